From an optimization exercise on the open Yosys and OpenROAD flow, aimed at a short achievable clock period and few clock cycles per item; shortcuts taken in it are not production practice.
Where RTL was checked, it was by simulation tests only, not by an equivalence proof against the original.
Order is by start time. A run may have started before the one above it ended, and the first run may already hold edits.
Some runs may be left out. An edit can pass the tests and still lose a function that they never use.
For run 1, only the layout was checked, not whether the RTL still works.
No activity file was given, so power comes from the tool's default toggle rates.

==> design/flow/run.sh <==
#!/bin/bash
# synth_recipe.tcl (not shown) runs the flow's synth.tcl, then flattens the netlist and writes it again
# the make line also repeats each setting of config.mk as NAME=value (left out here)
make -C /OpenROAD-flow-scripts/flow DESIGN_CONFIG=/design/flow/config.mk WORK_HOME=/design/flow/orfs CLKGATE_MAP_FILE= SYNTH_SCRIPT=/design/flow/synth_recipe.tcl finish
==> design/flow/config.mk <==
export PLATFORM = sky130hd
export DESIGN_NAME = ansc
export DESIGN_NICKNAME = ansc
export VERILOG_FILES = /design/flow/design.v
export SDC_FILE = /design/flow/constraint.sdc
export NUM_CORES = 4
export LEC_CHECK = 0
export CAP_MARGIN = 20
export CORE_MARGIN = 2
export CORE_UTILIZATION = 40
export SLEW_MARGIN = 20
==> design/flow/constraint.sdc <==
create_clock -name core_clock -period 8.0 [get_ports {clk}]
set_input_delay 1.6000 -clock core_clock [delete_from_list [all_inputs] [get_ports {clk}]]
set_output_delay 1.6000 -clock core_clock [all_outputs]
set_load 0.01 [all_outputs]
==> design/flow/design.v <==
module ansc (
    input  wire        clk,
    input  wire        rst,           
    input  wire        cmd_valid,
    input  wire [63:0] cmd_word,
    output wire        cmd_ready,
    input  wire [11:0] reg_addr,
    output reg  [31:0] reg_rdata,
    output reg         fb_en,
    output reg         fb_we,
    output reg  [15:0] fb_addr,
    output reg  [7:0]  fb_wdata,
    input  wire [7:0]  fb_rdata
);
    localparam NSLOT       = 4;
    localparam MAX_PAYLOAD = 32;
    localparam OP_CKCLR   = 4'h1;
    localparam OP_CKBYTE  = 4'h2;
    localparam OP_CKBUF   = 4'h3;
    localparam OP_SEGNEW  = 4'h4;
    localparam OP_SEGSER  = 4'h5;
    localparam OP_SEGDES  = 4'h6;
    localparam OP_SEGCLR  = 4'h7;
    localparam OP_SETRXF  = 4'h8;
    localparam OP_SETTXF  = 4'h9;
    localparam OP_SETTXS  = 4'hA;
    localparam OP_MARKTXC = 4'hB;
    localparam C_OK        = 8'h00;
    localparam C_MALFORMED = 8'h01;
    localparam C_ILLEGAL   = 8'h10;
    localparam C_SLOT      = 8'h11;
    localparam C_NOSEG     = 8'h12;
    localparam C_RANGE     = 8'h13;
    localparam C_CAPACITY  = 8'h14;
    localparam S_IDLE    = 3'd0;
    localparam S_EXEC    = 3'd1;
    localparam S_RD_REQ  = 3'd2;
    localparam S_RD_WAIT = 3'd3;
    localparam S_WR      = 3'd4;
    localparam S_FINISH  = 3'd5;
    reg [3:0]  sum0, sum1;
    reg [7:0]  status_code;
    reg        status_err;
    reg [16:0] reslen;
    reg        s_valid [0:NSLOT-1];
    reg        s_syn   [0:NSLOT-1];
    reg [6:0]  s_seq   [0:NSLOT-1];
    reg        s_ack   [0:NSLOT-1];
    reg [6:0]  s_ackn  [0:NSLOT-1];
    reg [5:0]  s_plen  [0:NSLOT-1];
    reg        s_rxf_v [0:NSLOT-1];
    reg [31:0] s_rxf   [0:NSLOT-1];
    reg        s_txf_v [0:NSLOT-1];
    reg [31:0] s_txf   [0:NSLOT-1];
    reg        s_txs_v [0:NSLOT-1];
    reg [31:0] s_txs   [0:NSLOT-1];
    reg        s_txc   [0:NSLOT-1];
    reg [7:0]  payload [0:NSLOT*MAX_PAYLOAD-1];
    reg [2:0]  state;
    reg [63:0] cmd;
    reg [16:0] idx;         
    reg [16:0] cnt;         
    reg [6:0]  hdr_a;       
    reg        hdr_a_flag;
    assign cmd_ready = (state == S_IDLE);
    wire [3:0]  c_op    = cmd[63:60];
    wire [3:0]  c_slot  = cmd[59:56];
    wire [7:0]  c_seqi  = cmd[55:48];
    wire [7:0]  c_ackni = cmd[47:40];
    wire        c_syni  = cmd[39];
    wire        c_acki  = cmd[38];
    wire [15:0] c_addr  = cmd[31:16];
    wire [15:0] c_len   = cmd[15:0];
    wire [7:0]  c_data  = cmd[7:0];
    wire [31:0] c_id    = cmd[31:0];
    wire [1:0]  sidx = c_slot[1:0];
    reg illegal;
    always @(*) begin
        case (c_op)
            OP_CKCLR:   illegal = (cmd[59:0] != 60'd0);
            OP_CKBYTE:  illegal = (cmd[59:8] != 52'd0);
            OP_CKBUF:   illegal = (cmd[59:32] != 28'd0);
            OP_SEGNEW:  illegal = (cmd[37:32] != 6'd0);
            OP_SEGSER:  illegal = (cmd[55:32] != 24'd0) || (cmd[15:0] != 16'd0);
            OP_SEGDES:  illegal = (cmd[55:32] != 24'd0);
            OP_SEGCLR:  illegal = (cmd[55:0] != 56'd0);
            OP_SETRXF,
            OP_SETTXF,
            OP_SETTXS:  illegal = (cmd[55:32] != 24'd0);
            OP_MARKTXC: illegal = (cmd[55:0] != 56'd0);
            default:    illegal = 1'b1;
        endcase
    end
    wire uses_slot  = (c_op >= OP_SEGNEW) && (c_op <= OP_MARKTXC);
    wire needs_seg  = (c_op == OP_SEGSER) || (c_op >= OP_SETRXF && c_op <= OP_MARKTXC);
    wire bad_slot   = (c_slot >= NSLOT);
    wire no_seg     = !s_valid[sidx];
    wire [16:0] addr_plus_len = {1'b0, c_addr} + {1'b0, c_len};
    wire [16:0] ser_len       = 17'd2 + {11'd0, s_plen[sidx]};
    wire [17:0] addr_plus_ser = {2'b0, c_addr} + {1'b0, ser_len};
    reg range_err;
    always @(*) begin
        case (c_op)
            OP_CKBUF, OP_SEGNEW, OP_SEGDES: range_err = addr_plus_len > 17'h10000;
            OP_SEGSER:                      range_err = addr_plus_ser > 18'h10000;
            default:                        range_err = 1'b0;
        endcase
    end
    wire malformed = (c_op == OP_SEGDES) && (c_len < 16'd2);
    reg cap_err;
    always @(*) begin
        case (c_op)
            OP_SEGNEW: cap_err = c_len > MAX_PAYLOAD;
            OP_SEGDES: cap_err = (c_len - 16'd2) > MAX_PAYLOAD;
            default:   cap_err = 1'b0;
        endcase
    end
    reg [7:0] exec_code;
    always @(*) begin
        if (illegal)                    exec_code = C_ILLEGAL;
        else if (uses_slot && bad_slot) exec_code = C_SLOT;
        else if (needs_seg && no_seg)   exec_code = C_NOSEG;
        else if (range_err)             exec_code = C_RANGE;
        else if (malformed)             exec_code = C_MALFORMED;
        else if (cap_err)               exec_code = C_CAPACITY;
        else                            exec_code = C_OK;
    end
    function [3:0] mod15_add;
        input [3:0] a;
        input [3:0] b;
        reg   [4:0] t;
        begin
            t = {1'b0, a} + {1'b0, b};
            if (t >= 5'd15) t = t - 5'd15;
            mod15_add = t[3:0];
        end
    endfunction
    function [7:0] ck_byte;    
        input [3:0] s0;
        input [3:0] s1;
        input [7:0] b;
        reg   [3:0] a0, a1;
        begin
            a0 = mod15_add(s0, b[7:4]);
            a1 = mod15_add(s1, a0);
            a0 = mod15_add(a0, b[3:0]);
            a1 = mod15_add(a1, a0);
            ck_byte = {a1, a0};
        end
    endfunction
    wire [7:0] ck_cmd = ck_byte(sum0, sum1, c_data);
    wire [7:0] ck_mem = ck_byte(sum0, sum1, fb_rdata);
    wire [16:0] idx_m2    = idx - 17'd2;                         
    wire [6:0] pay_rd_idx = {sidx, idx_m2[4:0]};                 
    wire [16:0] cur_addr  = {1'b0, c_addr} + idx;
    always @(*) begin
        fb_en    = 1'b0;
        fb_we    = 1'b0;
        fb_addr  = cur_addr[15:0];
        fb_wdata = 8'd0;
        case (state)
            S_RD_REQ: fb_en = 1'b1;
            S_WR: begin
                fb_en = 1'b1;
                fb_we = 1'b1;
                if (idx == 17'd0)      fb_wdata = {s_syn[sidx], s_seq[sidx]};
                else if (idx == 17'd1) fb_wdata = {s_ack[sidx], s_ackn[sidx]};
                else                   fb_wdata = payload[pay_rd_idx];
            end
            default: ;
        endcase
    end
    integer i;
    wire       pay_we_new = (state == S_RD_WAIT) && (c_op == OP_SEGNEW);
    wire       pay_we_des = (state == S_RD_WAIT) && (c_op == OP_SEGDES) && (idx >= 17'd2);
    wire [6:0] pay_wr_idx = pay_we_new ? {sidx, idx[4:0]} : {sidx, idx_m2[4:0]};
    always @(posedge clk) begin
        if (pay_we_new || pay_we_des)
            payload[pay_wr_idx] <= fb_rdata;
    end
    always @(posedge clk) begin
        if (rst) begin
            state       <= S_IDLE;
            cmd         <= 64'd0;
            idx         <= 17'd0;
            cnt         <= 17'd0;
            hdr_a       <= 7'd0;
            hdr_a_flag  <= 1'b0;
            sum0        <= 4'd0;
            sum1        <= 4'd0;
            status_code <= 8'd0;
            status_err  <= 1'b0;
            reslen      <= 17'd0;
            for (i = 0; i < NSLOT; i = i + 1) begin
                s_valid[i] <= 1'b0;
                s_syn[i]   <= 1'b0;
                s_seq[i]   <= 7'd0;
                s_ack[i]   <= 1'b0;
                s_ackn[i]  <= 7'd0;
                s_plen[i]  <= 6'd0;
                s_rxf_v[i] <= 1'b0;
                s_rxf[i]   <= 32'd0;
                s_txf_v[i] <= 1'b0;
                s_txf[i]   <= 32'd0;
                s_txs_v[i] <= 1'b0;
                s_txs[i]   <= 32'd0;
                s_txc[i]   <= 1'b0;
            end
        end else begin
            case (state)
                S_IDLE: begin
                    if (cmd_valid) begin
                        cmd   <= cmd_word;
                        state <= S_EXEC;
                    end
                end
                S_EXEC: begin
                    idx <= 17'd0;
                    if (exec_code != C_OK) begin
                        status_code <= exec_code;
                        if (exec_code[4]) status_err <= 1'b1;
                        state <= S_IDLE;
                    end else begin
                        case (c_op)
                            OP_CKCLR: begin
                                sum0 <= 4'd0;
                                sum1 <= 4'd0;
                                status_code <= C_OK;
                                state <= S_IDLE;
                            end
                            OP_CKBYTE: begin
                                sum0 <= ck_cmd[3:0];
                                sum1 <= ck_cmd[7:4];
                                status_code <= C_OK;
                                state <= S_IDLE;
                            end
                            OP_CKBUF, OP_SEGNEW, OP_SEGDES: begin
                                cnt <= {1'b0, c_len};
                                state <= (c_len == 16'd0) ? S_FINISH : S_RD_REQ;
                            end
                            OP_SEGSER: begin
                                cnt <= ser_len;
                                state <= S_WR;
                            end
                            OP_SEGCLR: begin
                                s_valid[sidx] <= 1'b0;
                                s_syn[sidx]   <= 1'b0;
                                s_seq[sidx]   <= 7'd0;
                                s_ack[sidx]   <= 1'b0;
                                s_ackn[sidx]  <= 7'd0;
                                s_plen[sidx]  <= 6'd0;
                                s_rxf_v[sidx] <= 1'b0;
                                s_rxf[sidx]   <= 32'd0;
                                s_txf_v[sidx] <= 1'b0;
                                s_txf[sidx]   <= 32'd0;
                                s_txs_v[sidx] <= 1'b0;
                                s_txs[sidx]   <= 32'd0;
                                s_txc[sidx]   <= 1'b0;
                                status_code <= C_OK;
                                state <= S_IDLE;
                            end
                            OP_SETRXF: begin
                                s_rxf[sidx]   <= c_id;
                                s_rxf_v[sidx] <= 1'b1;
                                status_code <= C_OK;
                                state <= S_IDLE;
                            end
                            OP_SETTXF: begin
                                s_txf[sidx]   <= c_id;
                                s_txf_v[sidx] <= 1'b1;
                                status_code <= C_OK;
                                state <= S_IDLE;
                            end
                            OP_SETTXS: begin
                                s_txs[sidx]   <= c_id;
                                s_txs_v[sidx] <= 1'b1;
                                status_code <= C_OK;
                                state <= S_IDLE;
                            end
                            OP_MARKTXC: begin
                                s_txc[sidx] <= 1'b1;
                                status_code <= C_OK;
                                state <= S_IDLE;
                            end
                            default: state <= S_IDLE;
                        endcase
                    end
                end
                S_RD_REQ: begin
                    state <= S_RD_WAIT;
                end
                S_RD_WAIT: begin
                    if (c_op == OP_CKBUF) begin
                        sum0 <= ck_mem[3:0];
                        sum1 <= ck_mem[7:4];
                    end
                    if (c_op == OP_SEGDES && idx == 17'd0) begin
                        hdr_a_flag <= fb_rdata[7];
                        hdr_a      <= fb_rdata[6:0];
                    end
                    if (c_op == OP_SEGDES && idx == 17'd1) begin
                        s_ack[sidx]  <= fb_rdata[7];
                        s_ackn[sidx] <= fb_rdata[6:0];
                    end
                    idx <= idx + 17'd1;
                    state <= (idx + 17'd1 == cnt) ? S_FINISH : S_RD_REQ;
                end
                S_WR: begin
                    idx <= idx + 17'd1;
                    if (idx + 17'd1 == cnt) begin
                        reslen <= cnt;
                        status_code <= C_OK;
                        state <= S_IDLE;
                    end
                end
                S_FINISH: begin
                    status_code <= C_OK;
                    if (c_op == OP_SEGNEW || c_op == OP_SEGDES) begin
                        s_valid[sidx] <= 1'b1;
                        s_rxf_v[sidx] <= 1'b0;
                        s_rxf[sidx]   <= 32'd0;
                        s_txf_v[sidx] <= 1'b0;
                        s_txf[sidx]   <= 32'd0;
                        s_txs_v[sidx] <= 1'b0;
                        s_txs[sidx]   <= 32'd0;
                        s_txc[sidx]   <= 1'b0;
                    end
                    if (c_op == OP_SEGNEW) begin
                        s_syn[sidx]  <= c_syni;
                        s_seq[sidx]  <= c_seqi[6:0];
                        s_ack[sidx]  <= c_acki;
                        s_ackn[sidx] <= c_ackni[6:0];
                        s_plen[sidx] <= c_len[5:0];
                    end
                    if (c_op == OP_SEGDES) begin
                        s_syn[sidx]  <= hdr_a_flag;
                        s_seq[sidx]  <= hdr_a;
                        s_plen[sidx] <= c_len[5:0] - 6'd2;
                    end
                    state <= S_IDLE;
                end
                default: state <= S_IDLE;
            endcase
        end
    end
    wire [1:0] r_slot = reg_addr[4:3];
    always @(*) begin
        reg_rdata = 32'd0;
        if (reg_addr[11:5] == 7'b0001000) begin        
            case (reg_addr[2:0])
                3'd0: reg_rdata = {s_valid[r_slot], 15'd0, s_syn[r_slot], s_seq[r_slot],
                                   s_ack[r_slot], s_ackn[r_slot]};
                3'd1: reg_rdata = {26'd0, s_plen[r_slot]};
                3'd2: reg_rdata = {28'd0, s_txs_v[r_slot], s_txf_v[r_slot],
                                   s_rxf_v[r_slot], s_txc[r_slot]};
                3'd3: reg_rdata = s_rxf[r_slot];
                3'd4: reg_rdata = s_txf[r_slot];
                3'd5: reg_rdata = s_txs[r_slot];
                default: reg_rdata = 32'd0;
            endcase
        end else begin
            case (reg_addr)
                12'h000: reg_rdata = {23'd0, status_err, status_code};
                12'h001: reg_rdata = {24'd0, sum1, sum0};
                12'h002: reg_rdata = {15'd0, reslen};
                12'h003: reg_rdata = NSLOT;
                12'h004: reg_rdata = MAX_PAYLOAD;
                12'h005: reg_rdata = 32'h0001_0000;
                default: reg_rdata = 32'd0;
            endcase
        end
    end
endmodule
==> impl_metrics.json, run 1 <==
{
  "outcome": "complete, no violations",
  "path_clk_slew_ns": 0.06,
  "root_buffer": "clkbuf_16",
  "grt_max_degree": 133,
  "synth_adder_area_share": 0.0188,
  "slew_violations": 0,
  "final_util": 0.457,
  "netlist_area_um2": 73600,
  "grt_pass1_wl_mm": 306,
  "hpwl_mm": 133,
  "htree_levels": 4,
  "final_cells": 7465,
  "cts_tree": "built",
  "coreArea_um2": 183000,
  "cp_cell_sequence": "inv_1, ha_4, xor2_4, buf_4, mux4_2, nand2_1, a21oi_1, or4_1, mux2i_1, o22ai_1, clkdlybuf4s50_1",
  "die_width_um": 433,
  "cts_buffers": 173,
  "drc_errors": 0,
  "vias_per_cell": 5.81,
  "io_pins": 146,
  "skew_ns": 0.0771,
  "yosys.area_share.simple": 0.0914,
  "synthCells": 4723,
  "synthMuxAreaShare": 0.156,
  "synth_comb_area_leader": "multiplexers",
  "hold_class": "reg -> reg",
  "drtAntennaViolNets": 0,
  "grt_usage": 0.225,
  "p_leak_uw": 0.0282,
  "regToRegSetupSlack_ns": 1.31,
  "slowest_stage": "xor2_4",
  "critPathLaunchType": "register",
  "antenna_found_initial": 13,
  "dp.cells": 7143,
  "cap_violations": 0,
  "ys_seq_area_frac": 0.656,
  "syn-mean-instance-area_um2": 15.6,
  "final-setup-viol-count": 0,
  "rows": 157,
  "wl_per_cell_um": 28.4,
  "cpPeakStageDelay_ns": 0.85,
  "syn-num-nets": 4914,
  "max_freq_mhz": 138,
  "end_kind": "output port",
  "cts.sinks": 1655,
  "hold_viol": 0,
  "p_per_area_nw_per_um2": 222,
  "drive_gt1_frac": 0.187,
  "grt_pass1_vias": 42907,
  "drt_iter0_drc": 4744,
  "globalRouteOverflowTotal": 0,
  "gp_congestion": 0.897,
  "synthXorXnorAreaFrac": 0.00952,
  "max_slew_margin": 0.252,
  "synthTopCellsByArea": "edfxtp_1, mux4_2, dfxtp_1, nor2_1, nand2_1",
  "clockBufferDepth": 3,
  "cts_setup_buffers": 0,
  "cts.hold.buffers_added": 0,
  "synth_top_area_frac": 0.618,
  "fillers": 15807,
  "synth_edf_count": 1516,
  "path_class": "reg -> out",
  "start_util": 0.403,
  "dieArea_um2": 187000,
  "clk_latency_ns": 0.84,
  "finalNetCount": 5045,
  "async_flop_share": 0,
  "fin_setup_tns_ns": 0,
  "synth_compound_area_frac": 0.0449,
  "synth-seq-cells": 1655,
  "cp.arrival_ns": 5.66,
  "synth.largest_area_cell": "edfxtp_1",
  "path_max_fanout": 15,
  "ys.flop_type": "edfxtp_1",
  "dr.pass1.iters": 6,
  "final.min_clock_period_ns": 7.26,
  "num_vias": 43363,
  "io_buffers": 145,
  "worst_pin_slew_ns": 1.12,
  "cts-resized-gates": 0,
  "yosys_warnings": 1,
  "ir_worst_vdd_mv": 0.184,
  "wl_mm": 212,
  "syn_to_final_growth_pct": 13.6,
  "die_h_um": 433,
  "ys_types": 80,
  "rsz0062_at_grt": "no",
  "fin_crit_sh": 0.907,
  "cp.required_ns": 6.40
}
report_power, final:
part | total [uW] | internal [uW] | leakage (uW) | switching, uW
clock network | 7810 | 4310 | 0.00266 | 3510
registers | 9590 | 9530 | 0.0154 | 60.1
logic | 1160 | 402 | 0.0101 | 760
total | 18600 | 14200 | 0.0282 | 4330
cells in the final DEF (no fill, tap or decap), types with 22 or more instances in the layout:
cell,netlist,routed
clkdlybuf4s50_1,0,133
a22oi_1,34,34
nand2_1,349,340
and3_1,183,183
clkinv_1,3,38
nor3_1,89,88
nand2b_1,36,34
nor2_1,370,367
inv_1,102,102
clkbuf_16,0,173
o21ai_0,83,79
a21o_1,35,35
xor2_1,27,25
and2_1,176,175
clkbuf_1,235,47
mux2i_1,64,64
dfxtp_1,139,136
a21oi_1,204,204
buf_4,10,132
edfxtp_1,1516,1516
mux4_2,469,469
clkinv_2,0,25
ha_1,93,92
xnor2_1,53,52
mux2_2,22,22
nand3_1,49,49
cell type report:
class                           instances  area, um2  share of cell area
Clock inverter                         90        898              0.0107
Multi-Input combinational cell       2638      23800               0.284
Timing Repair Buffer                  278       2550              0.0305
Sequential cell                      1655      48300               0.578
Tap cell                             2464       3080              0.0369
Inverter                              108        405             0.00485
Antenna cell                            4       10.0            0.000120
Clock buffer                          228       4610              0.0551
cells by family after synthesis:
logic type,after synthesis
simple gates,1378
buf+inv,430
xor+xnor,80
fa+ha+maj,104
flops,1655
compound gates,520
mux,556
cell usage after synthesis (all sizes together) (8+ instances only):
cell type,count
edfxtp,1516
nor2b,22
a22oi,34
or4,16
nand2,352
a211oi,13
mux2i,64
nand2b,36
or3,12
mux2,23
nor2,370
nor4,19
dfxtp,139
a31oi,19
xor2,27
nand3,49
and2,177
o211ai,15
o21ai,86
nor3,89
fa,11
o31ai,9
and3,183
a211o,8
a21o,35
nor3b,12
ha,93
buf,87
a2111oi,9
mux4,469
or2,8
a21oi,204
clkbuf,235
xnor2,53
inv,105
nand4,17
o22ai,18
per-layer routing:
layer  vias to the layer above  GRT usage  wire length, um
met1                     22628      0.305            85900
met3                       310     0.0417            16100
met5                         -          0               57
met4                         3     0.0735             6630
met2                      1809      0.366           103000
li1                      18613          -                -
stage by stage:
stage	setup WS (ns)	total power, uW	hold slack [ns]	cell area, um2
after detailed placement	0.396	10900	0.456	78100
after global routing	0.627	19100	0.483	83600
final	0.741	18600	0.460	83600
after global placement	0.359	10900	0.448	78100
after floorplan	0.962	10400	0.436	73600
after CTS	0.761	18700	0.465	83600
final timing paths:
check	startpoint	endpoint	depth (start not counted)
min	cmd[36]	cmd[36]	2
max	idx[1]	fb_wdata[5]	11
max reg2reg	register	s_txf[2][28]	14
min reg2reg	cmd[36]	cmd[36]	2
registers in the layout, summed over array words and instances, names as in the netlist, 4 cells and up, named ones only:
name and flops:
s_rxf 128, cmd 64, sum0 4, s_valid 4
payload 1024, status_code 4, s_txf_v 4, s_txs 128
s_ackn 28, s_syn 4, idx 17, s_plen 24
reslen 16, s_txs_v 4, s_seq 28, s_rxf_v 4
hdr_a 7, sum1 4, s_txf 128, cnt 16
s_ack 4, s_txc 4
worst max-delay path, delay by kind of cell, from the launching register on:
kind	cells	cell delay (ns)
adders and majority gates	1	0.28
muxes	2	0.78
buffers and inverters	3	1.21
xor gates and xnor gates	1	0.85
and+or+nand+nor	2	0.72
AOI/OAI and AO/OA	2	0.50
DFF	1	0.52
==> run 2, diff against run 1 <==
==> design/flow/design.v (replaced) <==
module ansc (
    input  wire        clk,
    input  wire        rst,           
    input  wire        cmd_valid,
    input  wire [63:0] cmd_word,
    output wire        cmd_ready,
    input  wire [11:0] reg_addr,
    output reg  [31:0] reg_rdata,
    output wire        fb_en,
    output wire        fb_we,
    output wire [15:0] fb_addr,
    output wire [7:0]  fb_wdata,
    input  wire [7:0]  fb_rdata
);
    localparam NSLOT       = 4;
    localparam MAX_PAYLOAD = 32;
    localparam OP_CKCLR   = 4'h1;
    localparam OP_CKBYTE  = 4'h2;
    localparam OP_CKBUF   = 4'h3;
    localparam OP_SEGNEW  = 4'h4;
    localparam OP_SEGSER  = 4'h5;
    localparam OP_SEGDES  = 4'h6;
    localparam OP_SEGCLR  = 4'h7;
    localparam OP_SETRXF  = 4'h8;
    localparam OP_SETTXF  = 4'h9;
    localparam OP_SETTXS  = 4'hA;
    localparam OP_MARKTXC = 4'hB;
    localparam C_OK        = 8'h00;
    localparam C_MALFORMED = 8'h01;
    localparam C_ILLEGAL   = 8'h10;
    localparam C_SLOT      = 8'h11;
    localparam C_NOSEG     = 8'h12;
    localparam C_RANGE     = 8'h13;
    localparam C_CAPACITY  = 8'h14;
    reg [3:0]  sum0, sum1;
    reg [7:0]  status_code;
    reg        status_err;
    reg [16:0] reslen;
    reg        s_valid [0:NSLOT-1];
    reg        s_syn   [0:NSLOT-1];
    reg [6:0]  s_seq   [0:NSLOT-1];
    reg        s_ack   [0:NSLOT-1];
    reg [6:0]  s_ackn  [0:NSLOT-1];
    reg [5:0]  s_plen  [0:NSLOT-1];
    reg [5:0]  s_thr   [0:NSLOT-1];    
    reg        s_rxf_v [0:NSLOT-1];
    reg [31:0] s_rxf   [0:NSLOT-1];
    reg        s_txf_v [0:NSLOT-1];
    reg [31:0] s_txf   [0:NSLOT-1];
    reg        s_txs_v [0:NSLOT-1];
    reg [31:0] s_txs   [0:NSLOT-1];
    reg        s_txc   [0:NSLOT-1];
    reg [7:0]  payload [0:NSLOT*MAX_PAYLOAD-1];
    reg        busy;         
    reg [15:0] bcnt;         
    reg        acc_en;       
    reg        acc_we;       
    reg [15:0] acc_left;     
    reg [15:0] acc_addr;     
    reg [7:0]  wdata_q;      
    reg [4:0]  widx;         
    reg [1:0]  x_slot;       
    reg        cap_v;        
    reg        cap_ck;       
    reg        cap_des;      
    reg [5:0]  cap_idx;      
    assign cmd_ready = !busy;
    wire        accept  = !busy && cmd_valid;
    wire [3:0]  w_op    = cmd_word[63:60];
    wire [3:0]  w_slot  = cmd_word[59:56];
    wire [15:0] w_addr  = cmd_word[31:16];
    wire [15:0] w_len   = cmd_word[15:0];
    wire [1:0]  ws      = w_slot[1:0];
    reg illegal;
    always @(*) begin
        case (w_op)
            OP_CKCLR:   illegal = (cmd_word[59:0] != 60'd0);
            OP_CKBYTE:  illegal = (cmd_word[59:8] != 52'd0);
            OP_CKBUF:   illegal = (cmd_word[59:32] != 28'd0);
            OP_SEGNEW:  illegal = (cmd_word[37:32] != 6'd0);
            OP_SEGSER:  illegal = (cmd_word[55:32] != 24'd0) || (cmd_word[15:0] != 16'd0);
            OP_SEGDES:  illegal = (cmd_word[55:32] != 24'd0);
            OP_SEGCLR:  illegal = (cmd_word[55:0] != 56'd0);
            OP_SETRXF,
            OP_SETTXF,
            OP_SETTXS:  illegal = (cmd_word[55:32] != 24'd0);
            OP_MARKTXC: illegal = (cmd_word[55:0] != 56'd0);
            default:    illegal = 1'b1;
        endcase
    end
    wire uses_slot = (w_op >= OP_SEGNEW) && (w_op <= OP_MARKTXC);
    wire needs_seg = (w_op == OP_SEGSER) || (w_op >= OP_SETRXF && w_op <= OP_MARKTXC);
    wire bad_slot  = (w_slot[3:2] != 2'b00);
    wire no_seg    = !s_valid[ws];
    wire [16:0] addr_plus_len = {1'b0, w_addr} + {1'b0, w_len};
    wire        len_range_err = addr_plus_len > 17'h10000;
    wire        ser_range_err = (w_addr[15:6] == 10'h3FF) && (w_addr[5:0] > s_thr[ws]);
    reg range_err;
    always @(*) begin
        case (w_op)
            OP_CKBUF, OP_SEGNEW, OP_SEGDES: range_err = len_range_err;
            OP_SEGSER:                      range_err = ser_range_err;
            default:                        range_err = 1'b0;
        endcase
    end
    wire malformed = (w_op == OP_SEGDES) && (w_len < 16'd2);
    reg cap_err;
    always @(*) begin
        case (w_op)
            OP_SEGNEW: cap_err = w_len > MAX_PAYLOAD;
            OP_SEGDES: cap_err = (w_len - 16'd2) > MAX_PAYLOAD;
            default:   cap_err = 1'b0;
        endcase
    end
    reg [7:0] exec_code;
    always @(*) begin
        if (illegal)                    exec_code = C_ILLEGAL;
        else if (uses_slot && bad_slot) exec_code = C_SLOT;
        else if (needs_seg && no_seg)   exec_code = C_NOSEG;
        else if (range_err)             exec_code = C_RANGE;
        else if (malformed)             exec_code = C_MALFORMED;
        else if (cap_err)               exec_code = C_CAPACITY;
        else                            exec_code = C_OK;
    end
    wire ok = (exec_code == C_OK);
    wire ser_ok = (w_op == OP_SEGSER) && (w_slot[3:2] == 2'b00) &&
                  (cmd_word[55:32] == 24'd0) && (cmd_word[15:0] == 16'd0) &&
                  s_valid[ws] && !ser_range_err;
    function [3:0] mod15_add;
        input [3:0] a;
        input [3:0] b;
        reg   [4:0] t;
        begin
            t = {1'b0, a} + {1'b0, b};
            if (t >= 5'd15) t = t - 5'd15;
            mod15_add = t[3:0];
        end
    endfunction
    function [7:0] ck_byte;    
        input [3:0] s0;
        input [3:0] s1;
        input [7:0] b;
        reg   [3:0] a0, a1;
        begin
            a0 = mod15_add(s0, b[7:4]);
            a1 = mod15_add(s1, a0);
            a0 = mod15_add(a0, b[3:0]);
            a1 = mod15_add(a1, a0);
            ck_byte = {a1, a0};
        end
    endfunction
    wire [7:0] ck_cmd = ck_byte(sum0, sum1, cmd_word[7:0]);
    wire [7:0] ck_mem = ck_byte(sum0, sum1, fb_rdata);
    assign fb_en    = acc_en | accept;
    assign fb_we    = acc_we | (accept && ser_ok);
    assign fb_addr  = busy ? acc_addr : w_addr;
    assign fb_wdata = busy ? wdata_q : {s_syn[ws], s_seq[ws]};
    wire        is_ckbuf  = (w_op == OP_CKBUF);
    wire        is_segnew = (w_op == OP_SEGNEW);
    wire        is_segdes = (w_op == OP_SEGDES);
    wire        is_segser = (w_op == OP_SEGSER);
    wire        len_nz    = (w_len != 16'd0);
    wire        rd_cmd    = ok && (is_ckbuf || is_segnew || is_segdes) && len_nz;
    wire [15:0] len_m1    = w_len - 16'd1;
    wire [5:0]  ser_plen  = s_plen[ws];
    reg [15:0] acc_bcnt;       
    always @(*) begin
        acc_bcnt = 16'd0;
        if (ok) begin
            if (is_ckbuf)
                acc_bcnt = w_len;
            else if (is_segnew)
                acc_bcnt = len_nz ? len_m1 : 16'd0;
            else if (is_segdes)
                acc_bcnt = (w_len == 16'd2) ? 16'd2 : len_m1;
            else if (is_segser)
                acc_bcnt = {10'd0, ser_plen} + 16'd1;
        end
    end
    integer i;
    wire       pay_we     = cap_v && !cap_ck && (cap_idx >= 6'd2);
    wire [5:0] cap_idx_m2 = cap_idx - 6'd2;
    wire [6:0] pay_wr_idx = {x_slot, cap_idx_m2[4:0]};
    always @(posedge clk) begin
        if (pay_we)
            payload[pay_wr_idx] <= fb_rdata;
    end
    always @(posedge clk) begin
        if (rst) begin
            busy        <= 1'b0;
            bcnt        <= 16'd0;
            acc_en      <= 1'b0;
            acc_we      <= 1'b0;
            acc_left    <= 16'd0;
            acc_addr    <= 16'd0;
            wdata_q     <= 8'd0;
            widx        <= 5'd0;
            x_slot      <= 2'd0;
            cap_v       <= 1'b0;
            cap_ck      <= 1'b0;
            cap_des     <= 1'b0;
            cap_idx     <= 6'd0;
            sum0        <= 4'd0;
            sum1        <= 4'd0;
            status_code <= 8'd0;
            status_err  <= 1'b0;
            reslen      <= 17'd0;
            for (i = 0; i < NSLOT; i = i + 1) begin
                s_valid[i] <= 1'b0;
                s_syn[i]   <= 1'b0;
                s_seq[i]   <= 7'd0;
                s_ack[i]   <= 1'b0;
                s_ackn[i]  <= 7'd0;
                s_plen[i]  <= 6'd0;
                s_thr[i]   <= 6'd62;
                s_rxf_v[i] <= 1'b0;
                s_rxf[i]   <= 32'd0;
                s_txf_v[i] <= 1'b0;
                s_txf[i]   <= 32'd0;
                s_txs_v[i] <= 1'b0;
                s_txs[i]   <= 32'd0;
                s_txc[i]   <= 1'b0;
            end
        end else begin
            if (cap_v) begin
                cap_idx <= cap_idx + 6'd1;
                if (cap_ck) begin
                    sum0 <= ck_mem[3:0];
                    sum1 <= ck_mem[7:4];
                end else if (cap_des && cap_idx == 6'd0) begin
                    s_syn[x_slot] <= fb_rdata[7];
                    s_seq[x_slot] <= fb_rdata[6:0];
                end else if (cap_des && cap_idx == 6'd1) begin
                    s_ack[x_slot]  <= fb_rdata[7];
                    s_ackn[x_slot] <= fb_rdata[6:0];
                end
            end
            cap_v <= acc_en && !acc_we;
            if (busy) begin
                bcnt <= bcnt - 16'd1;
                busy <= (bcnt != 16'd1);
                if (acc_en) begin
                    acc_addr <= acc_addr + 16'd1;
                    acc_left <= acc_left - 16'd1;
                    acc_en   <= (acc_left != 16'd0);
                    acc_we   <= acc_we && (acc_left != 16'd0);
                    wdata_q  <= payload[{x_slot, widx}];
                    widx     <= widx + 5'd1;
                end
            end
            if (accept) begin
                status_code <= exec_code;
                if (exec_code[4]) status_err <= 1'b1;
                busy     <= (acc_bcnt != 16'd0);
                bcnt     <= acc_bcnt;
                x_slot   <= ws;
                acc_addr <= w_addr + 16'd1;
                widx     <= 5'd0;
                wdata_q  <= {s_ack[ws], s_ackn[ws]};
                cap_ck   <= is_ckbuf;
                cap_des  <= is_segdes;
                cap_idx  <= is_segnew ? 6'd2 : 6'd0;
                cap_v    <= rd_cmd;
                if (rd_cmd) begin
                    acc_left <= len_m1 - 16'd1;
                    acc_en   <= (len_m1 != 16'd0);
                    acc_we   <= 1'b0;
                end else if (ok && is_segser) begin
                    acc_left <= {10'd0, ser_plen};
                    acc_en   <= 1'b1;
                    acc_we   <= 1'b1;
                end else begin
                    acc_left <= 16'd0;
                    acc_en   <= 1'b0;
                    acc_we   <= 1'b0;
                end
                if (ok) begin
                    case (w_op)
                        OP_CKCLR: begin
                            sum0 <= 4'd0;
                            sum1 <= 4'd0;
                        end
                        OP_CKBYTE: begin
                            sum0 <= ck_cmd[3:0];
                            sum1 <= ck_cmd[7:4];
                        end
                        OP_SEGNEW, OP_SEGDES: begin
                            s_valid[ws] <= 1'b1;
                            s_rxf_v[ws] <= 1'b0;
                            s_rxf[ws]   <= 32'd0;
                            s_txf_v[ws] <= 1'b0;
                            s_txf[ws]   <= 32'd0;
                            s_txs_v[ws] <= 1'b0;
                            s_txs[ws]   <= 32'd0;
                            s_txc[ws]   <= 1'b0;
                            if (is_segnew) begin
                                s_syn[ws]  <= cmd_word[39];
                                s_seq[ws]  <= cmd_word[54:48];
                                s_ack[ws]  <= cmd_word[38];
                                s_ackn[ws] <= cmd_word[46:40];
                                s_plen[ws] <= w_len[5:0];
                                s_thr[ws]  <= 6'd62 - w_len[5:0];
                            end else begin
                                s_plen[ws] <= w_len[5:0] - 6'd2;
                                s_thr[ws]  <= 6'd0 - w_len[5:0];
                            end
                        end
                        OP_SEGSER: begin
                            reslen <= {11'd0, ser_plen} + 17'd2;
                        end
                        OP_SEGCLR: begin
                            s_valid[ws] <= 1'b0;
                            s_syn[ws]   <= 1'b0;
                            s_seq[ws]   <= 7'd0;
                            s_ack[ws]   <= 1'b0;
                            s_ackn[ws]  <= 7'd0;
                            s_plen[ws]  <= 6'd0;
                            s_thr[ws]   <= 6'd62;
                            s_rxf_v[ws] <= 1'b0;
                            s_rxf[ws]   <= 32'd0;
                            s_txf_v[ws] <= 1'b0;
                            s_txf[ws]   <= 32'd0;
                            s_txs_v[ws] <= 1'b0;
                            s_txs[ws]   <= 32'd0;
                            s_txc[ws]   <= 1'b0;
                        end
                        OP_SETRXF: begin
                            s_rxf[ws]   <= cmd_word[31:0];
                            s_rxf_v[ws] <= 1'b1;
                        end
                        OP_SETTXF: begin
                            s_txf[ws]   <= cmd_word[31:0];
                            s_txf_v[ws] <= 1'b1;
                        end
                        OP_SETTXS: begin
                            s_txs[ws]   <= cmd_word[31:0];
                            s_txs_v[ws] <= 1'b1;
                        end
                        OP_MARKTXC: begin
                            s_txc[ws] <= 1'b1;
                        end
                        default: ;
                    endcase
                end
            end
        end
    end
    wire [1:0] r_slot = reg_addr[4:3];
    always @(*) begin
        reg_rdata = 32'd0;
        if (reg_addr[11:5] == 7'b0001000) begin        
            case (reg_addr[2:0])
                3'd0: reg_rdata = {s_valid[r_slot], 15'd0, s_syn[r_slot], s_seq[r_slot],
                                   s_ack[r_slot], s_ackn[r_slot]};
                3'd1: reg_rdata = {26'd0, s_plen[r_slot]};
                3'd2: reg_rdata = {28'd0, s_txs_v[r_slot], s_txf_v[r_slot],
                                   s_rxf_v[r_slot], s_txc[r_slot]};
                3'd3: reg_rdata = s_rxf[r_slot];
                3'd4: reg_rdata = s_txf[r_slot];
                3'd5: reg_rdata = s_txs[r_slot];
                default: reg_rdata = 32'd0;
            endcase
        end else begin
            case (reg_addr)
                12'h000: reg_rdata = {23'd0, status_err, status_code};
                12'h001: reg_rdata = {24'd0, sum1, sum0};
                12'h002: reg_rdata = {15'd0, reslen};
                12'h003: reg_rdata = NSLOT;
                12'h004: reg_rdata = MAX_PAYLOAD;
                12'h005: reg_rdata = 32'h0001_0000;
                default: reg_rdata = 32'd0;
            endcase
        end
    end
endmodule
==> run 2 against run 1 <==
Still clean on timing, DRC and antenna. Utilization shrank 0.25 points. Die area grew 0.77%. Hold slack gained 0.00090 ns. Sequential cell count shrank 24. Worst setup slack lost 0.021 ns. Total power shrank 0.79%. Area after synthesis grew 0.78%. Global-route usage grew 0.073 points. Clock skew shrank 0.044 ns. Sequential power shrank 1%. Fmax shrank 0.29%. Largest power group unchanged.
==> impl_metrics.json, run 2 <==
{
  "outcome": "complete, no violations",
  "synthXorXnorAreaFrac": 0.0150,
  "synth.largest_area_cell": "edfxtp_1",
  "largest-register": "payload",
  "synthMuxAreaShare": 0.167,
  "root_buffer": "clkbuf_16",
  "synth_comb_area_leader": "multiplexers",
  "cts.sinks": 1631,
  "ir_worst_vdd_mv": 0.197,
  "yosysMostFrequentCell": "edfxtp_1",
  "dp.cells": 7291,
  "cp.required_ns": 8.72,
  "synthTopCellsByArea": "edfxtp_1, mux4_2, nor2_1, dfxtp_1, nand2_1",
  "htree_levels": 4,
  "yosys_warnings": 1,
  "ys_seq_area_frac": 0.647,
  "grt_pass1_wl_mm": 309,
  "start_util": 0.401,
  "hpwl_mm": 135,
  "cp.arrival_ns": 8.00,
  "cts_tree": "built",
  "end_kind": "register",
  "p_per_area_nw_per_um2": 219,
  "r2r-start": "sum0[0]",
  "dpl_cell_area_um2": 78800,
  "hold_class": "reg -> reg",
  "path_max_fanout": 4,
  "holdPathStages": 2,
  "final.min_clock_period_ns": 7.28,
  "drtAntennaViolNets": 0,
  "num_vias": 44192,
  "cts-resized-gates": 0,
  "ys_types": 89,
  "syn_to_final_growth_pct": 13.3,
  "vias_per_cell": 5.81,
  "grt_max_degree": 131,
  "fin_area_um2": 84100,
  "p_int_uw": 14100,
  "power_frac_comb": 0.075,
  "synth_compound_area_frac": 0.0411,
  "p_leak_uw": 0.0265,
  "synth_common_cells": "edfxtp_1, nor2_1, mux4_2",
  "yosys.area_share.simple": 0.0892,
  "drc_errors": 0,
  "io_pins": 146,
  "grtUsageMet3": 0.0329,
  "syn-mean-instance-area_um2": 15.3,
  "critPathLaunchType": "input pin",
  "p_sw_frac": 0.233,
  "slew_violations": 0,
  "final-setup-viol-count": 0,
  "syn-num-nets": 5030,
  "holdPathEnd": "status_code[2]",
  "p_switching_uw": 4300,
  "layout_commonest_cell": "edfxtp_1",
  "rsz0062_at_grt": "no",
  "drive_gt1_frac": 0.199,
  "worst_pin_slew_ns": 1.03,
  "seqPwrFrac": 0.514,
  "largest_register_ffs": 1024,
  "wl_mm": 213,
  "clockBufferDepth": 3,
  "path_class": "in -> reg",
  "fin_total_pwr_uw": 18400,
  "met1_usage": 0.308,
  "worst_r2r_path_depth": 28,
  "synth_top_area_frac": 0.622,
  "use_met2": 0.370,
  "globalRouteOverflowTotal": 0,
  "hold_path.startpoint": "status_code[2]",
  "dr.pass1.iters": 7,
  "grt_pass1_vias": 43832,
  "gp_congestion": 0.875,
  "finalNetCount": 5165,
  "grt_usage": 0.226,
  "io_buffers": 145,
  "async_flop_share": 0,
  "max_slew_margin": 0.315,
  "synth_edf_count": 1536,
  "synth_adder_area_share": 0.0177,
  "wl_per_cell_um": 28.1,
  "clk_latency_ns": 0.83,
  "rr_endpoint": "sum1[1]",
  "drt_iter0_drc": 4855,
  "coreArea_um2": 185000,
  "rows": 158,
  "synthCells": 4844,
  "regToRegSetupSlack_ns": 1.46,
  "die_width_um": 435,
  "ys.flop_type": "edfxtp_1",
  "cts_buffers": 166,
  "synth-seq-cells": 1631,
  "skew_ns": 0.0333,
  "antenna_found_initial": 7,
  "cts.hold.buffers_added": 0,
  "hold_viol": 0,
  "p_clk_frac": 0.411,
  "final_cells": 7601,
  "die_h_um": 435,
  "max_freq_mhz": 137,
  "hold_ws_ns": 0.461,
  "dieArea_um2": 189000,
  "fin_crit_sh": 0.910,
  "grt.busiest_layer": "met2",
  "netlist_area_um2": 74200,
  "cts_setup_buffers": 0,
  "final_cell_mix": "edfxtp_1, nor2_1, mux4_2, nand2_1, clkbuf_16",
  "path_clk_slew_ns": 0.06,
  "cap_violations": 0
}
[run 2: cell type report]
cell class	count	area, um2
fillers	16148	101000
multi-input cells	2793	24600
inverters	84	315
well taps	2480	3100
flip-flops and latches	1631	48000
clock inverters	91	767
repair buffers	303	2780
clock buffers	215	4460
diodes	4	10.0
[run 2: power by group through the flow]
stage | Combinational, uW | Clock [uW] | Sequential, uW
6_report | 1370 | 7580 | 9470
5_1_grt | 1470 | 8000 | 9470
4_1_cts | 1370 | 7670 | 9470
3_5_place_dp | 1360 | 0 | 9650
3_3_place_gp | 1350 | 0 | 9640
2_1_floorplan | 784 | 0 | 9630
[run 2: worst max-delay path: stages]
cell             delay, ns
clkdlybuf4s50_1       0.62
clkinv_1              0.20
fa_1                  0.55
buf_4                 0.16
nor2b_1               0.14
o21ai_0               0.09
o21ai_0               0.18
buf_4                 0.16
xor2_1                0.26
ha_1                  0.26
fa_1                  0.49
ha_1                  0.23
a21oi_1               0.12
nor2_1                0.05
a221o_1               0.34
xor2_1                0.17
ha_1                  0.19
inv_1                 0.06
fa_1                  0.56
inv_1                 0.06
ha_1                  0.19
a21oi_1               0.11
o311ai_0              0.17
buf_4                 0.20
nor2_1                0.08
a21oi_1               0.04
or4b_2                0.63
o21ai_0               0.09
[run 2: worst max path at each step]
stage                start  endpoint  slack [ns]  depth (start not counted)
2_1_floorplan  cmd_word[5]   sum1[1]        0.29                         25
3_3_place_gp   cmd_word[5]   sum1[1]      -0.008                         28
3_5_place_dp   cmd_word[5]   sum1[1]        0.05                         28
4_1_cts        cmd_word[5]   sum1[1]        0.82                         28
5_1_grt        cmd_word[5]   sum1[1]        0.37                         28
6_report       cmd_word[5]   sum1[1]        0.72                         28
[run 2: metal layers]
layer,vias up,wire length (um)
met5,-,7
met4,2,7460
met3,400,15100
met2,1925,104000
met1,22850,87400
li1,19015,-
[run 2: kinds of logic (layout without fill, tap and decap cells)]
logic type,after synthesis,after routing
fa+ha+maj,99,99
compound gates,461,461
flops,1631,1631
other cells,0,4
mux,639,639
xor+xnor,127,127
simple gates,1467,1467
buf+inv,420,693
[run 2: through the flow]
step	utilization	TNS (ns)	worst slack (ns)
after global routing	0.455	0	0.374
after CTS	0.455	0	0.819
final	0.455	0	0.719
after floorplan	-	0	0.294
after global placement	0.426	-0.00818	-0.00818
after detailed placement	0.426	0	0.0528
Testbench counts for the RTL of run 2, summed over its fixed seeds: cycles 44,229, cmds 4,000.
==> run 3, diff against run 2 <==
==> design/flow/design.v (replaced) <==
module ansc (
    input  wire        clk,
    input  wire        rst,           
    input  wire        cmd_valid,
    input  wire [63:0] cmd_word,
    output wire        cmd_ready,
    input  wire [11:0] reg_addr,
    output reg  [31:0] reg_rdata,
    output wire        fb_en,
    output wire        fb_we,
    output wire [15:0] fb_addr,
    output wire [7:0]  fb_wdata,
    input  wire [7:0]  fb_rdata
);
    localparam NSLOT       = 4;
    localparam MAX_PAYLOAD = 32;
    localparam OP_CKCLR   = 4'h1;
    localparam OP_CKBYTE  = 4'h2;
    localparam OP_CKBUF   = 4'h3;
    localparam OP_SEGNEW  = 4'h4;
    localparam OP_SEGSER  = 4'h5;
    localparam OP_SEGDES  = 4'h6;
    localparam OP_SEGCLR  = 4'h7;
    localparam OP_SETRXF  = 4'h8;
    localparam OP_SETTXF  = 4'h9;
    localparam OP_SETTXS  = 4'hA;
    localparam OP_MARKTXC = 4'hB;
    localparam C_OK        = 8'h00;
    localparam C_MALFORMED = 8'h01;
    localparam C_ILLEGAL   = 8'h10;
    localparam C_SLOT      = 8'h11;
    localparam C_NOSEG     = 8'h12;
    localparam C_RANGE     = 8'h13;
    localparam C_CAPACITY  = 8'h14;
    integer i;
    function [15:0] inc16;
        input [15:0] x;
        integer q;
        begin
            for (q = 0; q < 16; q = q + 1)
                inc16[q] = x[q] ^ ((x & ((16'd1 << q) - 16'd1)) == ((16'd1 << q) - 16'd1));
        end
    endfunction
    function gt64k;
        input [15:0] a;
        input [15:0] b;
        reg   [15:0] g, t, p, z;
        integer q, d;
        begin
            g = a & b;
            t = a | b;
            p = a ^ b;
            for (d = 1; d < 16; d = d * 2) begin
                for (q = 15; q >= 0; q = q - 1) begin
                    if (q >= d) begin
                        g[q] = g[q] | (t[q] & g[q-d]);
                        t[q] = t[q] & t[q-d];
                    end
                end
            end
            z[0] = !p[0];
            for (q = 1; q < 16; q = q + 1)
                z[q] = (p[q] == (a[q-1] | b[q-1]));
            gt64k = g[15] && !(&z);
        end
    endfunction
    function gt6;
        input [5:0] a;
        input [5:0] b;
        reg   [5:0] g, e;
        begin
            g = a & ~b;
            e = ~(a ^ b);
            gt6 = g[5] | (e[5] & g[4]) | (e[5] & e[4] & g[3]) |
                  (e[5] & e[4] & e[3] & g[2]) | (e[5] & e[4] & e[3] & e[2] & g[1]) |
                  (e[5] & e[4] & e[3] & e[2] & e[1] & g[0]);
        end
    endfunction
    function [5:0] sub2_6;         
        input [5:0] x;
        integer q;
        begin
            sub2_6 = 6'd0;
            for (q = 0; q < 64; q = q + 1)
                if (x == q) sub2_6 = q - 2;
        end
    endfunction
    function [5:0] rsub62_6;       
        input [5:0] x;
        integer q;
        begin
            rsub62_6 = 6'd0;
            for (q = 0; q < 64; q = q + 1)
                if (x == q) rsub62_6 = 62 - q;
        end
    endfunction
    function [5:0] neg_6;          
        input [5:0] x;
        integer q;
        begin
            neg_6 = 6'd0;
            for (q = 0; q < 64; q = q + 1)
                if (x == q) neg_6 = 64 - q;
        end
    endfunction
    function [3:0] rotl;
        input [3:0] x;
        rotl = {x[2:0], x[3]};
    endfunction
    function [3:0] eac4;           
        input [3:0] a;
        input [3:0] b;
        reg   [3:0] g, t, p, c;
        integer q;
        begin
            g = a & b;
            t = a | b;
            p = a ^ b;
            for (q = 0; q < 4; q = q + 1)
                c[q] = g[(q+3)%4] |
                       (t[(q+3)%4] & g[(q+2)%4]) |
                       (t[(q+3)%4] & t[(q+2)%4] & g[(q+1)%4]) |
                       (t[(q+3)%4] & t[(q+2)%4] & t[(q+1)%4] & g[q]);
            eac4 = p ^ c;
        end
    endfunction
    function [3:0] canon;          
        input [3:0] x;
        canon = (x == 4'hF) ? 4'h0 : x;
    endfunction
    function [7:0] ck_byte;
        input [3:0] s0;
        input [3:0] t1;            
        input [7:0] b;
        reg   [3:0] h2, c0s, c0c, c1s, c1c;
        begin
            h2  = rotl(b[7:4]);
            c0s = s0 ^ b[7:4] ^ b[3:0];
            c0c = (s0 & b[7:4]) | (s0 & b[3:0]) | (b[7:4] & b[3:0]);
            c1s = t1 ^ h2 ^ b[3:0];
            c1c = (t1 & h2) | (t1 & b[3:0]) | (h2 & b[3:0]);
            ck_byte = {canon(eac4(c1s, rotl(c1c))), canon(eac4(c0s, rotl(c0c)))};
        end
    endfunction
    reg [3:0]  sum0, sum1;
    reg [7:0]  status_code;
    reg        status_err;
    reg [16:0] reslen;
    reg        s_valid [0:NSLOT-1];
    reg        s_syn   [0:NSLOT-1];
    reg [6:0]  s_seq   [0:NSLOT-1];
    reg        s_ack   [0:NSLOT-1];
    reg [6:0]  s_ackn  [0:NSLOT-1];
    reg [5:0]  s_plen  [0:NSLOT-1];
    reg [5:0]  s_thr   [0:NSLOT-1];    
    reg        s_rxf_v [0:NSLOT-1];
    reg [31:0] s_rxf   [0:NSLOT-1];
    reg        s_txf_v [0:NSLOT-1];
    reg [31:0] s_txf   [0:NSLOT-1];
    reg        s_txs_v [0:NSLOT-1];
    reg [31:0] s_txs   [0:NSLOT-1];
    reg        s_txc   [0:NSLOT-1];
    reg [7:0]  payload [0:NSLOT*MAX_PAYLOAD-1];
    reg        busy;         
    reg [15:0] k;            
    reg [15:0] end_n;        
    reg        end_late;     
    reg        acc_en;       
    reg        acc_wr;       
    reg [15:0] acc_addr;     
    reg [7:0]  wdata_q;      
    reg [4:0]  widx;         
    reg [1:0]  x_slot;       
    reg        cap_v;        
    reg        cap_ck;       
    reg        cap_h0;       
    reg        cap_h1;       
    reg [4:0]  pidx;         
    assign cmd_ready = !busy;
    wire        accept  = !busy && cmd_valid;
    wire [3:0]  w_op    = cmd_word[63:60];
    wire [3:0]  w_slot  = cmd_word[59:56];
    wire [15:0] w_addr  = cmd_word[31:16];
    wire [15:0] w_len   = cmd_word[15:0];
    wire [1:0]  ws      = w_slot[1:0];
    wire z_slot  = (cmd_word[59:56] == 4'd0);
    wire z_55_40 = (cmd_word[55:40] == 16'd0);
    wire z_39_38 = (cmd_word[39:38] == 2'd0);
    wire z_37_32 = (cmd_word[37:32] == 6'd0);
    wire z_31_16 = (cmd_word[31:16] == 16'd0);
    wire z_15_8  = (cmd_word[15:8] == 8'd0);
    wire z_7_0   = (cmd_word[7:0] == 8'd0);
    wire z_55_32 = z_55_40 && z_39_38 && z_37_32;
    wire slot_lo = (w_slot[3:2] == 2'b00);
    wire op1 = (w_op == OP_CKCLR);
    wire op2 = (w_op == OP_CKBYTE);
    wire op3 = (w_op == OP_CKBUF);
    wire op4 = (w_op == OP_SEGNEW);
    wire op5 = (w_op == OP_SEGSER);
    wire op6 = (w_op == OP_SEGDES);
    wire op7 = (w_op == OP_SEGCLR);
    wire op8 = (w_op == OP_SETRXF);
    wire op9 = (w_op == OP_SETTXF);
    wire opA = (w_op == OP_SETTXS);
    wire opB = (w_op == OP_MARKTXC);
    wire illegal = !((op1 && z_slot && z_55_32 && z_31_16 && z_15_8 && z_7_0) ||
                     (op2 && z_slot && z_55_32 && z_31_16 && z_15_8) ||
                     (op3 && z_slot && z_55_32) ||
                     (op4 && z_37_32) ||
                     (op5 && z_55_32 && z_15_8 && z_7_0) ||
                     ((op6 || op8 || op9 || opA) && z_55_32) ||
                     ((op7 || opB) && z_55_32 && z_31_16 && z_15_8 && z_7_0));
    wire len_hi_z = (w_len[15:6] == 10'd0);
    wire len_nz   = (w_len != 16'd0);
    wire len_ge2  = (w_len[15:1] != 15'd0);
    wire len_eq2  = (w_len == 16'd2);
    wire len_gt32 = !len_hi_z || (w_len[5] && (w_len[4:0] != 5'd0));
    wire len_gt34 = !len_hi_z || (w_len[5] && ((w_len[4:2] != 3'd0) || (w_len[1] && w_len[0])));
    wire len_range = gt64k(w_addr, w_len);            
    wire addr_top  = (w_addr[15:6] == 10'h3FF);
    reg [3:0] ser_fit;
    always @(*) begin
        for (i = 0; i < NSLOT; i = i + 1)
            ser_fit[i] = s_valid[i] && !(addr_top && gt6(w_addr[5:0], s_thr[i]));
    end
    wire ser_range = !ser_fit[ws] && s_valid[ws];
    wire s_ok = slot_lo && s_valid[ws];
    wire ok_ckclr   = op1 && z_slot && z_55_32 && z_31_16 && z_15_8 && z_7_0;
    wire ok_ckbyte  = op2 && z_slot && z_55_32 && z_31_16 && z_15_8;
    wire ok_ckbuf   = op3 && z_slot && z_55_32 && !len_range;
    wire ok_segnew  = op4 && z_37_32 && slot_lo && !len_range && !len_gt32;
    wire ok_segser  = op5 && z_55_32 && z_15_8 && z_7_0 && slot_lo && ser_fit[ws];
    wire ok_segdes  = op6 && z_55_32 && slot_lo && !len_range && len_ge2 && !len_gt34;
    wire ok_segclr  = op7 && z_55_32 && z_31_16 && z_15_8 && z_7_0 && slot_lo;
    wire ok_setrxf  = op8 && z_55_32 && s_ok;
    wire ok_settxf  = op9 && z_55_32 && s_ok;
    wire ok_settxs  = opA && z_55_32 && s_ok;
    wire ok_marktxc = opB && z_55_32 && z_31_16 && z_15_8 && z_7_0 && s_ok;
    wire uses_slot = op4 || op5 || op6 || op7 || op8 || op9 || opA || opB;
    wire needs_seg = op5 || op8 || op9 || opA || opB;
    reg [7:0] exec_code;
    always @(*) begin
        if (illegal)                                 exec_code = C_ILLEGAL;
        else if (uses_slot && !slot_lo)              exec_code = C_SLOT;
        else if (needs_seg && !s_valid[ws])          exec_code = C_NOSEG;
        else if (((op3 || op4 || op6) && len_range) ||
                 (op5 && ser_range))                 exec_code = C_RANGE;
        else if (op6 && !len_ge2)                    exec_code = C_MALFORMED;
        else if ((op4 && len_gt32) || (op6 && len_gt34))
                                                     exec_code = C_CAPACITY;
        else                                         exec_code = C_OK;
    end
    wire [3:0] ck_t1  = eac4(sum1, rotl(sum0));
    wire [7:0] ck_cmd = ck_byte(sum0, ck_t1, cmd_word[7:0]);
    wire [7:0] ck_mem = ck_byte(sum0, ck_t1, fb_rdata);
    assign fb_en    = acc_en | accept;
    assign fb_we    = (acc_en && acc_wr) | (accept && ok_segser);
    assign fb_addr  = busy ? acc_addr : w_addr;
    assign fb_wdata = busy ? wdata_q : {s_syn[ws], s_seq[ws]};
    wire        rd_cmd   = (ok_ckbuf || ok_segnew || ok_segdes) && len_nz;
    wire        acc_busy = (ok_ckbuf && len_nz) || (ok_segnew && len_ge2) || ok_segdes ||
                           ok_segser;
    wire [5:0]  ser_plen = s_plen[ws];
    wire [15:0] k_inc   = inc16(k);
    wire        k_end   = end_late ? (k == end_n) : (k_inc == end_n);
    wire        acc_end = (k_inc == end_n);
    wire pay_we = cap_v && !cap_ck && !cap_h0 && !cap_h1;
    always @(posedge clk) begin
        if (pay_we)
            payload[{x_slot, pidx}] <= fb_rdata;
    end
    always @(posedge clk) begin
        if (rst) begin
            busy        <= 1'b0;
            k           <= 16'd0;
            end_n       <= 16'd0;
            end_late    <= 1'b0;
            acc_en      <= 1'b0;
            acc_wr      <= 1'b0;
            acc_addr    <= 16'd0;
            wdata_q     <= 8'd0;
            widx        <= 5'd0;
            x_slot      <= 2'd0;
            cap_v       <= 1'b0;
            cap_ck      <= 1'b0;
            cap_h0      <= 1'b0;
            cap_h1      <= 1'b0;
            pidx        <= 5'd0;
            sum0        <= 4'd0;
            sum1        <= 4'd0;
            status_code <= 8'd0;
            status_err  <= 1'b0;
            reslen      <= 17'd0;
            for (i = 0; i < NSLOT; i = i + 1) begin
                s_valid[i] <= 1'b0;
                s_syn[i]   <= 1'b0;
                s_seq[i]   <= 7'd0;
                s_ack[i]   <= 1'b0;
                s_ackn[i]  <= 7'd0;
                s_plen[i]  <= 6'd0;
                s_thr[i]   <= 6'd62;
                s_rxf_v[i] <= 1'b0;
                s_rxf[i]   <= 32'd0;
                s_txf_v[i] <= 1'b0;
                s_txf[i]   <= 32'd0;
                s_txs_v[i] <= 1'b0;
                s_txs[i]   <= 32'd0;
                s_txc[i]   <= 1'b0;
            end
        end else begin
            if (cap_v) begin
                if (cap_ck) begin
                    sum0 <= ck_mem[3:0];
                    sum1 <= ck_mem[7:4];
                end else if (cap_h0) begin
                    s_syn[x_slot] <= fb_rdata[7];
                    s_seq[x_slot] <= fb_rdata[6:0];
                    cap_h0 <= 1'b0;
                    cap_h1 <= 1'b1;
                end else if (cap_h1) begin
                    s_ack[x_slot]  <= fb_rdata[7];
                    s_ackn[x_slot] <= fb_rdata[6:0];
                    cap_h1 <= 1'b0;
                end else begin
                    pidx <= pidx + 5'd1;
                end
            end
            cap_v <= acc_en && !acc_wr;
            if (busy) begin
                k    <= k_inc;
                busy <= !k_end;
                if (acc_en) begin
                    acc_addr <= inc16(acc_addr);
                    acc_en   <= !acc_end;
                    wdata_q  <= payload[{x_slot, widx}];
                    widx     <= widx + 5'd1;
                end
            end
            if (accept) begin
                status_code <= exec_code;
                if (exec_code[4]) status_err <= 1'b1;
                busy     <= acc_busy;
                k        <= ok_segser ? 16'hFFFF : 16'd1;
                end_n    <= ok_segser ? {10'd0, ser_plen} : w_len;
                end_late <= op3 || (op6 && len_eq2);
                x_slot   <= ws;
                acc_addr <= inc16(w_addr);
                acc_en   <= (rd_cmd && len_ge2) || ok_segser;
                acc_wr   <= ok_segser;
                widx     <= 5'd0;
                wdata_q  <= {s_ack[ws], s_ackn[ws]};
                cap_v    <= rd_cmd;
                cap_ck   <= op3;
                cap_h0   <= op6;
                cap_h1   <= 1'b0;
                pidx     <= 5'd0;
                if (ok_ckclr) begin
                    sum0 <= 4'd0;
                    sum1 <= 4'd0;
                end
                if (ok_ckbyte) begin
                    sum0 <= ck_cmd[3:0];
                    sum1 <= ck_cmd[7:4];
                end
                if (ok_segser)
                    reslen <= {11'd0, ser_plen} + 17'd2;
                for (i = 0; i < NSLOT; i = i + 1) begin
                    if (ws == i) begin
                        if (ok_segnew || ok_segdes || ok_segclr) begin
                            s_valid[i] <= !ok_segclr;
                            s_rxf_v[i] <= 1'b0;
                            s_rxf[i]   <= 32'd0;
                            s_txf_v[i] <= 1'b0;
                            s_txf[i]   <= 32'd0;
                            s_txs_v[i] <= 1'b0;
                            s_txs[i]   <= 32'd0;
                            s_txc[i]   <= 1'b0;
                        end
                        if (ok_segnew) begin
                            s_syn[i]  <= cmd_word[39];
                            s_seq[i]  <= cmd_word[54:48];
                            s_ack[i]  <= cmd_word[38];
                            s_ackn[i] <= cmd_word[46:40];
                            s_plen[i] <= w_len[5:0];
                            s_thr[i]  <= rsub62_6(w_len[5:0]);
                        end
                        if (ok_segdes) begin
                            s_plen[i] <= sub2_6(w_len[5:0]);
                            s_thr[i]  <= neg_6(w_len[5:0]);
                        end
                        if (ok_segclr) begin
                            s_syn[i]  <= 1'b0;
                            s_seq[i]  <= 7'd0;
                            s_ack[i]  <= 1'b0;
                            s_ackn[i] <= 7'd0;
                            s_plen[i] <= 6'd0;
                            s_thr[i]  <= 6'd62;
                        end
                        if (ok_setrxf) begin
                            s_rxf[i]   <= cmd_word[31:0];
                            s_rxf_v[i] <= 1'b1;
                        end
                        if (ok_settxf) begin
                            s_txf[i]   <= cmd_word[31:0];
                            s_txf_v[i] <= 1'b1;
                        end
                        if (ok_settxs) begin
                            s_txs[i]   <= cmd_word[31:0];
                            s_txs_v[i] <= 1'b1;
                        end
                        if (ok_marktxc)
                            s_txc[i] <= 1'b1;
                    end
                end
            end
        end
    end
    wire       rg_slot = (reg_addr[11:5] == 7'b0001000);    
    wire       rg_glob = (reg_addr[11:3] == 9'd0);          
    reg  [31:0] rd_or;
    integer rs, rf;
    always @(*) begin
        rd_or = 32'd0;
        for (rs = 0; rs < NSLOT; rs = rs + 1) begin
            for (rf = 0; rf < 6; rf = rf + 1) begin
                if (rg_slot && reg_addr[4:3] == rs && reg_addr[2:0] == rf) begin
                    case (rf)
                        0: rd_or = rd_or | {s_valid[rs], 15'd0, s_syn[rs], s_seq[rs],
                                            s_ack[rs], s_ackn[rs]};
                        1: rd_or = rd_or | {26'd0, s_plen[rs]};
                        2: rd_or = rd_or | {28'd0, s_txs_v[rs], s_txf_v[rs],
                                            s_rxf_v[rs], s_txc[rs]};
                        3: rd_or = rd_or | s_rxf[rs];
                        4: rd_or = rd_or | s_txf[rs];
                        default: rd_or = rd_or | s_txs[rs];
                    endcase
                end
            end
        end
        if (rg_glob && reg_addr[2:0] == 3'd0) rd_or = rd_or | {23'd0, status_err, status_code};
        if (rg_glob && reg_addr[2:0] == 3'd1) rd_or = rd_or | {24'd0, sum1, sum0};
        if (rg_glob && reg_addr[2:0] == 3'd2) rd_or = rd_or | {15'd0, reslen};
        if (rg_glob && reg_addr[2:0] == 3'd3) rd_or = rd_or | NSLOT;
        if (rg_glob && reg_addr[2:0] == 3'd4) rd_or = rd_or | MAX_PAYLOAD;
        if (rg_glob && reg_addr[2:0] == 3'd5) rd_or = rd_or | 32'h0001_0000;
        reg_rdata = rd_or;
    end
endmodule
--- a/design/flow/config.mk
+++ b/design/flow/config.mk
@@ -6,6 +6,8 @@
 export NUM_CORES = 4
 export LEC_CHECK = 0
+export ABC_CLOCK_PERIOD_IN_PS = 2000
 export CAP_MARGIN = 20
 export CORE_MARGIN = 2
 export CORE_UTILIZATION = 40
+export SETUP_SLACK_MARGIN = 3.5
 export SLEW_MARGIN = 20
==> run 3 against run 2 <==
Highest routed layer unchanged. Critical path type is now in -> out. Synthesized cell count up 7.1%. Largest cell class unchanged. Clock power up 5.5%. Sequential share of layout area down 4.4 points. Utilization up 2.0 points. Still clean.
==> impl_metrics.json, run 3 <==
{
  "cp.required_ns": 6.40,
  "cp.arrival_ns": 3.87,
  "die_h_um": 423,
  "synth_common_cells": "edfxtp_1, dfxtp_1, nor2_1",
  "fillers": 15159,
  "final_cell_mix": "edfxtp_1, dfxtp_1, nor2_1, nand2_1, a22o_1",
  "final_util": 0.475,
  "grt_pass1_wl_mm": 339,
  "final-setup-viol-count": 0,
  "clk_latency_ns": 0.85,
  "cap_violations": 0,
  "finalNetCount": 5603,
  "synth-seq-cells": 1636,
  "syn-mean-instance-area_um2": 13.6,
  "cp_cell_sequence": "buf_6, nor4_4, buf_6, or4b_4, nor2_4, buf_6, buf_6, buf_12, buf_6, a22o_1, a221oi_1, nand4_1, buf_2",
  "vias_per_cell": 6.21,
  "hold_class": "reg -> reg",
  "ys_types": 88,
  "synth_compound_area_frac": 0.121,
  "hpwl_mm": 152,
  "clockBufferDepth": 3,
  "fin_setup_tns_ns": 0,
  "ys_seq_area_frac": 0.621,
  "io_pins": 146,
  "end_kind": "output port",
  "worst_pin_slew_ns": 1.27,
  "synthCells": 5186,
  "slew_violations": 0,
  "wl_per_cell_um": 30.4,
  "num_vias": 48828,
  "dieArea_um2": 179000,
  "syn-num-nets": 5397,
  "path_class": "in -> out",
  "final.min_clock_period_ns": 5.47,
  "rsz0062_at_grt": "yes",
  "synth_comb_area_leader": "compound AO/OA/AOI/OAI gates",
  "drtAntennaViolNets": 0,
  "layout_commonest_cell": "edfxtp_1",
  "antenna_found_initial": 14,
  "netlist_area_um2": 70300,
  "yosysMostFrequentCell": "edfxtp_1",
  "worst_path_dominant_cell_family": "simple AND/OR/NAND/NOR gates",
  "cp_common_cell": "buf_6",
  "cts_buffers": 171,
  "path_max_fanout": 6,
  "fin_crit_sh": 0.684,
  "htree_levels": 4,
  "max_freq_mhz": 183,
  "outcome": "complete, no violations",
  "async_flop_share": 0,
  "ys.flop_type": "edfxtp_1",
  "dpl_cell_area_um2": 74600,
  "fin_area_um2": 82800,
  "synth.largest_area_cell": "edfxtp_1",
  "synthMuxAreaShare": 0.109,
  "critPathLaunchType": "input pin",
  "synth_edf_count": 1088,
  "largest-register": "payload",
  "cpPeakStageDelay_ns": 0.54,
  "dr.pass1.iters": 8,
  "max_slew_margin": 0.153,
  "grt_pass1_vias": 46943,
  "synth_top_area_frac": 0.465,
  "cts_tree": "built",
  "skew_ns": 0.0739,
  "start_util": 0.404,
  "rows": 153,
  "path_buf_inv": 7,
  "yosys_warnings": 11,
  "hold_viol": 0,
  "synth_adder_area_share": 0.0238,
  "cts.sinks": 1636,
  "p_per_area_nw_per_um2": 216,
  "synthTopCellsByArea": "edfxtp_1, dfxtp_1, mux4_2, a22o_1, nor2_1",
  "wl_mm": 239,
  "yosys.area_share.simple": 0.0833,
  "slowest_stage": "or4b_4",
  "ir_worst_vdd_mv": 0.163,
  "grt_usage": 0.259,
  "die_width_um": 423,
  "drc_errors": 0,
  "largest_register_ffs": 1024,
  "synthXorXnorAreaFrac": 0.0116,
  "coreArea_um2": 174000,
  "path_clk_slew_ns": 0.06,
  "globalRouteOverflowTotal": 0,
  "drt_iter0_drc": 6521,
  "p_leak_uw": 0.0277,
  "drive_gt1_frac": 0.211,
  "gp_congestion": 1.01,
  "syn_to_final_growth_pct": 17.7,
  "root_buffer": "clkbuf_16",
  "io_buffers": 145,
  "grt_max_degree": 150
}
## run 3: changes by cell type in the layout (fill, tap and decap cells not counted), sizes merged, moves of 89 or more
| cell | delta |
|---|---|
| dfxtp | +453 |
| edfxtp | -448 |
| a22o | +315 |
| nor2 | -170 |
| buf | +168 |
| mux4 | -165 |
| clkdlybuf4s50 | -106 |
| a2bb2oi | +89 |
## run 3: report_power, final
part	switching, uW	leakage [uW]	internal, uW
logic	575	0.0107	234
clock network	3460	0.00274	4540
registers	33.0	0.0143	9030
## run 3: stage by stage
stage | hold slack, ns | worst slack [ns] | total power [uW] | instances
finish | 0.456 | 2.53 | 17900 | 7865
global route | 0.483 | 2.49 | 18300 | 7863
CTS | 0.452 | 2.60 | 17900 | 7828
detailed placement | 0.445 | 0.971 | 9980 | 7406
global placement | 0.443 | 1.09 | 9970 | 7404
floorplan | 0.421 | 3.16 | 9580 | 5186
## run 3: layout make-up
class                   instances  area (um2)  share of cell area
clock buffers                 231        4690              0.0567
diodes                          5        12.5            0.000151
flip-flops and latches       1636       43700               0.528
clock inverters                85         978              0.0118
inverters                     148         593             0.00717
well taps                    2325        2910              0.0351
repair buffers                413        4040              0.0488
multi-input cells            3022       25900               0.313
## run 3: path summary, 6_finish.rpt
kind                startpoint            end  slack (ns)  cells after the start
setup / recovery  reg_addr[11]  reg_rdata[10]        2.53                     13
hold / removal     s_thr[3][0]    s_thr[3][0]        0.46                      2
setup reg to reg       widx[0]     wdata_q[1]        3.70                      8
hold reg to reg    s_thr[3][0]    s_thr[3][0]        0.46                      2
## run 3: cells by family after synthesis
group                    count (synthesis)
flip-flops                            1636
AND/OR/NAND/NOR                       1297
AO/OA/AOI/OAI                         1125
buffers and inverters                  529
multiplexers                           382
adder cells (fa/ha/maj)                124
XOR/XNOR                                93
## run 3: per-layer routing
layer  share of wire  track usage
met5         0.00035            0
met4           0.061        0.135
met3           0.093       0.0524
met2            0.45        0.395
met1            0.40        0.349
## run 3: worst register-to-register path: cells and delay by family, from the launching register on
| family | cells | cell delay (ns) |
|---|---|---|
| AO/OA/AOI/OAI | 3 | 1.08 |
| buffers and inverters | 1 | 0.66 |
| flip-flops | 1 | 0.85 |
| multiplexers | 3 | 1.45 |
| AND/OR/NAND/NOR | 1 | 0.09 |
## run 3: repair_timing
item                       4_1_cts  5_1_grt
gates cloned                     6        2
setup buffers                  100       29
hold buffers                     0        0
setup endpoints to repair      642      353
pin swaps                      108       54
resized for setup              604      110
Testbench counts for the RTL of run 3, summed over its fixed seeds: cycles 44,229, cmds 4,000.
==> run 4, diff against run 3 <==
==> design/flow/design.v (replaced) <==
module ansc (
    input  wire        clk,
    input  wire        rst,           
    input  wire        cmd_valid,
    input  wire [63:0] cmd_word,
    output wire        cmd_ready,
    input  wire [11:0] reg_addr,
    output reg  [31:0] reg_rdata,
    output wire        fb_en,
    output wire        fb_we,
    output wire [15:0] fb_addr,
    output wire [7:0]  fb_wdata,
    input  wire [7:0]  fb_rdata
);
    localparam NSLOT       = 4;
    localparam MAX_PAYLOAD = 32;
    localparam OP_CKCLR   = 4'h1;
    localparam OP_CKBYTE  = 4'h2;
    localparam OP_CKBUF   = 4'h3;
    localparam OP_SEGNEW  = 4'h4;
    localparam OP_SEGSER  = 4'h5;
    localparam OP_SEGDES  = 4'h6;
    localparam OP_SEGCLR  = 4'h7;
    localparam OP_SETRXF  = 4'h8;
    localparam OP_SETTXF  = 4'h9;
    localparam OP_SETTXS  = 4'hA;
    localparam OP_MARKTXC = 4'hB;
    localparam C_OK        = 8'h00;
    localparam C_MALFORMED = 8'h01;
    localparam C_ILLEGAL   = 8'h10;
    localparam C_SLOT      = 8'h11;
    localparam C_NOSEG     = 8'h12;
    localparam C_RANGE     = 8'h13;
    localparam C_CAPACITY  = 8'h14;
    reg [3:0]  sum0, sum1;
    reg [7:0]  status_code;
    reg        status_err;
    reg [16:0] reslen;
    reg        s_valid [0:NSLOT-1];
    reg        s_syn   [0:NSLOT-1];
    reg [6:0]  s_seq   [0:NSLOT-1];
    reg        s_ack   [0:NSLOT-1];
    reg [6:0]  s_ackn  [0:NSLOT-1];
    reg [5:0]  s_plen  [0:NSLOT-1];
    reg [5:0]  s_thr   [0:NSLOT-1];    
    reg        s_rxf_v [0:NSLOT-1];
    reg [31:0] s_rxf   [0:NSLOT-1];
    reg        s_txf_v [0:NSLOT-1];
    reg [31:0] s_txf   [0:NSLOT-1];
    reg        s_txs_v [0:NSLOT-1];
    reg [31:0] s_txs   [0:NSLOT-1];
    reg        s_txc   [0:NSLOT-1];
    reg [7:0]  payload [0:NSLOT*MAX_PAYLOAD-1];
    reg        busy;         
    reg [15:0] bcnt;         
    reg        acc_en;       
    reg        acc_we;       
    reg [15:0] acc_left;     
    reg [15:0] acc_addr;     
    reg [7:0]  wdata_q;      
    reg [4:0]  widx;         
    reg [1:0]  x_slot;       
    reg        cap_v;        
    reg        cap_ck;       
    reg        cap_des;      
    reg [5:0]  cap_idx;      
    assign cmd_ready = !busy;
    wire        accept  = !busy && cmd_valid;
    wire [3:0]  w_op    = cmd_word[63:60];
    wire [3:0]  w_slot  = cmd_word[59:56];
    wire [15:0] w_addr  = cmd_word[31:16];
    wire [15:0] w_len   = cmd_word[15:0];
    wire [1:0]  ws      = w_slot[1:0];
    integer i;
    reg illegal;
    always @(*) begin
        case (w_op)
            OP_CKCLR:   illegal = (cmd_word[59:0] != 60'd0);
            OP_CKBYTE:  illegal = (cmd_word[59:8] != 52'd0);
            OP_CKBUF:   illegal = (cmd_word[59:32] != 28'd0);
            OP_SEGNEW:  illegal = (cmd_word[37:32] != 6'd0);
            OP_SEGSER:  illegal = (cmd_word[55:32] != 24'd0) || (cmd_word[15:0] != 16'd0);
            OP_SEGDES:  illegal = (cmd_word[55:32] != 24'd0);
            OP_SEGCLR:  illegal = (cmd_word[55:0] != 56'd0);
            OP_SETRXF,
            OP_SETTXF,
            OP_SETTXS:  illegal = (cmd_word[55:32] != 24'd0);
            OP_MARKTXC: illegal = (cmd_word[55:0] != 56'd0);
            default:    illegal = 1'b1;
        endcase
    end
    wire uses_slot = (w_op >= OP_SEGNEW) && (w_op <= OP_MARKTXC);
    wire needs_seg = (w_op == OP_SEGSER) || (w_op >= OP_SETRXF && w_op <= OP_MARKTXC);
    wire bad_slot  = (w_slot[3:2] != 2'b00);
    wire no_seg    = !s_valid[ws];
    wire [16:0] addr_plus_len = {1'b0, w_addr} + {1'b0, w_len};
    wire        len_range_err = addr_plus_len > 17'h10000;
    wire        addr_top      = (w_addr[15:6] == 10'h3FF);
    wire        ser_range_err = addr_top && (w_addr[5:0] > s_thr[ws]);
    reg range_err;
    always @(*) begin
        case (w_op)
            OP_CKBUF, OP_SEGNEW, OP_SEGDES: range_err = len_range_err;
            OP_SEGSER:                      range_err = ser_range_err;
            default:                        range_err = 1'b0;
        endcase
    end
    wire malformed = (w_op == OP_SEGDES) && (w_len < 16'd2);
    reg cap_err;
    always @(*) begin
        case (w_op)
            OP_SEGNEW: cap_err = w_len > MAX_PAYLOAD;
            OP_SEGDES: cap_err = (w_len - 16'd2) > MAX_PAYLOAD;
            default:   cap_err = 1'b0;
        endcase
    end
    reg [7:0] exec_code;
    always @(*) begin
        if (illegal)                    exec_code = C_ILLEGAL;
        else if (uses_slot && bad_slot) exec_code = C_SLOT;
        else if (needs_seg && no_seg)   exec_code = C_NOSEG;
        else if (range_err)             exec_code = C_RANGE;
        else if (malformed)             exec_code = C_MALFORMED;
        else if (cap_err)               exec_code = C_CAPACITY;
        else                            exec_code = C_OK;
    end
    wire z_slot  = (cmd_word[59:56] == 4'd0);
    wire z_55_40 = (cmd_word[55:40] == 16'd0);
    wire z_39_38 = (cmd_word[39:38] == 2'd0);
    wire z_37_32 = (cmd_word[37:32] == 6'd0);
    wire z_31_16 = (cmd_word[31:16] == 16'd0);
    wire z_15_8  = (cmd_word[15:8] == 8'd0);
    wire z_7_0   = (cmd_word[7:0] == 8'd0);
    wire z_55_32 = z_55_40 && z_39_38 && z_37_32;
    wire slot_lo = (w_slot[3:2] == 2'b00);
    wire op1 = (w_op == OP_CKCLR);
    wire op2 = (w_op == OP_CKBYTE);
    wire op3 = (w_op == OP_CKBUF);
    wire op4 = (w_op == OP_SEGNEW);
    wire op5 = (w_op == OP_SEGSER);
    wire op6 = (w_op == OP_SEGDES);
    wire op7 = (w_op == OP_SEGCLR);
    wire op8 = (w_op == OP_SETRXF);
    wire op9 = (w_op == OP_SETTXF);
    wire opA = (w_op == OP_SETTXS);
    wire opB = (w_op == OP_MARKTXC);
    wire [6:0] small_sum   = {1'b0, w_addr[5:0]} + {1'b0, w_len[5:0]};
    wire       small_range = addr_top && (small_sum > 7'd64);
    wire       len_hi_z    = (w_len[15:6] == 10'd0);
    wire       len_le32    = len_hi_z && (w_len[5:0] <= 6'd32);
    wire       len_2_34    = len_hi_z && (w_len[5:0] >= 6'd2) && (w_len[5:0] <= 6'd34);
    wire       len_nz      = (w_len != 16'd0);
    wire       len_ge2     = (w_len[15:1] != 15'd0);
    wire s_ok     = slot_lo && s_valid[ws];
    wire ok_ckclr  = op1 && z_slot && z_55_32 && z_31_16 && z_15_8 && z_7_0;
    wire ok_ckbyte = op2 && z_slot && z_55_32 && z_31_16 && z_15_8;
    wire ok_ckbuf  = op3 && z_slot && z_55_32 && !len_range_err;
    wire ok_segnew = op4 && z_37_32 && slot_lo && len_le32 && !small_range;
    wire ok_segdes = op6 && z_55_32 && slot_lo && len_2_34 && !small_range;
    wire ok_segclr = op7 && z_55_32 && z_31_16 && z_15_8 && z_7_0 && slot_lo;
    wire ok_setrxf = op8 && z_55_32 && s_ok;
    wire ok_settxf = op9 && z_55_32 && s_ok;
    wire ok_settxs = opA && z_55_32 && s_ok;
    wire ok_marktxc = opB && z_55_32 && z_31_16 && z_15_8 && z_7_0 && s_ok;
    reg [3:0] ser_fit;
    always @(*) begin
        for (i = 0; i < NSLOT; i = i + 1)
            ser_fit[i] = s_valid[i] && !(addr_top && (w_addr[5:0] > s_thr[i]));
    end
    wire ok_segser = op5 && slot_lo && z_55_32 && z_15_8 && z_7_0 && ser_fit[ws];
    function [3:0] rotl;
        input [3:0] x;
        rotl = {x[2:0], x[3]};
    endfunction
    function [3:0] eac_add;       
        input [3:0] a;
        input [3:0] b;
        reg   [4:0] t;
        begin
            t = {1'b0, a} + {1'b0, b};
            eac_add = t[3:0] + {3'd0, t[4]};
        end
    endfunction
    function [3:0] canon;         
        input [3:0] x;
        canon = (x == 4'hF) ? 4'h0 : x;
    endfunction
    function [7:0] ck_byte;       
        input [3:0] s0;
        input [3:0] t1;           
        input [7:0] b;
        reg   [3:0] c0s, c0c, c1s, c1c;
        begin
            c0s = s0 ^ b[7:4] ^ b[3:0];
            c0c = (s0 & b[7:4]) | (s0 & b[3:0]) | (b[7:4] & b[3:0]);
            c1s = t1 ^ rotl(b[7:4]) ^ b[3:0];
            c1c = (t1 & rotl(b[7:4])) | (t1 & b[3:0]) | (rotl(b[7:4]) & b[3:0]);
            ck_byte = {canon(eac_add(c1s, rotl(c1c))), canon(eac_add(c0s, rotl(c0c)))};
        end
    endfunction
    wire [3:0] ck_t1  = eac_add(sum1, rotl(sum0));
    wire [7:0] ck_cmd = ck_byte(sum0, ck_t1, cmd_word[7:0]);
    wire [7:0] ck_mem = ck_byte(sum0, ck_t1, fb_rdata);
    assign fb_en    = acc_en | accept;
    assign fb_we    = acc_we | (accept && ok_segser);
    assign fb_addr  = busy ? acc_addr : w_addr;
    assign fb_wdata = busy ? wdata_q : {s_syn[ws], s_seq[ws]};
    wire        rd_cmd    = (ok_ckbuf || ok_segnew || ok_segdes) && len_nz;
    wire [15:0] len_m1    = w_len - 16'd1;
    wire [5:0]  ser_plen  = s_plen[ws];
    wire        acc_busy  = (ok_ckbuf && len_nz) || (ok_segnew && len_ge2) || ok_segdes ||
                            ok_segser;
    reg [15:0] acc_bcnt;       
    always @(*) begin
        if (ok_ckbuf)
            acc_bcnt = w_len;
        else if (ok_segdes && (w_len == 16'd2))
            acc_bcnt = 16'd2;
        else if (ok_segser)
            acc_bcnt = {10'd0, ser_plen} + 16'd1;
        else
            acc_bcnt = len_m1;
    end
    wire       pay_we     = cap_v && !cap_ck && (cap_idx >= 6'd2);
    wire [5:0] cap_idx_m2 = cap_idx - 6'd2;
    wire [6:0] pay_wr_idx = {x_slot, cap_idx_m2[4:0]};
    always @(posedge clk) begin
        if (pay_we)
            payload[pay_wr_idx] <= fb_rdata;
    end
    always @(posedge clk) begin
        if (rst) begin
            busy        <= 1'b0;
            bcnt        <= 16'd0;
            acc_en      <= 1'b0;
            acc_we      <= 1'b0;
            acc_left    <= 16'd0;
            acc_addr    <= 16'd0;
            wdata_q     <= 8'd0;
            widx        <= 5'd0;
            x_slot      <= 2'd0;
            cap_v       <= 1'b0;
            cap_ck      <= 1'b0;
            cap_des     <= 1'b0;
            cap_idx     <= 6'd0;
            sum0        <= 4'd0;
            sum1        <= 4'd0;
            status_code <= 8'd0;
            status_err  <= 1'b0;
            reslen      <= 17'd0;
            for (i = 0; i < NSLOT; i = i + 1) begin
                s_valid[i] <= 1'b0;
                s_syn[i]   <= 1'b0;
                s_seq[i]   <= 7'd0;
                s_ack[i]   <= 1'b0;
                s_ackn[i]  <= 7'd0;
                s_plen[i]  <= 6'd0;
                s_thr[i]   <= 6'd62;
                s_rxf_v[i] <= 1'b0;
                s_rxf[i]   <= 32'd0;
                s_txf_v[i] <= 1'b0;
                s_txf[i]   <= 32'd0;
                s_txs_v[i] <= 1'b0;
                s_txs[i]   <= 32'd0;
                s_txc[i]   <= 1'b0;
            end
        end else begin
            if (cap_v) begin
                cap_idx <= cap_idx + 6'd1;
                if (cap_ck) begin
                    sum0 <= ck_mem[3:0];
                    sum1 <= ck_mem[7:4];
                end else if (cap_des && cap_idx == 6'd0) begin
                    s_syn[x_slot] <= fb_rdata[7];
                    s_seq[x_slot] <= fb_rdata[6:0];
                end else if (cap_des && cap_idx == 6'd1) begin
                    s_ack[x_slot]  <= fb_rdata[7];
                    s_ackn[x_slot] <= fb_rdata[6:0];
                end
            end
            cap_v <= acc_en && !acc_we;
            if (busy) begin
                bcnt <= bcnt - 16'd1;
                busy <= (bcnt != 16'd1);
                if (acc_en) begin
                    acc_addr <= acc_addr + 16'd1;
                    acc_left <= acc_left - 16'd1;
                    acc_en   <= (acc_left != 16'd0);
                    acc_we   <= acc_we && (acc_left != 16'd0);
                    wdata_q  <= payload[{x_slot, widx}];
                    widx     <= widx + 5'd1;
                end
            end
            if (accept) begin
                status_code <= exec_code;
                if (exec_code[4]) status_err <= 1'b1;
                busy     <= acc_busy;
                bcnt     <= acc_bcnt;
                x_slot   <= ws;
                acc_addr <= w_addr + 16'd1;
                widx     <= 5'd0;
                wdata_q  <= {s_ack[ws], s_ackn[ws]};
                cap_ck   <= op3;
                cap_des  <= op6;
                cap_idx  <= op4 ? 6'd2 : 6'd0;
                cap_v    <= rd_cmd;
                acc_left <= ok_segser ? {10'd0, ser_plen} : len_m1 - 16'd1;
                acc_en   <= (rd_cmd && len_ge2) || ok_segser;
                acc_we   <= ok_segser;
                if (ok_ckclr) begin
                    sum0 <= 4'd0;
                    sum1 <= 4'd0;
                end
                if (ok_ckbyte) begin
                    sum0 <= ck_cmd[3:0];
                    sum1 <= ck_cmd[7:4];
                end
                if (ok_segser)
                    reslen <= {11'd0, ser_plen} + 17'd2;
                for (i = 0; i < NSLOT; i = i + 1) begin
                    if (ws == i) begin
                        if (ok_segnew || ok_segdes || ok_segclr) begin
                            s_valid[i] <= !ok_segclr;
                            s_rxf_v[i] <= 1'b0;
                            s_rxf[i]   <= 32'd0;
                            s_txf_v[i] <= 1'b0;
                            s_txf[i]   <= 32'd0;
                            s_txs_v[i] <= 1'b0;
                            s_txs[i]   <= 32'd0;
                            s_txc[i]   <= 1'b0;
                        end
                        if (ok_segnew) begin
                            s_syn[i]  <= cmd_word[39];
                            s_seq[i]  <= cmd_word[54:48];
                            s_ack[i]  <= cmd_word[38];
                            s_ackn[i] <= cmd_word[46:40];
                            s_plen[i] <= w_len[5:0];
                            s_thr[i]  <= 6'd62 - w_len[5:0];
                        end
                        if (ok_segdes) begin
                            s_plen[i] <= w_len[5:0] - 6'd2;
                            s_thr[i]  <= 6'd0 - w_len[5:0];
                        end
                        if (ok_segclr) begin
                            s_syn[i]  <= 1'b0;
                            s_seq[i]  <= 7'd0;
                            s_ack[i]  <= 1'b0;
                            s_ackn[i] <= 7'd0;
                            s_plen[i] <= 6'd0;
                            s_thr[i]  <= 6'd62;
                        end
                        if (ok_setrxf) begin
                            s_rxf[i]   <= cmd_word[31:0];
                            s_rxf_v[i] <= 1'b1;
                        end
                        if (ok_settxf) begin
                            s_txf[i]   <= cmd_word[31:0];
                            s_txf_v[i] <= 1'b1;
                        end
                        if (ok_settxs) begin
                            s_txs[i]   <= cmd_word[31:0];
                            s_txs_v[i] <= 1'b1;
                        end
                        if (ok_marktxc)
                            s_txc[i] <= 1'b1;
                    end
                end
            end
        end
    end
    wire [1:0] r_slot = reg_addr[4:3];
    always @(*) begin
        reg_rdata = 32'd0;
        if (reg_addr[11:5] == 7'b0001000) begin        
            case (reg_addr[2:0])
                3'd0: reg_rdata = {s_valid[r_slot], 15'd0, s_syn[r_slot], s_seq[r_slot],
                                   s_ack[r_slot], s_ackn[r_slot]};
                3'd1: reg_rdata = {26'd0, s_plen[r_slot]};
                3'd2: reg_rdata = {28'd0, s_txs_v[r_slot], s_txf_v[r_slot],
                                   s_rxf_v[r_slot], s_txc[r_slot]};
                3'd3: reg_rdata = s_rxf[r_slot];
                3'd4: reg_rdata = s_txf[r_slot];
                3'd5: reg_rdata = s_txs[r_slot];
                default: reg_rdata = 32'd0;
            endcase
        end else begin
            case (reg_addr)
                12'h000: reg_rdata = {23'd0, status_err, status_code};
                12'h001: reg_rdata = {24'd0, sum1, sum0};
                12'h002: reg_rdata = {15'd0, reslen};
                12'h003: reg_rdata = NSLOT;
                12'h004: reg_rdata = MAX_PAYLOAD;
                12'h005: reg_rdata = 32'h0001_0000;
                default: reg_rdata = 32'd0;
            endcase
        end
    end
endmodule
==> run 4 against run 3 <==
Still clean on timing, DRC and antenna. Die area is 4.4% higher. Clock skew shrank 0.020 ns. Sequential power hardly changed. Routed wire length grew 3.2%. Hold slack got worse by 0.0074 ns. Critical path depth down 5. Combinational power rose by 53%. Cell count increased by 8.8%. Critical path type unchanged. Critical endpoint is now reg_rdata[2].
==> impl_metrics.json, run 4 <==
{
  "critPathLaunchType": "input pin",
  "io_buffers": 145,
  "htree_levels": 4,
  "yosys_warnings": 11,
  "ys.flop_type": "edfxtp_1",
  "start_util": 0.402,
  "p_leak_uw": 0.0296,
  "worst_pin_slew_ns": 1.29,
  "final.min_clock_period_ns": 5.13,
  "syn-num-nets": 5938,
  "clockBufferDepth": 3,
  "largest-register": "payload",
  "rsz0062_at_grt": "yes",
  "async_flop_share": 0,
  "synthCells": 5726,
  "netlist_area_um2": 73400,
  "drive_gt1_frac": 0.289,
  "globalRouteOverflowTotal": 0,
  "routed-wl-met3_mm": 21.3,
  "final_cell_mix": "edfxtp_1, dfxtp_1, nand2_1, mux4_2, nor2_1",
  "io_pins": 146,
  "max_slew_margin": 0.139,
  "die_h_um": 432,
  "p_per_area_nw_per_um2": 201,
  "drt_iter0_drc": 6406,
  "vias_per_cell": 6.18,
  "clk_latency_ns": 0.83,
  "wl_per_cell_um": 28.8,
  "cts.sinks": 1631,
  "synth_edf_count": 1088,
  "max_freq_mhz": 195,
  "wl_mm": 246,
  "p_sw_frac": 0.232,
  "syn-mean-instance-area_um2": 12.8,
  "p_switching_uw": 4230,
  "gp_congestion": 0.923,
  "ir_worst_vdd_mv": 0.235,
  "final-setup-viol-count": 0,
  "cp.arrival_ns": 3.53,
  "synth_common_cells": "edfxtp_1, nand2_1, dfxtp_1",
  "dp.cells": 7912,
  "drtAntennaViolNets": 0,
  "synth.largest_area_cell": "edfxtp_1",
  "worst_slack_ns": 2.87,
  "end_kind": "output port",
  "path_class": "in -> out",
  "die_width_um": 432,
  "finalNetCount": 6238,
  "p_int_uw": 14000,
  "cts.hold.buffers_added": 0,
  "highest_layer": "met5",
  "hold_viol": 0,
  "cap_violations": 0,
  "path_clk_slew_ns": 0.06,
  "coreArea_um2": 183000,
  "fin_setup_tns_ns": 0,
  "synth-seq-cells": 1631,
  "synth_top_area_frac": 0.445,
  "num_vias": 52858,
  "grt_pass1_wl_mm": 344,
  "slew_violations": 0,
  "synthTopCellsByArea": "edfxtp_1, dfxtp_1, mux4_2, nand2_1, a21oi_1",
  "yosysMostFrequentCell": "edfxtp_1",
  "dieArea_um2": 187000,
  "wl_met1_mm": 94.5,
  "path_max_fanout": 6,
  "root_buffer": "clkbuf_16",
  "seqPwrFrac": 0.495,
  "grt_usage": 0.248,
  "p_clk_frac": 0.437,
  "hold_ws_ns": 0.449,
  "fillers": 15478,
  "largest_register_ffs": 1024,
  "hold_class": "reg -> reg",
  "syn_to_final_growth_pct": 23.4,
  "final_cells": 8559,
  "dr.pass1.iters": 7,
  "cts_tree": "built",
  "grt_max_degree": 130,
  "fin_crit_sh": 0.641,
  "ys_types": 88,
  "cp.required_ns": 6.40,
  "cts_buffers": 170,
  "drc_errors": 0,
  "rows": 157,
  "grt_pass1_vias": 50190,
  "ys_seq_area_frac": 0.593,
  "layout_commonest_cell": "edfxtp_1",
  "power_frac_comb": 0.068,
  "met2WireLength_mm": 116,
  "outcome": "complete, no violations",
  "hpwl_mm": 138,
  "antenna_found_initial": 12,
  "skew_ns": 0.0536,
  "pre_cts_ws_ns": 1.07
}
## run 4: cell families (layout without fill, tap and decap cells)
group                    count (synthesis)  in the layout  synth area share
buffers and inverters                  573           1011            0.0297
AND/OR/NAND/NOR                       1722           1726             0.104
XOR/XNOR                               120            120            0.0143
multiplexers                           532            532             0.147
AO/OA/AOI/OAI                         1022           1022            0.0878
other                                    0              6                 0
adder cells (fa/ha/maj)                126            126            0.0238
flip-flops                            1631           1631             0.593
## run 4: final cells by class
type                    count  area [um2]  area share
inverters                  95         387     0.00427
flip-flops and latches   1631       43600       0.481
multi-input cells        3526       30900       0.341
diodes                      6        15.0    0.000166
clock buffers             241        4880      0.0539
repair buffers            602        7220      0.0797
well taps                2385        2980      0.0329
clock inverters            73         704     0.00777
## run 4: power by group through the flow
stage / clock (uW) / sequential (uW) / combinational (uW)
6_report: 7970 / 9030 / 1240
5_1_grt: 8390 / 9030 / 1300
3_3_place_gp: 0 / 9210 / 935
2_1_floorplan: 0 / 9210 / 551
3_5_place_dp: 0 / 9210 / 951
4_1_cts: 8050 / 9030 / 1130
## run 4: path summary, 6_finish.rpt
path,from,end,slack [ns],cells after the start
worst max-delay path,reg_addr[3],reg_rdata[2],2.87,8
worst max register to register,sum1[0],sum1[3],3.42,24
worst min register to register,s_txf[3][27],s_txf[3][27],0.45,2
worst min-delay path,s_txf[3][27],s_txf[3][27],0.45,2
## run 4: per-stage QoR
stage               total power, uW  instance area [um2]   util
floorplan                      9760                74300      -
global placement              10100                77800  0.426
detailed placement            10200                77800  0.426
CTS                           18200                87000  0.476
global route                  18700                90600  0.496
finish                        18200                90600  0.496
## run 4: worst max-delay path: stages
cell       delay, ns
clkbuf_16       0.17
buf_16          0.14
mux4_2          0.55
mux2i_1         0.18
o21ai_2         0.10
a222oi_1        0.38
o22ai_2         0.21
buf_2           0.19
## run 4: repair_timing
| action | in CTS | in global routing |
|---|---|---|
| setup buffers | 169 | 95 |
| gates cloned | 31 | 31 |
| pin swaps | 135 | 279 |
| gates resized for setup | 689 | 576 |
| setup endpoints to repair | 673 | 600 |
## run 4: metal layers
metal | global-route usage | up-vias
met5 | 0 | -
met4 | 0.122 | 2
met3 | 0.0451 | 676
met2 | 0.397 | 2930
met1 | 0.327 | 26857
li1 | - | 22393
Testbench counts for the RTL of run 4, summed over its fixed seeds: cycles 44,229, cmds 4,000.
==> run 5, diff against run 4 <==
==> design/flow/design.v (replaced) <==
module ansc (
    input  wire        clk,
    input  wire        rst,           
    input  wire        cmd_valid,
    input  wire [63:0] cmd_word,
    output wire        cmd_ready,
    input  wire [11:0] reg_addr,
    output reg  [31:0] reg_rdata,
    output wire        fb_en,
    output wire        fb_we,
    output wire [15:0] fb_addr,
    output wire [7:0]  fb_wdata,
    input  wire [7:0]  fb_rdata
);
    localparam NSLOT       = 4;
    localparam MAX_PAYLOAD = 32;
    localparam OP_CKCLR   = 4'h1;
    localparam OP_CKBYTE  = 4'h2;
    localparam OP_CKBUF   = 4'h3;
    localparam OP_SEGNEW  = 4'h4;
    localparam OP_SEGSER  = 4'h5;
    localparam OP_SEGDES  = 4'h6;
    localparam OP_SEGCLR  = 4'h7;
    localparam OP_SETRXF  = 4'h8;
    localparam OP_SETTXF  = 4'h9;
    localparam OP_SETTXS  = 4'hA;
    localparam OP_MARKTXC = 4'hB;
    localparam C_OK        = 8'h00;
    localparam C_MALFORMED = 8'h01;
    localparam C_ILLEGAL   = 8'h10;
    localparam C_SLOT      = 8'h11;
    localparam C_NOSEG     = 8'h12;
    localparam C_RANGE     = 8'h13;
    localparam C_CAPACITY  = 8'h14;
    integer i;
    function [15:0] inc16;
        input [15:0] x;
        integer q;
        begin
            for (q = 0; q < 16; q = q + 1)
                inc16[q] = x[q] ^ ((x & ((16'd1 << q) - 16'd1)) == ((16'd1 << q) - 16'd1));
        end
    endfunction
    function gt64k;
        input [15:0] a;
        input [15:0] b;
        reg   [15:0] g, t, p, z;
        integer q, d;
        begin
            g = a & b;
            t = a | b;
            p = a ^ b;
            for (d = 1; d < 16; d = d * 2) begin
                for (q = 15; q >= 0; q = q - 1) begin
                    if (q >= d) begin
                        g[q] = g[q] | (t[q] & g[q-d]);
                        t[q] = t[q] & t[q-d];
                    end
                end
            end
            z[0] = !p[0];
            for (q = 1; q < 16; q = q + 1)
                z[q] = (p[q] == (a[q-1] | b[q-1]));
            gt64k = g[15] && !(&z);
        end
    endfunction
    function gt6;
        input [5:0] a;
        input [5:0] b;
        reg   [5:0] g, e;
        begin
            g = a & ~b;
            e = ~(a ^ b);
            gt6 = g[5] | (e[5] & g[4]) | (e[5] & e[4] & g[3]) |
                  (e[5] & e[4] & e[3] & g[2]) | (e[5] & e[4] & e[3] & e[2] & g[1]) |
                  (e[5] & e[4] & e[3] & e[2] & e[1] & g[0]);
        end
    endfunction
    function [5:0] sub2_6;         
        input [5:0] x;
        integer q;
        begin
            sub2_6 = 6'd0;
            for (q = 0; q < 64; q = q + 1)
                if (x == q) sub2_6 = q - 2;
        end
    endfunction
    function [5:0] rsub62_6;       
        input [5:0] x;
        integer q;
        begin
            rsub62_6 = 6'd0;
            for (q = 0; q < 64; q = q + 1)
                if (x == q) rsub62_6 = 62 - q;
        end
    endfunction
    function [5:0] neg_6;          
        input [5:0] x;
        integer q;
        begin
            neg_6 = 6'd0;
            for (q = 0; q < 64; q = q + 1)
                if (x == q) neg_6 = 64 - q;
        end
    endfunction
    function [3:0] rotl;
        input [3:0] x;
        rotl = {x[2:0], x[3]};
    endfunction
    function [3:0] eac4;           
        input [3:0] a;
        input [3:0] b;
        reg   [3:0] g, t, p, c;
        integer q;
        begin
            g = a & b;
            t = a | b;
            p = a ^ b;
            for (q = 0; q < 4; q = q + 1)
                c[q] = g[(q+3)%4] |
                       (t[(q+3)%4] & g[(q+2)%4]) |
                       (t[(q+3)%4] & t[(q+2)%4] & g[(q+1)%4]) |
                       (t[(q+3)%4] & t[(q+2)%4] & t[(q+1)%4] & g[q]);
            eac4 = p ^ c;
        end
    endfunction
    function [3:0] canon;          
        input [3:0] x;
        canon = (x == 4'hF) ? 4'h0 : x;
    endfunction
    function [7:0] ck_byte;
        input [3:0] s0;
        input [3:0] t1;            
        input [7:0] b;
        reg   [3:0] h2, c0s, c0c, c1s, c1c;
        begin
            h2  = rotl(b[7:4]);
            c0s = s0 ^ b[7:4] ^ b[3:0];
            c0c = (s0 & b[7:4]) | (s0 & b[3:0]) | (b[7:4] & b[3:0]);
            c1s = t1 ^ h2 ^ b[3:0];
            c1c = (t1 & h2) | (t1 & b[3:0]) | (h2 & b[3:0]);
            ck_byte = {canon(eac4(c1s, rotl(c1c))), canon(eac4(c0s, rotl(c0c)))};
        end
    endfunction
    reg [3:0]  sum0, sum1;
    reg [7:0]  status_code;
    reg        status_err;
    reg [16:0] reslen;
    reg        s_valid [0:NSLOT-1];
    reg        s_syn   [0:NSLOT-1];
    reg [6:0]  s_seq   [0:NSLOT-1];
    reg        s_ack   [0:NSLOT-1];
    reg [6:0]  s_ackn  [0:NSLOT-1];
    reg [5:0]  s_plen  [0:NSLOT-1];
    reg [5:0]  s_thr   [0:NSLOT-1];    
    reg        s_rxf_v [0:NSLOT-1];
    reg [31:0] s_rxf   [0:NSLOT-1];
    reg        s_txf_v [0:NSLOT-1];
    reg [31:0] s_txf   [0:NSLOT-1];
    reg        s_txs_v [0:NSLOT-1];
    reg [31:0] s_txs   [0:NSLOT-1];
    reg        s_txc   [0:NSLOT-1];
    reg [7:0]  payload [0:NSLOT*MAX_PAYLOAD-1];
    reg        busy;         
    reg [15:0] k;            
    reg [15:0] end_n;        
    reg        end_late;     
    reg        acc_en;       
    reg        acc_wr;       
    reg [15:0] acc_addr;     
    reg [7:0]  wdata_q;      
    reg [4:0]  widx;         
    reg [1:0]  x_slot;       
    reg        cap_v;        
    reg        cap_ck;       
    reg        cap_h0;       
    reg        cap_h1;       
    reg [4:0]  pidx;         
    assign cmd_ready = !busy;
    wire        accept  = !busy && cmd_valid;
    wire [3:0]  w_op    = cmd_word[63:60];
    wire [3:0]  w_slot  = cmd_word[59:56];
    wire [15:0] w_addr  = cmd_word[31:16];
    wire [15:0] w_len   = cmd_word[15:0];
    wire [1:0]  ws      = w_slot[1:0];
    wire z_slot  = (cmd_word[59:56] == 4'd0);
    wire z_55_40 = (cmd_word[55:40] == 16'd0);
    wire z_39_38 = (cmd_word[39:38] == 2'd0);
    wire z_37_32 = (cmd_word[37:32] == 6'd0);
    wire z_31_16 = (cmd_word[31:16] == 16'd0);
    wire z_15_8  = (cmd_word[15:8] == 8'd0);
    wire z_7_0   = (cmd_word[7:0] == 8'd0);
    wire z_55_32 = z_55_40 && z_39_38 && z_37_32;
    wire slot_lo = (w_slot[3:2] == 2'b00);
    wire op1 = (w_op == OP_CKCLR);
    wire op2 = (w_op == OP_CKBYTE);
    wire op3 = (w_op == OP_CKBUF);
    wire op4 = (w_op == OP_SEGNEW);
    wire op5 = (w_op == OP_SEGSER);
    wire op6 = (w_op == OP_SEGDES);
    wire op7 = (w_op == OP_SEGCLR);
    wire op8 = (w_op == OP_SETRXF);
    wire op9 = (w_op == OP_SETTXF);
    wire opA = (w_op == OP_SETTXS);
    wire opB = (w_op == OP_MARKTXC);
    wire illegal = !((op1 && z_slot && z_55_32 && z_31_16 && z_15_8 && z_7_0) ||
                     (op2 && z_slot && z_55_32 && z_31_16 && z_15_8) ||
                     (op3 && z_slot && z_55_32) ||
                     (op4 && z_37_32) ||
                     (op5 && z_55_32 && z_15_8 && z_7_0) ||
                     ((op6 || op8 || op9 || opA) && z_55_32) ||
                     ((op7 || opB) && z_55_32 && z_31_16 && z_15_8 && z_7_0));
    wire len_hi_z = (w_len[15:6] == 10'd0);
    wire len_nz   = (w_len != 16'd0);
    wire len_ge2  = (w_len[15:1] != 15'd0);
    wire len_eq2  = (w_len == 16'd2);
    wire len_gt32 = !len_hi_z || (w_len[5] && (w_len[4:0] != 5'd0));
    wire len_gt34 = !len_hi_z || (w_len[5] && ((w_len[4:2] != 3'd0) || (w_len[1] && w_len[0])));
    wire len_range = gt64k(w_addr, w_len);            
    wire addr_top  = (w_addr[15:6] == 10'h3FF);
    reg [3:0] ser_fit;
    always @(*) begin
        for (i = 0; i < NSLOT; i = i + 1)
            ser_fit[i] = s_valid[i] && !(addr_top && gt6(w_addr[5:0], s_thr[i]));
    end
    wire ser_range = !ser_fit[ws] && s_valid[ws];
    wire s_ok = slot_lo && s_valid[ws];
    wire ok_ckclr   = op1 && z_slot && z_55_32 && z_31_16 && z_15_8 && z_7_0;
    wire ok_ckbyte  = op2 && z_slot && z_55_32 && z_31_16 && z_15_8;
    wire ok_ckbuf   = op3 && z_slot && z_55_32 && !len_range;
    wire ok_segnew  = op4 && z_37_32 && slot_lo && !len_range && !len_gt32;
    wire ok_segser  = op5 && z_55_32 && z_15_8 && z_7_0 && slot_lo && ser_fit[ws];
    wire ok_segdes  = op6 && z_55_32 && slot_lo && !len_range && len_ge2 && !len_gt34;
    wire ok_segclr  = op7 && z_55_32 && z_31_16 && z_15_8 && z_7_0 && slot_lo;
    wire ok_setrxf  = op8 && z_55_32 && s_ok;
    wire ok_settxf  = op9 && z_55_32 && s_ok;
    wire ok_settxs  = opA && z_55_32 && s_ok;
    wire ok_marktxc = opB && z_55_32 && z_31_16 && z_15_8 && z_7_0 && s_ok;
    wire uses_slot = op4 || op5 || op6 || op7 || op8 || op9 || opA || opB;
    wire needs_seg = op5 || op8 || op9 || opA || opB;
    reg [7:0] exec_code;
    always @(*) begin
        if (illegal)                                 exec_code = C_ILLEGAL;
        else if (uses_slot && !slot_lo)              exec_code = C_SLOT;
        else if (needs_seg && !s_valid[ws])          exec_code = C_NOSEG;
        else if (((op3 || op4 || op6) && len_range) ||
                 (op5 && ser_range))                 exec_code = C_RANGE;
        else if (op6 && !len_ge2)                    exec_code = C_MALFORMED;
        else if ((op4 && len_gt32) || (op6 && len_gt34))
                                                     exec_code = C_CAPACITY;
        else                                         exec_code = C_OK;
    end
    wire [3:0] ck_t1  = eac4(sum1, rotl(sum0));
    wire [7:0] ck_cmd = ck_byte(sum0, ck_t1, cmd_word[7:0]);
    wire [7:0] ck_mem = ck_byte(sum0, ck_t1, fb_rdata);
    wire ser_we_a = op5 && z_55_32 && z_15_8 && z_7_0;       
    wire ser_en_b = !op5 || (slot_lo && ser_fit[ws]);         
    assign fb_en    = acc_en | (accept && ser_en_b);
    assign fb_we    = busy ? acc_wr : ser_we_a;
    assign fb_addr  = busy ? acc_addr : w_addr;
    assign fb_wdata = busy ? wdata_q : {s_syn[ws], s_seq[ws]};
    wire        rd_cmd   = (ok_ckbuf || ok_segnew || ok_segdes) && len_nz;
    wire        acc_busy = (ok_ckbuf && len_nz) || (ok_segnew && len_ge2) || ok_segdes ||
                           ok_segser;
    wire [5:0]  ser_plen = s_plen[ws];
    wire [15:0] k_inc   = inc16(k);
    wire        k_end   = end_late ? (k == end_n) : (k_inc == end_n);
    wire        acc_end = (k_inc == end_n);
    wire pay_we = cap_v && !cap_ck && !cap_h0 && !cap_h1;
    always @(posedge clk) begin
        if (pay_we)
            payload[{x_slot, pidx}] <= fb_rdata;
    end
    always @(posedge clk) begin
        if (rst) begin
            busy        <= 1'b0;
            k           <= 16'd0;
            end_n       <= 16'd0;
            end_late    <= 1'b0;
            acc_en      <= 1'b0;
            acc_wr      <= 1'b0;
            acc_addr    <= 16'd0;
            wdata_q     <= 8'd0;
            widx        <= 5'd0;
            x_slot      <= 2'd0;
            cap_v       <= 1'b0;
            cap_ck      <= 1'b0;
            cap_h0      <= 1'b0;
            cap_h1      <= 1'b0;
            pidx        <= 5'd0;
            sum0        <= 4'd0;
            sum1        <= 4'd0;
            status_code <= 8'd0;
            status_err  <= 1'b0;
            reslen      <= 17'd0;
            for (i = 0; i < NSLOT; i = i + 1) begin
                s_valid[i] <= 1'b0;
                s_syn[i]   <= 1'b0;
                s_seq[i]   <= 7'd0;
                s_ack[i]   <= 1'b0;
                s_ackn[i]  <= 7'd0;
                s_plen[i]  <= 6'd0;
                s_thr[i]   <= 6'd62;
                s_rxf_v[i] <= 1'b0;
                s_rxf[i]   <= 32'd0;
                s_txf_v[i] <= 1'b0;
                s_txf[i]   <= 32'd0;
                s_txs_v[i] <= 1'b0;
                s_txs[i]   <= 32'd0;
                s_txc[i]   <= 1'b0;
            end
        end else begin
            if (cap_v) begin
                if (cap_ck) begin
                    sum0 <= ck_mem[3:0];
                    sum1 <= ck_mem[7:4];
                end else if (cap_h0) begin
                    s_syn[x_slot] <= fb_rdata[7];
                    s_seq[x_slot] <= fb_rdata[6:0];
                    cap_h0 <= 1'b0;
                    cap_h1 <= 1'b1;
                end else if (cap_h1) begin
                    s_ack[x_slot]  <= fb_rdata[7];
                    s_ackn[x_slot] <= fb_rdata[6:0];
                    cap_h1 <= 1'b0;
                end else begin
                    pidx <= pidx + 5'd1;
                end
            end
            cap_v <= acc_en && !acc_wr;
            if (busy) begin
                k    <= k_inc;
                busy <= !k_end;
                if (acc_en) begin
                    acc_addr <= inc16(acc_addr);
                    acc_en   <= !acc_end;
                    wdata_q  <= payload[{x_slot, widx}];
                    widx     <= widx + 5'd1;
                end
            end
            if (accept) begin
                status_code <= exec_code;
                if (exec_code[4]) status_err <= 1'b1;
                busy     <= acc_busy;
                k        <= ok_segser ? 16'hFFFF : 16'd1;
                end_n    <= ok_segser ? {10'd0, ser_plen} : w_len;
                end_late <= op3 || (op6 && len_eq2);
                x_slot   <= ws;
                acc_addr <= inc16(w_addr);
                acc_en   <= (rd_cmd && len_ge2) || ok_segser;
                acc_wr   <= ok_segser;
                widx     <= 5'd0;
                wdata_q  <= {s_ack[ws], s_ackn[ws]};
                cap_v    <= rd_cmd;
                cap_ck   <= op3;
                cap_h0   <= op6;
                cap_h1   <= 1'b0;
                pidx     <= 5'd0;
                if (ok_ckclr) begin
                    sum0 <= 4'd0;
                    sum1 <= 4'd0;
                end
                if (ok_ckbyte) begin
                    sum0 <= ck_cmd[3:0];
                    sum1 <= ck_cmd[7:4];
                end
                if (ok_segser)
                    reslen <= {11'd0, ser_plen} + 17'd2;
                for (i = 0; i < NSLOT; i = i + 1) begin
                    if (ws == i) begin
                        if (ok_segnew || ok_segdes || ok_segclr) begin
                            s_valid[i] <= !ok_segclr;
                            s_rxf_v[i] <= 1'b0;
                            s_rxf[i]   <= 32'd0;
                            s_txf_v[i] <= 1'b0;
                            s_txf[i]   <= 32'd0;
                            s_txs_v[i] <= 1'b0;
                            s_txs[i]   <= 32'd0;
                            s_txc[i]   <= 1'b0;
                        end
                        if (ok_segnew) begin
                            s_syn[i]  <= cmd_word[39];
                            s_seq[i]  <= cmd_word[54:48];
                            s_ack[i]  <= cmd_word[38];
                            s_ackn[i] <= cmd_word[46:40];
                            s_plen[i] <= w_len[5:0];
                            s_thr[i]  <= rsub62_6(w_len[5:0]);
                        end
                        if (ok_segdes) begin
                            s_plen[i] <= sub2_6(w_len[5:0]);
                            s_thr[i]  <= neg_6(w_len[5:0]);
                        end
                        if (ok_segclr) begin
                            s_syn[i]  <= 1'b0;
                            s_seq[i]  <= 7'd0;
                            s_ack[i]  <= 1'b0;
                            s_ackn[i] <= 7'd0;
                            s_plen[i] <= 6'd0;
                            s_thr[i]  <= 6'd62;
                        end
                        if (ok_setrxf) begin
                            s_rxf[i]   <= cmd_word[31:0];
                            s_rxf_v[i] <= 1'b1;
                        end
                        if (ok_settxf) begin
                            s_txf[i]   <= cmd_word[31:0];
                            s_txf_v[i] <= 1'b1;
                        end
                        if (ok_settxs) begin
                            s_txs[i]   <= cmd_word[31:0];
                            s_txs_v[i] <= 1'b1;
                        end
                        if (ok_marktxc)
                            s_txc[i] <= 1'b1;
                    end
                end
            end
        end
    end
    wire [1:0] r_slot = reg_addr[4:3];
    always @(*) begin
        reg_rdata = 32'd0;
        if (reg_addr[11:5] == 7'b0001000) begin        
            case (reg_addr[2:0])
                3'd0: reg_rdata = {s_valid[r_slot], 15'd0, s_syn[r_slot], s_seq[r_slot],
                                   s_ack[r_slot], s_ackn[r_slot]};
                3'd1: reg_rdata = {26'd0, s_plen[r_slot]};
                3'd2: reg_rdata = {28'd0, s_txs_v[r_slot], s_txf_v[r_slot],
                                   s_rxf_v[r_slot], s_txc[r_slot]};
                3'd3: reg_rdata = s_rxf[r_slot];
                3'd4: reg_rdata = s_txf[r_slot];
                3'd5: reg_rdata = s_txs[r_slot];
                default: reg_rdata = 32'd0;
            endcase
        end else begin
            case (reg_addr)
                12'h000: reg_rdata = {23'd0, status_err, status_code};
                12'h001: reg_rdata = {24'd0, sum1, sum0};
                12'h002: reg_rdata = {15'd0, reslen};
                12'h003: reg_rdata = NSLOT;
                12'h004: reg_rdata = MAX_PAYLOAD;
                12'h005: reg_rdata = 32'h0001_0000;
                default: reg_rdata = 32'd0;
            endcase
        end
    end
endmodule
==> run 5 against run 4 <==
Critical endpoint is now reg_rdata[4]. Synthesized cell count decreased by 2.8%. Routed wire length decreased by 1.1%. Worst setup slack worse by 0.18 ns. Sequential cell count is 5 higher. Largest cell class unchanged. Count of clock-buffer cells in the layout decreased by 13. Via count down 4.0%. Combinational power decreased by 19%.
==> impl_metrics.json, run 5 <==
{
  "yosysMostFrequentCell": "edfxtp_1",
  "final_cell_mix": "edfxtp_1, nand2_1, dfxtp_1, a21oi_1, nand3_1",
  "cts.sinks": 1636,
  "end_kind": "output port",
  "grt_pass1_wl_mm": 348,
  "grt_usage": 0.258,
  "hold_class": "reg -> reg",
  "synth.largest_area_cell": "edfxtp_1",
  "syn-num-nets": 5776,
  "rsz0062_at_grt": "yes",
  "p_leak_uw": 0.0277,
  "synthCells": 5565,
  "finalNetCount": 5990,
  "worst_slack_ns": 2.69,
  "grt_pass1_vias": 48708,
  "final.min_clock_period_ns": 5.31,
  "ys.flop_type": "edfxtp_1",
  "htree_levels": 4,
  "cts_buffers": 172,
  "p_clk_frac": 0.437,
  "path_clk_slew_ns": 0.05,
  "cp.required_ns": 6.40,
  "largest-register": "payload",
  "cts.hold.buffers_added": 0,
  "wl_mm": 244,
  "synth_edf_count": 1088,
  "critPathLaunchType": "input pin",
  "rr_endpoint": "sum1[1]",
  "clk_latency_ns": 0.84,
  "synth_common_cells": "edfxtp_1, nand2_1, a21oi_1",
  "start_util": 0.403,
  "synth_top_area_frac": 0.454,
  "hold_path.startpoint": "s_txf[2][17]",
  "dr.pass1.iters": 9,
  "final_util": 0.478,
  "worst_r2r_path_depth": 17,
  "cp.arrival_ns": 3.71,
  "pre_cts_ws_ns": 1.13,
  "root_buffer": "clkbuf_16",
  "p_int_uw": 13700,
  "fin_total_pwr_uw": 17900,
  "hpwl_mm": 146,
  "max_slew_margin": 0.208,
  "fin_setup_tns_ns": 0,
  "rows": 155,
  "ir_worst_vdd_mv": 0.235,
  "clockBufferDepth": 3,
  "layout_commonest_cell": "edfxtp_1",
  "syn_to_final_growth_pct": 18.5,
  "max_freq_mhz": 188,
  "coreArea_um2": 179000,
  "ys_seq_area_frac": 0.606,
  "synthTopCellsByArea": "edfxtp_1, dfxtp_1, mux4_2, a21oi_1, nand2_1",
  "worst_pin_slew_ns": 1.19,
  "wl_per_cell_um": 29.5,
  "async_flop_share": 0,
  "synth-seq-cells": 1636,
  "largest_register_ffs": 1024,
  "ys_types": 86,
  "final-setup-viol-count": 0,
  "drc_errors": 0,
  "die_h_um": 428,
  "p_per_area_nw_per_um2": 209,
  "p_switching_uw": 4130,
  "io_buffers": 145,
  "cts_tree": "built",
  "netlist_area_um2": 72000,
  "holdPathStages": 2,
  "r2r-start": "sum0[2]",
  "antenna_found_initial": 8,
  "final_cells": 8267,
  "regToRegSetupSlack_ns": 3.84,
  "seqPwrFrac": 0.507,
  "drive_gt1_frac": 0.223,
  "holdPathEnd": "s_txf[2][17]",
  "cap_violations": 0,
  "gp_congestion": 0.925,
  "dieArea_um2": 183000,
  "slew_violations": 0,
  "syn-mean-instance-area_um2": 12.9,
  "io_pins": 146,
  "dp.cells": 7746,
  "path_class": "in -> out",
  "grt_max_degree": 116,
  "path_max_fanout": 18,
  "outcome": "complete, no violations",
  "p_sw_frac": 0.231,
  "drt_iter0_drc": 6577,
  "fin_crit_sh": 0.663,
  "globalRouteOverflowTotal": 0,
  "hold_viol": 0,
  "die_width_um": 428,
  "power_frac_comb": 0.057,
  "yosys_warnings": 11,
  "skew_ns": 0.0639,
  "vias_per_cell": 6.14,
  "drtAntennaViolNets": 0,
  "num_vias": 50719
}
[run 5: cell types whose count changed after synthesis, moves of 52 or more]
cell,previous run,this run
inv_1,92,144
a21oi_1,463,563
o21ai_0,132,60
buf_2,5,65
a32oi_1,64,7
nor2_1,419,311
clkbuf_1,400,325
[run 5: kinds of logic after synthesis]
group,count (synthesis),synth area share
muxes,465,0.135
and+or+nand+nor,1624,0.103
xor gates and xnor gates,97,0.0120
adders and majority gates,125,0.0234
AOI/OAI and AO/OA,1027,0.0883
DFF,1636,0.606
buffers and inverters,591,0.0323
[run 5: worst max path at each step]
stage                      start            end  slack (ns)  cells past startpoint
floorplan            cmd_word[1]    s_seq[3][0]        3.32                     12
global placement     reg_addr[1]  reg_rdata[16]        1.17                     11
detailed placement   reg_addr[1]  reg_rdata[16]        1.13                     11
CTS                 reg_addr[10]   reg_rdata[4]        2.95                     11
global route         reg_addr[0]   reg_rdata[4]        2.77                      7
finish               reg_addr[0]   reg_rdata[4]        2.69                      7
[run 5: area by class of cell]
cell class	count	area, um2
sequential	1636	43700
clock inverter	77	718
clock buffer	228	4710
tap	2355	2950
multi-input combinational	3346	27400
fill	15386	93300
antenna	2	5.00
inverter	146	561
timing repair buffer	477	5280
[run 5: per-stage QoR]
step / hold WS, ns / instance area, um2
3_5_place_dp: 0.449 / 76000
6_report: 0.460 / 85300
3_3_place_gp: 0.446 / 75900
4_1_cts: 0.460 / 84400
2_1_floorplan: 0.427 / 72400
5_1_grt: 0.473 / 85300
[run 5: what timing repair did]
action                     CTS  global route
setup endpoints to repair  653           482
pin swaps                   74            69
setup buffers              139            40
gates resized for setup    668           150
hold endpoints to repair     0             0
gates cloned                28             7
[run 5: power by group through the flow]
stage	combinational [uW]	sequential [uW]	clock (uW)
finish	1010	9050	7790
global route	1050	9040	8180
CTS	956	9050	7860
detailed placement	808	9230	0
global placement	798	9230	0
floorplan	422	9220	0
[run 5: critical path: stages]
cell      delay [ns]
buf_4           0.27
nor3_2          0.09
buf_6           0.14
nor2b_4         0.13
a222oi_1        1.02
o21ai_2         0.22
buf_2           0.22
[run 5: layer usage]
| layer | vias to the layer above | GRT usage | share of wire |
|---|---|---|---|
| met1 | 25884 | 0.344 | 0.39 |
| met2 | 2707 | 0.401 | 0.46 |
| met4 | 4 | 0.140 | 0.063 |
| met3 | 613 | 0.0477 | 0.089 |
| li1 | 21511 | - | - |
| met5 | - | 0 | 0.000094 |
Testbench counts for the RTL of run 5, summed over its fixed seeds: cycles 44,229, cmds 4,000.
==> run 6, diff against run 5 <==
--- a/design/flow/config.mk
+++ b/design/flow/config.mk
@@ -7,7 +7,7 @@
 export LEC_CHECK = 0
 export ABC_CLOCK_PERIOD_IN_PS = 2000
-export CAP_MARGIN = 20
+export CAP_MARGIN = 50
 export CORE_MARGIN = 2
 export CORE_UTILIZATION = 40
 export SETUP_SLACK_MARGIN = 3.5
-export SLEW_MARGIN = 20
+export SLEW_MARGIN = 70
==> run 6 against run 5 <==
Still clean. Utilization grew 2.2 points. Sequential share of layout area shrank 2.2 points. Hold slack gained 0.0024 ns. Synthesized cell count is the same. Area after synthesis is the same. Final area grew 4.6%. Clock power grew 6.8%. Count of clock-buffer cells in the layout grew 7. Via count grew 0.89%. Sequential power is essentially flat. First-iteration DRC count grew 1.2%. Total power grew 3.3%. Critical endpoint is now reg_rdata[1]. Highest routed layer unchanged.
==> impl_metrics.json, run 6 <==
{
  "outcome": "complete, no violations",
  "wl_mm": 244,
  "critPathLaunchType": "input pin",
  "cts_buffers": 174,
  "path_max_fanout": 5,
  "finalNetCount": 6119,
  "async_flop_share": 0,
  "max_slew_margin": 0.665,
  "seqPwrFrac": 0.491,
  "worst_pin_slew_ns": 0.503,
  "r2r-start": "sum0[0]",
  "worst_r2r_path_depth": 18,
  "start_util": 0.403,
  "gp_congestion": 0.925,
  "clockBufferDepth": 3,
  "cap_violations": 0,
  "p_switching_uw": 4220,
  "rows": 155,
  "fin_crit_sh": 0.644,
  "clk_latency_ns": 0.85,
  "wl_per_cell_um": 29.1,
  "path_clk_slew_ns": 0.06,
  "final_cells": 8405,
  "startpoint": "reg_addr[3]",
  "ir_worst_vdd_mv": 0.221,
  "io_buffers": 145,
  "rsz0062_at_grt": "yes",
  "p_int_uw": 14200,
  "grt_pass1_wl_mm": 352,
  "antenna_found_initial": 3,
  "drt_iter0_drc": 6655,
  "hold_path.startpoint": "s_txs[3][9]",
  "cp.arrival_ns": 3.55,
  "ys.flop_type": "edfxtp_1",
  "netlist_area_um2": 72000,
  "coreArea_um2": 179000,
  "die_width_um": 428,
  "slew_violations": 0,
  "rr_endpoint": "sum1[1]",
  "p_leak_uw": 0.0291,
  "holdPathStages": 2,
  "fin_setup_tns_ns": 0,
  "final-setup-viol-count": 0,
  "power_frac_comb": 0.058,
  "hold_viol": 0,
  "drc_errors": 0,
  "skew_ns": 0.0563,
  "syn-mean-instance-area_um2": 12.9,
  "die_h_um": 428,
  "largest_register_ffs": 1024,
  "cts_tree": "built",
  "cp.required_ns": 6.40,
  "synth_common_cells": "edfxtp_1, nand2_1, a21oi_1",
  "synth-seq-cells": 1636,
  "p_clk_frac": 0.451,
  "grt_max_degree": 68,
  "regToRegSetupSlack_ns": 3.99,
  "io_pins": 146,
  "grt_pass1_vias": 49624,
  "dieArea_um2": 183000,
  "final.min_clock_period_ns": 5.15,
  "yosys.area_share.simple": 0.103,
  "hold_class": "reg -> reg",
  "dr.pass1.iters": 6,
  "synthMuxAreaShare": 0.135,
  "max_freq_mhz": 194,
  "vias_per_cell": 6.09,
  "yosysMostFrequentCell": "edfxtp_1",
  "largest-register": "payload",
  "synth_comb_area_leader": "multiplexers",
  "syn_to_final_growth_pct": 23.9,
  "synth_compound_area_frac": 0.0883,
  "drive_gt1_frac": 0.277,
  "synthCells": 5565,
  "p_sw_frac": 0.229,
  "synth_top_area_frac": 0.454,
  "synthXorXnorAreaFrac": 0.0120,
  "globalRouteOverflowTotal": 0,
  "yosys_warnings": 11,
  "syn-num-nets": 5776,
  "synth.largest_area_cell": "edfxtp_1",
  "hpwl_mm": 155,
  "synth_edf_count": 1088,
  "synth_adder_area_share": 0.0234,
  "drtAntennaViolNets": 0,
  "htree_levels": 4,
  "path_class": "in -> out",
  "dp.cells": 7875,
  "final_cell_mix": "edfxtp_1, nand2_1, dfxtp_1, a21oi_1, nand3_1",
  "root_buffer": "clkbuf_16",
  "synthTopCellsByArea": "edfxtp_1, dfxtp_1, mux4_2, a21oi_1, nand2_1",
  "ys_types": 86,
  "ys_seq_area_frac": 0.606,
  "grt_usage": 0.260,
  "crit_path_end": "reg_rdata[1]",
  "fillers": 14896,
  "p_per_area_nw_per_um2": 207,
  "layout_commonest_cell": "edfxtp_1",
  "final_util": 0.499,
  "num_vias": 51172,
  "end_kind": "output port",
  "cts.sinks": 1636
}
run 6: cell counts after synthesis:
Identical to the previous run, type by type.
run 6: worst min-delay path by stage:
stage	end	slack, ns
6_report	s_txs[3][9]	0.46
3_5_place_dp	s_thr[2][0]	0.45
5_1_grt	s_txs[1][5]	0.47
2_1_floorplan	s_thr[1][0]	0.43
4_1_cts	s_thr[2][0]	0.46
3_3_place_gp	s_txs[3][15]	0.45
run 6: worst max-delay path: stages:
cell,delay [ns]
clkbuf_16,0.16
buf_12,0.15
buf_16,0.14
buf_6,0.11
mux4_2,0.48
mux2i_1,0.14
o311a_1,0.34
o21ai_4,0.26
buf_6,0.15
run 6: cell families (layout without fill, tap and decap cells):
group	after synthesis	after routing
compound gates	1027	1027
xor+xnor	97	97
mux	465	465
flops	1636	1636
buf+inv	591	1068
fa+ha+maj	125	125
other cells	0	2
simple gates	1624	1630
run 6: power groups by stage:
stage	combinational [uW]	sequential (uW)	clock, uW
4_1_cts	1000	9040	8400
2_1_floorplan	422	9220	0
5_1_grt	1120	9040	8730
3_3_place_gp	798	9230	0
6_report	1080	9040	8320
3_5_place_dp	855	9230	0
run 6: final cells by class:
type | count | area [um2] | area share
clock buffers | 235 | 4830 | 0.0542
well taps | 2355 | 2950 | 0.0330
flip-flops and latches | 1636 | 43700 | 0.490
repair buffers | 606 | 7070 | 0.0793
diodes | 2 | 5.00 | 0.0000561
multi-input cells | 3344 | 29000 | 0.326
clock inverters | 81 | 1060 | 0.0119
inverters | 146 | 561 | 0.00628
run 6: through the flow:
stage | total power [uW] | worst slack (ns) | hold slack (ns) | cell area [um2]
after global placement | 10000 | 1.17 | 0.446 | 75900
after global routing | 18900 | 2.85 | 0.475 | 89200
after detailed placement | 10100 | 1.59 | 0.451 | 79300
after floorplan | 9640 | 3.32 | 0.427 | 72400
after CTS | 18400 | 2.84 | 0.459 | 88000
final | 18400 | 2.85 | 0.462 | 89200
run 6: routing by layer:
metal | vias to the layer above | track usage | part of all wire
li1 | 21811 | - | -
met1 | 26037 | 0.343 | 0.39
met2 | 2732 | 0.406 | 0.46
met3 | 590 | 0.0519 | 0.088
met4 | 2 | 0.138 | 0.059
met5 | - | 0 | 0.000053
run 6: timing repair:
item                                    4_1_cts  5_1_grt
setup buffers                               120       49
pin swaps                                    85       71
gates resized for setup                     580      103
hold buffers                                  0        0
gates cloned                                 27        3
endpoints found under the setup margin      354      213
==> run 7, diff against run 6 <==
--- a/design/flow/design.v
+++ b/design/flow/design.v
@@ -254,6 +254,6 @@
     wire [7:0] ck_cmd = ck_byte(sum0, ck_t1, cmd_word[7:0]);
     wire [7:0] ck_mem = ck_byte(sum0, ck_t1, fb_rdata);
-    wire ser_we_a = op5 && z_55_32 && z_15_8 && z_7_0;       
-    wire ser_en_b = !op5 || (slot_lo && ser_fit[ws]);         
+    wire ser_we_a = op5 && z_55_32;                                   
+    wire ser_en_b = !op5 || (z_15_8 && z_7_0 && slot_lo && ser_fit[ws]);  
     assign fb_en    = acc_en | (accept && ser_en_b);
     assign fb_we    = busy ? acc_wr : ser_we_a;
--- a/design/flow/config.mk
+++ b/design/flow/config.mk
@@ -7,7 +7,7 @@
 export LEC_CHECK = 0
 export ABC_CLOCK_PERIOD_IN_PS = 2000
-export CAP_MARGIN = 50
+export CAP_MARGIN = 20
 export CORE_MARGIN = 2
 export CORE_UTILIZATION = 40
 export SETUP_SLACK_MARGIN = 3.5
-export SLEW_MARGIN = 70
+export SLEW_MARGIN = 20
==> run 7 against run 6 <==
Die area is 0.43% higher. Total power shrank 0.50%. Sequential power is essentially flat. Non-clock buffer count is 156 lower. Combinational power decreased by 6%. Still clean on timing, DRC and antenna. Fmax increased by 0.31%. Final area shrank 3.8%.
==> impl_metrics.json, run 7 <==
{
  "p_switching_uw": 4240,
  "start_util": 0.401,
  "die_width_um": 429,
  "p_leak_uw": 0.0278,
  "pre_cts_ws_ns": 1.21,
  "worst_pin_slew_ns": 1.14,
  "worst_slack_ns": 2.87,
  "max_freq_mhz": 195,
  "wl_met1_mm": 91.9,
  "netlist_area_um2": 72300,
  "synth_comb_area_leader": "multiplexers",
  "worst_r2r_path_depth": 17,
  "grt_max_degree": 235,
  "io_pins": 146,
  "synth_edf_count": 1088,
  "wl_mm": 234,
  "final_cells": 8272,
  "multi_input_area_um2": 27500,
  "seq_area_um2": 43700,
  "drt_iter0_drc": 6393,
  "syn-mean-instance-area_um2": 13.0,
  "rsz0062_at_grt": "yes",
  "dieArea_um2": 184000,
  "regToRegSetupSlack_ns": 3.96,
  "root_buffer": "clkbuf_16",
  "dr.pass1.iters": 9,
  "final-setup-viol-count": 0,
  "largest_register_ffs": 1024,
  "grt_pass1_vias": 48385,
  "drtAntennaViolNets": 0,
  "hold_class": "reg -> reg",
  "yosysMostFrequentCell": "edfxtp_1",
  "synth_compound_area_frac": 0.0894,
  "clk_latency_ns": 0.85,
  "hpwl_mm": 138,
  "path_class": "in -> out",
  "final_cell_mix": "edfxtp_1, nand2_1, a21oi_1, dfxtp_1, mux4_2",
  "rr_endpoint": "sum1[0]",
  "clockBufferDepth": 3,
  "cts.hold.buffers_added": 0,
  "final.min_clock_period_ns": 5.13,
  "yosys_warnings": 11,
  "cts_tree": "built",
  "synth-seq-cells": 1636,
  "p_clk_frac": 0.451,
  "synthTopCellsByArea": "edfxtp_1, dfxtp_1, mux4_2, a21oi_1, nand2_1",
  "yosys.area_share.simple": 0.100,
  "slew_violations": 0,
  "ys_seq_area_frac": 0.604,
  "fillers": 15692,
  "startpoint": "reg_addr[4]",
  "largest-register": "payload",
  "cts.sinks": 1636,
  "cts_buffers": 173,
  "vias_per_cell": 6.06,
  "syn_to_final_growth_pct": 18.6,
  "io_buffers": 145,
  "dp.cells": 7760,
  "drc_errors": 0,
  "hold_viol": 0,
  "p_int_uw": 14100,
  "htree_levels": 4,
  "path_clk_slew_ns": 0.05,
  "outcome": "complete, no violations",
  "ys_types": 85,
  "antenna_found_initial": 22,
  "rows": 156,
  "cp_cell_sequence": "buf_16, or2_4, nor3_4, and2_2, a221oi_2, a31oi_4, buf_2",
  "synthMuxAreaShare": 0.139,
  "wl_per_cell_um": 28.3,
  "fin_total_pwr_uw": 18300,
  "synth_top_area_frac": 0.452,
  "cp.arrival_ns": 3.53,
  "async_flop_share": 0,
  "met2WireLength_mm": 109,
  "max_slew_margin": 0.242,
  "ys.flop_type": "edfxtp_1",
  "gp_congestion": 0.904,
  "seqPwrFrac": 0.493,
  "ir_worst_vdd_mv": 0.169,
  "skew_ns": 0.0881,
  "power_frac_comb": 0.056,
  "cp.required_ns": 6.40,
  "grt_pass1_wl_mm": 336,
  "grt_usage": 0.246,
  "path_max_fanout": 19,
  "synth_adder_area_share": 0.0233,
  "routed-wl-met3_mm": 19.6,
  "fin_setup_tns_ns": 0,
  "crit_path_end": "reg_rdata[6]",
  "slowest_stage": "nor3_4",
  "layout_commonest_cell": "edfxtp_1",
  "highest_layer": "met5",
  "synthCells": 5572,
  "cap_violations": 0,
  "coreArea_um2": 180000,
  "fin_crit_sh": 0.642,
  "globalRouteOverflowTotal": 0,
  "synth.largest_area_cell": "edfxtp_1",
  "synth_common_cells": "edfxtp_1, nand2_1, a21oi_1",
  "p_sw_frac": 0.231,
  "r2r-start": "sum0[0]",
  "p_per_area_nw_per_um2": 214,
  "finalNetCount": 5960,
  "cpPeakStageDelay_ns": 0.38,
  "die_h_um": 429,
  "synthXorXnorAreaFrac": 0.0120,
  "drive_gt1_frac": 0.223,
  "num_vias": 50163,
  "end_kind": "output port",
  "critPathLaunchType": "input pin",
  "syn-num-nets": 5783
}
run 7: changes by cell type after synthesis, moves of 14 or more:
cell,before,now
o21ai_0,60,116
a22o_1,93,13
nand2b_1,17,76
a221oi_1,36,19
nor2_1,311,265
xor2_1,31,46
a22oi_1,52,72
and3_1,9,26
mux4_2,403,419
a32o_1,1,42
nor2b_1,38,23
nor3_1,69,53
xnor2_1,65,51
run 7: layer usage:
| layer | track usage | vias to the layer above |
|---|---|---|
| met1 | 0.325 | 25566 |
| met4 | 0.126 | 8 |
| met2 | 0.390 | 2542 |
| li1 | - | 21467 |
| met5 | 0 | - |
| met3 | 0.0447 | 580 |
run 7: through the flow:
stage	hold slack, ns	utilization	area (um2)
CTS	0.453	0.471	84900
global placement	0.438	0.423	76200
finish	0.451	0.476	85800
detailed placement	0.445	0.423	76200
global route	0.463	0.476	85700
floorplan	0.427	-	72600
run 7: logic make-up (layout without fill, tap and decap cells):
kind of cell,count (synthesis),after routing
flops,1636,1636
simple gates,1577,1581
buf+inv,594,910
other cells,0,10
mux,479,479
xor+xnor,98,98
compound gates,1063,1063
fa+ha+maj,125,125
run 7: layout make-up:
cell class	count	area share
timing repair buffer	450	0.0601
multi-input combinational	3346	0.321
clock buffer	224	0.0545
clock inverter	94	0.0142
antenna	10	0.000292
sequential	1636	0.509
inverter	142	0.00652
tap	2370	0.0346
run 7: power groups by stage:
| stage | Clock [uW] | Combinational, uW | Sequential (uW) |
|---|---|---|---|
| 2_1_floorplan | 0 | 435 | 9220 |
| 3_3_place_gp | 0 | 829 | 9220 |
| 3_5_place_dp | 0 | 840 | 9230 |
| 4_1_cts | 8370 | 976 | 9040 |
| 5_1_grt | 8710 | 1070 | 9040 |
| 6_report | 8280 | 1020 | 9040 |
run 7: worst min path at each step:
stage	start	end	slack (ns)	depth (start not counted)
after floorplan	s_thr[0][0]	s_thr[0][0]	0.43	2
after global placement	s_txf[0][24]	s_txf[0][24]	0.44	2
after detailed placement	s_txf[2][17]	s_txf[2][17]	0.45	2
after CTS	s_txs[2][31]	s_txs[2][31]	0.45	2
after global routing	s_txs[2][28]	s_txs[2][28]	0.46	2
final	s_txs[1][13]	s_txs[1][13]	0.45	2
run 7: repair_timing:
item / in CTS / in global routing
setup buffers: 120 / 28
gates resized for setup: 730 / 94
pin swaps: 97 / 74
hold endpoints to repair: 0 / 0
setup endpoints to repair: 653 / 349
gates cloned: 28 / 7
run 7: critical path, delay by kind of cell:
family,cells,cell delay [ns]
AOI/OAI and AO/OA,2,0.49
buffers and inverters,2,0.39
and+or+nand+nor,3,1.04
Testbench counts for the RTL of run 7, summed over its fixed seeds: cycles 44,229, cmds 4,000.
==> run 8, diff against run 7 <==
--- a/design/flow/config.mk
+++ b/design/flow/config.mk
@@ -7,7 +7,7 @@
 export LEC_CHECK = 0
 export ABC_CLOCK_PERIOD_IN_PS = 2000
-export CAP_MARGIN = 20
+export CAP_MARGIN = 50
 export CORE_MARGIN = 2
 export CORE_UTILIZATION = 40
 export SETUP_SLACK_MARGIN = 3.5
-export SLEW_MARGIN = 20
+export SLEW_MARGIN = 70
==> run 8 against run 7 <==
Global-route usage hardly changed. Worst setup slack better by 0.089 ns. Non-clock buffer count is 96 higher. Die area stayed put. Register-to-register slack better by 0.04 ns. Final area is 3.3% higher. Sequential share of layout area is 1.6 points lower. Total power is 0.93% lower. Critical endpoint is now fb_en. Largest power group unchanged.
==> impl_metrics.json, run 8 <==
{
  "outcome": "complete, no violations",
  "fin_total_pwr_uw": 18200,
  "yosysMostFrequentCell": "edfxtp_1",
  "grt_max_degree": 70,
  "slew_violations": 0,
  "synthXorXnorAreaFrac": 0.0120,
  "path_class": "in -> out",
  "clk_latency_ns": 0.84,
  "max_freq_mhz": 198,
  "path_max_fanout": 11,
  "fin_crit_sh": 0.631,
  "grt_pass1_vias": 48837,
  "yosys.area_share.simple": 0.100,
  "synthCells": 5572,
  "drtAntennaViolNets": 0,
  "root_buffer": "clkbuf_16",
  "netlist_area_um2": 72300,
  "io_pins": 146,
  "path_clk_slew_ns": 0.06,
  "wl_per_cell_um": 27.7,
  "syn-mean-instance-area_um2": 13.0,
  "drive_gt1_frac": 0.263,
  "synth_compound_area_frac": 0.0894,
  "ys_types": 85,
  "cts_buffers": 173,
  "syn_to_final_growth_pct": 22.6,
  "final.min_clock_period_ns": 5.04,
  "vias_per_cell": 6.05,
  "synthMuxAreaShare": 0.139,
  "rows": 156,
  "worst_pin_slew_ns": 0.549,
  "cts_tree": "built",
  "synth_edf_count": 1088,
  "wl_mm": 231,
  "hpwl_mm": 147,
  "largest-register": "payload",
  "critPathLaunchType": "input pin",
  "grt_usage": 0.246,
  "rsz0062_at_grt": "yes",
  "p_leak_uw": 0.0287,
  "synth_top_area_frac": 0.452,
  "synth_common_cells": "edfxtp_1, nand2_1, a21oi_1",
  "syn-num-nets": 5783,
  "htree_levels": 4,
  "max_slew_margin": 0.634,
  "fin_area_um2": 88600,
  "cap_violations": 0,
  "end_kind": "output port",
  "hold_class": "reg -> reg",
  "dpl_cell_area_um2": 79400,
  "fin_setup_tns_ns": 0,
  "grt_pass1_wl_mm": 337,
  "yosys_warnings": 11,
  "die_h_um": 429,
  "cp.required_ns": 6.40,
  "synthTopCellsByArea": "edfxtp_1, dfxtp_1, mux4_2, a21oi_1, nand2_1",
  "largest_register_ffs": 1024,
  "io_buffers": 145,
  "ys.flop_type": "edfxtp_1",
  "die_width_um": 429,
  "ir_worst_vdd_mv": 0.191,
  "cts.hold.buffers_added": 0,
  "synth_comb_area_leader": "multiplexers",
  "async_flop_share": 0,
  "finalNetCount": 6052,
  "antenna_found_initial": 17,
  "layout_commonest_cell": "edfxtp_1",
  "p_per_area_nw_per_um2": 205,
  "skew_ns": 0.0838,
  "drc_errors": 0,
  "final_cell_mix": "edfxtp_1, nand2_1, a21oi_1, dfxtp_1, mux4_2",
  "clockBufferDepth": 3,
  "drt_iter0_drc": 5875,
  "coreArea_um2": 180000,
  "start_util": 0.401,
  "ys_seq_area_frac": 0.604,
  "cp.arrival_ns": 3.44,
  "num_vias": 50520,
  "globalRouteOverflowTotal": 0,
  "synth.largest_area_cell": "edfxtp_1",
  "final-setup-viol-count": 0,
  "gp_congestion": 0.904,
  "cts.sinks": 1636,
  "dieArea_um2": 184000,
  "synth_adder_area_share": 0.0233,
  "dr.pass1.iters": 6,
  "synth-seq-cells": 1636,
  "hold_viol": 0,
  "hold_ws_ns": 0.450
}
==> run 8: through the flow <==
step                instances  utilization  worst slack [ns]
floorplan                5572            -              3.36
global placement         7759        0.423             0.849
detailed placement       7872        0.441              1.50
CTS                      8305        0.487              2.99
global route             8351        0.492              2.89
finish                   8355        0.492              2.96
==> run 8: cells by family (layout without fill, tap and decap cells) <==
kind of cell / after synthesis / in the layout
xor gates and xnor gates: 98 / 98
and+or+nand+nor: 1577 / 1577
other: 0 / 8
AOI/OAI and AO/OA: 1063 / 1063
DFF: 1636 / 1636
buffers and inverters: 594 / 999
muxes: 479 / 479
adders and majority gates: 125 / 125
==> run 8: what timing repair did <==
action | CTS | global route
pin swaps | 99 | 52
setup buffers | 97 | 28
cloned | 25 | 2
gates resized for setup | 576 | 84
endpoints found under the setup margin | 568 | 275
==> run 8: power breakdown <==
group	internal, uW	leakage, uW	switching, uW	total (uW)
registers	9020	0.0143	20.8	9040
clock network	4560	0.00276	3500	8050
logic	398	0.0117	678	1080
total	14000	0.0287	4200	18200
==> run 8: metal layers <==
layer | vias to the layer above | global-route usage | routed length (um)
li1 | 21655 | - | -
met1 | 25611 | 0.324 | 89700
met2 | 2699 | 0.394 | 109000
met3 | 551 | 0.0451 | 20200
met4 | 4 | 0.118 | 12000
met5 | - | 0 | 26
==> run 8: path summary, 6_finish.rpt <==
path	startpoint	end	slack, ns	depth (start not counted)
setup / recovery	cmd_word[4]	fb_en	2.96	9
hold / removal	s_txs[1][13]	s_txs[1][13]	0.45	2
setup reg to reg	sum1[1]	sum1[2]	4.00	18
hold reg to reg	s_txs[1][13]	s_txs[1][13]	0.45	2
==> run 8: critical path: stages <==
cell and delay (ns):
buf_4 0.17, buf_12 0.17, or4_4 0.58, nor3_4 0.24, nand2_4 0.10, nor3b_4 0.21
o21ai_1 0.10, nand2b_1 0.11, buf_2 0.15
==> run 8: final cells by class <==
type                    count  area (um2)
diodes                      8        20.0
clock buffers             240        4750
clock inverters            71         965
fillers                 15289       91500
inverters                 142         562
multi-input cells        3342       28800
flip-flops and latches   1636       43700
well taps                2370        2970
repair buffers            546        6880
==> run 9, diff against run 8 <==
--- a/design/flow/config.mk
+++ b/design/flow/config.mk
@@ -7,7 +7,7 @@
 export LEC_CHECK = 0
 export ABC_CLOCK_PERIOD_IN_PS = 2000
-export CAP_MARGIN = 50
+export CAP_MARGIN = 60
 export CORE_MARGIN = 2
 export CORE_UTILIZATION = 40
-export SETUP_SLACK_MARGIN = 3.5
-export SLEW_MARGIN = 70
+export SETUP_SLACK_MARGIN = 4.0
+export SLEW_MARGIN = 80
==> run 9 against run 8 <==
Clock power is 2% lower. Sequential power hardly changed. Non-clock buffer count is 480 higher. Count of clock-buffer cells in the layout is 11 lower.
==> impl_metrics.json, run 9 <==
{
  "grt_pass1_vias": 50953,
  "cts_tree": "built",
  "grt_pass1_wl_mm": 347,
  "die_h_um": 429,
  "final_cells": 8823,
  "fin_total_pwr_uw": 18300,
  "seqPwrFrac": 0.495,
  "rsz0062_at_grt": "yes",
  "cts.hold.buffers_added": 0,
  "max_freq_mhz": 190,
  "max_slew_margin": 0.730,
  "antenna_found_initial": 9,
  "path_clk_slew_ns": 0.06,
  "syn-num-nets": 5783,
  "globalRouteOverflowTotal": 0,
  "ys_types": 85,
  "cp_common_cell": "buf_6",
  "fillers": 14140,
  "async_flop_share": 0,
  "critPathLaunchType": "input pin",
  "drive_gt1_frac": 0.387,
  "cpPeakStageDelay_ns": 0.45,
  "hold_viol": 0,
  "cts_buffers": 170,
  "rr_endpoint": "wdata_q[0]",
  "worst_path_dominant_cell_family": "buffers and inverters",
  "hpwl_mm": 160,
  "holdPathEnd": "s_txs[2][9]",
  "worst_r2r_path_depth": 11,
  "clk_latency_ns": 0.82,
  "fin_crit_sh": 0.657,
  "final-setup-viol-count": 0,
  "skew_ns": 0.0409,
  "r2r-start": "widx[0]",
  "ir_worst_vdd_mv": 0.202,
  "cp.arrival_ns": 3.66,
  "netlist_area_um2": 72300,
  "layout_commonest_cell": "edfxtp_1",
  "end_kind": "output port",
  "dp.cells": 8177,
  "synth-seq-cells": 1636,
  "path_max_fanout": 5,
  "root_buffer": "clkbuf_16",
  "io_pins": 146,
  "fin_area_um2": 97500,
  "hold_class": "reg -> reg",
  "clockBufferDepth": 3,
  "dpl_cell_area_um2": 84100,
  "worst_pin_slew_ns": 0.405,
  "die_width_um": 429,
  "vias_per_cell": 6.07,
  "drt_iter0_drc": 6457,
  "cap_violations": 0,
  "grt_usage": 0.253,
  "final.min_clock_period_ns": 5.26,
  "htree_levels": 4,
  "path_buf_inv": 5,
  "drtAntennaViolNets": 0,
  "start_util": 0.401,
  "cp.required_ns": 6.40,
  "synth.largest_area_cell": "edfxtp_1",
  "p_int_uw": 14100,
  "seq_area_um2": 43700,
  "finalNetCount": 6529,
  "grt_max_degree": 48,
  "synth_edf_count": 1088,
  "pre_cts_ws_ns": 1.40,
  "hold_path.startpoint": "s_txs[2][9]",
  "multi_input_area_um2": 31600,
  "syn-mean-instance-area_um2": 13.0,
  "p_sw_frac": 0.230,
  "wl_mm": 251,
  "synth_top_area_frac": 0.452,
  "drc_errors": 0,
  "fin_setup_tns_ns": 0,
  "slew_violations": 0,
  "p_leak_uw": 0.0326,
  "cts.sinks": 1636,
  "yosysMostFrequentCell": "edfxtp_1",
  "largest-register": "payload",
  "ys_seq_area_frac": 0.604,
  "worst_slack_ns": 2.74,
  "synthCells": 5572,
  "synth_common_cells": "edfxtp_1, nand2_1, a21oi_1",
  "holdPathStages": 2,
  "p_clk_frac": 0.433,
  "p_switching_uw": 4210,
  "path_class": "in -> out",
  "cp_cell_sequence": "clkdlybuf4s50_1, nor2_4, nand2_4, nor3_4, nor4b_4, buf_4, a222oi_1, buf_2, buf_6, o21ai_4, buf_6",
  "final_cell_mix": "edfxtp_1, dfxtp_1, nand2_1, mux4_2, a21oi_1",
  "dr.pass1.iters": 7,
  "slowest_stage": "clkdlybuf4s50_1",
  "regToRegSetupSlack_ns": 4.17,
  "gp_congestion": 0.903,
  "num_vias": 53526,
  "synthTopCellsByArea": "edfxtp_1, dfxtp_1, mux4_2, a21oi_1, nand2_1",
  "p_per_area_nw_per_um2": 187,
  "outcome": "complete, no violations",
  "dieArea_um2": 184000,
  "largest_register_ffs": 1024,
  "io_buffers": 145,
  "yosys_warnings": 11,
  "coreArea_um2": 180000,
  "rows": 156,
  "wl_per_cell_um": 28.4,
  "syn_to_final_growth_pct": 34.9,
  "ys.flop_type": "edfxtp_1",
  "power_frac_comb": 0.072
}
## run 9: cell counts after synthesis
No cell type changed its count.
## run 9: how the worst max path moves through the flow
stage | from | endpoint | slack [ns] | cells after the start
finish | reg_addr[6] | reg_rdata[1] | 2.74 | 11
global route | reg_addr[11] | reg_rdata[1] | 2.64 | 14
CTS | reg_addr[11] | reg_rdata[1] | 2.74 | 14
detailed placement | reg_addr[1] | reg_rdata[16] | 1.40 | 14
global placement | reg_addr[1] | reg_rdata[4] | 1.07 | 10
floorplan | cmd_word[25] | fb_en | 3.36 | 9
## run 9: area by class of cell
cell class	count	area share
Antenna cell	1	0.0000257
Clock buffer	229	0.0479
Clock inverter	77	0.00856
Inverter	142	0.00649
Multi-Input combinational cell	3342	0.325
Sequential cell	1636	0.448
Tap cell	2370	0.0304
Timing Repair Buffer	1026	0.134
## run 9: timing repair
action                     in CTS  in global routing
setup endpoints to repair     685                462
resized for setup             845                582
cloned                         17                 32
setup buffers                 167                103
pin swaps                      92                284
## run 9: metrics by stage
step | hold WS [ns] | utilization
2_1_floorplan | 0.427 | -
3_3_place_gp | 0.439 | 0.426
3_5_place_dp | 0.445 | 0.467
4_1_cts | 0.452 | 0.516
5_1_grt | 0.467 | 0.541
6_report | 0.449 | 0.541
## run 9: kinds of logic after synthesis
logic type,share of synthesized area
AOI/OAI and AO/OA,0.0894
xor gates and xnor gates,0.0120
adders and majority gates,0.0233
buffers and inverters,0.0322
DFF,0.604
muxes,0.139
and+or+nand+nor,0.100
## run 9: worst reg2reg max path, cell delays in order (launching register included)
cell             delay [ns]
dfxtp_4                0.45
buf_8                  0.18
buf_12                 0.21
buf_16                 0.20
buf_16                 0.20
buf_16                 0.18
mux4_2                 0.57
mux4_2                 0.52
a221oi_1               0.31
clkdlybuf4s50_1        0.56
nor3_1                 0.06
o31a_1                 0.28
## run 9: power by group through the flow
| stage | Combinational (uW) | Clock (uW) | Sequential [uW] |
|---|---|---|---|
| 3_5_place_dp | 1030 | 0 | 9220 |
| 6_report | 1310 | 7920 | 9040 |
| 5_1_grt | 1360 | 8330 | 9040 |
| 3_3_place_gp | 844 | 0 | 9220 |
| 2_1_floorplan | 465 | 0 | 9220 |
| 4_1_cts | 1200 | 8010 | 9040 |
## run 9: per-layer routing
metal,vias to the layer above,part of all wire,GRT usage
met3,821,0.084,0.0408
li1,22632,-,-
met4,8,0.073,0.136
met2,2958,0.47,0.410
met5,-,0.00021,0
met1,27107,0.37,0.326

port drivers added, routing unchanged:
The flow's constraints put no driver on any port. The routed layouts listed below were extracted and timed again, unchanged, in two steps. Step 1 (the two cells are an assumption about what drives the block):
set clk [get_ports {clk}]
set_driving_cell -lib_cell sky130_fd_sc_hd__clkbuf_16 $clk
set_driving_cell -lib_cell sky130_fd_sc_hd__buf_2 [delete_from_list [all_inputs] $clk]
Step 2 times the ports against the registers' clock, not the clock port: input delays grow and output delays shrink by t, the midpoint of the rising clock arrivals with the driver on. Slacks: no drivers / after step 1 / after step 2; pairs: no drivers / after step 1.
| run | shift t [ns] | slack for setup (ns) | hold WS [ns] | clock arrival spread, ns | pins driven straight from the clock port |
|---|---|---|---|---|---|
| run 1 | 0.897 | 0.741 / 0.646 / 0.119 | 0.460 / 0.460 / 0.460 | 0.082 / 0.083 | 1 |
| run 2 | 0.890 | 0.719 / 0.769 / -0.121 | 0.461 / 0.461 / 0.461 | 0.035 / 0.036 | 1 |
| run 3 | 0.900 | 2.530 / 2.499 / 2.430 | 0.456 / 0.456 / 0.456 | 0.086 / 0.086 | 1 |
| run 4 | 0.887 | 2.869 / 2.663 / 2.252 | 0.449 / 0.449 / 0.449 | 0.054 / 0.054 | 1 |
| run 5 | 0.889 | 2.693 / 2.317 / 2.317 | 0.460 / 0.460 / 0.460 | 0.074 / 0.075 | 1 |
| run 6 | 0.910 | 2.850 / 2.661 / 2.661 | 0.462 / 0.462 / 0.462 | 0.057 / 0.056 | 1 |
| run 7 | 0.883 | 2.866 / 2.615 / 2.615 | 0.451 / 0.451 / 0.451 | 0.096 / 0.095 | 1 |
| run 8 | 0.886 | 2.955 / 2.701 / 2.638 | 0.450 / 0.450 / 0.450 | 0.107 / 0.106 | 1 |
| run 9 | 0.892 | 2.742 / 2.630 / 2.630 | 0.449 / 0.449 / 0.449 | 0.044 / 0.044 | 1 |
Met with ideal ports but missed after step 2: setup timing in run 2. The setup slack of run 2, which loses most, moves by +0.050 ns with the drivers and by -0.840 ns with both steps.
